Background: an optimization exercise with open tools, aiming at small area, a short achievable clock period and few clock cycles. Do not read the settings as production practice.
At most, simulation tests tie the RTL to the original design; equivalence was not proved.
Order is by start time. A run may have started before the one above it ended, and the first run may already hold edits.
The series may have gaps, and a smaller design here may also do less where the tests do not look.
For runs 1, 3 to 6, 14 to 16 and 21, only the layout was checked, not whether the RTL still works. No driver is modelled on the clock port, so clocking that relies on it looks cheaper here than on a real chip.

**flow/run.sh**
```bash
#!/bin/bash
# synth_recipe.tcl (not shown) runs the flow's synth.tcl, then flattens the netlist and writes it again
# the make line also repeats each setting of config.mk as NAME=value (left out here)
make -C /OpenROAD-flow-scripts/flow DESIGN_CONFIG=/design/flow/config.mk WORK_HOME=/design/flow/orfs CLKGATE_MAP_FILE= SYNTH_SCRIPT=/design/flow/synth_recipe.tcl finish
```
**flow/config.mk**
```make
export PLATFORM = sky130hd
export DESIGN_NAME = frx_rx
export DESIGN_NICKNAME = frx_rx
export VERILOG_FILES = /design/flow/design.v
export SDC_FILE = /design/flow/constraint.sdc
export NUM_CORES = 4
export LEC_CHECK = 0
export CAP_MARGIN = 20
export CORE_MARGIN = 2
export CORE_UTILIZATION = 40
export SLEW_MARGIN = 20
export SYNTH_MEMORY_MAX_BITS = 16384
```
**flow/constraint.sdc**
```tcl
create_clock -name core_clock -period 12.0 [get_ports {clk}]
set_input_delay 2.4000 -clock core_clock [delete_from_list [all_inputs] [get_ports {clk}]]
set_output_delay 2.4000 -clock core_clock [all_outputs]
set_load 0.01 [all_outputs]
```
**flow/design.v**
```verilog
module frx_rx (
    input  wire        clk,
    input  wire        rst,           
    input  wire        in_valid,
    input  wire [7:0]  in_data,
    input  wire        in_last,
    output wire        in_ready,
    output wire        out_valid,
    output wire [7:0]  out_data,
    output wire        out_last,
    input  wire        out_ready,
    output wire [31:0] bytes_read,
    output wire [31:0] bytes_invalid,
    output wire        idle
);
    localparam [7:0] HEAD = 8'hF7;
    localparam [2:0] S_RECV  = 3'd0,    
                     S_CHECK = 3'd1,    
                     S_HEAD  = 3'd2,    
                     S_LEN   = 3'd3,    
                     S_CRC   = 3'd4,    
                     S_CMP   = 3'd5,    
                     S_OUT   = 3'd6,    
                     S_SCAN  = 3'd7;    
    reg [7:0]  mem [0:511];
    reg [8:0]  rd_ptr;                  
    reg [9:0]  fill;                    
    reg [2:0]  state;
    reg        resync;
    reg        mid_chunk;               
    reg [9:0]  idx;                     
    reg [7:0]  len;                     
    reg [7:0]  crc;
    reg [31:0] cnt_read;
    reg [31:0] cnt_invalid;
    wire [8:0] rd_addr = rd_ptr + idx[8:0];
    wire [7:0] rd_byte = mem[rd_addr];
    wire [8:0] wr_addr = rd_ptr + fill[8:0];
    wire [9:0] frame_size = {2'b00, len} + 10'd3;
    function [7:0] crc8_byte(input [7:0] c, input [7:0] d);
        integer i;
        reg [7:0] r;
        begin
            r = c ^ d;
            for (i = 0; i < 8; i = i + 1)
                r = r[7] ? ((r << 1) ^ 8'h07) : (r << 1);
            crc8_byte = r;
        end
    endfunction
    wire [7:0] crc_next = crc8_byte(crc, rd_byte);
    wire in_fire  = in_valid  && in_ready;
    wire out_fire = out_valid && out_ready;
    assign in_ready  = (state == S_RECV);
    assign out_valid = (state == S_OUT);
    assign out_data  = rd_byte;
    assign out_last  = (state == S_OUT) && (idx == {2'b00, len} + 10'd1);
    assign bytes_read    = cnt_read;
    assign bytes_invalid = cnt_invalid;
    assign idle          = (state == S_RECV) && !mid_chunk;
    always @(posedge clk) begin
        if (in_fire)
            mem[wr_addr] <= in_data;
    end
    always @(posedge clk) begin
        if (rst) begin
            state       <= S_RECV;
            rd_ptr      <= 9'd0;
            fill        <= 10'd0;
            resync      <= 1'b0;
            mid_chunk   <= 1'b0;
            idx         <= 10'd0;
            len         <= 8'd0;
            crc         <= 8'd0;
            cnt_read    <= 32'd0;
            cnt_invalid <= 32'd0;
        end else begin
            case (state)
                S_RECV: begin
                    if (in_fire) begin
                        fill      <= fill + 10'd1;
                        mid_chunk <= !in_last;
                        if (in_last)
                            state <= S_CHECK;
                    end
                end
                S_CHECK: begin
                    if (fill < 10'd6) begin
                        state <= S_RECV;                  
                    end else if (resync) begin
                        idx   <= 10'd1;                    
                        state <= S_SCAN;
                    end else begin
                        idx   <= 10'd0;
                        state <= S_HEAD;
                    end
                end
                S_HEAD: begin
                    if (rd_byte != HEAD) begin
                        idx   <= 10'd1;                    
                        state <= S_SCAN;
                    end else begin
                        idx   <= 10'd2;
                        state <= S_LEN;
                    end
                end
                S_LEN: begin
                    len <= rd_byte;
                    crc <= 8'd0;
                    if (rd_byte < 8'd3) begin
                        idx   <= 10'd3;                    
                        state <= S_SCAN;
                    end else if (fill < {2'b00, rd_byte} + 10'd3) begin
                        state <= S_RECV;                  
                    end else begin
                        idx   <= 10'd2;
                        state <= S_CRC;
                    end
                end
                S_CRC: begin
                    crc <= crc_next;
                    idx <= idx + 10'd1;
                    if (idx == {2'b00, len} + 10'd1)
                        state <= S_CMP;
                end
                S_CMP: begin
                    if (rd_byte == crc) begin
                        idx   <= 10'd1;                    
                        state <= S_OUT;
                    end else begin
                        idx   <= frame_size;         
                        state <= S_SCAN;
                    end
                end
                S_OUT: begin
                    if (out_fire) begin
                        idx <= idx + 10'd1;
                        if (out_last) begin
                            cnt_read <= cnt_read + {22'd0, frame_size};
                            rd_ptr   <= rd_ptr + frame_size[8:0];
                            fill     <= fill - frame_size;
                            state    <= S_CHECK;
                        end
                    end
                end
                S_SCAN: begin
                    if (idx >= fill) begin
                        resync      <= 1'b1;
                        cnt_invalid <= cnt_invalid + {22'd0, fill};
                        rd_ptr      <= rd_ptr + fill[8:0];
                        fill        <= 10'd0;
                        state       <= S_RECV;
                    end else if (rd_byte == HEAD) begin
                        resync      <= 1'b0;
                        cnt_invalid <= cnt_invalid + {22'd0, idx};
                        rd_ptr      <= rd_ptr + idx[8:0];
                        fill        <= fill - idx;
                        state       <= S_CHECK;
                    end else begin
                        idx <= idx + 10'd1;
                    end
                end
                default: state <= S_RECV;
            endcase
        end
    end
endmodule
```
==> results of run 1 <==
==> cells in the final DEF, fill, tap and decap left out, types with 27 or more instances in the layout <==
cell and n:
nand4_1 36, clkbuf_1 70, o21ai_0 99, bufinv_16 43
inv_1 68, a311oi_1 47, a31oi_1 40, mux4_1 31
mux2i_1 118, o211ai_1 27, clkbuf_16 419, nor2_1 700
and3_1 103, dfxtp_1 114, a211oi_1 69, buf_4 176
nand3_1 166, clkinv_1 105, nor3_1 38, mux4_2 1038
ha_1 77, xnor2_1 87, clkinv_2 85, nor2b_1 27
a2111oi_0 47, a21oi_1 133, edfxtp_1 4096, nand2_1 559
clkdlybuf4s50_1 79, buf_12 28
==> worst max-delay path: stages, from the launching register on <==
cell and delay [ps]:
dfxtp_1 430, ha_4 240, fa_4 1420, buf_12 420, buf_12 400, mux4_2 380, and2_1 170, a221oi_1 460
a311oi_1 130, a31oi_1 790, a21oi_1 240, a211oi_2 410, nand4_2 590, clkdlybuf4s50_1 730
==> through the flow <==
| step | setup WS (ps) | std cells | util |
|---|---|---|---|
| 2_1_floorplan | 5810 | 8757 | - |
| 5_1_grt | 1670 | 14943 | 0.449 |
| 6_report | 1600 | 14949 | 0.449 |
| 3_5_place_dp | 2760 | 14160 | 0.417 |
| 4_1_cts | 1680 | 14938 | 0.449 |
| 3_3_place_gp | 2640 | 14158 | 0.417 |
==> routing by layer <==
layer | routed length [um] | part of all wire | GRT usage | vias up
met5 | 83 | 0.00017 | 0 | -
met4 | 18000 | 0.038 | 0.0741 | 12
met3 | 44600 | 0.094 | 0.0468 | 820
met2 | 223000 | 0.47 | 0.341 | 4464
met1 | 190000 | 0.40 | 0.300 | 47310
li1 | - | - | - | 36090
==> flip-flops by register name, indices dropped and copies added, names as in the netlist <==
signal,flops
cnt_invalid,32
cnt_read,32
crc,8
fill,10
idx,10
len,8
mem,4096
mid_chunk,1
rd_ptr,9
resync,1
state,3
==> final timing paths <==
path | cells past startpoint | endpoint | slack [ps] | startpoint
hold / removal | 2 | cnt_read[29] | 500 | cnt_read[29]
setup reg to reg | 29 | idx[6] | 2580 | idx[0]
hold reg to reg | 2 | cnt_read[29] | 500 | cnt_read[29]
setup / recovery | 13 | out_data[2] | 1600 | idx[0]
==> cell type report <==
| class | instances | area [sq um] |
|---|---|---|
| Antenna cell | 9 | 22.5 |
| Clock buffer | 498 | 10900 |
| Sequential cell | 4210 | 125000 |
| Tap cell | 5663 | 7090 |
| Inverter | 70 | 263 |
| Multi-Input combinational cell | 3925 | 41300 |
| Timing Repair Buffer | 294 | 2880 |
| Clock inverter | 280 | 2740 |
| Fill cell | 35906 | 234000 |
==> kinds of logic (layout without fill, tap and decap cells) <==
logic type | Yosys count | in the layout | synth area share
compound gates | 716 | 716 | 0.0303
xor+xnor | 111 | 111 | 0.00596
fa+ha+maj | 85 | 85 | 0.00655
buf+inv | 622 | 1142 | 0.0251
flops | 4210 | 4210 | 0.735
mux | 1214 | 1214 | 0.151
other cells | 0 | 9 | 0
simple gates | 1799 | 1799 | 0.0467
==> impl_metrics.toml, run 1 <==
[detailed_routing]
vias = 88696
via_per_inst = 5.93
drt-initial-drc-count = 11668
wl_per_cell_um = 31.9
routed_wl_mm = 476
drtAntennaViolNets = 0
route.detailed.drc = 0
dr.pass1.iters = 8

[timing]
post-route-min-period_ps = 10400
tightest_slew_ps = 1270
finClkSkew_ps = 41.8
fmax_mhz = 96.2
slew_viol_final = 0
whs_ps = 499
fin_crit_sh = 0.867
slew_headroom = 0.143
tns_ps = 0
rsz0062_at_grt = "no"
hold_viol = 0
setup-violations-final = 0

[layout]
fin_area_sq_um = 190000
area_growth_pct = 11.7
nets = 9016
layout-drive-gt1-share = 0.213

[critical_path]
startpoint_type = "register"
cp.arrival_ps = 8000
crit_type = "register to primary output"
crit_path_max_fanout = 63
crit_path_end_kind = "primary output"
worst_ep_required_time_ps = 9600

[grt]
antenna_found_initial = 21
grt-ovfl-total = 0
grt_pass1_vias = 88662
grt_pass1_wl_mm = 678
grt_max_degree = 188
track_usage = 0.217

[clock_tree]
numCtsBuffers = 417
cts.sinks = 4210
clock_latency_ps = 970
cts_resized = 0
cts-root-buf = "clkbuf_16"
h-tree-depth = 5
post_cts_buffers = 0
clkTransAtPathRegs_ps = 60
clk_path_buf_depth = 4
hold_buffers = 0
tritoncts = "done"

[logic_synthesis]
synth_edf_count = 4096
postSynthNetCount = 8855
synth.avg_cell_area_sq_um = 19.5
synth_area_leaders = "edfxtp_1 (72%), mux4_2 (14%), nor2_1 (1.6%), dfxtp_1 (1.3%), nand2_1 (1.3%)"
netlist.area_leader.share = 0.721
synth_flop_cell = "edfxtp_1"
ys_seq_area_frac = 0.735
synthesis.area_sq_um = 170000
ys_top_cells_by_count = "edfxtp_1 (4096), mux4_2 (1038), nor2_1 (705), nand2_1 (577), nand3_1 (166)"
yosysMostFrequentCell = "edfxtp_1"
yosysUniqueCellTypes = 116
yosysTopAreaCell = "edfxtp_1"
netlist_instances = 8757
ys_warn_count = 1
ys_async_sr_fraction = 0
ys_ff_latch = 4210

[flow_run]
cap_violations = 0

[place]
dpl.hpwl_mm = 281
port_buffers = 88
place.gp.congestion = 0.872
place_area_sq_um = 177000

[die]
core_sq_um = 424000
fp.dieH_um = 657
dieWidth_um = 657
die_area_sq_um = 431000
start_util = 0.402
row_count = 239
boundaryPins = 89

[min_path]
hold_path_class = "register to register"

[outcome]
status = "timing/DRC/antenna clean"
Power of run 1 is not shown: the default activity estimate is doubtful for this run.
==> inputs of run 2 (changes only) <==
==> flow/design.v (replaced) <==
module frx_rx (
    input  wire        clk,
    input  wire        rst,           
    input  wire        in_valid,
    input  wire [7:0]  in_data,
    input  wire        in_last,
    output wire        in_ready,
    output wire        out_valid,
    output wire [7:0]  out_data,
    output wire        out_last,
    input  wire        out_ready,
    output wire [31:0] bytes_read,
    output wire [31:0] bytes_invalid,
    output wire        idle
);
    localparam [7:0] HEAD = 8'hF7;
    localparam integer DF = 8;          
    localparam [2:0] E_CHK  = 3'd0,     
                     E_SCAN = 3'd1,     
                     E_SKIP = 3'd2,     
                     E_FRM  = 3'd3,     
                     E_CRC  = 3'd4;     
    function [7:0] crc8_byte(input [7:0] c, input [7:0] d);
        integer i;
        reg [7:0] r;
        begin
            r = c ^ d;
            for (i = 0; i < 8; i = i + 1)
                r = r[7] ? ((r << 1) ^ 8'h07) : (r << 1);
            crc8_byte = r;
        end
    endfunction
    reg        rv;
    reg [7:0]  rdat;
    reg        rlast;
    reg        in_rdy;
    reg        mid_chunk;
    wire       in_fire = in_valid & in_rdy;
    assign in_ready = in_rdy;
    reg [8:0]  win0, win1, win2, win3, win4, win5, win6, win7;
    reg [3:0]  wc;
    reg [2:0]  est;
    reg        resync;
    reg [2:0]  guard;
    reg [7:0]  flen;
    reg [7:0]  fidx;
    reg [7:0]  crc;
    reg [7:0]  cstart;
    reg        cand_live;
    reg [31:0] cnt_read;
    reg [31:0] cnt_inv;
    reg [2047:0] ring;
    reg [7:0]  a;                       
    reg [7:0]  W;                       
    reg        adj;                     
    reg        fa;                      
    reg [7:0]  fq [0:DF-1];
    reg [2:0]  fh, ft;
    reg [3:0]  fcnt;
    reg        act;
    reg [7:0]  P;
    reg        ost_len;                 
    reg [7:0]  rem;
    reg        v0, v1, l0, l1;
    reg [7:0]  d0, d1;
    reg        idle_r;
    assign out_valid     = v0;
    assign out_data      = d0;
    assign out_last      = l0;
    assign bytes_read    = cnt_read;
    assign bytes_invalid = cnt_inv;
    assign idle          = idle_r;
    wire [7:0] tap  = ring[2047:2040];
    wire [7:0] wd0  = win0[7:0];
    wire       wl0  = win0[8];
    wire [7:0] wd2  = win2[7:0];
    wire       fne       = (fcnt != 4'd0);
    wire [7:0] fhead     = fq[fh];
    wire       ptr_valid = act | fne;
    wire [7:0] ptr       = act ? P : fhead;
    wire       room      = !(v0 & v1);
    wire       take      = ptr_valid & (a == ptr) & room;
    wire       tlast     = act & !ost_len & (rem == 8'd1);
    wire       rempty    = !act & !fne & !cand_live;
    wire       writable  = rempty | fa | take;
    reg        pop, we, push;
    reg [2:0]  est_n, guard_n;
    reg        resync_n;
    reg [7:0]  flen_n, fidx_n, crc_n, cstart_n;
    reg        cand_live_n;
    reg        inc_inv1, add_inv_fr, add_read_fr;
    wire [7:0] crc_upd = crc8_byte(crc, wd0);
    wire       full_q  = (fcnt == DF);
    always @(*) begin
        pop = 1'b0; we = 1'b0; push = 1'b0;
        est_n = est; guard_n = guard; resync_n = resync;
        flen_n = flen; fidx_n = fidx; crc_n = crc; cstart_n = cstart;
        cand_live_n = cand_live;
        inc_inv1 = 1'b0; add_inv_fr = 1'b0; add_read_fr = 1'b0;
        case (est)
            E_CHK, E_SCAN: begin
                if (est == E_SCAN && wc != 4'd0 && wd0 != HEAD) begin
                    pop = 1'b1; inc_inv1 = 1'b1;
                    if (guard != 3'd0)
                        guard_n = guard - 3'd1;
                    else if (wl0) begin
                        resync_n = 1'b1;           
                        est_n    = E_CHK;
                    end
                end else if (est == E_SCAN && wc != 4'd0 && wc < 4'd6) begin
                    resync_n = 1'b0;               
                    est_n    = E_CHK;
                end else if (wc >= 4'd6) begin
                    if (est == E_SCAN) resync_n = 1'b0;
                    pop = 1'b1;
                    if ((est == E_CHK && resync) || wd0 != HEAD) begin
                        inc_inv1 = 1'b1;
                        est_n    = E_SCAN;
                        guard_n  = 3'd4;
                    end else if (wd2 < 8'd3) begin
                        inc_inv1 = 1'b1;
                        est_n    = E_SKIP;
                        guard_n  = 3'd2;
                    end else begin
                        est_n    = E_FRM;
                        flen_n   = wd2;
                        fidx_n   = 8'd0;
                        crc_n    = 8'd0;
                    end
                end
            end
            E_SKIP: begin
                if (wc != 4'd0) begin
                    pop = 1'b1; inc_inv1 = 1'b1;
                    if (guard == 3'd1) begin
                        est_n   = E_SCAN;
                        guard_n = 3'd2;
                    end else
                        guard_n = guard - 3'd1;
                end
            end
            E_FRM: begin
                if (wc != 4'd0 && writable && (fidx == 8'd0 || adj)) begin
                    pop = 1'b1; we = 1'b1;
                    if (fidx == 8'd0) begin
                        cstart_n    = a;
                        cand_live_n = 1'b1;
                    end else
                        crc_n = crc_upd;
                    fidx_n = fidx + 8'd1;
                    if (fidx == flen) est_n = E_CRC;
                end
            end
            E_CRC: begin
                if (wc != 4'd0) begin
                    if (wd0 == crc) begin
                        if (!full_q) begin
                            pop = 1'b1; push = 1'b1;
                            add_read_fr = 1'b1;
                            cand_live_n = 1'b0;
                            est_n = E_CHK;
                        end
                    end else begin
                        pop = 1'b1;
                        add_inv_fr  = 1'b1;
                        cand_live_n = 1'b0;
                        if (wl0) begin
                            resync_n = 1'b1;
                            est_n    = E_CHK;
                        end else begin
                            est_n    = E_SCAN;
                            guard_n  = 3'd0;
                        end
                    end
                end
            end
            default: est_n = E_CHK;
        endcase
    end
    wire       act_n   = take ? !(act & tlast) : act;
    wire [7:0] a1      = a + 8'd1;
    wire [7:0] P_n     = take ? a1 : P;
    wire       fne_n   = (fcnt + {3'd0, push} - {3'd0, take & !act}) != 4'd0;
    wire [7:0] X_n     = act_n ? P_n : (fne ? fhead : cstart_n);
    wire       rempty_n = !act_n & !fne_n & !cand_live_n;
    wire       aW      = (a == W);
    wire       eff     = fa | take | rempty;
    wire       fa_n    = rempty_n | (eff ? (a1 != X_n) : aW);
    wire [3:0] wc_n    = wc + {3'd0, rv} - {3'd0, pop};
    wire       quiet   = !mid_chunk & !rv & !act & !fne & !v0 & !v1 &
                         ((wc == 4'd0) || (est == E_CHK && wc < 4'd6));
    wire [8:0] fr_size = {1'b0, flen} + 9'd3;
    always @(posedge clk) begin
        ring <= {ring[2039:0], (we ? wd0 : tap)};
        if (rst) begin
            rv        <= 1'b0;
            in_rdy    <= 1'b1;
            mid_chunk <= 1'b0;
            wc        <= 4'd0;
            est       <= E_CHK;
            resync    <= 1'b0;
            guard     <= 3'd0;
            cand_live <= 1'b0;
            cnt_read  <= 32'd0;
            cnt_inv   <= 32'd0;
            a         <= 8'd0;
            fa        <= 1'b1;
            adj       <= 1'b0;
            fh        <= 3'd0;
            ft        <= 3'd0;
            fcnt      <= 4'd0;
            act       <= 1'b0;
            v0        <= 1'b0;
            v1        <= 1'b0;
            idle_r    <= 1'b0;
        end else begin
            rv    <= in_fire;
            if (in_fire) mid_chunk <= !in_last;
            in_rdy <= (wc_n <= 4'd6) || (wc_n == 4'd7 && !in_fire);
            wc <= wc_n;
            if (pop) begin
                win0 <= win1; win1 <= win2; win2 <= win3; win3 <= win4;
                win4 <= win5; win5 <= win6; win6 <= win7;
            end
            if (rv) begin
                case (wc - {3'd0, pop})
                    4'd0: win0 <= {rlast, rdat};
                    4'd1: win1 <= {rlast, rdat};
                    4'd2: win2 <= {rlast, rdat};
                    4'd3: win3 <= {rlast, rdat};
                    4'd4: win4 <= {rlast, rdat};
                    4'd5: win5 <= {rlast, rdat};
                    4'd6: win6 <= {rlast, rdat};
                    default: win7 <= {rlast, rdat};
                endcase
            end
            est       <= est_n;
            guard     <= guard_n;
            resync    <= resync_n;
            cand_live <= cand_live_n;
            if (inc_inv1)
                cnt_inv <= cnt_inv + 32'd1;
            else if (add_inv_fr)
                cnt_inv <= cnt_inv + {23'd0, fr_size};
            if (add_read_fr)
                cnt_read <= cnt_read + {23'd0, fr_size};
            a   <= a1;
            fa  <= fa_n;
            adj <= we | aW;
            if (push) begin
                fq[ft] <= cstart;
                ft <= ft + 3'd1;
            end
            if (take && !act) fh <= fh + 3'd1;
            fcnt <= fcnt + {3'd0, push} - {3'd0, take & !act};
            act <= act_n;
            if (take) begin
                P <= a1;
                if (!act)
                    ost_len <= 1'b1;
                else if (ost_len) begin
                    ost_len <= 1'b0;
                    rem     <= tap - 8'd1;
                end else
                    rem     <= rem - 8'd1;
            end
            if (!v0 || out_ready) begin
                if (v1) begin
                    v0 <= 1'b1; d0 <= d1; l0 <= l1;
                    v1 <= 1'b0;
                end else if (take) begin
                    v0 <= 1'b1; d0 <= tap; l0 <= tlast;
                end else
                    v0 <= 1'b0;
            end else if (take) begin
                v1 <= 1'b1; d1 <= tap; l1 <= tlast;
            end
            idle_r <= quiet && !in_fire;
        end
        rdat  <= in_data;
        rlast <= in_last;
        flen  <= flen_n;
        fidx  <= fidx_n;
        crc   <= crc_n;
        cstart <= cstart_n;
        if (we) W <= a;
    end
endmodule
==> impl_metrics.toml, run 2 <==
[die]
fp.dieH_um = 382
row_count = 138
boundaryPins = 89
die_area_sq_um = 146000
dieWidth_um = 382
core_sq_um = 142000
start_util = 0.404

[layout]
regMostFlops = "ring"
largest_reg_flops = 2048
area_growth_pct = 18.3
utilization = 0.478
seqCellArea_sq_um = 49600
fillCellCount = 11961
diodes = 0
multiInputGateArea_sq_um = 7270
mostFrequentLayoutCell = "dfxtp_1"
mostFrequentLayoutCells = "dfxtp_1 (2171), clkbuf_16 (215), edfxtp_1 (203)"
nets = 3852
top_regs = "ring x2048, fq x64"
layout-drive-gt1-share = 0.118

[grt]
grt_pass1_vias = 24155
gr-usage-met2 = 0.144
grt_max_degree = 61
grt_use_met1 = 0.172
grt_pass1_wl_mm = 131
grt.busiest_layer = "met1"
met3_usage = 0.0266
antenna_found_initial = 7
grt-ovfl-total = 0
track_usage = 0.111

[flow_run]
cap_violations = 0

[logic_synthesis]
ys_top_cells_by_count = "dfxtp_1 (2171), edfxtp_1 (203), nor2_1 (180), nand2_1 (106), a21oi_1 (99)"
synth_area_leaders = "dfxtp_1 (76%), edfxtp_1 (11%), mux2_2 (1.5%), mux2i_1 (1.3%), nor2_1 (1.2%)"
synth_flop_cell = "dfxtp_1"
synth.avg_cell_area_sq_um = 16.2
postSynthNetCount = 3597
ys_async_sr_fraction = 0
yosysUniqueCellTypes = 71
ys_seq_area_frac = 0.865
ys_ff_latch = 2374
ys_warn_count = 1
netlist_instances = 3534
yosysTopAreaCell = "dfxtp_1"
netlist.area_leader.share = 0.759
synthesis.area_sq_um = 57300
synth_edf_count = 203
yosysMostFrequentCell = "dfxtp_1"

[detailed_routing]
routed_wl_mm = 79.8
wl_per_cell_um = 13.6
vias = 24447
drtAntennaViolNets = 0
dr.pass1.iters = 7
drt-initial-drc-count = 1351
via_per_inst = 4.17
route.detailed.drc = 0

[min_path]
hold_depth = 0
hold_path_class = "register to register"

[timing]
post-route-min-period_ps = 5650
rsz0062_at_grt = "no"
tns_ps = 0
tightest_slew_ps = 1100
fmax_mhz = 177
slew_headroom = 0.265
fin_crit_sh = 0.471
setup-violations-final = 0
slew_viol_final = 0
hold_viol = 0
finClkSkew_ps = 50.0

[critical_path]
crit_path_max_fanout = 10
cp.arrival_ps = 6090
cpPeakStageDelay_ps = 590
startpoint_type = "register"
path_cells = "mux4_2 -> mux2_2 -> a32o_1 -> a211oi_1 -> or3b_1 -> o21a_1 -> o31ai_4 -> nand2b_1 -> inv_1 -> ha_1 -> xor2_1 -> and2_1 -> nand2_1 -> nor2_1 -> o22ai_1 -> a21oi_2"
crit_type = "register to register"
worst_ep_required_time_ps = 12430
worstRegToRegCells = 16
crit_path_end_kind = "register"
cpMaxStageDelayCell = "o31ai_4"

[clock_tree]
clkTransAtPathRegs_ps = 60
hold_buffers = 0
tritoncts = "done"
post_cts_buffers = 0
clock_latency_ps = 810
clk_path_buf_depth = 3
h-tree-depth = 4
cts-root-buf = "clkbuf_16"
cts.sinks = 2374
numCtsBuffers = 211
cts_resized = 0

[outcome]
status = "timing/DRC/antenna clean"

[place]
place.gp.congestion = 0.833
dpl.hpwl_mm = 45.7
port_buffers = 88
## run 2: final timing paths
kind | slack (ps) | endpoint | from
worst max-delay path | 6350 | win7[3] | register
worst min register to register | 310 | ring[1979] | ring[1971]
worst min-delay path | 310 | ring[1979] | ring[1971]
worst max register to register | 6350 | win7[3] | register
## run 2: through the flow
step / area, sq um / hold slack, ps / std cells / setup slack, ps
2_1_floorplan: 57300 / 310 / 3534 / 6810
3_3_place_gp: 60400 / 310 / 5466 / 6080
3_5_place_dp: 60400 / 312 / 5466 / 6010
4_1_cts: 67800 / 304 / 5858 / 5990
5_1_grt: 67800 / 317 / 5858 / 5890
6_report: 67800 / 309 / 5858 / 6350
## run 2: cell type report
| class | count | share of cell area |
|---|---|---|
| clock buffers | 303 | 0.0910 |
| clock inverters | 89 | 0.0184 |
| inverters | 48 | 0.00266 |
| multi-input cells | 1052 | 0.107 |
| flip-flops and latches | 2374 | 0.731 |
| well taps | 1890 | 0.0349 |
| repair buffers | 102 | 0.0145 |
## run 2: critical path: cells and delay by family (launching register included)
family	cells	cell delay (ps)
AO/OA/AOI/OAI	6	2060
XOR/XNOR	1	330
adder cells (fa/ha/maj)	1	210
buffers and inverters	1	150
flip-flops	1	520
multiplexers	2	850
AND/OR/NAND/NOR	5	1160
## run 2: layer usage
layer | vias up | routed length (um) | part of all wire
met5 | - | 0 | 0
met2 | 446 | 30300 | 0.38
met3 | 178 | 3600 | 0.045
met1 | 11655 | 43600 | 0.55
li1 | 12168 | - | -
met4 | 0 | 2350 | 0.029
## run 2: kinds of logic after synthesis
family                   Yosys count  synth area share
AO/OA/AOI/OAI                    224            0.0238
XOR/XNOR                         147            0.0225
adder cells (fa/ha/maj)           50            0.0114
buffers and inverters            108           0.00793
flip-flops                      2374             0.865
multiplexers                     151            0.0289
AND/OR/NAND/NOR                  480            0.0401
Testbench counts for the RTL of run 2, summed over its fixed seeds: cycles 99,025.
Power of run 2 is not shown: the default activity estimate is doubtful for this run.
==> inputs of run 3 (changes only) <==
==> flow/design.v (replaced) <==
module frx_rx (
    input  wire        clk,
    input  wire        rst,           
    input  wire        in_valid,
    input  wire [7:0]  in_data,
    input  wire        in_last,
    output wire        in_ready,
    output wire        out_valid,
    output wire [7:0]  out_data,
    output wire        out_last,
    input  wire        out_ready,
    output wire [31:0] bytes_read,
    output wire [31:0] bytes_invalid,
    output wire        idle
);
    localparam [7:0] HEAD = 8'hF7;
    localparam integer DF = 8;          
    localparam integer WD = 8;          
    localparam [2:0] E_CHK  = 3'd0,     
                     E_SCAN = 3'd1,     
                     E_SKIP = 3'd2,     
                     E_FRM  = 3'd3,     
                     E_CRC  = 3'd4,     
                     E_CRCD = 3'd5;     
    function [7:0] crc8_byte(input [7:0] c, input [7:0] d);
        integer i;
        reg [7:0] r;
        begin
            r = c ^ d;
            for (i = 0; i < 8; i = i + 1)
                r = r[7] ? ((r << 1) ^ 8'h07) : (r << 1);
            crc8_byte = r;
        end
    endfunction
    function [10:0] add10(input [9:0] x, input [9:0] y);
        integer i, k;
        reg [9:0] g, p, gn, pn;
        begin
            g = x & y;
            p = x ^ y;
            for (k = 1; k < 10; k = k * 2) begin
                gn = g; pn = p;
                for (i = k; i < 10; i = i + 1) begin
                    gn[i] = g[i] | (p[i] & g[i-k]);
                    pn[i] = p[i] & p[i-k];
                end
                g = gn; p = pn;
            end
            add10 = {g[9], (x ^ y) ^ {g[8:0], 1'b0}};
        end
    endfunction
    function [21:0] inc22(input [21:0] x, input c);
        integer i;
        reg [21:0] t;
        begin
            t[0] = c;
            for (i = 1; i < 22; i = i + 1)
                t[i] = t[i-1] & x[i-1];
            inc22 = x ^ t;
        end
    endfunction
    reg        rv;
    reg [7:0]  rdat;
    reg        rlast;
    reg        in_rdy;
    reg        mid_chunk;
    wire       in_fire = in_valid & in_rdy;
    assign in_ready = in_rdy;
    reg [10*WD-1:0] win;
    reg [3:0]  wc;
    wire [7:0] wd0  = win[7:0];
    wire       wl0  = win[8];
    wire       wf0  = win[9];
    wire [7:0] wd1  = win[17:10];
    wire [7:0] wd2  = win[27:20];
    wire [9:0] wnew = {rdat == HEAD, rlast, rdat};
    reg [2:0]  est;
    reg        resync;
    reg [2:0]  guard;
    reg [8:0]  frs;                     
    reg [7:0]  fl;                      
    reg        first;                   
    reg        flz;                     
    reg        fl1;                     
    reg [7:0]  crc;
    reg        em;                      
    reg [7:0]  cstart;
    reg        cand_live;
    reg [8:0]  inv_add, rd_add;
    reg [9:0]  inv_lo, rd_lo;
    reg [21:0] inv_hi, rd_hi;
    reg        inv_c, rd_c;
    reg [2047:0] ring;
    reg [7:0]  a;                       
    reg [7:0]  W;                       
    reg        adj;                     
    reg        fa;                      
    reg [8*DF-1:0] fq;
    reg [3:0]  fcnt;
    reg        act;                     
    reg [7:0]  P;                       
    reg        hit;                     
    reg        ost_len;                 
    reg [7:0]  rem;
    reg        rem1;                    
    reg        v0, v1, l0, l1;
    reg [7:0]  d0, d1;
    reg        idle_r;
    assign out_valid     = v0;
    assign out_data      = d0;
    assign out_last      = l0;
    assign bytes_read    = {rd_hi, rd_lo};
    assign bytes_invalid = {inv_hi, inv_lo};
    assign idle          = idle_r;
    wire [7:0] tap  = ring[2047:2040];
    wire [7:0] fq0  = fq[7:0];
    wire       fne  = (fcnt != 4'd0);
    wire       full_q = fcnt[3];
    wire       room     = !(v0 & v1);
    wire       take     = hit & room;
    wire       take_a   = take & !act;              
    wire       tlast    = act & !ost_len & rem1;
    wire       rempty   = !act & !fne & !cand_live;
    wire       writable = rempty | fa | take;
    reg        pop, we, push;
    reg [2:0]  est_n, guard_n;
    reg        resync_n, cand_live_n;
    reg        inc1, addf_inv, addf_rd;
    wire [7:0] crc_upd = crc8_byte(crc, wd0);
    wire       wc1 = (wc != 4'd0);
    wire       wc6 = (wc >= 4'd6);
    always @(*) begin
        pop = 1'b0; we = 1'b0; push = 1'b0;
        est_n = est; guard_n = guard; resync_n = resync;
        cand_live_n = cand_live;
        inc1 = 1'b0; addf_inv = 1'b0; addf_rd = 1'b0;
        case (est)
            E_CHK, E_SCAN: begin
                if (est == E_SCAN && wc1 && !wf0) begin
                    pop = 1'b1; inc1 = 1'b1;
                    if (guard != 3'd0)
                        guard_n = guard - 3'd1;
                    else if (wl0) begin
                        resync_n = 1'b1;           
                        est_n    = E_CHK;
                    end
                end else if (est == E_SCAN && wc1 && !wc6) begin
                    resync_n = 1'b0;               
                    est_n    = E_CHK;
                end else if (wc6) begin
                    if (est == E_SCAN) resync_n = 1'b0;
                    pop = 1'b1;
                    if ((est == E_CHK && resync) || !wf0) begin
                        inc1    = 1'b1;
                        est_n   = E_SCAN;
                        guard_n = 3'd4;
                    end else if (wd2 < 8'd3) begin
                        inc1    = 1'b1;
                        est_n   = E_SKIP;
                        guard_n = 3'd2;
                    end else
                        est_n   = E_FRM;
                end
            end
            E_SKIP: begin
                if (wc1) begin
                    pop = 1'b1; inc1 = 1'b1;
                    if (guard == 3'd1) begin
                        est_n   = E_SCAN;
                        guard_n = 3'd2;
                    end else
                        guard_n = guard - 3'd1;
                end
            end
            E_FRM: begin
                if (wc1 && writable && (first || adj)) begin
                    pop = 1'b1; we = 1'b1;
                    if (first) cand_live_n = 1'b1;
                    if (flz) begin
                        if (em && !full_q) begin
                            push        = 1'b1;    
                            addf_rd     = 1'b1;
                            cand_live_n = 1'b0;
                            est_n       = E_CRCD;
                        end else
                            est_n = E_CRC;
                    end
                end
            end
            E_CRC: begin
                if (wc1) begin
                    if (wd0 == crc) begin
                        if (!full_q) begin
                            pop = 1'b1; push = 1'b1;
                            addf_rd     = 1'b1;
                            cand_live_n = 1'b0;
                            est_n       = E_CHK;
                        end
                    end else begin
                        pop = 1'b1;
                        addf_inv    = 1'b1;
                        cand_live_n = 1'b0;
                        if (wl0) begin
                            resync_n = 1'b1;
                            est_n    = E_CHK;
                        end else begin
                            est_n    = E_SCAN;
                            guard_n  = 3'd0;
                        end
                    end
                end
            end
            E_CRCD: begin
                if (wc1) begin
                    pop   = 1'b1;
                    est_n = E_CHK;
                end
            end
            default: est_n = E_CHK;
        endcase
    end
    wire       chk_go = (est == E_CHK || est == E_SCAN) && wc6 && wf0 &&
                        !(est == E_CHK && resync) && !(wd2 < 8'd3);
    wire [7:0] a1     = a + 8'd1;
    wire       act_n  = take ? !(act & tlast) : act;
    wire       eqP    = (a1 == P);
    wire       eqH    = (a1 == fq0);
    wire       eqC    = (a1 == cstart);
    wire       fne_n  = fne ? !(take_a && fcnt == 4'd1) || push : push;
    wire       hit_n  = act_n ? (take | eqP) : (fne ? eqH : (push & eqC));
    wire       xcmp   = act_n ? !(take | eqP) :
                        (fne ? !eqH : ((we & first) | !eqC));
    wire       rempty_n = !act_n & !fne_n & !cand_live_n;
    wire       aW     = (a == W);
    wire       eff    = fa | take | rempty;
    wire       fa_n   = rempty_n | (eff ? xcmp : aW);
    wire [3:0] wc_n   = wc + {3'd0, rv} - {3'd0, pop};
    wire       in_rdy_n = pop ? ((wc + {3'd0, rv}) <= 4'd7) || ((wc + {3'd0, rv}) == 4'd8 && !in_fire)
                              : ((wc + {3'd0, rv}) <= 4'd6) || ((wc + {3'd0, rv}) == 4'd7 && !in_fire);
    wire       quiet  = !mid_chunk & !rv & !act & !fne & !v0 & !v1 &
                        (!wc1 || (est == E_CHK && !wc6)) &
                        (inv_add == 9'd0) & (rd_add == 9'd0) & !inv_c & !rd_c;
    wire [10:0] inv_sum = add10(inv_lo, {1'b0, inv_add});
    wire [10:0] rd_sum  = add10(rd_lo,  {1'b0, rd_add});
    integer i;
    always @(posedge clk) begin
        ring <= {ring[2039:0], (we ? wd0 : tap)};
        if (rst) begin
            rv        <= 1'b0;
            in_rdy    <= 1'b1;
            mid_chunk <= 1'b0;
            wc        <= 4'd0;
            est       <= E_CHK;
            resync    <= 1'b0;
            guard     <= 3'd0;
            cand_live <= 1'b0;
            inv_add   <= 9'd0;
            rd_add    <= 9'd0;
            inv_lo    <= 10'd0;
            rd_lo     <= 10'd0;
            inv_hi    <= 22'd0;
            rd_hi     <= 22'd0;
            inv_c     <= 1'b0;
            rd_c      <= 1'b0;
            a         <= 8'd0;
            fa        <= 1'b1;
            adj       <= 1'b0;
            fcnt      <= 4'd0;
            act       <= 1'b0;
            hit       <= 1'b0;
            v0        <= 1'b0;
            v1        <= 1'b0;
            idle_r    <= 1'b0;
        end else begin
            rv     <= in_fire;
            if (in_fire) mid_chunk <= !in_last;
            in_rdy <= in_rdy_n;
            wc <= wc_n;
            for (i = 0; i < WD; i = i + 1) begin
                if (pop) begin
                    if (rv && wc == i + 1)
                        win[10*i +: 10] <= wnew;
                    else if (i < WD - 1)
                        win[10*i +: 10] <= win[10*(i+1) +: 10];
                end else if (rv && wc == i)
                    win[10*i +: 10] <= wnew;
            end
            est       <= est_n;
            guard     <= guard_n;
            resync    <= resync_n;
            cand_live <= cand_live_n;
            inv_add <= inc1 ? 9'd1 : (addf_inv ? frs : 9'd0);
            rd_add  <= addf_rd ? frs : 9'd0;
            inv_lo  <= inv_sum[9:0];
            inv_c   <= inv_sum[10];
            inv_hi  <= inc22(inv_hi, inv_c);
            rd_lo   <= rd_sum[9:0];
            rd_c    <= rd_sum[10];
            rd_hi   <= inc22(rd_hi, rd_c);
            a   <= a1;
            fa  <= fa_n;
            adj <= we | aW;
            hit <= hit_n;
            if (take_a) begin
                for (i = 0; i < DF - 1; i = i + 1)
                    fq[8*i +: 8] <= (push && fcnt == i + 1) ? cstart : fq[8*(i+1) +: 8];
            end else if (push) begin
                for (i = 0; i < DF; i = i + 1)
                    if (fcnt == i) fq[8*i +: 8] <= cstart;
            end
            fcnt <= fcnt + {3'd0, push} - {3'd0, take_a};
            act <= act_n;
            if (take) begin
                P <= a1;
                if (!act)
                    ost_len <= 1'b1;
                else if (ost_len) begin
                    ost_len <= 1'b0;
                    rem     <= tap - 8'd1;
                    rem1    <= (tap == 8'd2);
                end else begin
                    rem     <= rem - 8'd1;
                    rem1    <= (rem == 8'd2);
                end
            end
            if (!v0 || out_ready) begin
                if (v1) begin
                    v0 <= 1'b1; d0 <= d1; l0 <= l1;
                    v1 <= 1'b0;
                end else if (take) begin
                    v0 <= 1'b1; d0 <= tap; l0 <= tlast;
                end else
                    v0 <= 1'b0;
            end else if (take) begin
                v1 <= 1'b1; d1 <= tap; l1 <= tlast;
            end
            idle_r <= quiet && !in_fire;
        end
        rdat  <= in_data;
        rlast <= in_last;
        if (chk_go) begin
            frs   <= {1'b0, wd2} + 9'd3;
            fl    <= wd2;
            first <= 1'b1;
            flz   <= 1'b0;
            fl1   <= 1'b0;
            crc   <= 8'd0;
        end else if (we) begin
            fl    <= fl - 8'd1;
            first <= 1'b0;
            flz   <= fl1;
            fl1   <= (fl == 8'd2);
            if (!first) crc <= crc_upd;
        end
        em <= (wc >= 4'd3) && fl1 && we &&
              (crc8_byte(crc_upd, wd1) == wd2);
        if (we) begin
            W <= a;
            if (first) cstart <= a;
        end
    end
endmodule
==> impl_metrics.toml, run 3 <==
[timing]
whs_ps = 294
fmax_mhz = 221
post-route-min-period_ps = 4520
tns_ps = 0
hold_viol = 0
slew_headroom = 0.264
slew_viol_final = 0
tightest_slew_ps = 1100
fin_crit_sh = 0.377
finClkSkew_ps = 43.6
rsz0062_at_grt = "no"
setup-violations-final = 0

[logic_synthesis]
netlist_instances = 3496
yosysMostFrequentCell = "dfxtp_1"
ys_ff_latch = 2400
synth.avg_cell_area_sq_um = 16.5
postSynthNetCount = 3596
synth_area_leaders = "dfxtp_1 (76%), edfxtp_1 (11%), ha_1 (1.8%), mux2_2 (0.98%), xnor2_1 (0.85%)"
synthesis.area_sq_um = 57600
ys_top_cells_by_count = "dfxtp_1 (2187), edfxtp_1 (213), nor2_1 (128), nand2_1 (116), ha_1 (84)"
netlist.area_leader.share = 0.760
ys_async_sr_fraction = 0
ys_seq_area_frac = 0.871
synth_edf_count = 213
yosysTopAreaCell = "dfxtp_1"
synth_flop_cell = "dfxtp_1"
ys_warn_count = 1
yosysUniqueCellTypes = 71

[clock_tree]
tritoncts = "done"
cts-root-buf = "clkbuf_16"
post_cts_buffers = 0
clkTransAtPathRegs_ps = 60
clock_latency_ps = 820
cts.sinks = 2400
h-tree-depth = 4
cts_resized = 0
hold_buffers = 0
clk_path_buf_depth = 3
numCtsBuffers = 216

[critical_path]
critPathLaunch = "rd_c"
startpoint_type = "register"
crit_path_max_fanout = 2
worst_ep_required_time_ps = 12680
crit_path_end = "rd_hi[21]"
crit-reg2reg-launch = "rd_c"
cp.arrival_ps = 5200
r2r_end = "rd_hi[21]"
crit_type = "register to register"
crit_path_end_kind = "register"
r2r_slack_ps = 7480
worstRegToRegCells = 23

[grt]
grt-ovfl-total = 0
grt_max_degree = 64
grt_pass1_wl_mm = 127
grt_pass1_vias = 24356
antenna_found_initial = 4
track_usage = 0.106

[place]
port_buffers = 88
dpl.hpwl_mm = 43.4
place.gp.congestion = 0.776

[layout]
nets = 3861
mostFrequentLayoutCell = "dfxtp_1"
diodes = 0
area_growth_pct = 18.9
largest_reg_flops = 2048
top_regs = "ring x2048, win x80, fq x64"
layout-drive-gt1-share = 0.116
mostFrequentLayoutCells = "dfxtp_1 (2187), clkbuf_16 (224), edfxtp_1 (213)"
regMostFlops = "ring"

[die]
dieWidth_um = 384
core_sq_um = 143000
fp.dieH_um = 384
boundaryPins = 89
die_area_sq_um = 147000
row_count = 139
start_util = 0.402

[detailed_routing]
vias = 24071
drt-initial-drc-count = 1194
route.detailed.drc = 0
wl_per_cell_um = 13.1
drtAntennaViolNets = 0
dr.pass1.iters = 5
routed_wl_mm = 76.6
via_per_inst = 4.12

[min_path]
hold_path_class = "register to register"

[outcome]
status = "timing/DRC/antenna clean"

[flow_run]
cap_violations = 0
run 3: changes by cell type after synthesis, sizes merged, moves of 10 or more:
cell and change:
and2 +14, nor3 +14, and3 -11, nor2b +36
a21oi -27, ha +38, nand3 -14, inv +17
dfxtp +16, xor2 -25, edfxtp +10, mux2i -48
nor2 -50, o22ai +53
run 3: critical path, cell delays in order (launching register included):
cell	delay (ps)
dfxtp_1	350
ha_1	200
ha_1	180
ha_1	180
ha_1	190
ha_1	180
ha_1	190
ha_1	190
ha_1	180
ha_1	180
ha_1	180
ha_1	180
ha_1	180
ha_1	180
ha_1	180
ha_1	180
ha_1	190
ha_1	180
ha_1	180
ha_1	180
ha_1	180
ha_1	190
xnor2_1	150
nor2_1	60
run 3: how the worst min path moves through the flow:
stage	startpoint	to	slack, ps	cells after the start
2_1_floorplan	ring[992]	ring[1000]	310	0
3_3_place_gp	ring[1761]	ring[1769]	310	0
3_5_place_dp	ring[1109]	ring[1117]	310	0
4_1_cts	ring[17]	ring[25]	290	0
5_1_grt	ring[1903]	ring[1911]	290	0
6_report	ring[1903]	ring[1911]	290	0
run 3: area by class of cell:
cell class	instances	area, sq um
clock buffer	311	6390
clock inverter	88	1360
fill	12174	74800
inverter	64	240
multi-input combinational	984	7020
sequential	2400	50200
tap	1903	2380
timing repair buffer	95	931
run 3: stage by stage:
stage / instance area (sq um) / utilization / std cells / setup WS, ps
floorplan: 57600 / - / 3496 / 7730
global route: 68500 / 0.478 / 5845 / 7230
finish: 68500 / 0.478 / 5845 / 7480
CTS: 68500 / 0.478 / 5845 / 7440
global placement: 60700 / 0.424 / 5446 / 7380
detailed placement: 60700 / 0.424 / 5446 / 7360
run 3: logic make-up after synthesis:
kind of cell	after synthesis	share of synthesized area
AOI/OAI and AO/OA	225	0.0238
and+or+nand+nor	451	0.0380
DFF	2400	0.871
xor gates and xnor gates	118	0.0203
muxes	103	0.0201
adders and majority gates	87	0.0193
buffers and inverters	112	0.00756
run 3: layer usage:
layer,routed length (um),GRT usage
met1,39000,0.151
met2,31100,0.148
met4,2090,0.0451
met5,13,0
met3,4370,0.0304
Power of run 3 is not shown: the default activity estimate is doubtful for this run.
==> inputs of run 4 (changes only) <==
--- a/flow/design.v
+++ b/flow/design.v
@@ -49,14 +49,14 @@
             add10 = {g[9], (x ^ y) ^ {g[8:0], 1'b0}};
         end
     endfunction
-    function [21:0] inc22(input [21:0] x, input c);
+    function [7:0] inc8(input [7:0] x, input c);
         integer i;
-        reg [21:0] t;
+        reg [7:0] t;
         begin
             t[0] = c;
-            for (i = 1; i < 22; i = i + 1)
+            for (i = 1; i < 8; i = i + 1)
                 t[i] = t[i-1] & x[i-1];
-            inc22 = x ^ t;
+            inc8 = x ^ t;
         end
     endfunction
     reg        rv;
@@ -88,8 +88,9 @@
     reg        cand_live;
     reg [8:0]  inv_add, rd_add;
     reg [9:0]  inv_lo, rd_lo;
-    reg [21:0] inv_hi, rd_hi;
-    reg        inv_c, rd_c;
+    reg [7:0]  inv_h1, inv_h2, rd_h1, rd_h2;
+    reg [5:0]  inv_h3, rd_h3;
+    reg        inv_c1, inv_c2, inv_c3, rd_c1, rd_c2, rd_c3;
     reg [2047:0] ring;
     reg [7:0]  a;                       
     reg [7:0]  W;                       
@@ -109,8 +110,8 @@
     assign out_valid     = v0;
     assign out_data      = d0;
     assign out_last      = l0;
-    assign bytes_read    = {rd_hi, rd_lo};
-    assign bytes_invalid = {inv_hi, inv_lo};
+    assign bytes_read    = {rd_h3, rd_h2, rd_h1, rd_lo};
+    assign bytes_invalid = {inv_h3, inv_h2, inv_h1, inv_lo};
     assign idle          = idle_r;
     wire [7:0] tap  = ring[2047:2040];
     wire [7:0] fq0  = fq[7:0];
@@ -239,7 +240,8 @@
                               : ((wc + {3'd0, rv}) <= 4'd6) || ((wc + {3'd0, rv}) == 4'd7 && !in_fire);
     wire       quiet  = !mid_chunk & !rv & !act & !fne & !v0 & !v1 &
                         (!wc1 || (est == E_CHK && !wc6)) &
-                        (inv_add == 9'd0) & (rd_add == 9'd0) & !inv_c & !rd_c;
+                        (inv_add == 9'd0) & (rd_add == 9'd0) &
+                        !inv_c1 & !inv_c2 & !inv_c3 & !rd_c1 & !rd_c2 & !rd_c3;
     wire [10:0] inv_sum = add10(inv_lo, {1'b0, inv_add});
     wire [10:0] rd_sum  = add10(rd_lo,  {1'b0, rd_add});
     integer i;
@@ -258,10 +260,18 @@
             rd_add    <= 9'd0;
             inv_lo    <= 10'd0;
             rd_lo     <= 10'd0;
-            inv_hi    <= 22'd0;
-            rd_hi     <= 22'd0;
-            inv_c     <= 1'b0;
-            rd_c      <= 1'b0;
+            inv_h1    <= 8'd0;
+            inv_h2    <= 8'd0;
+            inv_h3    <= 6'd0;
+            rd_h1     <= 8'd0;
+            rd_h2     <= 8'd0;
+            rd_h3     <= 6'd0;
+            inv_c1    <= 1'b0;
+            inv_c2    <= 1'b0;
+            inv_c3    <= 1'b0;
+            rd_c1     <= 1'b0;
+            rd_c2     <= 1'b0;
+            rd_c3     <= 1'b0;
             a         <= 8'd0;
             fa        <= 1'b1;
             adj       <= 1'b0;
@@ -292,11 +302,19 @@
             inv_add <= inc1 ? 9'd1 : (addf_inv ? frs : 9'd0);
             rd_add  <= addf_rd ? frs : 9'd0;
             inv_lo  <= inv_sum[9:0];
-            inv_c   <= inv_sum[10];
-            inv_hi  <= inc22(inv_hi, inv_c);
+            inv_c1  <= inv_sum[10];
+            inv_h1  <= inc8(inv_h1, inv_c1);
+            inv_c2  <= inv_c1 & (&inv_h1);
+            inv_h2  <= inc8(inv_h2, inv_c2);
+            inv_c3  <= inv_c2 & (&inv_h2);
+            inv_h3  <= inc8({2'b00, inv_h3}, inv_c3);
             rd_lo   <= rd_sum[9:0];
-            rd_c    <= rd_sum[10];
-            rd_hi   <= inc22(rd_hi, rd_c);
+            rd_c1   <= rd_sum[10];
+            rd_h1   <= inc8(rd_h1, rd_c1);
+            rd_c2   <= rd_c1 & (&rd_h1);
+            rd_h2   <= inc8(rd_h2, rd_c2);
+            rd_c3   <= rd_c2 & (&rd_h2);
+            rd_h3   <= inc8({2'b00, rd_h3}, rd_c3);
             a   <= a1;
             fa  <= fa_n;
             adj <= we | aW;
==> flow/flow/run.sh (new file) <==
#!/bin/bash
# The standard layout (standard.sh, unchanged synthesis, floorplan,
# placement, CTS and routing), with timing repair asked to leave more setup
# slack than the default, so that the resizer also works on paths that already
# meet the clock period.
set -euo pipefail
export SETUP_SLACK_MARGIN=8.0
bash standard.sh > standard_flow.log 2>&1
==> flow/standard.sh (new file) <==
#!/bin/bash
# synth_recipe.tcl (not shown) runs the flow's synth.tcl, then flattens the netlist and writes it again
# the make line also repeats each setting of config.mk as NAME=value (left out here)
make -C /OpenROAD-flow-scripts/flow DESIGN_CONFIG=/design/flow/config.mk WORK_HOME=/design/flow/orfs CLKGATE_MAP_FILE= SYNTH_SCRIPT=/design/flow/synth_recipe.tcl "${@:-finish}"
removed: flow/run.sh
==> impl_metrics.toml, run 4 <==
[critical_path]
path_cells = "xnor2_1 -> ha_1 -> and3_1 -> nand3_1 -> o31ai_4 -> inv_1 -> ha_1 -> or2_2 -> a21oi_1"
crit_path_end_kind = "register"
worstRegToRegCells = 9
crit_top_cell = "ha_1"
cp.arrival_ps = 4360
cpMaxStageDelayCell = "a21oi_1"
crit-reg2reg-launch = "win[3]"
worst_ep_required_time_ps = 12390
crit_path_max_fanout = 13
r2r_end = "fq[1]"
r2r_slack_ps = 8040
crit_type = "register to register"
startpoint_type = "register"
cpPeakStageDelay_ps = 630

[layout]
mostFrequentLayoutCell = "dfxtp_1"
nets = 3838
final_cells = 5809
fillCellCount = 12368
layout-drive-gt1-share = 0.117
diodes = 0
top_regs = "ring x2048, win x80, fq x64"
mostFrequentLayoutCells = "dfxtp_1 (2191), edfxtp_1 (213), clkbuf_16 (204)"
regMostFlops = "ring"
area_growth_pct = 16.9
largest_reg_flops = 2048

[detailed_routing]
routed_wl_mm = 75.0
drtAntennaViolNets = 0
wl_met3_mm = 3.83
met1Wirelength_mm = 38.7
vias = 24133
dr.max_layer_used = "met4"
via_per_inst = 4.15
dr.pass1.iters = 16
route.met2.wl_mm = 30.2
route.detailed.drc = 0
wl_per_cell_um = 12.9
drt-initial-drc-count = 1297

[timing]
setup-violations-final = 0
rsz0062_at_grt = "yes"
tightest_slew_ps = 1030
slew_viol_final = 0
fmax_mhz = 252
post-route-min-period_ps = 3960
slew_headroom = 0.314
fin_crit_sh = 0.330
hold_viol = 0
whs_ps = 288
finClkSkew_ps = 57.5
tns_ps = 0

[clock_tree]
clk_path_buf_depth = 3
clkTransAtPathRegs_ps = 60
hold_buffers = 0
h-tree-depth = 4
cts-root-buf = "clkbuf_16"
cts.sinks = 2404
numCtsBuffers = 202
clock_latency_ps = 820
tritoncts = "done"

[flow_run]
cap_violations = 0

[grt]
grt_pass1_wl_mm = 125
grt-ovfl-total = 0
track_usage = 0.104
antenna_found_initial = 0
grt_max_degree = 78
grt_pass1_vias = 24009

[logic_synthesis]
synthesis.area_sq_um = 58000
synth.avg_cell_area_sq_um = 16.6
synth_area_leaders = "dfxtp_1 (76%), edfxtp_1 (11%), ha_1 (1.7%), mux2_2 (1.5%), xnor2_1 (1.2%)"
synth_flop_cell = "dfxtp_1"
ys_async_sr_fraction = 0
synth_edf_count = 213
ys_top_cells_by_count = "dfxtp_1 (2191), edfxtp_1 (213), nand2_1 (100), a21oi_1 (91), nor2_1 (83)"
ys_seq_area_frac = 0.867
ys_warn_count = 1
netlist_instances = 3493
yosysMostFrequentCell = "dfxtp_1"
netlist.area_leader.share = 0.757
yosysUniqueCellTypes = 80
postSynthNetCount = 3589
yosysTopAreaCell = "dfxtp_1"
ys_ff_latch = 2404

[place]
place.gp.congestion = 0.797
port_buffers = 88
dp.cells = 5441
dpl.hpwl_mm = 42.6

[die]
row_count = 139
fp.dieH_um = 385
core_sq_um = 144000
start_util = 0.403
die_area_sq_um = 148000
boundaryPins = 89
dieWidth_um = 385

[min_path]
hold_depth = 0
min-delay-start = "ring[1502]"
hold_path_class = "register to register"
worstHoldEndpoint = "ring[1510]"

[outcome]
status = "timing/DRC/antenna clean"
-- run 4: per-stage QoR --
stage	setup WS, ps	cell area [sq um]	util
4_1_cts	8000	67800	0.472
3_3_place_gp	7450	61000	0.425
6_report	8040	67800	0.472
5_1_grt	7760	67800	0.472
2_1_floorplan	8110	58000	-
3_5_place_dp	7420	61000	0.425
-- run 4: how the worst max path moves through the flow --
| stage | startpoint | endpoint | slack (ps) | depth (start not counted) |
|---|---|---|---|---|
| floorplan | rst | d1[0] | 8110 | 3 |
| global placement | rst | rd_c2 | 7450 | 6 |
| detailed placement | rst | fq[2] | 7420 | 4 |
| CTS | d0[2] | out_data[2] | 8000 | 1 |
| global route | win[3] | fq[49] | 7760 | 9 |
| finish | win[3] | fq[1] | 8040 | 9 |
-- run 4: cells by family after synthesis --
group,Yosys count,synth area share
adder cells (fa/ha/maj),84,0.0185
XOR/XNOR,131,0.0203
AO/OA/AOI/OAI,255,0.0276
buffers and inverters,105,0.00863
flip-flops,2404,0.867
AND/OR/NAND/NOR,405,0.0361
multiplexers,109,0.0218
-- run 4: repair_timing --
| action | in CTS | in global routing |
|---|---|---|
| gates resized for setup | 90 | 0 |
| setup buffers | 0 | 0 |
| setup endpoints to repair | 142 | 56 |
-- run 4: critical path: cells and delay by family (launching register included) --
family	cells	cell delay, ps
buffers and inverters	1	180
AOI/OAI and AO/OA	2	1230
and+or+nand+nor	3	760
xor gates and xnor gates	1	520
adders and majority gates	2	470
DFF	1	400
-- run 4: layout make-up --
type                       count  area (sq um)  area share
tap                         1903          2380      0.0351
sequential                  2404         50300       0.742
timing repair buffer          95           840      0.0124
inverter                      55           235     0.00347
clock inverter                68           842      0.0124
clock buffer                 300          5970      0.0880
multi-input combinational    984          7250       0.107
-- run 4: layer usage --
layer,track usage,up-vias
met3,0.0295,173
li1,-,12088
met5,0,-
met2,0.144,401
met4,0.0459,0
met1,0.149,11471
Power of run 4 is not shown: the default activity estimate is doubtful for this run.
==> inputs of run 5 (changes only) <==
==> flow/run.sh (new file) <==
#!/bin/bash
# synth_recipe.tcl (not shown) runs the flow's synth.tcl, then flattens the netlist and writes it again
# the make line also repeats each setting of config.mk as NAME=value (left out here)
make -C /OpenROAD-flow-scripts/flow DESIGN_CONFIG=/design/flow/config.mk WORK_HOME=/design/flow/orfs CLKGATE_MAP_FILE= SYNTH_SCRIPT=/design/flow/synth_recipe.tcl finish
removed: flow/flow/run.sh
removed: flow/standard.sh
==> impl_metrics.toml, run 5 <==
[timing]
fmax_mhz = 237
setup-violations-final = 0
slew_viol_final = 0
tns_ps = 0
hold_viol = 0
whs_ps = 280
post-route-min-period_ps = 4220
tightest_slew_ps = 1020
fin_crit_sh = 0.352
rsz0062_at_grt = "no"
slew_headroom = 0.317
finClkSkew_ps = 57.7

[logic_synthesis]
ys_ff_latch = 2404
synth_edf_count = 213
netlist.area_leader.share = 0.757
synth_area_leaders = "dfxtp_1 (76%), edfxtp_1 (11%), ha_1 (1.7%), mux2_2 (1.5%), xnor2_1 (1.2%)"
ys_top_cells_by_count = "dfxtp_1 (2191), edfxtp_1 (213), nand2_1 (100), a21oi_1 (91), nor2_1 (83)"
synthesis.area_sq_um = 58000
synth_flop_cell = "dfxtp_1"
yosysTopAreaCell = "dfxtp_1"
ys_async_sr_fraction = 0
synth.avg_cell_area_sq_um = 16.6
ys_warn_count = 1
postSynthNetCount = 3589
yosysMostFrequentCell = "dfxtp_1"
netlist_instances = 3493
yosysUniqueCellTypes = 80
ys_seq_area_frac = 0.867

[layout]
top_regs = "ring x2048, win x80, fq x64"
nets = 3842
regMostFlops = "ring"
utilization = 0.474
mostFrequentLayoutCells = "dfxtp_1 (2191), edfxtp_1 (213), clkbuf_16 (209)"
diodes = 0
layout-drive-gt1-share = 0.120
fillCellCount = 12197
area_growth_pct = 17.6
mostFrequentLayoutCell = "dfxtp_1"
largest_reg_flops = 2048
multiInputGateArea_sq_um = 7230
seqCellArea_sq_um = 50300
fin_area_sq_um = 68200

[critical_path]
crit_path_max_fanout = 5
crit_path_end_kind = "primary output"
cpPeakStageDelay_ps = 620
cpMaxStageDelayCell = "clkdlybuf4s50_1"
startpoint_type = "register"
cp_top_family = "buffers and inverters"
path_cells = "clkdlybuf4s50_1"
crit_type = "register to primary output"
worst_ep_required_time_ps = 9600
cp.arrival_ps = 1820
cp_num_buf_inv = 1

[place]
port_buffers = 88
place.gp.congestion = 0.808
place_area_sq_um = 61000
dpl.hpwl_mm = 42.9

[clock_tree]
clock_latency_ps = 810
hold_buffers = 0
cts_resized = 0
h-tree-depth = 4
cts-root-buf = "clkbuf_16"
numCtsBuffers = 204
post_cts_buffers = 0
tritoncts = "done"
cts.sinks = 2404
clk_path_buf_depth = 3
clkTransAtPathRegs_ps = 70

[die]
row_count = 139
boundaryPins = 89
fp.dieH_um = 385
dieWidth_um = 385
core_sq_um = 144000
start_util = 0.403
die_area_sq_um = 148000

[grt]
grt_max_degree = 78
grt_pass1_wl_mm = 125
grt-ovfl-total = 0
grt_pass1_vias = 24031
track_usage = 0.104
antenna_found_initial = 0

[flow_run]
cap_violations = 0

[outcome]
status = "timing/DRC/antenna clean"

[min_path]
hold_path_class = "register to register"

[detailed_routing]
routed_wl_mm = 75.4
via_per_inst = 4.16
route.detailed.drc = 0
drtAntennaViolNets = 0
vias = 24235
wl_per_cell_um = 12.9
dr.pass1.iters = 8
drt-initial-drc-count = 1263
run 5: cell types whose count changed in the layout (fill, tap and decap cells not counted), sizes merged, moves of 2 or more:
cell / delta
inv: -4
dlygate4sd2: -69
clkbuf: +2
clkdlybuf4s50: +76
clkinvlp: +6
bufinv: +5
clkinv: +9
clkdlybuf4s15: -6
run 5: cells by family (layout without fill, tap and decap cells):
kind of cell | after synthesis | in the layout | share of synthesized area
flops | 2404 | 2404 | 0.867
simple gates | 405 | 405 | 0.0361
compound gates | 255 | 255 | 0.0276
xor+xnor | 131 | 131 | 0.0203
mux | 109 | 109 | 0.0218
buf+inv | 105 | 538 | 0.00863
fa+ha+maj | 84 | 84 | 0.0185
run 5: metrics by stage:
stage               cells  setup slack, ps
floorplan            3493             7310
global placement     5442             7550
detailed placement   5443             7460
CTS                  5829             7670
global route         5829             7540
finish               5829             7780
run 5: layout make-up:
cell class	count	share of cell area
Tap cell	1903	0.0349
Multi-Input combinational cell	984	0.106
Timing Repair Buffer	97	0.0139
Sequential cell	2404	0.737
Inverter	55	0.00345
Clock inverter	84	0.0154
Clock buffer	302	0.0888
run 5: metal layers:
| metal | global-route usage | wire (um) | vias up |
|---|---|---|---|
| met5 | 0 | 0 | - |
| met4 | 0.0475 | 2120 | 0 |
| met1 | 0.150 | 38800 | 11572 |
| met3 | 0.0279 | 3770 | 176 |
| li1 | - | - | 12104 |
| met2 | 0.145 | 30700 | 383 |
run 5: path summary, 6_finish.rpt:
check                  start    endpoint  slack (ps)  cells after the start
setup / recovery          v0   out_valid        7780                      1
hold / removal    ring[1364]  ring[1372]         280                      0
setup reg to reg      win[3]       fq[3]        7800                      9
hold reg to reg   ring[1364]  ring[1372]         280                      0
Power of run 5 is not shown: the default activity estimate is doubtful for this run.
==> inputs of run 6 (changes only) <==
==> flow/flow/run.sh (new file) <==
#!/bin/bash
# The standard layout (standard.sh: unchanged synthesis, floorplan,
# placement, CTS and routing) with two changes in how it is made:
#  - timing repair is asked to leave more setup slack than the default, so the
#    resizer also works on paths that already meet the clock period;
#  - clock tree synthesis clusters up to 25 sinks within 80 um per leaf buffer
#    and inserts no dummy loads.
set -euo pipefail
export SETUP_SLACK_MARGIN=8.0
export CTS_ARGS="-sink_clustering_enable -repair_clock_nets -dont_use_dummy_load -sink_clustering_size 25 -sink_clustering_max_diameter 80"
bash standard.sh > standard_flow.log 2>&1
==> flow/standard.sh (new file) <==
#!/bin/bash
# synth_recipe.tcl (not shown) runs the flow's synth.tcl, then flattens the netlist and writes it again
# the make line also repeats each setting of config.mk as NAME=value (left out here)
make -C /OpenROAD-flow-scripts/flow DESIGN_CONFIG=/design/flow/config.mk WORK_HOME=/design/flow/orfs CLKGATE_MAP_FILE= SYNTH_SCRIPT=/design/flow/synth_recipe.tcl "${@:-finish}"
removed: flow/run.sh
==> impl_metrics.toml, run 6 <==
[min_path]
min-delay-start = "ring[1562]"
hold_depth = 0
worstHoldEndpoint = "ring[1570]"
hold_path_class = "register to register"

[critical_path]
crit_path_end_kind = "register"
cp.arrival_ps = 4280
worst_ep_required_time_ps = 12320
crit_path_max_fanout = 13
crit_type = "register to register"
path_cells = "xnor2_1 -> ha_1 -> and3_1 -> nand3_1 -> o31ai_4 -> inv_1 -> ha_1 -> or2_2 -> a21oi_1"
r2r_slack_ps = 8040
crit_top_cell = "ha_1"
r2r_end = "fq[3]"
crit-reg2reg-launch = "win[3]"
startpoint_type = "register"
worstRegToRegCells = 9
cpMaxStageDelayCell = "a21oi_1"
cpPeakStageDelay_ps = 640

[detailed_routing]
routed_wl_mm = 72.4
drtAntennaViolNets = 0
wl_per_cell_um = 13.0
vias = 23285
drt-initial-drc-count = 1284
via_per_inst = 4.20
dr.pass1.iters = 17
route.detailed.drc = 0

[clock_tree]
tritoncts = "done"
numCtsBuffers = 107
cts-root-buf = "clkbuf_16"
clock_latency_ps = 770
hold_buffers = 0
post_cts_buffers = 0
h-tree-depth = 3
clk_path_buf_depth = 3
cts.sinks = 2404
clkTransAtPathRegs_ps = 90

[die]
core_sq_um = 144000
row_count = 139
die_area_sq_um = 148000
dieWidth_um = 385
fp.dieH_um = 385
start_util = 0.403
boundaryPins = 89

[flow_run]
cap_violations = 0

[layout]
layout-drive-gt1-share = 0.0683
top_regs = "ring x2048, win x80, fq x64"
seqCellArea_sq_um = 50300
regMostFlops = "ring"
mostFrequentLayoutCells = "dfxtp_1 (2188), edfxtp_1 (213), clkbuf_16 (107)"
diodes = 0
area_growth_pct = 9.80
fillCellCount = 12755
largest_reg_flops = 2048
multiInputGateArea_sq_um = 7250
nets = 3743
mostFrequentLayoutCell = "dfxtp_1"

[timing]
post-route-min-period_ps = 3960
finClkSkew_ps = 88.2
tightest_slew_ps = 1020
setup-violations-final = 0
tns_ps = 0
fmax_mhz = 253
fin_crit_sh = 0.330
rsz0062_at_grt = "yes"
slew_viol_final = 0
hold_viol = 0
slew_headroom = 0.320

[place]
port_buffers = 88
dpl.hpwl_mm = 42.6
place.gp.congestion = 0.797

[grt]
grt.busiest_layer = "met1"
met3_usage = 0.0226
antenna_found_initial = 0
grt_pass1_vias = 22567
grt_max_degree = 78
track_usage = 0.0988
grt_use_met1 = 0.149
gr-usage-met2 = 0.140
grt_pass1_wl_mm = 120
grt-ovfl-total = 0

[logic_synthesis]
ys_async_sr_fraction = 0
ys_top_cells_by_count = "dfxtp_1 (2191), edfxtp_1 (213), nand2_1 (100), a21oi_1 (91), nor2_1 (83)"
synth.avg_cell_area_sq_um = 16.6
synthesis.area_sq_um = 58000
ys_seq_area_frac = 0.867
ys_ff_latch = 2404
postSynthNetCount = 3589
netlist.area_leader.share = 0.757
yosysMostFrequentCell = "dfxtp_1"
yosysUniqueCellTypes = 80
synth_area_leaders = "dfxtp_1 (76%), edfxtp_1 (11%), ha_1 (1.7%), mux2_2 (1.5%), xnor2_1 (1.2%)"
synth_edf_count = 213
ys_warn_count = 1
yosysTopAreaCell = "dfxtp_1"
netlist_instances = 3493
synth_flop_cell = "dfxtp_1"

[outcome]
status = "timing/DRC/antenna clean"
run 6: cell counts after synthesis:
Identical to the previous run, type by type.
run 6: logic make-up after synthesis:
group	synth area share
adder cells (fa/ha/maj)	0.0185
AND/OR/NAND/NOR	0.0361
buffers and inverters	0.00863
XOR/XNOR	0.0203
AO/OA/AOI/OAI	0.0276
multiplexers	0.0218
flip-flops	0.867
run 6: metal layers:
layer	wire length, um	part of all wire
met4	1830	0.025
met5	0	0
met1	38500	0.53
met2	29100	0.40
met3	2990	0.041
run 6: per-stage QoR:
stage / cell area [sq um] / hold slack (ps) / worst slack [ps] / util / instances
finish: 63600 / 268 / 8040 / 0.443 / 5548
global route: 63600 / 268 / 7800 / 0.443 / 5548
CTS: 63600 / 263 / 8010 / 0.443 / 5548
detailed placement: 61000 / 312 / 7420 / 0.425 / 5441
global placement: 61000 / 310 / 7450 / 0.425 / 5440
floorplan: 58000 / 310 / 8110 / - / 3493
run 6: layout make-up:
type	count	area share
flip-flops and latches	2404	0.790
multi-input cells	984	0.114
clock buffers	107	0.0421
well taps	1903	0.0374
repair buffers	95	0.0131
inverters	55	0.00370
run 6: worst max-delay path by stage:
stage,slack [ps],end,from,depth (start not counted)
final,8040,fq[3],win[3],9
after global routing,7800,fq[18],win[3],9
after CTS,8010,out_last,l0,1
after detailed placement,7420,fq[2],rst,4
after global placement,7450,rd_c2,rst,6
after floorplan,8110,d1[0],rst,3
run 6: what timing repair did:
action,in CTS,in global routing
resized for setup,82,2
hold endpoints to repair,0,0
cloned,0,0
setup endpoints to repair,142,56
run 6: worst max-delay path: cells and delay by family (launching register included):
kind	cells	cell delay (ps)
buffers and inverters	1	170
and+or+nand+nor	3	770
adders and majority gates	2	460
xor gates and xnor gates	1	510
AOI/OAI and AO/OA	2	1240
DFF	1	410
Power of run 6 is not shown: the default activity estimate is doubtful for this run.
==> inputs of run 7 (changes only) <==
--- a/flow/design.v
+++ b/flow/design.v
@@ -234,7 +234,7 @@
     wire       rempty_n = !act_n & !fne_n & !cand_live_n;
     wire       aW     = (a == W);
     wire       eff    = fa | take | rempty;
-    wire       fa_n   = rempty_n | (eff ? xcmp : aW);
+    wire       fa_n   = rempty_n | ((eff | aW) & xcmp);
     wire [3:0] wc_n   = wc + {3'd0, rv} - {3'd0, pop};
     wire       in_rdy_n = pop ? ((wc + {3'd0, rv}) <= 4'd7) || ((wc + {3'd0, rv}) == 4'd8 && !in_fire)
                               : ((wc + {3'd0, rv}) <= 4'd6) || ((wc + {3'd0, rv}) == 4'd7 && !in_fire);
==> impl_metrics.toml, run 7 <==
[timing]
rsz0062_at_grt = "no"
fmax_mhz = 260
slew_headroom = 0.282
slew_viol_final = 0
fin_crit_sh = 0.320
setup-violations-final = 0
tns_ps = 0
tightest_slew_ps = 1080
hold_viol = 0
finClkSkew_ps = 84.1
post-route-min-period_ps = 3850

[grt]
antenna_found_initial = 4
grt.busiest_layer = "met1"
grt_pass1_wl_mm = 124
grt-ovfl-total = 0
grt_max_degree = 73
gr-usage-met2 = 0.147
grt_use_met1 = 0.155
grt_pass1_vias = 22869
track_usage = 0.103
met3_usage = 0.0224

[clock_tree]
cts.sinks = 2404
hold_buffers = 0
cts-root-buf = "clkbuf_16"
clock_latency_ps = 750
numCtsBuffers = 107
h-tree-depth = 3
clkTransAtPathRegs_ps = 90
tritoncts = "done"
clk_path_buf_depth = 3

[logic_synthesis]
synth-xor-area-share = 0.0195
postSynthNetCount = 3575
yosysUniqueCellTypes = 76
ys_seq_area_frac = 0.872
synth.avg_cell_area_sq_um = 16.6
synthesis.area_sq_um = 57700
netlist_instances = 3479
ys_ff_latch = 2404
synth_area_leaders = "dfxtp_1 (76%), edfxtp_1 (11%), ha_1 (1.7%), mux2_2 (1.4%), xnor2_1 (1.0%)"
synth-simple-area-share = 0.0343
synth_compound_area_frac = 0.0280
synthAdderAreaFrac = 0.0184
ys_top_cells_by_count = "dfxtp_1 (2191), edfxtp_1 (213), a21oi_1 (96), nand2_1 (90), nor2_1 (85)"
synth_edf_count = 213
ys_warn_count = 1
muxShareOfSynthArea = 0.0200
synth_comb_area_leader = "simple AND/OR/NAND/NOR gates"
yosysMostFrequentCell = "dfxtp_1"
yosysTopAreaCell = "dfxtp_1"
ys_async_sr_fraction = 0
netlist.area_leader.share = 0.761
synth_flop_cell = "dfxtp_1"

[layout]
largest_reg_flops = 2048
nets = 3724
layout-drive-gt1-share = 0.0676
final_cells = 5531
regMostFlops = "ring"
mostFrequentLayoutCells = "dfxtp_1 (2186), edfxtp_1 (213), clkbuf_16 (107)"
area_growth_pct = 10.1
top_regs = "ring x2048, win x80, fq x64"
fin_area_sq_um = 63500
mostFrequentLayoutCell = "dfxtp_1"
utilization = 0.443

[min_path]
min-delay-start = "ring[1598]"
hold_path_class = "register to register"

[die]
start_util = 0.402
row_count = 139
boundaryPins = 89
fp.dieH_um = 384
dieWidth_um = 384
die_area_sq_um = 147000
core_sq_um = 143000

[detailed_routing]
vias = 23341
wl_per_cell_um = 13.6
drt-initial-drc-count = 1310
via_per_inst = 4.22
routed_wl_mm = 75.1
dr.pass1.iters = 5
route.detailed.drc = 0
drtAntennaViolNets = 0

[critical_path]
cpMaxStageDelayCell = "dfxtp_1"
cp.arrival_ps = 1450
crit_path_max_fanout = 4
cpPeakStageDelay_ps = 400
worst_ep_required_time_ps = 9600
crit_path_end_kind = "primary output"
startpoint_type = "register"
crit-reg2reg-launch = "fcnt[3]"
path_cells = "clkdlybuf4s15_2"
cp_num_buf_inv = 1
critPathLaunch = "v0"
cp_top_family = "flip-flops"
crit_type = "register to primary output"

[flow_run]
cap_violations = 0

[place]
place_area_sq_um = 60700
dp.cells = 5418
port_buffers = 88
dpl.hpwl_mm = 44.6
place.gp.congestion = 0.774

[outcome]
status = "timing/DRC/antenna clean"
==> run 7: cell types whose count changed after synthesis, sizes merged, moves of 6 or more <==
cell and change:
clkbuf +11, a21oi +13, nand2 -16, xnor2 -13, buf -6, nor3b -6
mux2i -8, nand3 -11, nor2b -6
==> run 7: layout make-up <==
cell class / count / area [sq um]
Antenna cell: 2 / 5.00
Clock buffer: 107 / 2680
Fill cell: 12703 / 79800
Inverter: 56 / 223
Multi-Input combinational cell: 964 / 7110
Sequential cell: 2404 / 50300
Tap cell: 1903 / 2380
Timing Repair Buffer: 95 / 838
==> run 7: repair_timing <==
item,in CTS,in global routing
pin swaps,1,1
setup buffers,1,3
resized for setup,103,14
setup endpoints to repair,234,173
==> run 7: final timing paths <==
check	to	slack [ps]	depth (start not counted)
setup reg to reg	fq[50]	8200	11
hold / removal	ring[1606]	250	0
hold reg to reg	ring[1606]	250	0
setup / recovery	out_valid	8150	1
==> run 7: cells by family (layout without fill, tap and decap cells) <==
| group | count (synthesis) | after routing |
|---|---|---|
| xor gates and xnor gates | 125 | 125 |
| adders and majority gates | 83 | 83 |
| buffers and inverters | 111 | 258 |
| and+or+nand+nor | 388 | 388 |
| muxes | 104 | 104 |
| AOI/OAI and AO/OA | 264 | 264 |
| other | 0 | 2 |
| DFF | 2404 | 2404 |
==> run 7: per-stage QoR <==
stage | worst slack (ps) | hold slack (ps)
after CTS | 7880 | 246
after floorplan | 8100 | 310
after detailed placement | 7140 | 312
after global routing | 8000 | 259
final | 8150 | 253
after global placement | 7350 | 310
==> run 7: layer usage <==
layer	vias up	part of all wire
li1	11648	-
met1	11237	0.52
met2	322	0.41
met3	134	0.044
met4	0	0.026
met5	-	0
Testbench counts for the RTL of run 7, summed over its fixed seeds: cycles 98,274.
Power of run 7 is not shown: the default activity estimate is doubtful for this run.
==> inputs of run 8 (changes only) <==
--- a/flow/flow/run.sh
+++ b/flow/flow/run.sh
@@ -6,6 +6,6 @@
 #  - clock tree synthesis clusters up to 25 sinks within 80 um per leaf buffer
 #    and inserts no dummy loads.
 set -euo pipefail
-export SETUP_SLACK_MARGIN=8.0
+export SETUP_SLACK_MARGIN=8.4
 export CTS_ARGS="-sink_clustering_enable -repair_clock_nets -dont_use_dummy_load -sink_clustering_size 25 -sink_clustering_max_diameter 80"
 bash standard.sh > standard_flow.log 2>&1
==> impl_metrics.toml, run 8 <==
[detailed_routing]
via_per_inst = 4.21
wl_per_cell_um = 13.6
dr.pass1.iters = 5
drt-initial-drc-count = 1268
routed_wl_mm = 76.2
vias = 23587
drtAntennaViolNets = 0
route.detailed.drc = 0

[critical_path]
startpoint_type = "register"
crit_path_end_kind = "primary output"
cpPeakStageDelay_ps = 390
cp_num_buf_inv = 1
crit_path_max_fanout = 1
r2r_end = "win[62]"
crit_type = "register to primary output"
cp_top_family = "flip-flops"
crit-reg2reg-launch = "fcnt[3]"
cp.arrival_ps = 1240
path_cells = "buf_2"
worstRegToRegCells = 12
worst_ep_required_time_ps = 9600
r2r_slack_ps = 8500
cpMaxStageDelayCell = "edfxtp_1"

[timing]
setup-violations-final = 0
finClkSkew_ps = 107
tightest_slew_ps = 1110
slew_viol_final = 0
slew_headroom = 0.257
post-route-min-period_ps = 3640
fin_crit_sh = 0.303
rsz0062_at_grt = "yes"
hold_viol = 0
setup_slack_ps = 8360
tns_ps = 0
fmax_mhz = 275

[min_path]
hold_path_class = "register to register"
min-delay-start = "ring[1472]"
worstHoldEndpoint = "ring[1480]"
hold_depth = 0

[logic_synthesis]
yosysUniqueCellTypes = 76
synth.avg_cell_area_sq_um = 16.6
ys_ff_latch = 2404
synth_edf_count = 213
ys_seq_area_frac = 0.872
ys_top_cells_by_count = "dfxtp_1 (2191), edfxtp_1 (213), a21oi_1 (96), nand2_1 (90), nor2_1 (85)"
postSynthNetCount = 3575
netlist_instances = 3479
synth_flop_cell = "dfxtp_1"
yosysTopAreaCell = "dfxtp_1"
ys_warn_count = 1
synthesis.area_sq_um = 57700
yosysMostFrequentCell = "dfxtp_1"
netlist.area_leader.share = 0.761
ys_async_sr_fraction = 0
synth_area_leaders = "dfxtp_1 (76%), edfxtp_1 (11%), ha_1 (1.7%), mux2_2 (1.4%), xnor2_1 (1.0%)"

[outcome]
status = "timing/DRC/antenna clean"

[die]
boundaryPins = 89
die_area_sq_um = 147000
fp.dieH_um = 384
row_count = 139
dieWidth_um = 384
start_util = 0.402
core_sq_um = 143000

[grt]
gr-usage-met2 = 0.150
grt-ovfl-total = 0
track_usage = 0.104
grt_pass1_vias = 22890
grt_pass1_wl_mm = 124
antenna_found_initial = 0
met3_usage = 0.0243
grt.busiest_layer = "met1"
grt_use_met1 = 0.152
grt_max_degree = 73

[layout]
largest_reg_flops = 2048
final_cells = 5599
top_regs = "ring x2048, win x80, fq x64"
mostFrequentLayoutCells = "dfxtp_1 (2123), edfxtp_1 (213), clkbuf_16 (109)"
nets = 3792
mostFrequentLayoutCell = "dfxtp_1"
seqCellArea_sq_um = 50300
area_growth_pct = 11.8
regMostFlops = "ring"
layout-drive-gt1-share = 0.125
fin_area_sq_um = 64500
fillCellCount = 12497
multiInputGateArea_sq_um = 7270

[clock_tree]
clk_path_buf_depth = 3
h-tree-depth = 3
numCtsBuffers = 109
hold_buffers = 0
cts.sinks = 2404
clock_latency_ps = 760
tritoncts = "done"
cts-root-buf = "clkbuf_16"
clkTransAtPathRegs_ps = 90

[place]
place_area_sq_um = 60800
place.gp.congestion = 0.792
dpl.hpwl_mm = 43.7
dp.cells = 5419
dp_slack_ps = 7110
port_buffers = 88

[flow_run]
cap_violations = 0
-- run 8: cell counts after synthesis --
No cell type changed its count.
-- run 8: timing repair --
item | CTS | global route
gates cloned | 0 | 5
pin swaps | 2 | 1
setup buffers | 50 | 13
setup endpoints to repair | 301 | 260
resized for setup | 492 | 14
hold endpoints to repair | 0 | 0
-- run 8: cell families (layout without fill, tap and decap cells) --
kind of cell,Yosys count,count (layout),synth area share
and+or+nand+nor,388,388,0.0343
AOI/OAI and AO/OA,264,264,0.0280
DFF,2404,2404,0.872
muxes,104,108,0.0200
adders and majority gates,83,83,0.0184
buffers and inverters,111,322,0.00827
other,0,2,0
xor gates and xnor gates,125,125,0.0195
-- run 8: cell type report --
cell class,count,share of cell area
multi-input cells,968,0.113
repair inverters,1,0.000136
clock buffers,109,0.0423
inverters,56,0.00386
repair buffers,156,0.0228
diodes,2,0.0000776
flip-flops and latches,2404,0.781
well taps,1903,0.0369
-- run 8: worst max path at each step --
stage | slack, ps | cells past startpoint | startpoint | endpoint
after floorplan | 8280 | 3 | rst | win[0]
after global placement | 7310 | 9 | v1 | win[79]
after detailed placement | 7110 | 8 | v1 | win[77]
after CTS | 8280 | 1 | d0[5] | out_data[5]
after global routing | 8270 | 1 | d0[2] | out_data[2]
final | 8360 | 1 | d0[5] | out_data[5]
-- run 8: through the flow --
stage               hold slack, ps   util
CTS                            244  0.448
global placement               311  0.424
floorplan                      310      -
finish                         253  0.450
global route                   255  0.450
detailed placement             312  0.424
-- run 8: per-layer routing --
| metal | part of all wire | up-vias |
|---|---|---|
| met5 | 0 | - |
| met4 | 0.033 | 0 |
| met3 | 0.043 | 159 |
| met2 | 0.41 | 371 |
| met1 | 0.51 | 11247 |
| li1 | - | 11810 |
Power of run 8 is not shown: the default activity estimate is doubtful for this run.
==> inputs of run 9 (changes only) <==
--- a/flow/design.v
+++ b/flow/design.v
@@ -66,14 +66,14 @@
     reg        mid_chunk;
     wire       in_fire = in_valid & in_rdy;
     assign in_ready = in_rdy;
-    reg [10*WD-1:0] win;
+    reg [9*WD-1:0] win;
     reg [3:0]  wc;
     wire [7:0] wd0  = win[7:0];
     wire       wl0  = win[8];
-    wire       wf0  = win[9];
-    wire [7:0] wd1  = win[17:10];
-    wire [7:0] wd2  = win[27:20];
-    wire [9:0] wnew = {rdat == HEAD, rlast, rdat};
+    wire       wf0  = (wd0 == HEAD);
+    wire [7:0] wd1  = win[16:9];
+    wire [7:0] wd2  = win[25:18];
+    wire [8:0] wnew = {rlast, rdat};
     reg [2:0]  est;
     reg        resync;
     reg [2:0]  guard;
@@ -86,7 +86,7 @@
     reg        em;                      
     reg [7:0]  cstart;
     reg        cand_live;
-    reg [8:0]  inv_add, rd_add;
+    reg        inv_one, inv_fr, rd_fr;   
     reg [9:0]  inv_lo, rd_lo;
     reg [7:0]  inv_h1, inv_h2, rd_h1, rd_h2;
     reg [5:0]  inv_h3, rd_h3;
@@ -240,8 +240,10 @@
                               : ((wc + {3'd0, rv}) <= 4'd6) || ((wc + {3'd0, rv}) == 4'd7 && !in_fire);
     wire       quiet  = !mid_chunk & !rv & !act & !fne & !v0 & !v1 &
                         (!wc1 || (est == E_CHK && !wc6)) &
-                        (inv_add == 9'd0) & (rd_add == 9'd0) &
+                        !inv_one & !inv_fr & !rd_fr &
                         !inv_c1 & !inv_c2 & !inv_c3 & !rd_c1 & !rd_c2 & !rd_c3;
+    wire [8:0]  inv_add = inv_fr ? frs : {8'd0, inv_one};
+    wire [8:0]  rd_add  = rd_fr ? frs : 9'd0;
     wire [10:0] inv_sum = add10(inv_lo, {1'b0, inv_add});
     wire [10:0] rd_sum  = add10(rd_lo,  {1'b0, rd_add});
     integer i;
@@ -256,8 +258,9 @@
             resync    <= 1'b0;
             guard     <= 3'd0;
             cand_live <= 1'b0;
-            inv_add   <= 9'd0;
-            rd_add    <= 9'd0;
+            inv_one   <= 1'b0;
+            inv_fr    <= 1'b0;
+            rd_fr     <= 1'b0;
             inv_lo    <= 10'd0;
             rd_lo     <= 10'd0;
             inv_h1    <= 8'd0;
@@ -289,18 +292,19 @@
             for (i = 0; i < WD; i = i + 1) begin
                 if (pop) begin
                     if (rv && wc == i + 1)
-                        win[10*i +: 10] <= wnew;
+                        win[9*i +: 9] <= wnew;
                     else if (i < WD - 1)
-                        win[10*i +: 10] <= win[10*(i+1) +: 10];
+                        win[9*i +: 9] <= win[9*(i+1) +: 9];
                 end else if (rv && wc == i)
-                    win[10*i +: 10] <= wnew;
+                    win[9*i +: 9] <= wnew;
             end
             est       <= est_n;
             guard     <= guard_n;
             resync    <= resync_n;
             cand_live <= cand_live_n;
-            inv_add <= inc1 ? 9'd1 : (addf_inv ? frs : 9'd0);
-            rd_add  <= addf_rd ? frs : 9'd0;
+            inv_one <= inc1;
+            inv_fr  <= addf_inv;
+            rd_fr   <= addf_rd;
             inv_lo  <= inv_sum[9:0];
             inv_c1  <= inv_sum[10];
             inv_h1  <= inc8(inv_h1, inv_c1);
--- a/flow/config.mk
+++ b/flow/config.mk
@@ -7,6 +7,6 @@
 export LEC_CHECK = 0
 export CAP_MARGIN = 20
 export CORE_MARGIN = 2
-export CORE_UTILIZATION = 40
+export CORE_UTILIZATION = 65
 export SLEW_MARGIN = 20
 export SYNTH_MEMORY_MAX_BITS = 16384
==> impl_metrics.toml, run 9 <==
[outcome]
status = "timing/DRC/antenna clean"

[logic_synthesis]
yosysMostFrequentCell = "dfxtp_1"
netlist_instances = 3467
yosysUniqueCellTypes = 75
synthesis.area_sq_um = 57000
ys_seq_area_frac = 0.872
synth_flop_cell = "dfxtp_1"
synth_area_leaders = "dfxtp_1 (76%), edfxtp_1 (11%), ha_1 (1.8%), mux2_2 (1.6%), nor2_1 (1.2%)"
ys_top_cells_by_count = "dfxtp_1 (2176), edfxtp_1 (205), nor2_1 (184), nand2_1 (91), mux2_2 (81)"
postSynthNetCount = 3563
yosysTopAreaCell = "dfxtp_1"
synth_edf_count = 205
synth.avg_cell_area_sq_um = 16.5
ys_ff_latch = 2381
ys_async_sr_fraction = 0
netlist.area_leader.share = 0.764
ys_warn_count = 1

[clock_tree]
tritoncts = "done"
cts-root-buf = "clkbuf_16"
clkTransAtPathRegs_ps = 90
h-tree-depth = 3
clk_path_buf_depth = 3
hold_buffers = 0
cts.sinks = 2381
numCtsBuffers = 106
clock_latency_ps = 670

[critical_path]
crit_path_end_kind = "primary output"
cpMaxStageDelayCell = "edfxtp_1"
crit_type = "register to primary output"
path_cells = "buf_2"
cp_top_family = "flip-flops"
worst_ep_required_time_ps = 9600
cp_num_buf_inv = 1
cpPeakStageDelay_ps = 390
startpoint_type = "register"
cp.arrival_ps = 1200
crit_path_max_fanout = 1

[detailed_routing]
drtAntennaViolNets = 0
dr.pass1.iters = 5
vias = 23379
routed_wl_mm = 82.4
route.detailed.drc = 0
wl_per_cell_um = 17.1
via_per_inst = 4.85
drt-initial-drc-count = 1436

[die]
boundaryPins = 89
row_count = 108
die_area_sq_um = 90100
dieWidth_um = 300
core_sq_um = 86900
start_util = 0.656
fp.dieH_um = 300

[layout]
mostFrequentLayoutCells = "dfxtp_1 (2109), edfxtp_1 (205), nor2_1 (176)"
regMostFlops = "ring"
diodes = 0
nets = 3765
fillCellCount = 5279
mostFrequentLayoutCell = "dfxtp_1"
area_growth_pct = 9.23
top_regs = "ring x2048, win x72, fq x64"
layout-drive-gt1-share = 0.117
utilization = 0.717
largest_reg_flops = 2048

[timing]
finClkSkew_ps = 57.2
slew_headroom = 0.436
tightest_slew_ps = 840
setup_slack_ps = 8400
fmax_mhz = 278
setup-violations-final = 0
post-route-min-period_ps = 3600
whs_ps = 291
slew_viol_final = 0
hold_viol = 0
fin_crit_sh = 0.300
rsz0062_at_grt = "yes"
tns_ps = 0

[place]
port_buffers = 88
dp_slack_ps = 7430
dpl.hpwl_mm = 45.1
place.gp.congestion = 0.820

[grt]
grt_max_degree = 70
grt-ovfl-total = 0
antenna_found_initial = 1
grt_pass1_vias = 24473
grt_pass1_wl_mm = 135
track_usage = 0.188

[flow_run]
cap_violations = 0

[min_path]
hold_path_class = "register to register"
[run 9: changes by cell type after synthesis, sizes merged, moves of 10 or more]
cell and change:
nor2 +96, a21oi -64, dfxtp -15, clkbuf -13, nor3 -10
[run 9: layout make-up]
type	instances	area, sq um	area share
Inverter	59	221	0.00355
Clock buffer	106	2650	0.0426
Timing Repair Buffer	138	1090	0.0175
Multi-Input combinational cell	983	7080	0.114
Tap cell	1155	1450	0.0232
Sequential cell	2381	49800	0.800
[run 9: worst paths after layout]
check,from,depth (start not counted),slack (ps),to
worst max-delay path,d0[6],1,8400,out_data[6]
worst min-delay path,ring[592],0,290,ring[600]
worst max register to register,win[6],13,8670,fcnt[2]
worst min register to register,ring[592],0,290,ring[600]
[run 9: worst register-to-register path: cells and delay by family, from the launching register on]
kind / cells / cell delay [ps]
AO/OA/AOI/OAI: 1 / 170
XOR/XNOR: 2 / 580
adder cells (fa/ha/maj): 4 / 1080
buffers and inverters: 2 / 220
flip-flops: 1 / 470
AND/OR/NAND/NOR: 4 / 720
[run 9: kinds of logic after synthesis]
family | Yosys count | share of synthesized area
flops | 2381 | 0.872
simple gates | 479 | 0.0405
compound gates | 193 | 0.0227
xor+xnor | 128 | 0.0201
buf+inv | 103 | 0.00719
mux | 100 | 0.0193
fa+ha+maj | 83 | 0.0186
[run 9: layer usage]
layer  up-vias  routed length [um]  global-route usage
met5         -                   0                   0
met4         0                2050              0.0543
met3       139                3320              0.0278
met2       442               37300               0.295
met1     11163               39700               0.275
li1      11635                   -                   -
[run 9: timing repair]
action,CTS,global route
cloned,0,0
setup buffers,45,0
gates resized for setup,440,11
setup endpoints to repair,279,78
[run 9: per-stage QoR]
| step | area, sq um | std cells |
|---|---|---|
| final | 62300 | 4822 |
| after CTS | 62200 | 4822 |
| after global routing | 62300 | 4822 |
| after floorplan | 57100 | 3467 |
| after global placement | 59300 | 4671 |
| after detailed placement | 59300 | 4671 |
Testbench counts for the RTL of run 9, summed over its fixed seeds: cycles 98,274.
Power of run 9 is not shown: the default activity estimate is doubtful for this run.
==> inputs of run 10 (changes only) <==
--- a/flow/config.mk
+++ b/flow/config.mk
@@ -7,6 +7,6 @@
 export LEC_CHECK = 0
 export CAP_MARGIN = 20
 export CORE_MARGIN = 2
-export CORE_UTILIZATION = 65
+export CORE_UTILIZATION = 40
 export SLEW_MARGIN = 20
 export SYNTH_MEMORY_MAX_BITS = 16384
==> impl_metrics.toml, run 10 <==
[outcome]
status = "timing/DRC/antenna clean"

[die]
fp.dieH_um = 382
boundaryPins = 89
row_count = 138
dieWidth_um = 382
start_util = 0.403
core_sq_um = 142000
die_area_sq_um = 146000

[logic_synthesis]
synth_compound_area_frac = 0.0227
synthesis.area_sq_um = 57000
synth-simple-area-share = 0.0405
muxShareOfSynthArea = 0.0193
yosysMostFrequentCell = "dfxtp_1"
ys_warn_count = 1
synthAdderAreaFrac = 0.0186
synth_comb_area_leader = "simple AND/OR/NAND/NOR gates"
yosysTopAreaCell = "dfxtp_1"
ys_top_cells_by_count = "dfxtp_1 (2176), edfxtp_1 (205), nor2_1 (184), nand2_1 (91), mux2_2 (81)"
ys_ff_latch = 2381
netlist.area_leader.share = 0.764
synth_flop_cell = "dfxtp_1"
synth.avg_cell_area_sq_um = 16.5
synth_edf_count = 205
netlist_instances = 3467
ys_seq_area_frac = 0.872
synth-xor-area-share = 0.0201
synth_area_leaders = "dfxtp_1 (76%), edfxtp_1 (11%), ha_1 (1.8%), mux2_2 (1.6%), nor2_1 (1.2%)"
postSynthNetCount = 3563
yosysUniqueCellTypes = 75
ys_async_sr_fraction = 0

[timing]
tightest_slew_ps = 816
slew_viol_final = 0
fmax_mhz = 278
setup-violations-final = 0
rsz0062_at_grt = "yes"
slew_headroom = 0.455
finClkSkew_ps = 114
post-route-min-period_ps = 3600
fin_crit_sh = 0.300
tns_ps = 0
hold_viol = 0

[layout]
top_regs = "ring x2048, win x72, fq x64"
fillCellCount = 12434
area_growth_pct = 11.5
mostFrequentLayoutCells = "dfxtp_1 (2109), edfxtp_1 (205), nor2_1 (176)"
layout-drive-gt1-share = 0.119
mostFrequentLayoutCell = "dfxtp_1"
largest_reg_flops = 2048
nets = 3775
regMostFlops = "ring"

[grt]
grt-ovfl-total = 0
track_usage = 0.102
grt_pass1_wl_mm = 122
grt_max_degree = 64
antenna_found_initial = 1
grt_pass1_vias = 22734

[critical_path]
cp.arrival_ps = 1200
crit_path_max_fanout = 1
r2r_slack_ps = 8610
cp_num_buf_inv = 1
worst_ep_required_time_ps = 9600
startpoint_type = "register"
cpMaxStageDelayCell = "edfxtp_1"
crit_path_end = "out_data[0]"
crit_type = "register to primary output"
path_cells = "buf_2"
cp.depth = 1
critPathLaunch = "d0[0]"
worstRegToRegCells = 10
cp_top_family = "flip-flops"
r2r_end = "fq[19]"
crit-reg2reg-launch = "fcnt[3]"
crit_path_end_kind = "primary output"
cpPeakStageDelay_ps = 370

[min_path]
min-delay-start = "ring[1577]"
hold_path_class = "register to register"

[clock_tree]
tritoncts = "done"
cts.sinks = 2381
clk_path_buf_depth = 3
cts-root-buf = "clkbuf_16"
numCtsBuffers = 110
h-tree-depth = 3
clock_latency_ps = 740
clkTransAtPathRegs_ps = 100

[detailed_routing]
vias = 23207
via_per_inst = 4.17
dr.pass1.iters = 5
drtAntennaViolNets = 0
routed_wl_mm = 73.7
drt-initial-drc-count = 1284
wl_per_cell_um = 13.2
route.detailed.drc = 0

[place]
port_buffers = 88
dpl.hpwl_mm = 42.8
place.gp.congestion = 0.800

[flow_run]
cap_violations = 0
[run 10: routing by layer]
metal	track usage	routed length [um]	part of all wire
met4	0.0344	2160	0.029
met1	0.157	39500	0.54
met2	0.141	29000	0.39
met5	0	0	0
met3	0.0231	3080	0.042
[run 10: logic make-up (layout without fill, tap and decap cells)]
| group | after synthesis | after routing |
|---|---|---|
| AOI/OAI and AO/OA | 193 | 193 |
| and+or+nand+nor | 479 | 479 |
| xor gates and xnor gates | 128 | 128 |
| buffers and inverters | 103 | 313 |
| adders and majority gates | 83 | 83 |
| other | 0 | 2 |
| DFF | 2381 | 2381 |
| muxes | 100 | 100 |
[run 10: metrics by stage]
stage                     cells  hold slack [ps]  setup WS [ps]  area [sq um]  utilization
after detailed placement   5406              312           7490         60200        0.425
after CTS                  5562              247           8210         63500        0.448
final                      5569              267           8400         63600        0.449
after global routing       5567              268           8290         63600        0.449
after global placement     5406              310           7480         60200        0.425
after floorplan            3467              310           8230         57100            -
[run 10: what timing repair did]
item / in CTS / in global routing
setup endpoints to repair: 252 / 254
hold buffers: 0 / 0
setup buffers: 46 / 5
pin swaps: 0 / 1
gates resized for setup: 454 / 23
[run 10: area by class of cell]
cell class | instances | area [sq um] | share of cell area
tap | 1890 | 2360 | 0.0372
multi-input combinational | 983 | 7070 | 0.111
inverter | 59 | 221 | 0.00348
antenna | 2 | 5.00 | 0.0000787
sequential | 2381 | 49800 | 0.784
clock buffer | 110 | 2750 | 0.0433
timing repair buffer | 144 | 1350 | 0.0212
[run 10: worst min path at each step]
stage               cells past startpoint    endpoint  slack (ps)
floorplan                               0  ring[1000]         310
global placement                        0  ring[1738]         310
detailed placement                      0  ring[1107]         310
CTS                                     0  ring[1585]         250
global route                            0  ring[1574]         270
finish                                  0  ring[1585]         270
[run 10: worst register-to-register path: cells and delay by family, from the launching register on]
kind,cells,cell delay [ps]
simple gates,4,1580
fa+ha+maj,2,460
compound gates,2,380
flops,1,360
buf+inv,2,270
Power of run 10 is not shown: the default activity estimate is doubtful for this run.
==> inputs of run 11 (changes only) <==
==> flow/flow/run.sh (replaced) <==
#!/bin/bash
# The standard layout (standard.sh: unchanged synthesis, floorplan,
# placement, CTS and routing) with two changes in how it is made:
#  - timing repair is asked to leave more setup slack than the default, so the
#    resizer also works on paths that already meet the clock period;
#  - clock tree synthesis clusters up to 30 sinks within 70 um per leaf buffer
#    and inserts no dummy loads.
set -euo pipefail
export SETUP_SLACK_MARGIN=8.6
export CTS_ARGS="-sink_clustering_enable -repair_clock_nets -dont_use_dummy_load -sink_clustering_size 30 -sink_clustering_max_diameter 70"
bash standard.sh > standard_flow.log 2>&1
--- a/flow/config.mk
+++ b/flow/config.mk
@@ -7,6 +7,6 @@
 export LEC_CHECK = 0
 export CAP_MARGIN = 20
 export CORE_MARGIN = 2
-export CORE_UTILIZATION = 40
+export CORE_UTILIZATION = 80
 export SLEW_MARGIN = 20
 export SYNTH_MEMORY_MAX_BITS = 16384
==> impl_metrics.toml, run 11 <==
[outcome]
status = "did not finish"
stop_stage = "global routing (5_1_grt)"
error_line = "[ERROR GRT-0116] Global routing finished with congestion. Check the congestion regions in the DRC Viewer."

[grt]
grt_max_degree = 71
track_usage = 0.499
grt-ovfl-total = 34
grt_pass1_vias = 34733
grt_pass1_wl_mm = 256

[logic_synthesis]
synth.avg_cell_area_sq_um = 16.5
netlist.area_leader.share = 0.764
yosysTopAreaCell = "dfxtp_1"
ys_top_cells_by_count = "dfxtp_1 (2176), edfxtp_1 (205), nor2_1 (184), nand2_1 (91), mux2_2 (81)"
synth_edf_count = 205
yosysMostFrequentCell = "dfxtp_1"
synth_area_leaders = "dfxtp_1 (76%), edfxtp_1 (11%), ha_1 (1.8%), mux2_2 (1.6%), nor2_1 (1.2%)"
netlist_instances = 3467
ys_warn_count = 1
yosysUniqueCellTypes = 75
synthesis.area_sq_um = 57000
synth_flop_cell = "dfxtp_1"
postSynthNetCount = 3563
ys_ff_latch = 2381
ys_seq_area_frac = 0.872
ys_async_sr_fraction = 0

[clock_tree]
h-tree-depth = 3
cts.sinks = 2381
clk_path_buf_depth = 3
numCtsBuffers = 90
hold_buffers = 0
cts-root-buf = "clkbuf_16"

[place]
place.gp.congestion = 0.856
port_buffers = 88
dpl.hpwl_mm = 74.2

[die]
row_count = 97
start_util = 0.812
fp.dieH_um = 271
boundaryPins = 89
dieWidth_um = 271
## run 11: what timing repair did
action / in CTS
pin swaps: 10
resized for setup: 495
endpoints found under the hold margin: 0
setup buffers: 77
setup endpoints to repair: 334
## run 11: worst min-delay path by stage
stage               start    endpoint  slack (ps)  cells after the start
2_1_floorplan   ring[992]  ring[1000]         310                      0
3_3_place_gp   ring[1150]  ring[1158]         310                      0
3_5_place_dp   ring[1300]  ring[1308]         310                      0
4_1_cts         ring[114]   ring[122]         290                      0
## run 11: through the flow
step                setup WS [ps]  cells   util  hold slack, ps  cell area, sq um
global placement             7680   4456  0.841             310             59100
floorplan                    8510   3467      -             310             57200
CTS                          8260   4623  0.886             292             62300
detailed placement           7590   4456  0.841             312             59100
## run 11: kinds of logic after synthesis
logic type,Yosys count,synth area share
buf+inv,103,0.00719
xor+xnor,128,0.0201
fa+ha+maj,83,0.0186
simple gates,479,0.0405
flops,2381,0.872
mux,100,0.0193
compound gates,193,0.0227
## run 11: per-layer routing
layer / overflow / global-route usage
met5: 0 / 0.111
met4: 23 / 0.439
met3: 1 / 0.281
met2: 10 / 0.744
met1: 0 / 0.488
==> inputs of run 12 (changes only) <==
--- a/flow/flow/run.sh
+++ b/flow/flow/run.sh
@@ -6,6 +6,6 @@
 #  - clock tree synthesis clusters up to 30 sinks within 70 um per leaf buffer
 #    and inserts no dummy loads.
 set -euo pipefail
-export SETUP_SLACK_MARGIN=8.6
+export SETUP_SLACK_MARGIN=8.4
 export CTS_ARGS="-sink_clustering_enable -repair_clock_nets -dont_use_dummy_load -sink_clustering_size 30 -sink_clustering_max_diameter 70"
 bash standard.sh > standard_flow.log 2>&1
--- a/flow/config.mk
+++ b/flow/config.mk
@@ -7,6 +7,6 @@
 export LEC_CHECK = 0
 export CAP_MARGIN = 20
 export CORE_MARGIN = 2
-export CORE_UTILIZATION = 80
+export CORE_UTILIZATION = 65
 export SLEW_MARGIN = 20
 export SYNTH_MEMORY_MAX_BITS = 16384
==> impl_metrics.toml, run 12 <==
[critical_path]
startpoint_type = "register"
cp_num_buf_inv = 1
crit_path_end_kind = "primary output"
cp_top_family = "flip-flops"
crit_path_max_fanout = 1
crit-reg2reg-launch = "win[6]"
path_cells = "buf_2"
critPathLaunch = "d0[6]"
worstRegToRegCells = 8
cpMaxStageDelayCell = "edfxtp_1"
cp.depth = 1
crit_path_end = "out_data[6]"
cp.arrival_ps = 1210
r2r_slack_ps = 8640
r2r_end = "win[62]"
cpPeakStageDelay_ps = 400
worst_ep_required_time_ps = 9600
crit_type = "register to primary output"

[grt]
grt_pass1_vias = 24088
grt_use_met1 = 0.271
grt_max_degree = 70
grt-ovfl-total = 0
antenna_found_initial = 1
met3_usage = 0.0264
gr-usage-met2 = 0.285
grt_pass1_wl_mm = 131
track_usage = 0.183
grt.busiest_layer = "met2"

[timing]
rsz0062_at_grt = "yes"
fmax_mhz = 277
finClkSkew_ps = 73.9
hold_viol = 0
tightest_slew_ps = 836
fin_crit_sh = 0.301
tns_ps = 0
slew_viol_final = 0
setup-violations-final = 0
post-route-min-period_ps = 3610
slew_headroom = 0.438

[place]
dpl.hpwl_mm = 45.1
port_buffers = 88
place.gp.congestion = 0.820

[layout]
mostFrequentLayoutCells = "dfxtp_1 (2118), edfxtp_1 (205), nor2_1 (176)"
layout-drive-gt1-share = 0.108
largest_reg_flops = 2048
area_growth_pct = 8.26
nets = 3739
diodes = 0
top_regs = "ring x2048, win x72, fq x64"
mostFrequentLayoutCell = "dfxtp_1"
regMostFlops = "ring"
fillCellCount = 5374

[logic_synthesis]
synth_area_leaders = "dfxtp_1 (76%), edfxtp_1 (11%), ha_1 (1.8%), mux2_2 (1.6%), nor2_1 (1.2%)"
ys_warn_count = 1
ys_top_cells_by_count = "dfxtp_1 (2176), edfxtp_1 (205), nor2_1 (184), nand2_1 (91), mux2_2 (81)"
yosysTopAreaCell = "dfxtp_1"
ys_async_sr_fraction = 0
yosysMostFrequentCell = "dfxtp_1"
synthesis.area_sq_um = 57000
synth_flop_cell = "dfxtp_1"
synth.avg_cell_area_sq_um = 16.5
postSynthNetCount = 3563
synth_edf_count = 205
yosysUniqueCellTypes = 75
ys_ff_latch = 2381
ys_seq_area_frac = 0.872
netlist_instances = 3467
netlist.area_leader.share = 0.764

[die]
core_sq_um = 86900
boundaryPins = 89
dieWidth_um = 300
row_count = 108
die_area_sq_um = 90100
start_util = 0.656
fp.dieH_um = 300

[clock_tree]
h-tree-depth = 3
cts-root-buf = "clkbuf_16"
clk_path_buf_depth = 3
clkTransAtPathRegs_ps = 100
clock_latency_ps = 670
tritoncts = "done"
cts.sinks = 2381
numCtsBuffers = 94

[detailed_routing]
drtAntennaViolNets = 0
vias = 23214
drt-initial-drc-count = 1377
dr.pass1.iters = 7
route.detailed.drc = 0
wl_per_cell_um = 16.8
via_per_inst = 4.84
routed_wl_mm = 80.8

[min_path]
hold_path_class = "register to register"

[flow_run]
cap_violations = 0

[outcome]
status = "timing/DRC/antenna clean"
## run 12: cell counts after synthesis
Identical to the previous run, type by type.
## run 12: worst min path at each step
stage	slack, ps	startpoint	cells after the start	to
finish	300	ring[1]	0	ring[9]
global route	290	ring[1]	0	ring[9]
CTS	300	ring[1]	0	ring[9]
detailed placement	310	ring[110]	0	ring[118]
global placement	310	ring[1394]	0	ring[1402]
floorplan	310	ring[992]	0	ring[1000]
## run 12: metal layers
layer,wire length (um),vias up
li1,-,11581
met1,39500,11038
met2,36100,459
met3,3240,136
met4,1980,0
met5,0,-
## run 12: cells by family after synthesis
family,after synthesis,share of synthesized area
mux,100,0.0193
simple gates,479,0.0405
fa+ha+maj,83,0.0186
compound gates,193,0.0227
buf+inv,103,0.00719
flops,2381,0.872
xor+xnor,128,0.0201
## run 12: repair_timing
item                       4_1_cts  5_1_grt
pin swaps                        0        3
setup buffers                   31        0
resized for setup              395        9
setup endpoints to repair      279       70
hold buffers                     0        0
## run 12: through the flow
step	util	instances	area (sq um)	worst slack [ps]	hold slack, ps
2_1_floorplan	-	3467	57100	8230	310
3_3_place_gp	0.682	4671	59300	7480	310
3_5_place_dp	0.682	4671	59300	7430	312
4_1_cts	0.710	4796	61700	8330	297
5_1_grt	0.711	4796	61800	8340	295
6_report	0.711	4796	61800	8390	298
## run 12: layout make-up
class,count,area (sq um),share of cell area
repair buffers,124,857,0.0139
multi-input cells,983,7070,0.115
well taps,1155,1450,0.0234
flip-flops and latches,2381,49800,0.807
inverters,59,221,0.00359
clock buffers,94,2350,0.0381
Power of run 12 is not shown: the default activity estimate is doubtful for this run.
==> inputs of run 13 (changes only) <==
--- a/flow/flow/run.sh
+++ b/flow/flow/run.sh
@@ -6,6 +6,6 @@
 #  - clock tree synthesis clusters up to 30 sinks within 70 um per leaf buffer
 #    and inserts no dummy loads.
 set -euo pipefail
-export SETUP_SLACK_MARGIN=8.4
+export SETUP_SLACK_MARGIN=8.6
 export CTS_ARGS="-sink_clustering_enable -repair_clock_nets -dont_use_dummy_load -sink_clustering_size 30 -sink_clustering_max_diameter 70"
 bash standard.sh > standard_flow.log 2>&1
==> impl_metrics.toml, run 13 <==
[outcome]
status = "timing/DRC/antenna clean"

[grt]
track_usage = 0.183
grt_pass1_vias = 24208
grt_max_degree = 60
antenna_found_initial = 2
grt-ovfl-total = 0
grt_pass1_wl_mm = 131

[critical_path]
startpoint_type = "register"
worstRegToRegCells = 10
crit_path_max_fanout = 1
worst_ep_required_time_ps = 9600
cp.depth = 1
crit_path_end_kind = "primary output"
cp.arrival_ps = 1150
path_cells = "buf_2"
cp_top_family = "flip-flops"
cp_num_buf_inv = 1
cpPeakStageDelay_ps = 370
cpMaxStageDelayCell = "edfxtp_1"
crit_type = "register to primary output"

[layout]
mostFrequentLayoutCell = "dfxtp_1"
largest_reg_flops = 2048
regMostFlops = "ring"
mostFrequentLayoutCells = "dfxtp_1 (2109), edfxtp_1 (205), nor2_1 (176)"
nets = 3766
fillCellCount = 5293
area_growth_pct = 9.28
seqCellArea_sq_um = 49800
layout-drive-gt1-share = 0.119
multiInputGateArea_sq_um = 7110
top_regs = "ring x2048, win x72, fq x64"

[die]
core_sq_um = 86900
fp.dieH_um = 300
boundaryPins = 89
row_count = 108
die_area_sq_um = 90100
dieWidth_um = 300
start_util = 0.656

[min_path]
hold_depth = 0
hold_path_class = "register to register"

[logic_synthesis]
synthesis.area_sq_um = 57000
ys_top_cells_by_count = "dfxtp_1 (2176), edfxtp_1 (205), nor2_1 (184), nand2_1 (91), mux2_2 (81)"
synth_edf_count = 205
ys_async_sr_fraction = 0
ys_seq_area_frac = 0.872
synth_area_leaders = "dfxtp_1 (76%), edfxtp_1 (11%), ha_1 (1.8%), mux2_2 (1.6%), nor2_1 (1.2%)"
ys_ff_latch = 2381
yosysUniqueCellTypes = 75
ys_warn_count = 1
netlist_instances = 3467
yosysTopAreaCell = "dfxtp_1"
synth_flop_cell = "dfxtp_1"
synth.avg_cell_area_sq_um = 16.5
yosysMostFrequentCell = "dfxtp_1"
netlist.area_leader.share = 0.764
postSynthNetCount = 3563

[timing]
slew_viol_final = 0
slew_headroom = 0.411
post-route-min-period_ps = 3550
rsz0062_at_grt = "yes"
tightest_slew_ps = 876
finClkSkew_ps = 68.9
fmax_mhz = 282
tns_ps = 0
fin_crit_sh = 0.296
hold_viol = 0
setup-violations-final = 0

[clock_tree]
clock_latency_ps = 670
h-tree-depth = 3
cts-root-buf = "clkbuf_16"
tritoncts = "done"
numCtsBuffers = 93
clkTransAtPathRegs_ps = 100
hold_buffers = 0
cts.sinks = 2381
clk_path_buf_depth = 3

[detailed_routing]
dr.pass1.iters = 5
vias = 23320
drtAntennaViolNets = 0
routed_wl_mm = 81.0
drt-initial-drc-count = 1307
via_per_inst = 4.83
route.detailed.drc = 0
wl_per_cell_um = 16.8

[place]
port_buffers = 88
place.gp.congestion = 0.795
dpl.hpwl_mm = 46.1

[flow_run]
cap_violations = 0
==> run 13: cell types whose count changed in the layout (fill, tap and decap cells not counted), sizes merged <==
cell / before / now
buf: 110 / 141
clkdlybuf4s15: 3 / 0
clkbuf: 94 / 93
diode: 0 / 1
==> run 13: final timing paths <==
path / start / end / slack (ps)
worst max-delay path: d0[5] / out_data[5] / 8450
worst max register to register: fcnt[3] / fq[26] / 8790
worst min-delay path: ring[112] / ring[120] / 260
worst min register to register: ring[112] / ring[120] / 260
==> run 13: cell type report <==
class,count,area share
sequential,2381,0.799
inverter,59,0.00355
multi-input combinational,983,0.114
tap,1155,0.0232
clock buffer,93,0.0373
antenna,1,0.0000401
timing repair buffer,152,0.0227
==> run 13: cell families after synthesis <==
kind of cell / share of synthesized area
compound gates: 0.0227
xor+xnor: 0.0201
fa+ha+maj: 0.0186
buf+inv: 0.00719
flops: 0.872
mux: 0.0193
simple gates: 0.0405
==> run 13: per-layer routing <==
layer / wire length [um] / share of wire / vias up / GRT usage
met4: 1990 / 0.025 / 0 / 0.0576
met2: 36000 / 0.44 / 429 / 0.283
met1: 39300 / 0.49 / 11131 / 0.267
li1: - / - / 11623 / -
met5: 0 / 0 / - / 0
met3: 3700 / 0.046 / 137 / 0.0295
==> run 13: stage by stage <==
| step | setup WS, ps | instances | utilization | area (sq um) | hold slack (ps) |
|---|---|---|---|---|---|
| 2_1_floorplan | 8510 | 3467 | - | 57200 | 310 |
| 3_3_place_gp | 7660 | 4671 | 0.683 | 59400 | 310 |
| 3_5_place_dp | 7610 | 4671 | 0.683 | 59400 | 312 |
| 4_1_cts | 8380 | 4812 | 0.716 | 62200 | 257 |
| 5_1_grt | 8380 | 4823 | 0.717 | 62300 | 264 |
| 6_report | 8450 | 4824 | 0.717 | 62300 | 265 |
==> run 13: repair_timing <==
item                                    4_1_cts  5_1_grt
setup buffers                                48       11
resized for setup                           467        7
pin swaps                                     1        2
endpoints found under the setup margin      261      181
Power of run 13 is not shown: the default activity estimate is doubtful for this run.
==> inputs of run 14 (changes only) <==
==> flow/design.v (replaced) <==
module frx_rx (
    input  wire        clk,
    input  wire        rst,           
    input  wire        in_valid,
    input  wire [7:0]  in_data,
    input  wire        in_last,
    output wire        in_ready,
    output wire        out_valid,
    output wire [7:0]  out_data,
    output wire        out_last,
    input  wire        out_ready,
    output wire [31:0] bytes_read,
    output wire [31:0] bytes_invalid,
    output wire        idle
);
    localparam [7:0] HEAD = 8'hF7;
    localparam integer DF = 8;          
    localparam [2:0] S_CHK  = 3'd0,     
                     S_SCAN = 3'd1,     
                     S_ADDR = 3'd2,     
                     S_LEN  = 3'd3,     
                     S_PAY  = 3'd4,     
                     S_CRC  = 3'd5;     
    function [7:0] crc8_byte(input [7:0] c, input [7:0] d);
        integer i;
        reg [7:0] r;
        begin
            r = c ^ d;
            for (i = 0; i < 8; i = i + 1)
                r = r[7] ? ((r << 1) ^ 8'h07) : (r << 1);
            crc8_byte = r;
        end
    endfunction
    function [10:0] add10(input [9:0] x, input [9:0] y);
        integer i, k;
        reg [9:0] g, p, gn, pn;
        begin
            g = x & y;
            p = x ^ y;
            for (k = 1; k < 10; k = k * 2) begin
                gn = g; pn = p;
                for (i = k; i < 10; i = i + 1) begin
                    gn[i] = g[i] | (p[i] & g[i-k]);
                    pn[i] = p[i] & p[i-k];
                end
                g = gn; p = pn;
            end
            add10 = {g[9], (x ^ y) ^ {g[8:0], 1'b0}};
        end
    endfunction
    function [7:0] inc8(input [7:0] x, input c);
        integer i;
        reg [7:0] t;
        begin
            t[0] = c;
            for (i = 1; i < 8; i = i + 1)
                t[i] = t[i-1] & x[i-1];
            inc8 = x ^ t;
        end
    endfunction
    reg [8:0]  ib0, ib1;
    reg [1:0]  ic;
    reg        in_rdy;
    reg        mid_chunk;
    wire       in_fire = in_valid & in_rdy;
    assign in_ready = in_rdy;
    wire [7:0] w0d  = ib0[7:0];
    wire       w0l  = ib0[8];
    wire       have = (ic != 2'd0);
    reg [2:0]  est;
    reg        resync;
    reg [2:0]  guard;
    reg [2:0]  zz;                      
    reg [2:0]  b1, b2, b3, b4, b5;      
    reg [8:0]  frs;                     
    reg [7:0]  fl;                      
    reg [7:0]  crc;
    reg [7:0]  cstart;
    reg        cand_live;
    reg        wq_v, wq_f;
    reg [7:0]  wq_d;
    reg [8:0]  inv_add;
    reg        rd_fr;
    reg [9:0]  inv_lo, rd_lo;
    reg [7:0]  inv_h1, inv_h2, rd_h1, rd_h2;
    reg [5:0]  inv_h3, rd_h3;
    reg        inv_c1, inv_c2, inv_c3, rd_c1, rd_c2, rd_c3;
    reg [2047:0] ring;
    reg [7:0]  a;                       
    reg [7:0]  W;                       
    reg        adj;                     
    reg        fa;                      
    reg [8*DF-1:0] fq;
    reg [3:0]  fcnt;
    reg        act;                     
    reg [7:0]  P;                       
    reg        hit;                     
    reg        ost_len;                 
    reg [7:0]  rem;
    reg        rem1;                    
    reg        v0, v1, l0, l1;
    reg [7:0]  d0, d1;
    reg        idle_r;
    assign out_valid     = v0;
    assign out_data      = d0;
    assign out_last      = l0;
    assign bytes_read    = {rd_h3, rd_h2, rd_h1, rd_lo};
    assign bytes_invalid = {inv_h3, inv_h2, inv_h1, inv_lo};
    assign idle          = idle_r;
    wire [7:0] tap  = ring[2047:2040];
    wire [7:0] fq0  = fq[7:0];
    wire       fne  = (fcnt != 4'd0);
    wire       full_q = fcnt[3];
    wire       room     = !(v0 & v1);
    wire       take     = hit & room;
    wire       take_a   = take & !act;              
    wire       tlast    = act & !ost_len & rem1;
    wire       rempty   = !act & !fne & !cand_live;
    wire       writable = rempty | fa | take;
    wire       len_bad  = (est == S_LEN) && have && (w0d < 8'd3);
    wire       we       = wq_v && writable && (wq_f || adj) && !(len_bad && wq_f);
    wire       wq_ok    = !wq_v || we;
    reg        pop, put, push;
    reg [2:0]  est_n, guard_n;
    reg        resync_n, cand_live_n;
    reg        disc, disc3, crcfail, acc;
    always @(*) begin
        pop = 1'b0; put = 1'b0; push = 1'b0;
        est_n = est; guard_n = guard; resync_n = resync;
        cand_live_n = cand_live;
        disc = 1'b0; disc3 = 1'b0; crcfail = 1'b0; acc = 1'b0;
        if (we && wq_f) cand_live_n = 1'b1;
        case (est)
            S_CHK, S_SCAN: begin
                if (have) begin
                    pop = 1'b1;
                    if (est == S_SCAN && w0d != HEAD) begin
                        disc = 1'b1;
                        if (guard != 3'd0)
                            guard_n = guard - 3'd1;
                        else if (w0l) begin
                            resync_n = 1'b1;       
                            est_n    = S_CHK;
                        end
                    end else if ((est == S_CHK && resync) || w0d != HEAD) begin
                        disc    = 1'b1;            
                        est_n   = S_SCAN;
                        guard_n = 3'd4;
                    end else begin
                        resync_n = 1'b0;           
                        est_n    = S_ADDR;
                    end
                end
            end
            S_ADDR: begin
                if (have && wq_ok) begin
                    pop = 1'b1; put = 1'b1;
                    est_n = S_LEN;
                end
            end
            S_LEN: begin
                if (len_bad) begin
                    pop = 1'b1; disc3 = 1'b1;      
                    cand_live_n = 1'b0;
                    est_n   = S_SCAN;
                    guard_n = 3'd2;
                end else if (have && wq_ok) begin
                    pop = 1'b1; put = 1'b1;
                    est_n = S_PAY;
                end
            end
            S_PAY: begin
                if (have && wq_ok) begin
                    pop = 1'b1; put = 1'b1;
                    if (fl == 8'd1) est_n = S_CRC;
                end
            end
            S_CRC: begin
                if (have) begin
                    if (w0d == crc) begin
                        if (!full_q && wq_ok) begin
                            pop = 1'b1; push = 1'b1; acc = 1'b1;
                            cand_live_n = 1'b0;
                            est_n = S_CHK;
                        end
                    end else begin
                        pop = 1'b1; crcfail = 1'b1;
                        cand_live_n = 1'b0;
                        if (w0l) begin
                            resync_n = 1'b1;
                            est_n    = S_CHK;
                        end else begin
                            est_n    = S_SCAN;
                            guard_n  = 3'd0;
                        end
                    end
                end
            end
            default: est_n = S_CHK;
        endcase
    end
    wire       chk_fail = disc && (est == S_CHK);
    wire [2:0] zdist     = disc3 ? 3'd3 : (chk_fail ? 3'd5 : zz);
    wire [2:0] ncnt     = disc3 ? 3'd3 : {2'b00, disc};
    wire [2:0] nbeh     = (ic == 2'd2) ? 3'd1 : 3'd0;
    wire       later    = (disc || disc3) && (zdist > nbeh);
    wire [2:0] idx      = zdist - nbeh;
    wire [2:0] now_cnt  = later ? 3'd0 : ncnt;
    wire [2:0] bb1 = b1 + ((later && idx == 3'd1) ? ncnt : 3'd0);
    wire [2:0] bb2 = b2 + ((later && idx == 3'd2) ? ncnt : 3'd0);
    wire [2:0] bb3 = b3 + ((later && idx == 3'd3) ? ncnt : 3'd0);
    wire [2:0] bb4 = b4 + ((later && idx == 3'd4) ? ncnt : 3'd0);
    wire [2:0] bb5 = b5 + ((later && idx == 3'd5) ? ncnt : 3'd0);
    wire [2:0] rel  = in_fire ? bb1 : 3'd0;
    wire [2:0] zz_n = disc3 ? 3'd2 : (chk_fail ? 3'd4 : ((zz != 3'd0) ? zz - 3'd1 : 3'd0));
    wire [7:0] a1     = a + 8'd1;
    wire       act_n  = take ? !(act & tlast) : act;
    wire       eqP    = (a1 == P);
    wire       eqH    = (a1 == fq0);
    wire       eqC    = (a1 == cstart);
    wire       fne_n  = fne ? !(take_a && fcnt == 4'd1) || push : push;
    wire       hit_n  = act_n ? (take | eqP) : (fne ? eqH : (push & eqC));
    wire       xcmp   = act_n ? !(take | eqP) :
                        (fne ? !eqH : ((we & wq_f) | !eqC));
    wire       rempty_n = !act_n & !fne_n & !cand_live_n;
    wire       aW     = (a == W);
    wire       eff    = fa | take | rempty;
    wire       fa_n   = rempty_n | ((eff | aW) & xcmp);
    wire [1:0] ic_n   = ic + {1'b0, in_fire} - {1'b0, pop};
    wire       quiet  = !mid_chunk & !have & !wq_v & !act & !fne & !v0 & !v1 &
                        (inv_add == 9'd0) & !rd_fr &
                        !inv_c1 & !inv_c2 & !inv_c3 & !rd_c1 & !rd_c2 & !rd_c3;
    wire [8:0]  rd_add  = rd_fr ? frs : 9'd0;
    wire [10:0] inv_sum = add10(inv_lo, {1'b0, inv_add});
    wire [10:0] rd_sum  = add10(rd_lo,  {1'b0, rd_add});
    integer i;
    always @(posedge clk) begin
        ring <= {ring[2039:0], (we ? wq_d : tap)};
        if (rst) begin
            ic        <= 2'd0;
            in_rdy    <= 1'b1;
            mid_chunk <= 1'b0;
            est       <= S_CHK;
            resync    <= 1'b0;
            guard     <= 3'd0;
            zz        <= 3'd0;
            b1        <= 3'd0;
            b2        <= 3'd0;
            b3        <= 3'd0;
            b4        <= 3'd0;
            b5        <= 3'd0;
            cand_live <= 1'b0;
            wq_v      <= 1'b0;
            inv_add   <= 9'd0;
            rd_fr     <= 1'b0;
            inv_lo    <= 10'd0;
            rd_lo     <= 10'd0;
            inv_h1    <= 8'd0;
            inv_h2    <= 8'd0;
            inv_h3    <= 6'd0;
            rd_h1     <= 8'd0;
            rd_h2     <= 8'd0;
            rd_h3     <= 6'd0;
            inv_c1    <= 1'b0;
            inv_c2    <= 1'b0;
            inv_c3    <= 1'b0;
            rd_c1     <= 1'b0;
            rd_c2     <= 1'b0;
            rd_c3     <= 1'b0;
            a         <= 8'd0;
            fa        <= 1'b1;
            adj       <= 1'b0;
            fcnt      <= 4'd0;
            act       <= 1'b0;
            hit       <= 1'b0;
            v0        <= 1'b0;
            v1        <= 1'b0;
            idle_r    <= 1'b0;
        end else begin
            if (in_fire) mid_chunk <= !in_last;
            in_rdy <= (ic_n != 2'd2);
            ic     <= ic_n;
            if (pop) ib0 <= ib1;
            if (in_fire) begin
                if (ic_n == 2'd1) ib0 <= {in_last, in_data};
                else              ib1 <= {in_last, in_data};
            end
            est       <= est_n;
            guard     <= guard_n;
            resync    <= resync_n;
            cand_live <= cand_live_n;
            if (pop) zz <= zz_n;
            b1 <= in_fire ? bb2 : bb1;
            b2 <= in_fire ? bb3 : bb2;
            b3 <= in_fire ? bb4 : bb3;
            b4 <= in_fire ? bb5 : bb4;
            b5 <= in_fire ? 3'd0 : bb5;
            if (put) begin
                wq_v <= 1'b1;
                wq_f <= (est == S_ADDR);
                wq_d <= w0d;
            end else if (we || len_bad)
                wq_v <= 1'b0;
            inv_add <= (crcfail ? frs : {6'd0, now_cnt}) + {6'd0, rel};
            rd_fr   <= acc;
            inv_lo  <= inv_sum[9:0];
            inv_c1  <= inv_sum[10];
            inv_h1  <= inc8(inv_h1, inv_c1);
            inv_c2  <= inv_c1 & (&inv_h1);
            inv_h2  <= inc8(inv_h2, inv_c2);
            inv_c3  <= inv_c2 & (&inv_h2);
            inv_h3  <= inc8({2'b00, inv_h3}, inv_c3);
            rd_lo   <= rd_sum[9:0];
            rd_c1   <= rd_sum[10];
            rd_h1   <= inc8(rd_h1, rd_c1);
            rd_c2   <= rd_c1 & (&rd_h1);
            rd_h2   <= inc8(rd_h2, rd_c2);
            rd_c3   <= rd_c2 & (&rd_h2);
            rd_h3   <= inc8({2'b00, rd_h3}, rd_c3);
            a   <= a1;
            fa  <= fa_n;
            adj <= we | aW;
            hit <= hit_n;
            if (take_a) begin
                for (i = 0; i < DF - 1; i = i + 1)
                    fq[8*i +: 8] <= (push && fcnt == i + 1) ? cstart : fq[8*(i+1) +: 8];
            end else if (push) begin
                for (i = 0; i < DF; i = i + 1)
                    if (fcnt == i) fq[8*i +: 8] <= cstart;
            end
            fcnt <= fcnt + {3'd0, push} - {3'd0, take_a};
            act <= act_n;
            if (take) begin
                P <= a1;
                if (!act)
                    ost_len <= 1'b1;
                else if (ost_len) begin
                    ost_len <= 1'b0;
                    rem     <= tap - 8'd1;
                    rem1    <= (tap == 8'd2);
                end else begin
                    rem     <= rem - 8'd1;
                    rem1    <= (rem == 8'd2);
                end
            end
            if (!v0 || out_ready) begin
                if (v1) begin
                    v0 <= 1'b1; d0 <= d1; l0 <= l1;
                    v1 <= 1'b0;
                end else if (take) begin
                    v0 <= 1'b1; d0 <= tap; l0 <= tlast;
                end else
                    v0 <= 1'b0;
            end else if (take) begin
                v1 <= 1'b1; d1 <= tap; l1 <= tlast;
            end
            idle_r <= quiet && !in_fire;
        end
        if (est == S_LEN && put) begin
            frs <= {1'b0, w0d} + 9'd3;
            fl  <= w0d - 8'd1;
            crc <= crc8_byte(8'd0, w0d);
        end else if (est == S_PAY && put) begin
            fl  <= fl - 8'd1;
            crc <= crc8_byte(crc, w0d);
        end
        if (we) begin
            W <= a;
            if (wq_f) cstart <= a;
        end
    end
endmodule
==> impl_metrics.toml, run 14 <==
[outcome]
status = "timing/DRC/antenna clean"

[logic_synthesis]
synth.avg_cell_area_sq_um = 16.6
yosysTopAreaCell = "dfxtp_1"
postSynthNetCount = 3492
ys_warn_count = 1
yosysUniqueCellTypes = 70
yosysMostFrequentCell = "dfxtp_1"
synth_area_leaders = "dfxtp_1 (78%), edfxtp_1 (9.0%), ha_1 (2.3%), xnor2_1 (1.2%), mux2_2 (1.1%)"
ys_ff_latch = 2346
ys_seq_area_frac = 0.872
ys_top_cells_by_count = "dfxtp_1 (2178), edfxtp_1 (168), nand2_1 (105), nor2_1 (105), ha_1 (103)"
synthesis.area_sq_um = 55800
netlist.area_leader.share = 0.782
netlist_instances = 3367
synth_edf_count = 168
synth_flop_cell = "dfxtp_1"
ys_async_sr_fraction = 0

[clock_tree]
hold_buffers = 0
tritoncts = "done"
h-tree-depth = 3
clock_latency_ps = 670
numCtsBuffers = 94
clkTransAtPathRegs_ps = 100
cts-root-buf = "clkbuf_16"
clk_path_buf_depth = 3
cts.sinks = 2346

[layout]
mostFrequentLayoutCells = "dfxtp_1 (2107), edfxtp_1 (168), buf_4 (147)"
largest_reg_flops = 2048
mostFrequentLayoutCell = "dfxtp_1"
area_growth_pct = 12.3
fillCellCount = 5229
layout-drive-gt1-share = 0.168
diodes = 0
top_regs = "ring x2048, fq x64"
regMostFlops = "ring"
nets = 3784

[die]
dieWidth_um = 297
die_area_sq_um = 88200
start_util = 0.655
boundaryPins = 89
core_sq_um = 85100
row_count = 107
fp.dieH_um = 297

[place]
place.gp.congestion = 0.826
dpl.hpwl_mm = 44.3
port_buffers = 88

[timing]
rsz0062_at_grt = "yes"
fin_crit_sh = 0.368
fmax_mhz = 226
post-route-min-period_ps = 4420
hold_viol = 0
tightest_slew_ps = 776
finClkSkew_ps = 77.6
setup-violations-final = 0
tns_ps = 0
slew_viol_final = 0
slew_headroom = 0.478

[grt]
grt_pass1_wl_mm = 126
grt-ovfl-total = 0
track_usage = 0.178
grt_max_degree = 59
grt_pass1_vias = 23491
antenna_found_initial = 0

[detailed_routing]
drtAntennaViolNets = 0
route.detailed.drc = 0
drt-initial-drc-count = 1034
wl_per_cell_um = 16.3
vias = 22701
routed_wl_mm = 78.1
via_per_inst = 4.73
dr.pass1.iters = 5

[critical_path]
crit_type = "register to register"
crit_top_cell = "buf_4"
cp_num_buf_inv = 28
cpMaxStageDelayCell = "edfxtp_1"
worst_ep_required_time_ps = 12360
cp_top_family = "buffers and inverters"
crit_path_end_kind = "register"
startpoint_type = "register"
cpPeakStageDelay_ps = 460
crit_path_max_fanout = 4
cp.arrival_ps = 4780

[flow_run]
cap_violations = 0

[min_path]
hold_path_class = "register to register"
-- run 14: logic make-up after synthesis --
family | after synthesis | synth area share
buffers and inverters | 120 | 0.00837
AO/OA/AOI/OAI | 154 | 0.0178
adder cells (fa/ha/maj) | 112 | 0.0263
XOR/XNOR | 123 | 0.0201
multiplexers | 85 | 0.0172
flip-flops | 2346 | 0.872
AND/OR/NAND/NOR | 427 | 0.0381
-- run 14: layout make-up --
| class | instances | area, sq um | share of cell area |
|---|---|---|---|
| flip-flops and latches | 2346 | 48800 | 0.778 |
| multi-input cells | 903 | 7540 | 0.120 |
| clock buffers | 94 | 2350 | 0.0376 |
| repair buffers | 252 | 2310 | 0.0369 |
| well taps | 1144 | 1430 | 0.0229 |
| inverters | 61 | 244 | 0.00390 |
| repair inverters | 1 | 6.26 | 0.0000999 |
-- run 14: final timing paths --
check / slack, ps / from / endpoint / cells after the start
setup / recovery: 7580 / ib0[2] / crc[2] / 30
setup reg to reg: 7580 / ib0[2] / crc[2] / 30
hold / removal: 290 / ring[804] / ring[812] / 0
hold reg to reg: 290 / ring[804] / ring[812] / 0
-- run 14: timing repair --
action                     in CTS  in global routing
cloned                          2                  1
setup endpoints to repair     295                207
setup buffers                 144                 15
resized for setup             568                 51
pin swaps                      37                 44
-- run 14: metal layers --
metal	vias to the layer above	track usage	share of wire
li1	11372	-	-
met1	10825	0.261	0.50
met2	345	0.269	0.43
met3	159	0.0320	0.038
met4	0	0.0612	0.036
met5	-	0	0
-- run 14: per-stage QoR --
stage          hold WS, ps  setup WS, ps  utilization  instance area (sq um)  cells
3_5_place_dp           312          6700        0.683                  58200   4545
3_3_place_gp           311          6960        0.683                  58200   4545
6_report               295          7580        0.736                  62600   4801
5_1_grt                302          7480        0.736                  62600   4801
2_1_floorplan          310          7550            -                  56200   3367
4_1_cts                287          7830        0.731                  62200   4785
Power of run 14 is not shown: the default activity estimate is doubtful for this run.
==> inputs of run 15 (changes only) <==
--- a/flow/design.v
+++ b/flow/design.v
@@ -299,8 +299,8 @@
                 wq_v <= 1'b1;
                 wq_f <= (est == S_ADDR);
                 wq_d <= w0d;
-            end else if (we || len_bad)
-                wq_v <= 1'b0;
+            end else if (we || len_bad || crcfail)
+                wq_v <= 1'b0;                      
             inv_add <= (crcfail ? frs : {6'd0, now_cnt}) + {6'd0, rel};
             rd_fr   <= acc;
             inv_lo  <= inv_sum[9:0];
--- a/flow/config.mk
+++ b/flow/config.mk
@@ -10,3 +10,4 @@
 export CORE_UTILIZATION = 65
 export SLEW_MARGIN = 20
 export SYNTH_MEMORY_MAX_BITS = 16384
+export TNS_END_PERCENT = 0
==> impl_metrics.toml, run 15 <==
[outcome]
status = "timing/DRC/antenna clean"

[logic_synthesis]
ys_async_sr_fraction = 0
ys_top_cells_by_count = "dfxtp_1 (2178), edfxtp_1 (168), nor2_1 (112), nand2_1 (108), ha_1 (103)"
postSynthNetCount = 3493
ys_seq_area_frac = 0.870
ys_warn_count = 1
synth_edf_count = 168
synth_area_leaders = "dfxtp_1 (78%), edfxtp_1 (9.0%), ha_1 (2.3%), mux2_2 (1.3%), xnor2_1 (1.2%)"
netlist_instances = 3368
synth_flop_cell = "dfxtp_1"
yosysUniqueCellTypes = 76
synthesis.area_sq_um = 55900
ys_ff_latch = 2346
synth.avg_cell_area_sq_um = 16.6
netlist.area_leader.share = 0.780
yosysMostFrequentCell = "dfxtp_1"
yosysTopAreaCell = "dfxtp_1"

[clock_tree]
clkTransAtPathRegs_ps = 100
hold_buffers = 0
tritoncts = "done"
numCtsBuffers = 92
cts-root-buf = "clkbuf_16"
h-tree-depth = 3
clk_path_buf_depth = 3
clock_latency_ps = 660
cts.sinks = 2346

[timing]
slew_headroom = 0.314
rsz0062_at_grt = "yes"
hold_viol = 0
setup-violations-final = 0
post-route-min-period_ps = 4240
tns_ps = 0
slew_viol_final = 0
setup_slack_ps = 7760
tightest_slew_ps = 1020
fin_crit_sh = 0.353
fmax_mhz = 236
finClkSkew_ps = 67.7

[place]
place.gp.congestion = 0.825
port_buffers = 88
place_area_sq_um = 58100
dp_slack_ps = 6780
dpl.hpwl_mm = 44.1

[critical_path]
cp.depth = 22
cpPeakStageDelay_ps = 480
cp_num_buf_inv = 4
crit_path_max_fanout = 4
path_cells = "inv_2 -> ha_1 -> o221ai_2 -> and4_4 -> nor3_2 -> ha_2 -> nor2_2 -> o21ai_1 -> nand2_1 -> o21ai_2 -> nor2_2 -> ha_2 -> inv_1 -> fa_1 -> nor2_2 -> inv_1 -> fa_2 -> inv_1 -> a21o_1 -> nand2_1 -> or3_1 -> a21oi_1"
startpoint_type = "register"
cp.arrival_ps = 4810
cp_top_family = "adder cells"
crit_type = "register to register"
worst_ep_required_time_ps = 12570
crit_path_end_kind = "register"
cpMaxStageDelayCell = "edfxtp_1"
worstRegToRegCells = 22

[die]
core_sq_um = 85100
row_count = 107
boundaryPins = 89
dieWidth_um = 297
fp.dieH_um = 297
start_util = 0.657
die_area_sq_um = 88400

[layout]
area_growth_pct = 8.76
mostFrequentLayoutCells = "dfxtp_1 (2175), edfxtp_1 (168), nor2_1 (108)"
largest_reg_flops = 2048
regMostFlops = "ring"
layout-drive-gt1-share = 0.0763
fin_area_sq_um = 60800
top_regs = "ring x2048, fq x64"
nets = 3666
mostFrequentLayoutCell = "dfxtp_1"

[flow_run]
cap_violations = 0

[detailed_routing]
route.detailed.drc = 0
drt-initial-drc-count = 1234
via_per_inst = 4.76
routed_wl_mm = 75.3
wl_per_cell_um = 16.1
dr.pass1.iters = 5
vias = 22303
drtAntennaViolNets = 0

[grt]
grt_pass1_vias = 22678
track_usage = 0.172
grt_pass1_wl_mm = 122
antenna_found_initial = 4
grt_max_degree = 81
grt-ovfl-total = 0

[min_path]
hold_path_class = "register to register"
hold_depth = 0
## run 15: changes by cell type after synthesis, sizes merged, moves of 4 or more
cell	before	now
clkbuf	39	29
or4	4	0
nor2	106	114
nor2b	61	54
a31oi	7	1
nor3	30	35
a21oi	60	64
## run 15: kinds of logic after synthesis
group | after synthesis | share of synthesized area
adders and majority gates | 112 | 0.0263
DFF | 2346 | 0.870
AOI/OAI and AO/OA | 150 | 0.0178
and+or+nand+nor | 431 | 0.0387
muxes | 87 | 0.0170
xor gates and xnor gates | 130 | 0.0219
buffers and inverters | 112 | 0.00824
## run 15: metal layers
layer | wire (um) | share of wire | track usage | vias up
met5 | 0 | 0 | 0 | -
met4 | 1730 | 0.023 | 0.0530 | 0
met3 | 2850 | 0.038 | 0.0275 | 112
met2 | 32900 | 0.44 | 0.263 | 330
met1 | 37700 | 0.50 | 0.255 | 10726
li1 | - | - | - | 11135
## run 15: path summary, 6_finish.rpt
check	start	end	slack, ps
min reg2reg	ring[1793]	ring[1801]	290
max	ib0[4]	inv_add[8]	7760
max reg2reg	ib0[4]	inv_add[8]	7760
min	ring[1793]	ring[1801]	290
## run 15: per-stage QoR
stage	cells	utilization	hold WS, ps
floorplan	3368	-	310
global placement	4552	0.682	310
detailed placement	4552	0.682	312
CTS	4678	0.713	283
global route	4683	0.714	290
finish	4684	0.714	286
## run 15: area by class of cell
cell class              count  area [sq um]
diodes                      1          2.50
clock buffers              92          2300
fillers                  5414         24300
inverters                  60           228
multi-input cells         910          6980
flip-flops and latches   2346         48700
well taps                1144          1430
repair buffers            131          1210
## run 15: timing repair
item                                    in CTS  in global routing
gates resized for setup                     25                 10
setup buffers                               34                  5
gates cloned                                 0                  0
hold endpoints to repair                     0                  0
pin swaps                                   19                 15
endpoints found under the setup margin     242                225
Power of run 15 is not shown: the default activity estimate is doubtful for this run.
==> inputs of run 16 (changes only) <==
--- a/flow/flow/run.sh
+++ b/flow/flow/run.sh
@@ -6,6 +6,6 @@
 #  - clock tree synthesis clusters up to 30 sinks within 70 um per leaf buffer
 #    and inserts no dummy loads.
 set -euo pipefail
-export SETUP_SLACK_MARGIN=8.6
+export SETUP_SLACK_MARGIN=8.4
 export CTS_ARGS="-sink_clustering_enable -repair_clock_nets -dont_use_dummy_load -sink_clustering_size 30 -sink_clustering_max_diameter 70"
 bash standard.sh > standard_flow.log 2>&1
--- a/flow/config.mk
+++ b/flow/config.mk
@@ -10,4 +10,3 @@
 export CORE_UTILIZATION = 65
 export SLEW_MARGIN = 20
 export SYNTH_MEMORY_MAX_BITS = 16384
-export TNS_END_PERCENT = 0
==> impl_metrics.toml, run 16 <==
[min_path]
hold_depth = 0
min-delay-start = "ring[616]"
worstHoldEndpoint = "ring[624]"
hold_path_class = "register to register"

[die]
boundaryPins = 89
die_area_sq_um = 88400
row_count = 107
start_util = 0.657
dieWidth_um = 297
core_sq_um = 85100
fp.dieH_um = 297

[clock_tree]
tritoncts = "done"
clk_path_buf_depth = 3
cts.sinks = 2346
cts-root-buf = "clkbuf_16"
h-tree-depth = 3
clock_latency_ps = 680
clkTransAtPathRegs_ps = 100
numCtsBuffers = 93

[critical_path]
crit_type = "register to register"
startpoint_type = "register"
worst_ep_required_time_ps = 12570
crit_path_max_fanout = 3
cp.arrival_ps = 4860
crit-reg2reg-launch = "ib0[3]"
cpMaxStageDelayCell = "edfxtp_1"
crit_top_cell = "inv_2"
crit_path_end_kind = "register"
cp_num_buf_inv = 5
cp_top_family = "adder cells"
r2r_slack_ps = 7720
cpPeakStageDelay_ps = 490
r2r_end = "inv_add[8]"
path_cells = "inv_2 -> buf_6 -> ha_4 -> nand2_2 -> o221ai_4 -> and4_4 -> nor3_4 -> ha_4 -> nor2_4 -> o21ai_2 -> nand2_1 -> o21ai_2 -> nor2_1 -> ha_2 -> inv_2 -> fa_2 -> nor2_4 -> inv_2 -> fa_2 -> inv_2 -> a21o_1 -> nand2_1 -> or3_4 -> a21oi_2"
worstRegToRegCells = 24

[logic_synthesis]
synth_edf_count = 168
ys_ff_latch = 2346
netlist_instances = 3368
yosysTopAreaCell = "dfxtp_1"
postSynthNetCount = 3493
ys_warn_count = 1
synthesis.area_sq_um = 55900
ys_top_cells_by_count = "dfxtp_1 (2178), edfxtp_1 (168), nor2_1 (112), nand2_1 (108), ha_1 (103)"
yosysUniqueCellTypes = 76
synth_area_leaders = "dfxtp_1 (78%), edfxtp_1 (9.0%), ha_1 (2.3%), mux2_2 (1.3%), xnor2_1 (1.2%)"
synth_flop_cell = "dfxtp_1"
netlist.area_leader.share = 0.780
yosysMostFrequentCell = "dfxtp_1"
ys_async_sr_fraction = 0
synth.avg_cell_area_sq_um = 16.6
ys_seq_area_frac = 0.870

[layout]
diodes = 0
mostFrequentLayoutCell = "dfxtp_1"
largest_reg_flops = 2048
layout-drive-gt1-share = 0.152
final_cells = 4760
top_regs = "ring x2048, fq x64"
regMostFlops = "ring"
area_growth_pct = 10.7
nets = 3743
mostFrequentLayoutCells = "dfxtp_1 (2110), edfxtp_1 (168), nand2_1 (105)"
fin_area_sq_um = 61900

[timing]
fmax_mhz = 233
hold_viol = 0
post-route-min-period_ps = 4280
setup_slack_ps = 7720
rsz0062_at_grt = "yes"
setup-violations-final = 0
tns_ps = 0
tightest_slew_ps = 756
fin_crit_sh = 0.357
slew_viol_final = 0
finClkSkew_ps = 98.9
slew_headroom = 0.496

[grt]
grt-ovfl-total = 0
grt_max_degree = 81
grt_pass1_wl_mm = 132
grt_pass1_vias = 23791
antenna_found_initial = 0
track_usage = 0.187

[flow_run]
cap_violations = 0

[detailed_routing]
wl_per_cell_um = 17.1
drtAntennaViolNets = 0
routed_wl_mm = 81.6
via_per_inst = 4.79
drt-initial-drc-count = 1168
dr.pass1.iters = 5
route.detailed.drc = 0
vias = 22785

[place]
place.gp.congestion = 0.805
place_area_sq_um = 58200
dpl.hpwl_mm = 46.1
dp_slack_ps = 6760
port_buffers = 88
dp.cells = 4553

[outcome]
status = "timing/DRC/antenna clean"
-- run 16: kinds of logic (layout without fill, tap and decap cells) --
family,Yosys count,in the layout,synth area share
compound gates,150,150,0.0178
xor+xnor,130,130,0.0219
fa+ha+maj,112,112,0.0263
buf+inv,112,357,0.00824
flops,2346,2346,0.870
mux,87,87,0.0170
simple gates,431,434,0.0387
-- run 16: cell type report --
class | count | area (sq um)
Sequential cell | 2346 | 48700
Fill cell | 5289 | 23300
Multi-Input combinational cell | 913 | 7500
Clock buffer | 93 | 2330
Timing Repair Buffer | 203 | 1640
Tap cell | 1144 | 1430
Inverter | 60 | 245
Timing Repair inverter | 1 | 6.26
-- run 16: worst max path at each step --
stage	from	end	slack, ps	cells after the start
floorplan	in_valid	ib0[7]	7560	14
global placement	in_valid	ib1[4]	6830	10
detailed placement	in_valid	ib1[4]	6760	10
CTS	ib0[3]	inv_add[8]	7650	23
global route	ib0[3]	inv_add[8]	7520	24
finish	ib0[3]	inv_add[8]	7720	24
-- run 16: through the flow --
step                      hold WS, ps   util
final                             276  0.727
after detailed placement          312  0.684
after CTS                         273  0.718
after global placement            310  0.684
after global routing              272  0.727
after floorplan                   310      -
-- run 16: metal layers --
layer	track usage	vias to the layer above	routed length, um
li1	-	11301	-
met1	0.272	11009	39300
met2	0.292	344	36800
met3	0.0339	131	3400
met4	0.0529	0	2180
met5	0	-	0
-- run 16: repair_timing --
action	in CTS	in global routing
hold buffers	0	0
cloned	2	3
gates resized for setup	423	106
pin swaps	30	35
endpoints found under the hold margin	0	0
setup buffers	81	28
setup endpoints to repair	186	127
Power of run 16 is not shown: the default activity estimate is doubtful for this run.
==> inputs of run 17 (changes only) <==
--- a/flow/design.v
+++ b/flow/design.v
@@ -58,7 +58,7 @@
             inc8 = x ^ t;
         end
     endfunction
-    reg [8:0]  ib0, ib1;
+    reg [10:0] ib0, ib1;
     reg [1:0]  ic;
     reg        in_rdy;
     reg        mid_chunk;
@@ -66,12 +66,17 @@
     assign in_ready = in_rdy;
     wire [7:0] w0d  = ib0[7:0];
     wire       w0l  = ib0[8];
+    wire       w0h  = ib0[9];               
+    wire       w0s  = ib0[10];              
     wire       have = (ic != 2'd0);
+    wire [10:0] inew = {in_data < 8'd3, in_data == HEAD, in_last, in_data};
     reg [2:0]  est;
     reg        resync;
     reg [2:0]  guard;
     reg [2:0]  zz;                      
     reg [2:0]  b1, b2, b3, b4, b5;      
+    reg [2:0]  ev_n, ev_i;              
+    reg        ev_f, ev_c;              
     reg [8:0]  frs;                     
     reg [7:0]  fl;                      
     reg [7:0]  crc;
@@ -117,7 +122,7 @@
     wire       tlast    = act & !ost_len & rem1;
     wire       rempty   = !act & !fne & !cand_live;
     wire       writable = rempty | fa | take;
-    wire       len_bad  = (est == S_LEN) && have && (w0d < 8'd3);
+    wire       len_bad  = (est == S_LEN) && have && w0s;
     wire       we       = wq_v && writable && (wq_f || adj) && !(len_bad && wq_f);
     wire       wq_ok    = !wq_v || we;
     reg        pop, put, push;
@@ -134,7 +139,7 @@
             S_CHK, S_SCAN: begin
                 if (have) begin
                     pop = 1'b1;
-                    if (est == S_SCAN && w0d != HEAD) begin
+                    if (est == S_SCAN && !w0h) begin
                         disc = 1'b1;
                         if (guard != 3'd0)
                             guard_n = guard - 3'd1;
@@ -142,7 +147,7 @@
                             resync_n = 1'b1;       
                             est_n    = S_CHK;
                         end
-                    end else if ((est == S_CHK && resync) || w0d != HEAD) begin
+                    end else if ((est == S_CHK && resync) || !w0h) begin
                         disc    = 1'b1;            
                         est_n   = S_SCAN;
                         guard_n = 3'd4;
@@ -203,15 +208,15 @@
     wire [2:0] zdist     = disc3 ? 3'd3 : (chk_fail ? 3'd5 : zz);
     wire [2:0] ncnt     = disc3 ? 3'd3 : {2'b00, disc};
     wire [2:0] nbeh     = (ic == 2'd2) ? 3'd1 : 3'd0;
-    wire       later    = (disc || disc3) && (zdist > nbeh);
-    wire [2:0] idx      = zdist - nbeh;
-    wire [2:0] now_cnt  = later ? 3'd0 : ncnt;
-    wire [2:0] bb1 = b1 + ((later && idx == 3'd1) ? ncnt : 3'd0);
-    wire [2:0] bb2 = b2 + ((later && idx == 3'd2) ? ncnt : 3'd0);
-    wire [2:0] bb3 = b3 + ((later && idx == 3'd3) ? ncnt : 3'd0);
-    wire [2:0] bb4 = b4 + ((later && idx == 3'd4) ? ncnt : 3'd0);
-    wire [2:0] bb5 = b5 + ((later && idx == 3'd5) ? ncnt : 3'd0);
-    wire [2:0] rel  = in_fire ? bb1 : 3'd0;
+    wire       later    = (zdist > nbeh);
+    wire [2:0] idx      = later ? zdist - nbeh : 3'd0;
+    wire [2:0] bb1 = b1 + ((ev_i == 3'd1) ? ev_n : 3'd0);
+    wire [2:0] bb2 = b2 + ((ev_i == 3'd2) ? ev_n : 3'd0);
+    wire [2:0] bb3 = b3 + ((ev_i == 3'd3) ? ev_n : 3'd0);
+    wire [2:0] bb4 = b4 + ((ev_i == 3'd4) ? ev_n : 3'd0);
+    wire [2:0] bb5 = b5 + ((ev_i == 3'd5) ? ev_n : 3'd0);
+    wire [2:0] now_cnt = (ev_i == 3'd0) ? ev_n : 3'd0;
+    wire [2:0] rel  = ev_f ? bb1 : 3'd0;
     wire [2:0] zz_n = disc3 ? 3'd2 : (chk_fail ? 3'd4 : ((zz != 3'd0) ? zz - 3'd1 : 3'd0));
     wire [7:0] a1     = a + 8'd1;
     wire       act_n  = take ? !(act & tlast) : act;
@@ -227,8 +232,9 @@
     wire       eff    = fa | take | rempty;
     wire       fa_n   = rempty_n | ((eff | aW) & xcmp);
     wire [1:0] ic_n   = ic + {1'b0, in_fire} - {1'b0, pop};
+    wire [1:0] ic_k   = ic - {1'b0, pop};            
     wire       quiet  = !mid_chunk & !have & !wq_v & !act & !fne & !v0 & !v1 &
-                        (inv_add == 9'd0) & !rd_fr &
+                        (inv_add == 9'd0) & !rd_fr & (ev_n == 3'd0) & !ev_c &
                         !inv_c1 & !inv_c2 & !inv_c3 & !rd_c1 & !rd_c2 & !rd_c3;
     wire [8:0]  rd_add  = rd_fr ? frs : 9'd0;
     wire [10:0] inv_sum = add10(inv_lo, {1'b0, inv_add});
@@ -249,6 +255,10 @@
             b3        <= 3'd0;
             b4        <= 3'd0;
             b5        <= 3'd0;
+            ev_n      <= 3'd0;
+            ev_i      <= 3'd0;
+            ev_f      <= 1'b0;
+            ev_c      <= 1'b0;
             cand_live <= 1'b0;
             wq_v      <= 1'b0;
             inv_add   <= 9'd0;
@@ -278,30 +288,32 @@
             idle_r    <= 1'b0;
         end else begin
             if (in_fire) mid_chunk <= !in_last;
-            in_rdy <= (ic_n != 2'd2);
+            in_rdy <= in_fire ? (ic_k == 2'd0) : (ic_k != 2'd2);
             ic     <= ic_n;
-            if (pop) ib0 <= ib1;
-            if (in_fire) begin
-                if (ic_n == 2'd1) ib0 <= {in_last, in_data};
-                else              ib1 <= {in_last, in_data};
-            end
+            if (in_fire && ic_k == 2'd0) ib0 <= inew;
+            else if (pop)                ib0 <= ib1;
+            if (in_fire && ic_k != 2'd0) ib1 <= inew;
             est       <= est_n;
             guard     <= guard_n;
             resync    <= resync_n;
             cand_live <= cand_live_n;
             if (pop) zz <= zz_n;
-            b1 <= in_fire ? bb2 : bb1;
-            b2 <= in_fire ? bb3 : bb2;
-            b3 <= in_fire ? bb4 : bb3;
-            b4 <= in_fire ? bb5 : bb4;
-            b5 <= in_fire ? 3'd0 : bb5;
+            ev_n <= disc3 ? 3'd3 : {2'b00, disc};
+            ev_i <= idx;
+            ev_f <= in_fire;
+            ev_c <= crcfail;
+            b1 <= ev_f ? bb2 : bb1;
+            b2 <= ev_f ? bb3 : bb2;
+            b3 <= ev_f ? bb4 : bb3;
+            b4 <= ev_f ? bb5 : bb4;
+            b5 <= ev_f ? 3'd0 : bb5;
             if (put) begin
                 wq_v <= 1'b1;
                 wq_f <= (est == S_ADDR);
                 wq_d <= w0d;
             end else if (we || len_bad || crcfail)
                 wq_v <= 1'b0;                      
-            inv_add <= (crcfail ? frs : {6'd0, now_cnt}) + {6'd0, rel};
+            inv_add <= (ev_c ? frs : {6'd0, now_cnt}) + {6'd0, rel};
             rd_fr   <= acc;
             inv_lo  <= inv_sum[9:0];
             inv_c1  <= inv_sum[10];
--- a/flow/flow/run.sh
+++ b/flow/flow/run.sh
@@ -6,6 +6,6 @@
 #  - clock tree synthesis clusters up to 30 sinks within 70 um per leaf buffer
 #    and inserts no dummy loads.
 set -euo pipefail
-export SETUP_SLACK_MARGIN=8.4
+export SETUP_SLACK_MARGIN=8.6
 export CTS_ARGS="-sink_clustering_enable -repair_clock_nets -dont_use_dummy_load -sink_clustering_size 30 -sink_clustering_max_diameter 70"
 bash standard.sh > standard_flow.log 2>&1
==> impl_metrics.toml, run 17 <==
[logic_synthesis]
netlist_instances = 3311
ys_warn_count = 1
ys_seq_area_frac = 0.875
netlist.area_leader.share = 0.783
yosysMostFrequentCell = "dfxtp_1"
yosysTopAreaCell = "dfxtp_1"
synthesis.area_sq_um = 55900
synth_edf_count = 172
synth.avg_cell_area_sq_um = 16.9
postSynthNetCount = 3431
ys_ff_latch = 2357
ys_async_sr_fraction = 0
yosysUniqueCellTypes = 65
synth_area_leaders = "dfxtp_1 (78%), edfxtp_1 (9.2%), ha_1 (2.2%), mux2_2 (1.5%), xnor2_1 (1.2%)"
synth_flop_cell = "dfxtp_1"
ys_top_cells_by_count = "dfxtp_1 (2185), edfxtp_1 (172), nor2_1 (120), ha_1 (98), xnor2_1 (76)"

[place]
dpl.hpwl_mm = 42.1
place_area_sq_um = 58200
dp.cells = 4504
place.gp.congestion = 0.783
port_buffers = 88

[timing]
tightest_slew_ps = 984
fmax_mhz = 278
tns_ps = 0
setup-violations-final = 0
fin_crit_sh = 0.300
finClkSkew_ps = 63.7
slew_headroom = 0.338
hold_viol = 0
slew_viol_final = 0
post-route-min-period_ps = 3600
rsz0062_at_grt = "yes"

[clock_tree]
cts.sinks = 2357
clk_path_buf_depth = 3
clkTransAtPathRegs_ps = 90
numCtsBuffers = 93
tritoncts = "done"
clock_latency_ps = 660
h-tree-depth = 3
cts-root-buf = "clkbuf_16"

[critical_path]
crit_path_end_kind = "primary output"
cp_top_family = "flip-flops"
crit_path_max_fanout = 1
crit_type = "register to primary output"
worst_ep_required_time_ps = 9600
path_cells = "buf_2"
startpoint_type = "register"
critPathLaunch = "l0"
cp_num_buf_inv = 1
cpMaxStageDelayCell = "edfxtp_1"
cpPeakStageDelay_ps = 390
cp.arrival_ps = 1200
crit-reg2reg-launch = "v1"

[layout]
mostFrequentLayoutCells = "dfxtp_1 (2118), edfxtp_1 (172), nor2_1 (117)"
final_cells = 4674
nets = 3652
diodes = 0
fillCellCount = 5303
mostFrequentLayoutCell = "dfxtp_1"
top_regs = "ring x2048, fq x64"
layout-drive-gt1-share = 0.127
fin_area_sq_um = 61400
largest_reg_flops = 2048
area_growth_pct = 9.85
regMostFlops = "ring"

[detailed_routing]
wl_per_cell_um = 15.6
via_per_inst = 4.71
dr.pass1.iters = 5
routed_wl_mm = 72.9
vias = 21998
route.detailed.drc = 0
drt-initial-drc-count = 1105
drtAntennaViolNets = 0

[grt]
grt_max_degree = 75
grt_pass1_vias = 22072
antenna_found_initial = 7
grt-ovfl-total = 0
grt_pass1_wl_mm = 118
track_usage = 0.165

[die]
core_sq_um = 85100
row_count = 107
fp.dieH_um = 297
boundaryPins = 89
die_area_sq_um = 88300
start_util = 0.656
dieWidth_um = 297

[min_path]
min-delay-start = "ring[630]"
hold_path_class = "register to register"

[flow_run]
cap_violations = 0

[outcome]
status = "timing/DRC/antenna clean"
-- run 17: layer usage --
metal	wire length (um)	up-vias	global-route usage	part of all wire
li1	-	11054	-	-
met1	37400	10472	0.256	0.51
met2	30700	361	0.241	0.42
met3	3210	111	0.0291	0.044
met4	1600	0	0.0445	0.022
met5	0	-	0	0
-- run 17: worst paths after layout --
check               to  slack (ps)  cells past startpoint
max           out_last        8400                      1
min          ring[638]         300                      0
max reg2reg    ib0[10]        8750                      8
min reg2reg  ring[638]         300                      0
-- run 17: cell families (layout without fill, tap and decap cells) --
logic type	Yosys count	count (layout)	share of synthesized area
AOI/OAI and AO/OA	136	136	0.0169
xor gates and xnor gates	128	128	0.0203
adders and majority gates	107	107	0.0252
buffers and inverters	96	315	0.00665
DFF	2357	2357	0.875
muxes	105	105	0.0213
and+or+nand+nor	382	382	0.0345
-- run 17: metrics by stage --
step | utilization | hold slack (ps) | worst slack [ps]
2_1_floorplan | - | 310 | 8490
3_3_place_gp | 0.684 | 310 | 7350
3_5_place_dp | 0.684 | 312 | 7270
4_1_cts | 0.718 | 298 | 8340
5_1_grt | 0.721 | 288 | 8330
6_report | 0.721 | 296 | 8400
-- run 17: layout make-up --
type	count	area (sq um)	area share
clock buffer	93	2330	0.0379
tap	1144	1430	0.0233
sequential	2357	49000	0.798
multi-input combinational	858	6860	0.112
timing repair buffer	168	1570	0.0256
inverter	54	203	0.00330
-- run 17: what timing repair did --
| action | 4_1_cts | 5_1_grt |
|---|---|---|
| setup endpoints to repair | 252 | 196 |
| pin swaps | 1 | 0 |
| setup buffers | 51 | 25 |
| hold buffers | 0 | 0 |
| gates resized for setup | 459 | 9 |
| gates cloned | 0 | 1 |
Testbench counts for the RTL of run 17, summed over its fixed seeds: cycles 98,240.
Power of run 17 is not shown: the default activity estimate is doubtful for this run.
==> inputs of run 18 (changes only) <==
--- a/flow/flow/run.sh
+++ b/flow/flow/run.sh
@@ -6,6 +6,6 @@
 #  - clock tree synthesis clusters up to 30 sinks within 70 um per leaf buffer
 #    and inserts no dummy loads.
 set -euo pipefail
-export SETUP_SLACK_MARGIN=8.6
+export SETUP_SLACK_MARGIN=8.4
 export CTS_ARGS="-sink_clustering_enable -repair_clock_nets -dont_use_dummy_load -sink_clustering_size 30 -sink_clustering_max_diameter 70"
 bash standard.sh > standard_flow.log 2>&1
==> impl_metrics.toml, run 18 <==
[outcome]
status = "timing/DRC/antenna clean"

[clock_tree]
clk_path_buf_depth = 3
cts-root-buf = "clkbuf_16"
numCtsBuffers = 92
clock_latency_ps = 680
tritoncts = "done"
clkTransAtPathRegs_ps = 100
cts.sinks = 2357
h-tree-depth = 3

[flow_run]
cap_violations = 0

[critical_path]
crit_path_max_fanout = 1
cpPeakStageDelay_ps = 410
worst_ep_required_time_ps = 9600
cp_top_family = "flip-flops"
cp_num_buf_inv = 1
startpoint_type = "register"
crit_path_end_kind = "primary output"
crit_type = "register to primary output"
cp.arrival_ps = 1210
path_cells = "buf_2"
cpMaxStageDelayCell = "edfxtp_1"

[layout]
regMostFlops = "ring"
fin_area_sq_um = 60600
nets = 3604
layout-drive-gt1-share = 0.111
area_growth_pct = 8.37
mostFrequentLayoutCells = "dfxtp_1 (2126), edfxtp_1 (172), nor2_1 (117)"
fillCellCount = 5505
mostFrequentLayoutCell = "dfxtp_1"
diodes = 0
utilization = 0.711
top_regs = "ring x2048, fq x64"
largest_reg_flops = 2048

[logic_synthesis]
ys_ff_latch = 2357
netlist_instances = 3311
synth_edf_count = 172
netlist.area_leader.share = 0.783
ys_seq_area_frac = 0.875
synth.avg_cell_area_sq_um = 16.9
ys_top_cells_by_count = "dfxtp_1 (2185), edfxtp_1 (172), nor2_1 (120), ha_1 (98), xnor2_1 (76)"
yosysTopAreaCell = "dfxtp_1"
synth_area_leaders = "dfxtp_1 (78%), edfxtp_1 (9.2%), ha_1 (2.2%), mux2_2 (1.5%), xnor2_1 (1.2%)"
ys_async_sr_fraction = 0
synthesis.area_sq_um = 55900
synth_flop_cell = "dfxtp_1"
yosysMostFrequentCell = "dfxtp_1"
yosysUniqueCellTypes = 65
postSynthNetCount = 3431
ys_warn_count = 1

[timing]
slew_headroom = 0.277
rsz0062_at_grt = "yes"
setup-violations-final = 0
slew_viol_final = 0
whs_ps = 267
finClkSkew_ps = 74.0
hold_viol = 0
tns_ps = 0
fin_crit_sh = 0.301
tightest_slew_ps = 1080
post-route-min-period_ps = 3610
fmax_mhz = 277

[detailed_routing]
vias = 21906
dr.pass1.iters = 5
via_per_inst = 4.74
drtAntennaViolNets = 0
wl_per_cell_um = 15.3
drt-initial-drc-count = 1125
route.detailed.drc = 0
routed_wl_mm = 70.8

[grt]
grt_max_degree = 74
grt_pass1_vias = 22367
grt_pass1_wl_mm = 117
antenna_found_initial = 1
grt-ovfl-total = 0
track_usage = 0.163

[place]
dpl.hpwl_mm = 41.3
place_area_sq_um = 58200
port_buffers = 88
place.gp.congestion = 0.792

[die]
fp.dieH_um = 297
core_sq_um = 85100
die_area_sq_um = 88300
row_count = 107
boundaryPins = 89
start_util = 0.656
dieWidth_um = 297

[min_path]
hold_path_class = "register to register"
[run 18: kinds of logic (layout without fill, tap and decap cells)]
kind of cell,count (synthesis),in the layout,synth area share
AOI/OAI and AO/OA,136,136,0.0169
xor gates and xnor gates,128,128,0.0203
and+or+nand+nor,382,382,0.0345
buffers and inverters,96,267,0.00665
adders and majority gates,107,107,0.0252
DFF,2357,2357,0.875
muxes,105,105,0.0213
[run 18: area by class of cell]
type / count / area, sq um / area share
Tap cell: 1144 / 1430 / 0.0236
Inverter: 54 / 203 / 0.00335
Timing Repair Buffer: 121 / 843 / 0.0139
Clock buffer: 92 / 2300 / 0.0380
Multi-Input combinational cell: 858 / 6790 / 0.112
Sequential cell: 2357 / 49000 / 0.809
[run 18: routing by layer]
| layer | global-route usage | share of wire | vias to the layer above |
|---|---|---|---|
| li1 | - | - | 10948 |
| met1 | 0.246 | 0.51 | 10536 |
| met2 | 0.246 | 0.43 | 294 |
| met3 | 0.0261 | 0.037 | 128 |
| met4 | 0.0458 | 0.026 | 0 |
| met5 | 0 | 0 | - |
[run 18: final timing paths]
path | start | end | slack, ps | cells after the start
max | d0[6] | out_data[6] | 8390 | 1
max reg2reg | ib0[2] | fq[54] | 8580 | 9
min | ring[1066] | ring[1074] | 270 | 0
min reg2reg | ring[1066] | ring[1074] | 270 | 0
[run 18: repair_timing]
action | CTS | global route
hold endpoints to repair | 0 | 0
gates resized for setup | 351 | 24
pin swaps | 1 | 0
hold buffers | 0 | 0
endpoints found under the setup margin | 136 | 110
setup buffers | 19 | 10
[run 18: per-stage QoR]
stage,instances,setup WS [ps]
after global placement,4505,7330
after detailed placement,4505,7300
final,4626,8390
after CTS,4616,8330
after global routing,4626,8330
after floorplan,3311,8340
Power of run 18 is not shown: the default activity estimate is doubtful for this run.
==> inputs of run 19 (changes only) <==
--- a/flow/config.mk
+++ b/flow/config.mk
@@ -7,6 +7,6 @@
 export LEC_CHECK = 0
 export CAP_MARGIN = 20
 export CORE_MARGIN = 2
-export CORE_UTILIZATION = 65
+export CORE_UTILIZATION = 70
 export SLEW_MARGIN = 20
 export SYNTH_MEMORY_MAX_BITS = 16384
==> impl_metrics.toml, run 19 <==
[clock_tree]
cts.sinks = 2357
cts-root-buf = "clkbuf_16"
tritoncts = "done"
clock_latency_ps = 690
numCtsBuffers = 91
clk_path_buf_depth = 3
h-tree-depth = 3
clkTransAtPathRegs_ps = 110

[timing]
post-route-min-period_ps = 3610
tightest_slew_ps = 1080
hold_viol = 0
slew_viol_final = 0
fin_crit_sh = 0.300
slew_headroom = 0.279
fmax_mhz = 277
setup-violations-final = 0
finClkSkew_ps = 49.5
rsz0062_at_grt = "yes"
tns_ps = 0

[grt]
antenna_found_initial = 5
grt_pass1_wl_mm = 137
track_usage = 0.215
grt_max_degree = 65
grt_pass1_vias = 24083
grt-ovfl-total = 0

[logic_synthesis]
netlist_instances = 3311
synthesis.area_sq_um = 55900
ys_seq_area_frac = 0.875
synth_edf_count = 172
ys_warn_count = 1
ys_top_cells_by_count = "dfxtp_1 (2185), edfxtp_1 (172), nor2_1 (120), ha_1 (98), xnor2_1 (76)"
ys_ff_latch = 2357
synth_flop_cell = "dfxtp_1"
yosysMostFrequentCell = "dfxtp_1"
synth_area_leaders = "dfxtp_1 (78%), edfxtp_1 (9.2%), ha_1 (2.2%), mux2_2 (1.5%), xnor2_1 (1.2%)"
yosysUniqueCellTypes = 65
synth.avg_cell_area_sq_um = 16.9
netlist.area_leader.share = 0.783
yosysTopAreaCell = "dfxtp_1"
ys_async_sr_fraction = 0
postSynthNetCount = 3431

[critical_path]
crit_path_end_kind = "primary output"
cp_top_family = "flip-flops"
cp_num_buf_inv = 1
cp.arrival_ps = 1210
cpPeakStageDelay_ps = 420
critPathLaunch = "d0[6]"
crit_type = "register to primary output"
cp.depth = 1
crit_path_end = "out_data[6]"
startpoint_type = "register"
r2r_end = "fq[33]"
worstRegToRegCells = 9
r2r_slack_ps = 8540
crit_path_max_fanout = 1
cpMaxStageDelayCell = "edfxtp_1"
worst_ep_required_time_ps = 9600
path_cells = "buf_6"
crit-reg2reg-launch = "ib0[4]"

[outcome]
status = "timing/DRC/antenna clean"

[layout]
area_growth_pct = 8.27
regMostFlops = "ring"
mostFrequentLayoutCells = "dfxtp_1 (2122), edfxtp_1 (172), nor2_1 (118)"
top_regs = "ring x2048, fq x64"
nets = 3612
largest_reg_flops = 2048
layout-drive-gt1-share = 0.114
mostFrequentLayoutCell = "dfxtp_1"

[detailed_routing]
routed_wl_mm = 86.2
drt-initial-drc-count = 1178
dr.pass1.iters = 5
vias = 22412
drtAntennaViolNets = 0
via_per_inst = 4.93
wl_per_cell_um = 19.0
route.detailed.drc = 0

[flow_run]
cap_violations = 0

[die]
start_util = 0.707
die_area_sq_um = 82100
row_count = 103
core_sq_um = 79000
boundaryPins = 89
fp.dieH_um = 287
dieWidth_um = 287

[place]
port_buffers = 88
place.gp.congestion = 0.802
dpl.hpwl_mm = 44.7

[min_path]
hold_path_class = "register to register"
[run 19: cell counts after synthesis]
No cell type changed its count.
[run 19: worst min path at each step]
| stage | start | to | cells after the start | slack [ps] |
|---|---|---|---|---|
| 6_report | ring[1020] | ring[1028] | 0 | 300 |
| 5_1_grt | ring[1308] | ring[1316] | 0 | 310 |
| 4_1_cts | ring[1082] | ring[1090] | 0 | 300 |
| 3_5_place_dp | ring[1109] | ring[1117] | 0 | 310 |
| 3_3_place_gp | ring[1028] | ring[1036] | 0 | 310 |
| 2_1_floorplan | ring[992] | ring[1000] | 0 | 310 |
[run 19: worst register-to-register path, delay by kind of cell, from the launching register on]
| family | cells | cell delay (ps) |
|---|---|---|
| and+or+nand+nor | 5 | 1360 |
| AOI/OAI and AO/OA | 1 | 400 |
| DFF | 1 | 550 |
| xor gates and xnor gates | 1 | 360 |
| adders and majority gates | 2 | 470 |
[run 19: cell families (layout without fill, tap and decap cells)]
group | count (synthesis) | in the layout | synth area share
muxes | 105 | 105 | 0.0213
AOI/OAI and AO/OA | 136 | 136 | 0.0169
other | 0 | 2 | 0
adders and majority gates | 107 | 107 | 0.0252
and+or+nand+nor | 382 | 382 | 0.0345
DFF | 2357 | 2357 | 0.875
buffers and inverters | 96 | 275 | 0.00665
xor gates and xnor gates | 128 | 128 | 0.0203
[run 19: per-stage QoR]
step | instance area (sq um) | instances | setup slack, ps | hold slack, ps | util
finish | 60500 | 4542 | 8390 | 303 | 0.766
global route | 60500 | 4541 | 8350 | 311 | 0.766
detailed placement | 58100 | 4411 | 7310 | 312 | 0.735
floorplan | 56000 | 3311 | 8340 | 310 | -
CTS | 60400 | 4539 | 8270 | 298 | 0.765
global placement | 58100 | 4411 | 7360 | 310 | 0.735
[run 19: layout make-up]
type                            count  area (sq um)
Clock buffer                       91          2280
Multi-Input combinational cell    858          6790
Sequential cell                  2357         49000
Antenna cell                        2          5.00
Inverter                           54           203
Fill cell                        4213         18500
Tap cell                         1050          1310
Timing Repair Buffer              130           930
[run 19: repair_timing]
item / CTS / global route
endpoints found under the hold margin: 0 / 0
setup endpoints to repair: 118 / 68
setup buffers: 37 / 1
gates cloned: 0 / 0
pin swaps: 1 / 0
gates resized for setup: 358 / 19
hold buffers: 0 / 0
[run 19: routing by layer]
| metal | up-vias | share of wire | GRT usage |
|---|---|---|---|
| met1 | 10944 | 0.44 | 0.290 |
| met2 | 375 | 0.49 | 0.367 |
| met3 | 123 | 0.045 | 0.0379 |
| li1 | 10968 | - | - |
| met4 | 2 | 0.019 | 0.0521 |
| met5 | - | 0.00012 | 0 |
Power of run 19 is not shown: the default activity estimate is doubtful for this run.
==> inputs of run 20 (changes only) <==
--- a/flow/flow/run.sh
+++ b/flow/flow/run.sh
@@ -6,6 +6,6 @@
 #  - clock tree synthesis clusters up to 30 sinks within 70 um per leaf buffer
 #    and inserts no dummy loads.
 set -euo pipefail
-export SETUP_SLACK_MARGIN=8.4
+export SETUP_SLACK_MARGIN=8.3
 export CTS_ARGS="-sink_clustering_enable -repair_clock_nets -dont_use_dummy_load -sink_clustering_size 30 -sink_clustering_max_diameter 70"
 bash standard.sh > standard_flow.log 2>&1
--- a/flow/config.mk
+++ b/flow/config.mk
@@ -7,6 +7,6 @@
 export LEC_CHECK = 0
 export CAP_MARGIN = 20
 export CORE_MARGIN = 2
-export CORE_UTILIZATION = 70
+export CORE_UTILIZATION = 65
 export SLEW_MARGIN = 20
 export SYNTH_MEMORY_MAX_BITS = 16384
==> impl_metrics.toml, run 20 <==
[detailed_routing]
via_per_inst = 4.72
dr.pass1.iters = 5
vias = 21716
drtAntennaViolNets = 0
routed_wl_mm = 70.4
wl_per_cell_um = 15.3
drt-initial-drc-count = 1185
route.detailed.drc = 0

[place]
place_area_sq_um = 58100
port_buffers = 88
dp_slack_ps = 7300
place.gp.congestion = 0.812
dp.cells = 4506
dpl.hpwl_mm = 41.1

[clock_tree]
clock_latency_ps = 680
cts.sinks = 2357
clk_path_buf_depth = 3
hold_buffers = 0
h-tree-depth = 3
clkTransAtPathRegs_ps = 100
tritoncts = "done"
numCtsBuffers = 92
cts-root-buf = "clkbuf_16"

[timing]
finClkSkew_ps = 71.6
post-route-min-period_ps = 3650
setup_slack_ps = 8350
slew_viol_final = 0
setup-violations-final = 0
rsz0062_at_grt = "no"
hold_viol = 0
slew_headroom = 0.310
tightest_slew_ps = 1030
tns_ps = 0
fmax_mhz = 274
fin_crit_sh = 0.304

[outcome]
status = "timing/DRC/antenna clean"

[layout]
layout-drive-gt1-share = 0.0844
regMostFlops = "ring"
nets = 3583
area_growth_pct = 8.21
largest_reg_flops = 2048
diodes = 0
final_cells = 4605
fin_area_sq_um = 60500
top_regs = "ring x2048, fq x64"
mostFrequentLayoutCells = "dfxtp_1 (2160), edfxtp_1 (172), nor2_1 (118)"
mostFrequentLayoutCell = "dfxtp_1"

[die]
start_util = 0.656
die_area_sq_um = 88300
fp.dieH_um = 297
row_count = 107
boundaryPins = 89
core_sq_um = 85100
dieWidth_um = 297

[logic_synthesis]
synth_area_leaders = "dfxtp_1 (78%), edfxtp_1 (9.2%), ha_1 (2.2%), mux2_2 (1.5%), xnor2_1 (1.2%)"
synthesis.area_sq_um = 55900
ys_async_sr_fraction = 0
ys_warn_count = 1
ys_ff_latch = 2357
synth_flop_cell = "dfxtp_1"
yosysMostFrequentCell = "dfxtp_1"
synth.avg_cell_area_sq_um = 16.9
netlist.area_leader.share = 0.783
yosysTopAreaCell = "dfxtp_1"
netlist_instances = 3311
ys_seq_area_frac = 0.875
synth_edf_count = 172
ys_top_cells_by_count = "dfxtp_1 (2185), edfxtp_1 (172), nor2_1 (120), ha_1 (98), xnor2_1 (76)"
postSynthNetCount = 3431
yosysUniqueCellTypes = 65

[critical_path]
cp.arrival_ps = 1250
crit_path_max_fanout = 3
startpoint_type = "register"
cpMaxStageDelayCell = "dfxtp_2"
crit_path_end_kind = "primary output"
crit_type = "register to primary output"
path_cells = "clkdlybuf4s15_2"
cp_num_buf_inv = 1
worst_ep_required_time_ps = 9600
cp_top_family = "flip-flops"
cpPeakStageDelay_ps = 370

[grt]
track_usage = 0.161
antenna_found_initial = 2
grt_pass1_wl_mm = 116
grt-ovfl-total = 0
grt_max_degree = 82
grt_pass1_vias = 22199

[flow_run]
cap_violations = 0

[min_path]
hold_path_class = "register to register"
==> run 20: changes by cell type in the layout (fill, tap and decap cells not counted), sizes merged <==
cell,delta
buf,-78
clkbuf,+11
clkdlybuf4s15,+19
diode,-2
dlygate4sd2,+19
==> run 20: logic make-up after synthesis <==
family	Yosys count	synth area share
AO/OA/AOI/OAI	136	0.0169
XOR/XNOR	128	0.0203
adder cells (fa/ha/maj)	107	0.0252
buffers and inverters	96	0.00665
flip-flops	2357	0.875
multiplexers	105	0.0213
AND/OR/NAND/NOR	382	0.0345
==> run 20: final timing paths <==
kind              start              to  slack [ps]  depth (start not counted)
max            rd_h1[7]  bytes_read[17]        8350                          1
min          ring[1310]      ring[1318]         290                          0
min reg2reg  ring[1310]      ring[1318]         290                          0
max reg2reg      ib0[4]          fq[24]        8540                          9
==> run 20: final cells by class <==
type | count | area, sq um
tap | 1144 | 1430
fill | 5481 | 24700
clock buffer | 92 | 2300
sequential | 2357 | 48900
multi-input combinational | 858 | 6750
timing repair buffer | 100 | 843
inverter | 54 | 203
==> run 20: repair_timing <==
action	4_1_cts	5_1_grt
setup buffers	4	3
gates resized for setup	187	45
pin swaps	1	0
setup endpoints to repair	143	89
==> run 20: per-layer routing <==
| layer | routed length [um] | vias up | part of all wire | GRT usage |
|---|---|---|---|---|
| li1 | - | 10928 | - | - |
| met1 | 36600 | 10389 | 0.52 | 0.248 |
| met2 | 29300 | 289 | 0.42 | 0.235 |
| met3 | 2810 | 110 | 0.040 | 0.0266 |
| met4 | 1790 | 0 | 0.025 | 0.0485 |
| met5 | 0 | - | 0 | 0 |
==> run 20: through the flow <==
| stage | utilization | hold slack [ps] |
|---|---|---|
| after floorplan | - | 310 |
| final | 0.710 | 289 |
| after CTS | 0.710 | 278 |
| after global routing | 0.710 | 291 |
| after detailed placement | 0.683 | 312 |
| after global placement | 0.683 | 310 |
Power of run 20 is not shown: the default activity estimate is doubtful for this run.
==> inputs of run 21 (changes only) <==
--- a/flow/design.v
+++ b/flow/design.v
@@ -103,12 +103,14 @@
     reg        ost_len;                 
     reg [7:0]  rem;
     reg        rem1;                    
-    reg        v0, v1, l0, l1;
-    reg [7:0]  d0, d1;
+    reg [8:0]  oq0, oq1;                
+    reg [1:0]  ocnt;
+    reg [8:0]  ob;                      
+    reg        ov;
     reg        idle_r;
-    assign out_valid     = v0;
-    assign out_data      = d0;
-    assign out_last      = l0;
+    assign out_valid     = ov;
+    assign out_data      = ob[7:0];
+    assign out_last      = ob[8];
     assign bytes_read    = {rd_h3, rd_h2, rd_h1, rd_lo};
     assign bytes_invalid = {inv_h3, inv_h2, inv_h1, inv_lo};
     assign idle          = idle_r;
@@ -116,7 +118,7 @@
     wire [7:0] fq0  = fq[7:0];
     wire       fne  = (fcnt != 4'd0);
     wire       full_q = fcnt[3];
-    wire       room     = !(v0 & v1);
+    wire       room     = (ocnt != 2'd2);
     wire       take     = hit & room;
     wire       take_a   = take & !act;              
     wire       tlast    = act & !ost_len & rem1;
@@ -219,6 +221,9 @@
     wire [2:0] rel  = ev_f ? bb1 : 3'd0;
     wire [2:0] zz_n = disc3 ? 3'd2 : (chk_fail ? 3'd4 : ((zz != 3'd0) ? zz - 3'd1 : 3'd0));
     wire [7:0] a1     = a + 8'd1;
+    wire       xfer   = ov & out_ready;
+    wire [8:0] tin    = {tlast, tap};
+    wire [1:0] ocnt_n = ocnt - {1'b0, xfer} + {1'b0, take};
     wire       act_n  = take ? !(act & tlast) : act;
     wire       eqP    = (a1 == P);
     wire       eqH    = (a1 == fq0);
@@ -233,7 +238,7 @@
     wire       fa_n   = rempty_n | ((eff | aW) & xcmp);
     wire [1:0] ic_n   = ic + {1'b0, in_fire} - {1'b0, pop};
     wire [1:0] ic_k   = ic - {1'b0, pop};            
-    wire       quiet  = !mid_chunk & !have & !wq_v & !act & !fne & !v0 & !v1 &
+    wire       quiet  = !mid_chunk & !have & !wq_v & !act & !fne & (ocnt == 2'd0) &
                         (inv_add == 9'd0) & !rd_fr & (ev_n == 3'd0) & !ev_c &
                         !inv_c1 & !inv_c2 & !inv_c3 & !rd_c1 & !rd_c2 & !rd_c3;
     wire [8:0]  rd_add  = rd_fr ? frs : 9'd0;
@@ -283,8 +288,8 @@
             fcnt      <= 4'd0;
             act       <= 1'b0;
             hit       <= 1'b0;
-            v0        <= 1'b0;
-            v1        <= 1'b0;
+            ocnt      <= 2'd0;
+            ov        <= 1'b0;
             idle_r    <= 1'b0;
         end else begin
             if (in_fire) mid_chunk <= !in_last;
@@ -355,19 +360,18 @@
                     rem1    <= (rem == 8'd2);
                 end
             end
-            if (!v0 || out_ready) begin
-                if (v1) begin
-                    v0 <= 1'b1; d0 <= d1; l0 <= l1;
-                    v1 <= 1'b0;
-                end else if (take) begin
-                    v0 <= 1'b1; d0 <= tap; l0 <= tlast;
-                end else
-                    v0 <= 1'b0;
+            ocnt <= ocnt_n;
+            ov   <= (ocnt_n != 2'd0) && !(ov && !out_ready);
+            if (xfer) begin
+                if (ocnt == 2'd2) oq0 <= oq1;
+                else if (take)    oq0 <= tin;
             end else if (take) begin
-                v1 <= 1'b1; d1 <= tap; l1 <= tlast;
+                if (ocnt == 2'd0) oq0 <= tin;
+                else              oq1 <= tin;
             end
             idle_r <= quiet && !in_fire;
         end
+        ob <= ov ? ((ocnt == 2'd2) ? oq1 : tin) : ((ocnt == 2'd0) ? tin : oq0);
         if (est == S_LEN && put) begin
             frs <= {1'b0, w0d} + 9'd3;
             fl  <= w0d - 8'd1;
--- a/flow/flow/run.sh
+++ b/flow/flow/run.sh
@@ -6,6 +6,6 @@
 #  - clock tree synthesis clusters up to 30 sinks within 70 um per leaf buffer
 #    and inserts no dummy loads.
 set -euo pipefail
-export SETUP_SLACK_MARGIN=8.3
+export SETUP_SLACK_MARGIN=8.4
 export CTS_ARGS="-sink_clustering_enable -repair_clock_nets -dont_use_dummy_load -sink_clustering_size 30 -sink_clustering_max_diameter 70"
 bash standard.sh > standard_flow.log 2>&1
==> impl_metrics.toml, run 21 <==
[outcome]
status = "timing/DRC/antenna clean"

[critical_path]
crit_path_max_fanout = 2
startpoint_type = "register"
cp.arrival_ps = 1230
worst_ep_required_time_ps = 9600
cpMaxStageDelayCell = "dfxtp_4"
cp_num_buf_inv = 2
crit_path_end_kind = "primary output"
path_cells = "buf_12 -> buf_8"
crit_type = "register to primary output"
cp_top_family = "flip-flops"
cpPeakStageDelay_ps = 360

[timing]
tns_ps = 0
slew_headroom = 0.410
rsz0062_at_grt = "yes"
hold_viol = 0
post-route-min-period_ps = 3630
finClkSkew_ps = 99.4
fin_crit_sh = 0.303
slew_viol_final = 0
tightest_slew_ps = 882
whs_ps = 262
setup-violations-final = 0
fmax_mhz = 275

[die]
start_util = 0.655
core_sq_um = 86800
boundaryPins = 89
fp.dieH_um = 300
row_count = 108
dieWidth_um = 300
die_area_sq_um = 89800

[detailed_routing]
drt-initial-drc-count = 1284
route.detailed.drc = 0
routed_wl_mm = 79.1
drtAntennaViolNets = 0
vias = 23012
via_per_inst = 4.81
wl_per_cell_um = 16.5
dr.pass1.iters = 6

[clock_tree]
hold_buffers = 0
cts-root-buf = "clkbuf_16"
h-tree-depth = 3
cts.sinks = 2367
clk_path_buf_depth = 3
tritoncts = "done"
numCtsBuffers = 92
clock_latency_ps = 690
clkTransAtPathRegs_ps = 100

[layout]
mostFrequentLayoutCells = "dfxtp_1 (2128), edfxtp_1 (172), nor2_1 (139)"
largest_reg_flops = 2048
diodes = 0
nets = 3755
layout-drive-gt1-share = 0.110
mostFrequentLayoutCell = "dfxtp_1"
top_regs = "ring x2048, fq x64"
area_growth_pct = 8.76
regMostFlops = "ring"

[logic_synthesis]
ys_async_sr_fraction = 0
synth_compound_area_frac = 0.0238
synth_comb_area_leader = "simple AND/OR/NAND/NOR gates"
ys_top_cells_by_count = "dfxtp_1 (2195), edfxtp_1 (172), nor2_1 (139), ha_1 (101), nand2_1 (86)"
ys_ff_latch = 2367
synth_area_leaders = "dfxtp_1 (77%), edfxtp_1 (9.1%), ha_1 (2.2%), xnor2_1 (1.1%), mux2_2 (0.95%)"
yosysTopAreaCell = "dfxtp_1"
synth.avg_cell_area_sq_um = 16.4
muxShareOfSynthArea = 0.0210
synth_edf_count = 172
postSynthNetCount = 3581
ys_warn_count = 1
synthesis.area_sq_um = 56800
ys_seq_area_frac = 0.864
netlist_instances = 3458
synthAdderAreaFrac = 0.0254
synth-xor-area-share = 0.0201
yosysMostFrequentCell = "dfxtp_1"
netlist.area_leader.share = 0.774
synth-simple-area-share = 0.0364
yosysUniqueCellTypes = 71
synth_flop_cell = "dfxtp_1"

[grt]
grt_max_degree = 73
grt_use_met1 = 0.267
grt.busiest_layer = "met2"
gr-usage-met2 = 0.275
met3_usage = 0.0317
track_usage = 0.180
antenna_found_initial = 1
grt_pass1_wl_mm = 129
grt-ovfl-total = 0
grt_pass1_vias = 23686

[place]
place.gp.congestion = 0.811
port_buffers = 88
dpl.hpwl_mm = 45.8

[min_path]
hold_path_class = "register to register"

[flow_run]
cap_violations = 0
run 21: final timing paths:
check / startpoint / to / slack, ps / depth (start not counted)
worst min-delay path: ring[326] / ring[334] / 260 / 0
worst min register to register: ring[326] / ring[334] / 260 / 0
worst max-delay path: ov / out_valid / 8370 / 2
worst max register to register: ib0[4] / fq[7] / 8620 / 10
run 21: timing repair:
| item | CTS | global route |
|---|---|---|
| gates cloned | 1 | 0 |
| endpoints found under the setup margin | 250 | 114 |
| setup buffers | 40 | 13 |
| pin swaps | 0 | 1 |
| resized for setup | 426 | 34 |
| endpoints found under the hold margin | 0 | 0 |
run 21: stage by stage:
step | instance area (sq um) | setup slack, ps | std cells | util
after floorplan | 57000 | 8180 | 3458 | -
after global placement | 59000 | 7390 | 4639 | 0.680
after detailed placement | 59000 | 7320 | 4639 | 0.680
after CTS | 61600 | 8320 | 4772 | 0.710
after global routing | 61800 | 8300 | 4785 | 0.712
final | 61800 | 8370 | 4785 | 0.712
run 21: kinds of logic after synthesis:
family | count (synthesis)
DFF | 2367
and+or+nand+nor | 423
AOI/OAI and AO/OA | 197
xor gates and xnor gates | 127
buffers and inverters | 127
adders and majority gates | 110
muxes | 107
run 21: area by class of cell:
cell class	count	area (sq um)
inverters	59	229
clock buffers	92	2300
repair buffers	148	1130
flip-flops and latches	2367	49200
well taps	1155	1450
fillers	5458	25000
multi-input cells	964	7460
run 21: per-layer routing:
layer | share of wire | wire length [um] | vias to the layer above
met5 | 0 | 0 | -
met4 | 0.025 | 2000 | 0
met3 | 0.040 | 3160 | 139
met2 | 0.44 | 34800 | 372
met1 | 0.50 | 39200 | 10991
li1 | - | - | 11510
Power of run 21 is not shown: the default activity estimate is doubtful for this run.
==> inputs of run 22 (changes only) <==
==> flow/design.v: back to that of run 17 <==
--- a/flow/config.mk
+++ b/flow/config.mk
@@ -10,3 +10,4 @@
 export CORE_UTILIZATION = 65
 export SLEW_MARGIN = 20
 export SYNTH_MEMORY_MAX_BITS = 16384
+export TNS_END_PERCENT = 20
==> impl_metrics.toml, run 22 <==
[outcome]
status = "timing/DRC/antenna clean"

[layout]
mostFrequentLayoutCells = "dfxtp_1 (2152), edfxtp_1 (172), nor2_1 (117)"
layout-drive-gt1-share = 0.0933
top_regs = "ring x2048, fq x64"
mostFrequentLayoutCell = "dfxtp_1"
largest_reg_flops = 2048
area_growth_pct = 8.37
nets = 3595
multiInputGateArea_sq_um = 6780
seqCellArea_sq_um = 49000
regMostFlops = "ring"
fillCellCount = 5427

[critical_path]
crit_path_max_fanout = 3
worst_ep_required_time_ps = 9600
r2r_slack_ps = 8630
path_cells = "clkdlybuf4s15_1"
cp_top_family = "flip-flops"
cp_num_buf_inv = 1
cpMaxStageDelayCell = "dfxtp_1"
cp.arrival_ps = 1250
startpoint_type = "register"
crit_path_end_kind = "primary output"
crit_type = "register to primary output"
cpPeakStageDelay_ps = 370

[timing]
slew_viol_final = 0
tightest_slew_ps = 1050
post-route-min-period_ps = 3650
hold_viol = 0
tns_ps = 0
rsz0062_at_grt = "yes"
finClkSkew_ps = 67.4
slew_headroom = 0.298
setup-violations-final = 0
fmax_mhz = 274
fin_crit_sh = 0.304

[place]
port_buffers = 88
place.gp.congestion = 0.809
dpl.hpwl_mm = 41.6

[clock_tree]
clock_latency_ps = 670
h-tree-depth = 3
cts-root-buf = "clkbuf_16"
numCtsBuffers = 92
cts.sinks = 2357
clk_path_buf_depth = 3
tritoncts = "done"
hold_buffers = 0
clkTransAtPathRegs_ps = 100

[die]
start_util = 0.656
core_sq_um = 85100
die_area_sq_um = 88300
dieWidth_um = 297
fp.dieH_um = 297
boundaryPins = 89
row_count = 107

[grt]
track_usage = 0.161
gr-usage-met2 = 0.239
grt_pass1_wl_mm = 115
grt_pass1_vias = 21856
met3_usage = 0.0280
grt.busiest_layer = "met1"
grt_use_met1 = 0.246
grt_max_degree = 78
grt-ovfl-total = 0
antenna_found_initial = 4

[detailed_routing]
dr.pass1.iters = 5
route.detailed.drc = 0
drtAntennaViolNets = 0
vias = 21779
drt-initial-drc-count = 1095
routed_wl_mm = 70.1
wl_per_cell_um = 15.2
via_per_inst = 4.72

[logic_synthesis]
ys_ff_latch = 2357
yosysMostFrequentCell = "dfxtp_1"
yosysUniqueCellTypes = 65
synth.avg_cell_area_sq_um = 16.9
ys_warn_count = 1
netlist_instances = 3311
postSynthNetCount = 3431
ys_seq_area_frac = 0.875
ys_top_cells_by_count = "dfxtp_1 (2185), edfxtp_1 (172), nor2_1 (120), ha_1 (98), xnor2_1 (76)"
synth_flop_cell = "dfxtp_1"
ys_async_sr_fraction = 0
yosysTopAreaCell = "dfxtp_1"
synth_edf_count = 172
synth_area_leaders = "dfxtp_1 (78%), edfxtp_1 (9.2%), ha_1 (2.2%), mux2_2 (1.5%), xnor2_1 (1.2%)"
netlist.area_leader.share = 0.783
synthesis.area_sq_um = 55900

[min_path]
hold_path_class = "register to register"

[flow_run]
cap_violations = 0
## run 22: per-layer routing
layer / vias to the layer above / part of all wire
met2: 302 / 0.42
met5: - / 0
met3: 120 / 0.042
met4: 0 / 0.025
li1: 10946 / -
met1: 10411 / 0.51
## run 22: final timing paths
check,start,to,cells after the start
setup / recovery,inv_h1[5],bytes_invalid[15],1
hold / removal,ring[1318],ring[1326],0
setup reg to reg,ib0[4],fq[54],9
hold reg to reg,ring[1318],ring[1326],0
## run 22: cell families (layout without fill, tap and decap cells)
kind of cell / after synthesis / count (layout) / share of synthesized area
multiplexers: 105 / 105 / 0.0213
AO/OA/AOI/OAI: 136 / 136 / 0.0169
flip-flops: 2357 / 2357 / 0.875
buffers and inverters: 96 / 258 / 0.00665
XOR/XNOR: 128 / 128 / 0.0203
adder cells (fa/ha/maj): 107 / 107 / 0.0252
other: 0 / 1 / 0
AND/OR/NAND/NOR: 382 / 382 / 0.0345
## run 22: layout make-up
type	count	share of cell area
antenna	1	0.0000413
timing repair buffer	112	0.0147
clock buffer	92	0.0380
multi-input combinational	858	0.112
tap	1144	0.0236
inverter	54	0.00335
sequential	2357	0.808
## run 22: per-stage QoR
step / hold WS [ps] / setup WS (ps) / cells / instance area (sq um) / utilization
after floorplan: 310 / 8310 / 3311 / 56000 / -
after global placement: 310 / 7340 / 4504 / 58100 / 0.683
after detailed placement: 312 / 7260 / 4504 / 58100 / 0.683
after CTS: 303 / 8240 / 4612 / 60500 / 0.711
after global routing: 297 / 8280 / 4617 / 60600 / 0.711
final: 303 / 8350 / 4618 / 60600 / 0.711
## run 22: timing repair
| item | 4_1_cts | 5_1_grt |
|---|---|---|
| setup buffers | 16 | 5 |
| endpoints found under the setup margin | 169 | 146 |
| resized for setup | 221 | 67 |
| pin swaps | 1 | 0 |
| cloned | 0 | 0 |
Testbench counts for the RTL of run 22, summed over its fixed seeds: cycles 98,240.
Power of run 22 is not shown: the default activity estimate is doubtful for this run.

[port drivers added, routing unchanged]
In the flow no input, the clock included, has a driving cell. The finished layouts below were timed again as built, in two steps. Step 1 (the two cells are an assumption about what drives the block):
set clk [get_ports {clk}]
set_driving_cell -lib_cell sky130_fd_sc_hd__clkbuf_16 $clk
set_driving_cell -lib_cell sky130_fd_sc_hd__buf_2 [delete_from_list [all_inputs] $clk]
Step 2, shift: input delay + t, output delay - t, t = (earliest + latest rising clock arrival at the registers) / 2. This alone moves slack from input paths to output paths. a / b / c = ideal / step 1 / step 2; a / b = the first two.
| run | t, ns | setup slack, ns | worst register clock-pin slew, ns |
|---|---|---|---|
| run 1 | 1.078 | 1.601 / 1.487 / 2.565 | 0.07 / 0.07 |
| run 2 | 0.853 | 6.349 / 6.349 / 6.349 | 0.07 / 0.07 |
| run 3 | 0.863 | 7.479 / 7.479 / 7.384 | 0.07 / 0.07 |
| run 4 | 0.851 | 8.036 / 8.023 / 7.395 | 0.07 / 0.07 |
| run 5 | 0.840 | 7.779 / 7.715 / 7.636 | 0.07 / 0.07 |
| run 6 | 0.770 | 8.040 / 8.034 / 7.381 | 0.10 / 0.10 |
| run 7 | 0.758 | 8.155 / 8.083 / 7.491 | 0.11 / 0.11 |
| run 8 | 0.781 | 8.364 / 8.290 / 7.803 | 0.10 / 0.10 |
| run 9 | 0.718 | 8.400 / 8.336 / 7.809 | 0.10 / 0.10 |
| run 10 | 0.768 | 8.402 / 8.331 / 7.779 | 0.10 / 0.10 |
| run 12 | 0.705 | 8.388 / 8.326 / 7.842 | 0.11 / 0.11 |
| run 13 | 0.701 | 8.448 / 8.384 / 7.981 | 0.11 / 0.11 |
| run 14 | 0.699 | 7.580 / 7.580 / 7.493 | 0.11 / 0.11 |
| run 15 | 0.700 | 7.761 / 7.761 / 7.124 | 0.11 / 0.11 |
| run 16 | 0.704 | 7.715 / 7.715 / 7.552 | 0.12 / 0.12 |
| run 17 | 0.702 | 8.402 / 8.336 / 7.955 | 0.11 / 0.11 |
| run 18 | 0.691 | 8.387 / 8.327 / 7.823 | 0.11 / 0.11 |
| run 19 | 0.705 | 8.395 / 8.334 / 7.748 | 0.11 / 0.11 |
| run 20 | 0.712 | 8.350 / 8.282 / 7.729 | 0.11 / 0.11 |
| run 21 | 0.705 | 8.368 / 8.301 / 7.771 | 0.11 / 0.11 |
| run 22 | 0.703 | 8.347 / 8.281 / 7.678 | 0.11 / 0.11 |
After both steps every run listed still meets setup and hold. For run 22, which loses most, drivers alone change the setup slack by -0.066 ns; drivers and shift together by -0.669 ns.
